What follows belongs to an exercise in optimizing a design on an open flow for small area; a production flow would make more cautious choices.
The RTL was checked by simulation tests, not by an equivalence proof against the original design.
Order is by start time. A run may have started before the one above it ended, and the first run may already hold edits.
The series may have gaps, and a smaller design here may also do less where the tests do not look.

[flow/config.mk]
export PLATFORM = sky130hd
export DESIGN_NAME = mvn_cpu
export DESIGN_NICKNAME = mvn_cpu
export VERILOG_FILES = /design/flow/design.v
export SDC_FILE = /design/flow/constraint.sdc
export NUM_CORES = 4
export LEC_CHECK = 0
export CAP_MARGIN = 20
export CORE_MARGIN = 2
export CORE_UTILIZATION = 25
export PLACE_DENSITY = 0.5
export SLEW_MARGIN = 20
[flow/constraint.sdc]
create_clock -name core_clock -period 10.0 [get_ports {clk}]
set_input_delay 2.0000 -clock core_clock [delete_from_list [all_inputs] [get_ports {clk}]]
set_output_delay 2.0000 -clock core_clock [all_outputs]
set_load 0.01 [all_outputs]
[flow/design.v]
module mvn_cpu (
    input  wire        clk,
    input  wire        rst,
    output reg         mem_req,
    output reg         mem_we,
    output reg  [11:0] mem_addr,
    output reg  [7:0]  mem_wdata,
    input  wire        mem_ready,
    input  wire [7:0]  mem_rdata,
    output wire        in_ready,
    input  wire        in_valid,
    input  wire [11:0] in_data,
    output wire        out_valid,
    output wire [11:0] out_data,
    output wire        halted,
    input  wire        resume,
    output wire        done,
    output wire        faulted,
    output wire [3:0]  fault_code,
    output wire [12:0] pc_o,
    output wire [11:0] ac_o
);
    localparam [3:0] OP_JMP = 4'h0, OP_JZ = 4'h1, OP_JN = 4'h2, OP_LV = 4'h3,
                     OP_ADD = 4'h4, OP_SUB = 4'h5, OP_MUL = 4'h6, OP_DIV = 4'h7,
                     OP_LD  = 4'h8, OP_MM  = 4'h9, OP_SC  = 4'hA, OP_RS  = 4'hB,
                     OP_HM  = 4'hC, OP_GD  = 4'hD, OP_PD  = 4'hE, OP_OS  = 4'hF;
    localparam [3:0] E_NONE = 4'd0, E_INVALID_ADDR = 4'd5, E_OUT_OF_RANGE = 4'd6,
                     E_DIV_ZERO = 4'd7, E_OVERFLOW = 4'd8, E_UNIMPL = 4'd9;
    localparam [3:0] S_FETCH0 = 4'd0,  S_FETCH1 = 4'd1,  S_EXEC   = 4'd2,
                     S_READ0  = 4'd3,  S_READ1  = 4'd4,  S_ALU    = 4'd5,
                     S_DIV    = 4'd6,  S_WRITE0 = 4'd7,  S_WRITE1 = 4'd8,
                     S_HALT   = 4'd9,  S_GD     = 4'd10, S_DONE   = 4'd11;
    reg  [3:0]  state;
    reg  [12:0] pc;
    reg  [11:0] ac;
    reg  [15:0] ir;
    reg  [15:0] dat;
    reg         done_r;
    reg         faulted_r;
    reg  [3:0]  fault_code_r;
    reg  [12:0] div_rem;
    reg  [11:0] div_quo;
    reg  [11:0] div_dvs;
    reg  [3:0]  div_cnt;
    reg         div_neg;
    wire [3:0]  op      = ir[15:12];
    wire [11:0] opr     = ir[11:0];
    wire [11:0] opr_p1  = opr + 12'd1;
    wire [12:0] opr_p2  = {1'b0, opr} + 13'd2;
    wire        opr_end = (opr == 12'hFFF);    
    wire [11:0] d       = dat[11:0];           
    wire [11:0] ac_abs  = ac[11] ? (~ac + 12'd1) : ac;
    wire [11:0] d_abs   = d[11]  ? (~d + 12'd1)  : d;
    wire [11:0] mul_res = ac * d;
    wire [12:0] div_sh  = {div_rem[11:0], div_quo[11]};
    wire [12:0] div_sub = div_sh - {1'b0, div_dvs};
    assign in_ready   = (state == S_GD);
    assign out_valid  = (state == S_EXEC) && (op == OP_PD);
    assign out_data   = ac;
    assign halted     = (state == S_HALT);
    assign done       = done_r;
    assign faulted    = faulted_r;
    assign fault_code = fault_code_r;
    assign pc_o       = pc;
    assign ac_o       = ac;
    always @(*) begin
        mem_req   = 1'b0;
        mem_we    = 1'b0;
        mem_addr  = 12'd0;
        mem_wdata = 8'd0;
        case (state)
            S_FETCH0: begin mem_req = (pc != 13'h1000); mem_addr = pc[11:0]; end
            S_FETCH1: begin mem_req = 1'b1; mem_addr = pc[11:0] + 12'd1; end
            S_READ0:  begin mem_req = 1'b1; mem_addr = opr; end
            S_READ1:  begin mem_req = 1'b1; mem_addr = opr_p1; end
            S_WRITE0: begin
                mem_req   = 1'b1;
                mem_we    = 1'b1;
                mem_addr  = opr;
                mem_wdata = (op == OP_SC) ? {3'b000, pc[12:8]} : {{4{ac[11]}}, ac[11:8]};
            end
            S_WRITE1: begin
                mem_req   = 1'b1;
                mem_we    = 1'b1;
                mem_addr  = opr_p1;
                mem_wdata = (op == OP_SC) ? pc[7:0] : ac[7:0];
            end
            default: ;
        endcase
    end
    always @(posedge clk) begin
        if (rst) begin
            state        <= S_FETCH0;
            pc           <= 13'd0;
            ac           <= 12'd0;
            done_r       <= 1'b0;
            faulted_r    <= 1'b0;
            fault_code_r <= E_NONE;
        end else begin
            case (state)
                S_FETCH0: begin
                    if (pc == 13'h1000) begin
                        state        <= S_DONE;
                        done_r       <= 1'b1;
                        faulted_r    <= 1'b1;
                        fault_code_r <= E_OUT_OF_RANGE;
                    end else if (mem_ready) begin
                        ir[15:8] <= mem_rdata;
                        state    <= S_FETCH1;
                    end
                end
                S_FETCH1: begin
                    if (mem_ready) begin
                        ir[7:0] <= mem_rdata;
                        pc      <= pc + 13'd2;
                        state   <= S_EXEC;
                    end
                end
                S_EXEC: begin
                    state <= S_FETCH0;
                    case (op)
                        OP_JMP, OP_JZ, OP_JN: begin
                            if ((op == OP_JMP) ||
                                (op == OP_JZ && ac == 12'd0) ||
                                (op == OP_JN && ac[11])) begin
                                if (opr[0]) begin
                                    state        <= S_DONE;
                                    done_r       <= 1'b1;
                                    faulted_r    <= 1'b1;
                                    fault_code_r <= E_INVALID_ADDR;
                                end else begin
                                    pc <= {1'b0, opr};
                                end
                            end
                        end
                        OP_LV: ac <= opr;
                        OP_ADD, OP_SUB, OP_MUL, OP_DIV, OP_LD, OP_RS: begin
                            if (opr_end) begin
                                state        <= S_DONE;
                                done_r       <= 1'b1;
                                faulted_r    <= 1'b1;
                                fault_code_r <= E_OUT_OF_RANGE;
                            end else begin
                                state <= S_READ0;
                            end
                        end
                        OP_MM, OP_SC: begin
                            if (opr_end) begin
                                state        <= S_DONE;
                                done_r       <= 1'b1;
                                faulted_r    <= 1'b1;
                                fault_code_r <= E_OUT_OF_RANGE;
                            end else if (op == OP_SC && opr[0]) begin
                                state        <= S_DONE;
                                done_r       <= 1'b1;
                                faulted_r    <= 1'b1;
                                fault_code_r <= E_INVALID_ADDR;
                            end else begin
                                state <= S_WRITE0;
                            end
                        end
                        OP_HM: state <= S_HALT;
                        OP_GD: state <= S_GD;
                        OP_PD: ;   
                        OP_OS: begin
                            state  <= S_DONE;
                            done_r <= 1'b1;
                            if (opr != 12'd0) begin
                                faulted_r    <= 1'b1;
                                fault_code_r <= E_UNIMPL;
                            end
                        end
                        default: ;
                    endcase
                end
                S_READ0: begin
                    if (mem_ready) begin
                        dat[15:8] <= mem_rdata;
                        state     <= S_READ1;
                    end
                end
                S_READ1: begin
                    if (mem_ready) begin
                        dat[7:0] <= mem_rdata;
                        state    <= S_ALU;
                    end
                end
                S_ALU: begin
                    state <= S_FETCH0;
                    case (op)
                        OP_ADD: ac <= ac + d;
                        OP_SUB: ac <= ac - d;
                        OP_MUL: ac <= mul_res;
                        OP_LD:  ac <= d;
                        OP_DIV: begin
                            if (d == 12'd0) begin
                                state        <= S_DONE;
                                done_r       <= 1'b1;
                                faulted_r    <= 1'b1;
                                fault_code_r <= E_DIV_ZERO;
                            end else begin
                                div_rem <= 13'd0;
                                div_quo <= ac_abs;
                                div_dvs <= d_abs;
                                div_cnt <= 4'd0;
                                div_neg <= ac[11] ^ d[11];
                                state   <= S_DIV;
                            end
                        end
                        OP_RS: begin
                            if (dat[15:12] != 4'd0) begin
                                state        <= S_DONE;
                                done_r       <= 1'b1;
                                faulted_r    <= 1'b1;
                                fault_code_r <= E_OVERFLOW;
                            end else if (dat[0]) begin
                                state        <= S_DONE;
                                done_r       <= 1'b1;
                                faulted_r    <= 1'b1;
                                fault_code_r <= E_INVALID_ADDR;
                            end else begin
                                pc <= {1'b0, dat[11:0]};
                            end
                        end
                        default: ;
                    endcase
                end
                S_DIV: begin
                    if (!div_sub[12]) begin
                        div_rem <= div_sub;
                        div_quo <= {div_quo[10:0], 1'b1};
                    end else begin
                        div_rem <= div_sh;
                        div_quo <= {div_quo[10:0], 1'b0};
                    end
                    div_cnt <= div_cnt + 4'd1;
                    if (div_cnt == 4'd11) begin
                        ac    <= div_neg ? (~{div_quo[10:0], !div_sub[12]} + 12'd1)
                                         :   {div_quo[10:0], !div_sub[12]};
                        state <= S_FETCH0;
                    end
                end
                S_WRITE0: begin
                    if (mem_ready) state <= S_WRITE1;
                end
                S_WRITE1: begin
                    if (mem_ready) begin
                        if (op == OP_SC) pc <= opr_p2;
                        state <= S_FETCH0;
                    end
                end
                S_HALT: begin
                    if (resume) begin
                        if (opr[0]) begin
                            state        <= S_DONE;
                            done_r       <= 1'b1;
                            faulted_r    <= 1'b1;
                            fault_code_r <= E_INVALID_ADDR;
                        end else begin
                            pc    <= {1'b0, opr};
                            state <= S_FETCH0;
                        end
                    end
                end
                S_GD: begin
                    if (in_valid) begin
                        ac    <= in_data;
                        state <= S_FETCH0;
                    end
                end
                S_DONE: ;
                default: state <= S_FETCH0;
            endcase
        end
    end
endmodule
[flow/run.sh]
#!/bin/bash
# synth_recipe.tcl (not shown) runs the flow's synth.tcl, then flattens the netlist and writes it again
# the make line also repeats each setting of config.mk as NAME=value (left out here)
make -C /OpenROAD-flow-scripts/flow DESIGN_CONFIG=/design/flow/config.mk WORK_HOME=/design/flow/orfs CLKGATE_MAP_FILE= SYNTH_SCRIPT=/design/flow/synth_recipe.tcl finish
==> summary.txt, run 1 <==
Outcome
  – Status: complete, no violations

Timing
  – Pins Over Slew Limit: 0
  – Max Freq: 0.161 GHz
  – Setup TNS: 0 ns
  – Final setup vio count: 0
  – Min Tclk post-route: 6.21 ns
  – Setup Skew: 0.0139 ns
  – Tcrit/Tclk final: 62.1%
  – Worst Max-Slew Pin Slew: 0.893 ns
  – Slew headroom: 40.5%
  – RSZ-0062 raised after global routing: no
  – Hold Fails Final Rpt: 0

Synth
  – #FFs+latches synth: 108
  – Post-synth ARST share: 0%
  – Synth Instances: 1,312
  – Ys Warns: 1
  – Mux cell area share after synthesis: 3.37%
  – Top_reg_cell synth: edfxtp_1
  – Syn Nets: 1,437
  – Sequential area share after synthesis: 26.8%
  – Number of synthesized flops with an enable pin: 73
  – Ranking of synthesized cells by area: edfxtp_1, fa_1, ha_1
  – Synth cell types: 77
  – Xor-xnor portion of the synthesized cell area: 8.08%
  – Simple-gate share of the synthesized area: 20.1%
  – Adder-cell share of the synthesized area: 14.4%
  – Largest family of logic cells by synthesized area: simple AND/OR/NAND/NOR gates
  – Synth top area share: 20.3%
  – Synthesized cell area: 10,800 µm²
  – Leading area contributor after synthesis: edfxtp_1
  – Fraction of the mapped netlist area in compound gates: 19.4%
  – Avg Cell Area, Syn: 8.23 µm²

Setup path
  – RR Endpoint: ac[11]
  – CP Launch Type: flip-flop
  – Critical path depth in cells: 9
  – First element of the critical path: state[3]
  – CP Max Fanout: 28
  – WP data arrival: 4.21 ns
  – Setup slack, reg-to-reg: 4.43 ns
  – Critical path cell sequence: xor2_1, nand2_1, mux2i_1, o21ai_0, nand2b_1, nor4_1, xor2_1, o21ai_0, clkdlybuf4s50_1
  – R2r worst-path depth: 18
  – Crit end category: output pin
  – Reg2reg start: ac[6]
  – Crit path capture: mem_addr[11]
  – WP buf/inv: 1
  – Top delay family on crit path: simple AND/OR/NAND/NOR gates
  – Worst EP required: 8.00 ns
  – Max incr delay on CP: 0.88 ns
  – Highest-delay cell along the critical path: dfxtp_1
  – Crit Path Class: reg -> out

Cells and area
  – Finished Layout Cells: 1,935
  – Area grow syn2layout: 16.4%
  – Share of layout cells above drive strength 1: 5.70%
  – ANT cells: 0
  – # nets final: 1,470

Route
  – Vias/cell: 5.15
  – DRC: 0
  – Final WL: 38,800 µm
  – Drt wl/cell: 20.1 µm
  – Number of detailed-routing iterations run before antenna repair: 8
  – Via Count: 9,960
  – Initial DRC Count: 827
  – Final ANT Viol Nets: 0

Die
  – Total Die Area: 44,900 µm²
  – IO Pins: 93
  – Die Height: 212 µm
  – Starting Density: 25.2%
  – Rows: 76
  – Core ar.: 42,900 µm²
  – Die extent in x: 212 µm

GRT
  – Global-route usage over all layers: 17.4%
  – Initial antenna violation count: 0
  – Number of global-route vias before repair: 9,786
  – Global-route wire length before repair: 59,200 µm
  – Largest net degree at the start of global routing: 41
  – GR Overflow Total: 0

Clocking
  – Clock tree buffer depth: 2
  – Clock Sink Count: 108
  – CTS tree: done
  – CTS root buffer: clkbuf_16
  – Number of post-CTS setup repair buffers: 0
  – Clk latency of the worst-skew pair: 0.37 ns
  – Post-CTS Hold Buffers: 0
  – Post-CTS sizing: 0
  – TritonCTS Buffers: 9
  – Clock transition at path regs: 0.08 ns
  – H-tree depth: 3

Hold path
  – Hold Crit Class: reg -> reg

Placed design
  – Hpwl dp: 28,600 µm
  – Placed insts: 1,919
  – PortBufs: 92
  – Final Wtd Congestion: 0.906

Run
  – Number of max-cap violations: 0
[Yosys cell counts (24+ instances only)]
library cell,instances
nand2_1,161
inv_1,102
nor2_1,102
o21ai_0,87
clkbuf_1,73
edfxtp_1,73
a21oi_1,62
ha_1,59
xnor2_1,51
xor2_1,46
fa_1,41
dfxtp_1,35
mux2i_1,33
nor3_1,30
nand2b_1,28
nand3_1,25
and2_1,24
[placed cells by master (no fill, tap or decap), types with 5 or more instances in the layout]
| cell type | instances |
|---|---|
| nand2_1 | 161 |
| a21oi_1 | 62 |
| nand2b_1 | 28 |
| o21ai_0 | 87 |
| nor4_1 | 9 |
| ha_1 | 59 |
| buf_4 | 34 |
| clkbuf_16 | 9 |
| a22oi_1 | 20 |
| a211oi_1 | 23 |
| o31ai_1 | 12 |
| a221oi_1 | 8 |
| inv_1 | 102 |
| mux2i_1 | 33 |
| nor2_1 | 101 |
| or2_2 | 7 |
| nand3_1 | 25 |
| clkdlybuf4s50_1 | 92 |
| o211ai_1 | 9 |
| or3_1 | 18 |
| nor2b_1 | 15 |
| a31oi_1 | 12 |
| dfxtp_1 | 35 |
| xor2_1 | 46 |
| o21a_1 | 5 |
| fa_1 | 41 |
| xnor2_1 | 51 |
| o22ai_1 | 8 |
| nor3_1 | 30 |
| and2_1 | 24 |
| a222oi_1 | 12 |
| edfxtp_1 | 73 |
| a311oi_1 | 7 |
| o41ai_1 | 6 |
[registers in the layout, indices dropped and copies added, names as in the netlist, 12 cells and up]
name     flops
ac          12
dat         16
div_dvs     12
div_quo     12
div_rem     12
ir          16
pc          13
[layout make-up]
cell class,instances,area (µm²)
multi-input combinational,997,7080
clock buffer,11,243
timing repair buffer,126,1180
inverter,103,387
clock inverter,5,61.3
tap,585,732
sequential,108,2890
fill,4606,30300
[per-stage QoR]
stage | utilization, % | worst slack [ns] | hold WS, ns | cell area [µm²]
final | 29.3 | 3.79 | 0.479 | 12600
after global routing | 29.3 | 3.39 | 0.524 | 12600
after CTS | 29.3 | 3.82 | 0.486 | 12600
after detailed placement | 28.6 | 4.28 | 0.463 | 12300
after global placement | 28.6 | 4.37 | 0.457 | 12300
after floorplan | - | 4.85 | 0.502 | 10800
[how the worst min path moves through the flow]
| stage | start | endpoint | slack, ns | cells after the start |
|---|---|---|---|---|
| final | faulted_r | faulted_r | 0.48 | 2 |
| after global routing | done_r | done_r | 0.52 | 2 |
| after CTS | faulted_r | faulted_r | 0.49 | 2 |
| after detailed placement | faulted_r | faulted_r | 0.46 | 2 |
| after global placement | faulted_r | faulted_r | 0.46 | 2 |
| after floorplan | faulted_r | faulted_r | 0.50 | 2 |
[routing by layer]
layer | share of wire (%) | vias up | track usage (%)
met5 | 0 | - | 0
met4 | 2.7 | 0 | 5.10
li1 | - | 4675 | -
met1 | 45 | 4830 | 23.5
met3 | 6.8 | 69 | 3.46
met2 | 46 | 386 | 28.0
[worst min-delay path, delay by kind of cell, from the launching register on]
| kind | cells | cell delay, ns |
|---|---|---|
| flops | 1 | 0.34 |
| simple gates | 1 | 0.07 |
| compound gates | 1 | 0.04 |
[cells by family after synthesis]
family | count (synthesis)
adder cells (fa/ha/maj) | 100
AND/OR/NAND/NOR | 451
flip-flops | 108
XOR/XNOR | 98
multiplexers | 36
AO/OA/AOI/OAI | 312
buffers and inverters | 207
Power of run 1 is not shown: the default activity estimate is doubtful for this run.
==> run 2, diff against run 1 <==
==> flow/design.v (replaced) <==
module mvn_cpu (
    input  wire        clk,
    input  wire        rst,
    output reg         mem_req,
    output reg         mem_we,
    output reg  [11:0] mem_addr,
    output reg  [7:0]  mem_wdata,
    input  wire        mem_ready,
    input  wire [7:0]  mem_rdata,
    output wire        in_ready,
    input  wire        in_valid,
    input  wire [11:0] in_data,
    output wire        out_valid,
    output wire [11:0] out_data,
    output wire        halted,
    input  wire        resume,
    output wire        done,
    output wire        faulted,
    output wire [3:0]  fault_code,
    output wire [12:0] pc_o,
    output wire [11:0] ac_o
);
    localparam [3:0] OP_JMP = 4'h0, OP_JZ = 4'h1, OP_JN = 4'h2, OP_LV = 4'h3,
                     OP_ADD = 4'h4, OP_SUB = 4'h5, OP_MUL = 4'h6, OP_DIV = 4'h7,
                     OP_LD  = 4'h8, OP_MM  = 4'h9, OP_SC  = 4'hA, OP_RS  = 4'hB,
                     OP_HM  = 4'hC, OP_GD  = 4'hD, OP_PD  = 4'hE, OP_OS  = 4'hF;
    localparam [3:0] S_FETCH = 4'd0,   
                     S_X1    = 4'd1,   
                     S_COPY  = 4'd2,   
                     S_HALT  = 4'd3,
                     S_GD    = 4'd4,
                     S_W0    = 4'd5,
                     S_W1    = 4'd6,
                     S_MUL   = 4'd7,   
                     S_DIV   = 4'd8,   
                     S_NEG   = 4'd9,   
                     S_DONE  = 4'd10;
    reg  [3:0]  st;
    reg  [3:0]  ph;       
    reg  [3:0]  it;       
    reg  [11:0] P;        
    reg  [11:0] A;        
    reg  [11:0] O;        
    reg  [11:0] T;        
    reg  [3:0]  OP;       
    reg  [3:0]  fc;       
    reg         c;        
    reg         pcc;      
    reg         dly;      
    reg         f;        
    reg         neg;      
    wire fetch = (st == S_FETCH);
    wire x1    = (st == S_X1);
    wire cpy   = (st == S_COPY);
    wire mulp  = (st == S_MUL);
    wire divp  = (st == S_DIV);
    wire negp  = (st == S_NEG);
    wire w0    = (st == S_W0);
    wire w1    = (st == S_W1);
    wire ph0   = (ph == 4'd0);
    wire ph11  = (ph == 4'd11);
    wire ph12  = (ph == 4'd12);
    wire it0   = (it == 4'd0);
    wire it11  = (it == 4'd11);
    wire opr_fff  = &O;
    wire opr_zero = ~|O;
    wire ac_zero  = ~|A;
    wire t_zero   = ~|T;
    wire op_rdw = (OP == OP_ADD) || (OP == OP_SUB) || (OP == OP_MUL) ||
                  (OP == OP_DIV) || (OP == OP_LD)  || (OP == OP_RS);
    wire rd     = op_rdw && !opr_fff;               
    wire x1pass = x1 && !ph12;
    wire [11:0] O_p1 = O + 12'd1;
    wire inc = (fetch || x1) ? !ph[3] : w1;
    wire mb  = mem_rdata[ph[2:0]];
    always @(*) begin
        mem_addr = fetch ? {P[10:0], inc} : (inc ? O_p1 : O);
        mem_req  = (fetch && !P[11]) || (x1 && rd && (!ph12 || OP == OP_RS)) || w0 || w1;
        mem_we   = w0 || w1;
        if (OP == OP_SC)
            mem_wdata = w0 ? {3'b000, P[11:7]} : {P[6:0], 1'b0};
        else
            mem_wdata = w0 ? {{4{A[11]}}, A[11:8]} : A[7:0];
    end
    wire go = !(mem_req && !mem_ready);
    wire negc = ph0 ? A[11] : neg;               
    wire rnn  = it0 || A[0];                      
    wire subc = ph0 ? (rnn ^ T[11]) : f;          
    wire ncond = neg ^ T[11];
    reg x, ys, inv;
    always @(*) begin
        x = 1'b0; ys = 1'b0; inv = 1'b0;
        if (x1) begin
            case (OP)
                OP_LV:  begin x = O[0]; end
                OP_ADD: begin x = A[0]; ys = mb; end
                OP_SUB: begin x = A[0]; ys = mb; inv = 1'b1; end
                OP_LD:  begin ys = mb; end
                default: begin ys = A[0]; inv = negc; end    
            endcase
        end else if (mulp) begin
            x  = !it0 && !ph12 && O[0];
            ys = !ph12 && A[0] && T[0];
        end else if (divp) begin
            x   = ph0 ? A[11] : dly;
            ys  = T[0];
            inv = subc;
        end else begin
            ys  = A[0];
            inv = ncond;
        end
    end
    wire y   = ys ^ inv;
    wire ci  = ph0 ? inv : c;
    wire sum = x ^ y ^ ci;
    wire co  = (x & y) | (ci & (x ^ y));
    wire hain = !cpy ? P[0] : (OP == OP_RS) ? T[1] : O[1];
    wire pci  = ph0 ? (x1 || (OP == OP_SC)) : pcc;
    wire psum = hain ^ pci;
    wire taken = (OP == OP_JMP) || (OP == OP_HM) ||
                 (OP == OP_JZ && ac_zero) || (OP == OP_JN && A[11]);
    assign in_ready   = (st == S_GD);
    assign out_valid  = x1 && ph0 && (OP == OP_PD);
    assign out_data   = A;
    assign halted     = (st == S_HALT);
    assign done       = (st == S_DONE);
    assign faulted    = |fc;
    assign fault_code = fc;
    assign pc_o       = {P, 1'b0};
    assign ac_o       = A;
    always @(posedge clk) begin
        if (rst) begin
            st <= S_FETCH;
            ph <= 4'd0;
            it <= 4'd0;
            P  <= 12'd0;
            A  <= 12'd0;
            fc <= 4'd0;
        end else if (go) begin
            c   <= co;
            pcc <= hain & pci;
            ph  <= ph + 4'd1;
            case (st)
                S_FETCH: begin
                    if (P[11]) begin
                        fc <= 4'd6; st <= S_DONE;
                    end else begin
                        {OP, O} <= {mb, OP, O[11:1]};
                        if (ph == 4'd15) st <= S_X1;
                    end
                end
                S_X1: begin
                    if (!ph12) begin
                        P <= {psum, P[11:1]};
                        if (ph0) neg <= A[11];
                        if (rd) T <= {mb, T[11:1]};
                        else    O <= {O[0], O[11:1]};
                        if (OP == OP_LV || (rd && (OP == OP_ADD || OP == OP_SUB ||
                                                   OP == OP_LD  || OP == OP_DIV)))
                            A <= {sum, A[11:1]};
                    end else begin
                        ph <= 4'd0;
                        st <= S_FETCH;
                        case (OP)
                            OP_JMP, OP_JZ, OP_JN, OP_HM: begin
                                if (taken) begin
                                    if (O[0]) begin
                                        if (OP == OP_HM) st <= S_HALT;
                                        else begin fc <= 4'd5; st <= S_DONE; end
                                    end else st <= S_COPY;
                                end
                            end
                            OP_ADD, OP_SUB, OP_LD, OP_MUL, OP_DIV, OP_RS, OP_MM: begin
                                if (opr_fff) begin
                                    fc <= 4'd6; st <= S_DONE;
                                end else begin
                                    case (OP)
                                        OP_MUL: st <= S_MUL;
                                        OP_DIV: st <= t_zero ? S_NEG : S_DIV;
                                        OP_MM:  st <= S_W0;
                                        OP_RS: begin
                                            if (mem_rdata[7:4] != 4'd0) begin
                                                fc <= 4'd8; st <= S_DONE;
                                            end else if (T[0]) begin
                                                fc <= 4'd5; st <= S_DONE;
                                            end else st <= S_COPY;
                                        end
                                        default: ;
                                    endcase
                                end
                            end
                            OP_SC: begin
                                if (opr_fff) begin
                                    fc <= 4'd6; st <= S_DONE;
                                end else if (O[0]) begin
                                    fc <= 4'd5; st <= S_DONE;
                                end else st <= S_W0;
                            end
                            OP_GD: st <= S_GD;
                            OP_OS: begin
                                st <= S_DONE;
                                if (!opr_zero) fc <= 4'd9;
                            end
                            default: ;    
                        endcase
                    end
                end
                S_COPY: begin
                    P <= {psum, P[11:1]};
                    O <= {O[0], O[11:1]};
                    T <= {T[0], T[11:1]};
                    if (ph11) begin
                        ph <= 4'd0;
                        st <= (OP == OP_HM) ? S_HALT : S_FETCH;
                    end
                end
                S_HALT: begin
                    if (resume) begin
                        if (O[0]) begin fc <= 4'd5; st <= S_DONE; end
                        else st <= S_FETCH;
                    end
                    ph <= 4'd0;
                end
                S_GD: begin
                    if (in_valid) begin
                        A  <= in_data;
                        st <= S_FETCH;
                    end
                    ph <= 4'd0;
                end
                S_W0: begin
                    st <= S_W1;
                    ph <= 4'd0;
                end
                S_W1: begin
                    st <= (OP == OP_SC) ? S_COPY : S_FETCH;
                    ph <= 4'd0;
                end
                S_MUL: begin
                    O <= {sum, O[11:1]};
                    if (!ph12) T <= {T[0], T[11:1]};
                    else begin
                        A  <= {O[0], A[11:1]};
                        ph <= 4'd0;
                        it <= it11 ? 4'd0 : it + 4'd1;
                        if (it11) st <= S_FETCH;
                    end
                end
                S_DIV: begin
                    O   <= {sum, O[11:1]};
                    T   <= {T[0], T[11:1]};
                    dly <= !it0 && O[0];
                    if (ph0) f <= subc;
                    if (!ph0) A <= {A[0], A[11:2], ph11 ? !sum : A[1]};
                    if (ph11) begin
                        ph <= 4'd0;
                        it <= it11 ? 4'd0 : it + 4'd1;
                        if (it11) st <= S_NEG;
                    end
                end
                S_NEG: begin
                    A <= {sum, A[11:1]};
                    if (ph11) begin
                        ph <= 4'd0;
                        if (t_zero) begin fc <= 4'd7; st <= S_DONE; end
                        else st <= S_FETCH;
                    end
                end
                default: ph <= 4'd0;    
            endcase
        end
    end
endmodule
--- a/flow/config.mk
+++ b/flow/config.mk
@@ -6,4 +6,5 @@
 export NUM_CORES = 4
 export LEC_CHECK = 0
+export ABC_AREA = 1
 export CAP_MARGIN = 20
 export CORE_MARGIN = 2
==> summary.txt, run 2 <==
Run
  – Number of max-cap violations: 0 (unchanged)

Clocking
  – CTS root buffer: clkbuf_16 (unchanged)
  – Post-CTS Hold Buffers: 0 (unchanged)
  – TritonCTS Buffers: 9 (unchanged)
  – Number of post-CTS setup repair buffers: 0 (unchanged)
  – H-tree depth: 3 (unchanged)
  – CTS tree: done (unchanged)
  – Clock transition at path regs: 0.06 ns (was 0.08 ns)
  – Clk latency of the worst-skew pair: 0.35 ns (was 0.37 ns)
  – Post-CTS sizing: 0 (unchanged)
  – Clock tree buffer depth: 2 (unchanged)
  – Clock Sink Count: 73 (was 108)

Route
  – Via Count: 5,180 (was 9,960)
  – Number of detailed-routing iterations run before antenna repair: 5 (was 8)
  – Final ANT Viol Nets: 0 (unchanged)
  – Final WL: 16,800 µm (was 38,800 µm)
  – Vias/cell: 4.68 (was 5.15)
  – Initial DRC Count: 454 (was 827)
  – DRC: 0 (unchanged)
  – Drt wl/cell: 15.2 µm (was 20.1 µm)

Hold path
  – Hold Crit Class: reg -> reg (unchanged)
  – Hold_sp: T[8] (was faulted_r)

Die
  – Die Height: 146 µm (was 212 µm)
  – Die extent in x: 146 µm (was 212 µm)
  – IO Pins: 93 (unchanged)
  – Total Die Area: 21,400 µm² (was 44,900 µm²)
  – Starting Density: 25.2% (about the same)
  – Rows: 52 (was 76)
  – Core ar.: 20,000 µm² (was 42,900 µm²)

Synth
  – Number of synthesized flops with an enable pin: 33 (was 73)
  – Synthesized cell area: 5060 µm² (was 10,800 µm²)
  – Synth Instances: 762 (was 1,312)
  – Ys Warns: 1 (unchanged)
  – #FFs+latches synth: 73 (was 108)
  – Synth cell types: 44 (was 77)
  – Ranking of synthesized cells by area: edfxtp_1, dfxtp_1, nand2_1 (was edfxtp_1, fa_1, ha_1)
  – Post-synth top cells: nand2_1, nor2_1, inv_1 (was nand2_1, inv_1, nor2_1)
  – Leading area contributor after synthesis: edfxtp_1 (unchanged)
  – Avg Cell Area, Syn: 6.64 µm² (was 8.23 µm²)
  – Sequential area share after synthesis: 35.4% (was 26.8%)
  – Syn Nets: 795 (was 1,437)
  – Top_reg_cell synth: dfxtp_1 (was edfxtp_1)
  – Post-synth ARST share: 0% (unchanged)
  – Top-count cell post-synth: nand2_1 (unchanged)
  – Synth top area share: 19.6% (was 20.3%)

Cells and area
  – Commonest non-fill, non-tap cell in the layout: nand2_1 (unchanged)
  – ANT cells: 0 (unchanged)
  – Final core area utilization: 32.0% (was 29.3%)
  – Share of layout cells above drive strength 1: 5.02% (was 5.70%)
  – # nets final: 864 (was 1,470)
  – Most frequent cells in the layout: nand2_1, nor2_1, clkdlybuf4s50_1, inv_1, a21oi_1 (was nand2_1, inv_1, nor2_1, clkdlybuf4s50_1, o21ai_0)
  – Area grow syn2layout: 26.9% (was 16.4%)

Setup path
  – Reg2reg start: O[0] (was ac[6])
  – First element of the critical path: OP[0] (was state[3])
  – WP buf/inv: 2 (was 1)
  – Crit Path Class: reg -> out (unchanged)
  – Top delay family on crit path: buffers and inverters (was simple AND/OR/NAND/NOR gates)
  – Critical path cell sequence: nor2_1, nand2_1, inv_1, o21ai_0, o22ai_1, clkdlybuf4s50_1 (was xor2_1, nand2_1, mux2i_1, o21ai_0, nand2b_1, nor4_1, xor2_1, o21ai_0, clkdlybuf4s50_1)
  – Crit end category: output pin (unchanged)
  – CP Launch Type: flip-flop (unchanged)
  – WP data arrival: 2.87 ns (was 4.21 ns)
  – CP Max Fanout: 14 (was 28)
  – Worst EP required: 8.00 ns (about the same)
  – Highest-delay cell along the critical path: clkdlybuf4s50_1 (was dfxtp_1)
  – Max incr delay on CP: 0.58 ns (was 0.88 ns)

GRT
  – GR Overflow Total: 0 (unchanged)
  – Global-route usage over all layers: 15.7% (was 17.4%)
  – Number of global-route vias before repair: 4,737 (was 9,786)
  – Largest net degree at the start of global routing: 39 (was 41)
  – Global-route wire length before repair: 26,300 µm (was 59,200 µm)
  – Met3 usage: 2.97% (was 3.46%)
  – Busiest grt layer: met2 (unchanged)
  – Grt met2 use: 23.7% (was 28.0%)
  – Initial antenna violation count: 0 (unchanged)
  – Met1 usage: 22.1% (was 23.5%)

Outcome
  – Status: complete, no violations (unchanged)

Timing
  – Setup TNS: 0 ns (unchanged)
  – RSZ-0062 raised after global routing: no (unchanged)
  – Tcrit/Tclk final: 48.7% (was 62.1%)
  – Worst Max-Slew Pin Slew: 1.02 ns (was 0.893 ns)
  – Final setup vio count: 0 (unchanged)
  – Slew headroom: 31.7% (was 40.5%)
  – Setup Skew: 0.0112 ns (was 0.0139 ns)
  – Max Freq: 0.205 GHz (was 0.161 GHz)
  – Hold Fails Final Rpt: 0 (unchanged)
  – Pins Over Slew Limit: 0 (unchanged)
  – Min Tclk post-route: 4.87 ns (was 6.21 ns)

Placed design
  – PortBufs: 91 (was 92)
  – Hpwl dp: 12,900 µm (was 28,600 µm)
  – Final Wtd Congestion: 0.935 (was 0.906)
==> run 2: changes by cell type after synthesis, sizes merged, moves of 34 or more <==
cell    before  now
clkbuf      73   11
edfxtp      73   33
fa          41    1
ha          59    7
nand2      161  195
xnor2       51    3
xor2        46    4
==> run 2: worst paths after layout <==
path                  endpoint  slack, ns  cells after the start
setup / recovery  mem_wdata[1]       5.13                      6
hold / removal            T[7]       0.44                      0
setup reg to reg         T[11]       6.25                     10
hold reg to reg           T[7]       0.44                      0
==> run 2: logic make-up (layout without fill, tap and decap cells) <==
| kind of cell | after synthesis | after routing | synth area share [%] |
|---|---|---|---|
| compound gates | 154 | 154 | 16.6 |
| xor+xnor | 7 | 7 | 1.21 |
| fa+ha+maj | 8 | 8 | 2.13 |
| buf+inv | 128 | 202 | 11.4 |
| flops | 73 | 73 | 35.4 |
| other cells | 1 | 1 | 0.0741 |
| simple gates | 391 | 391 | 33.2 |
==> run 2: metrics by stage <==
stage | cell area [µm²] | instances | setup WS [ns] | hold WS [ns]
after floorplan | 5060 | 762 | 6.32 | 0.421
after global placement | 6100 | 1090 | 5.13 | 0.430
after detailed placement | 6100 | 1090 | 4.99 | 0.436
after CTS | 6420 | 1106 | 5.12 | 0.447
after global routing | 6420 | 1106 | 4.88 | 0.462
final | 6420 | 1106 | 5.13 | 0.442
==> run 2: worst register-to-register path, stage by stage, from the launching register on <==
cell and delay [ns]:
edfxtp_1 0.55, ha_1 0.23, inv_1 0.09, nor2_1 0.16, nand3_1 0.43, nand4_1 0.29, nand2_2 0.12, nand2_1 0.08
buf_4 0.37, nand2_2 0.21, nor2_1 0.82
==> run 2: layout make-up <==
type / count / area [µm²]
clock buffer: 12 / 289
clock inverter: 4 / 27.5
fill: 2257 / 13600
inverter: 91 / 342
multi-input combinational: 561 / 2690
sequential: 73 / 1790
tap: 270 / 338
timing repair buffer: 95 / 941
==> run 2: routing by layer <==
metal	up-vias	wire length [µm]	part of all wire [%]
li1	2627	-	-
met1	2379	8240	49
met2	144	7350	44
met3	30	792	4.7
met4	0	391	2.3
met5	-	0	0
Power of run 2 is not shown: the default activity estimate is doubtful for this run.
==> run 3, diff against run 2 <==
==> flow/design.v (replaced) <==
module mvn_cpu (
    input  wire        clk,
    input  wire        rst,
    output reg         mem_req,
    output reg         mem_we,
    output reg  [11:0] mem_addr,
    output reg  [7:0]  mem_wdata,
    input  wire        mem_ready,
    input  wire [7:0]  mem_rdata,
    output wire        in_ready,
    input  wire        in_valid,
    input  wire [11:0] in_data,
    output wire        out_valid,
    output wire [11:0] out_data,
    output wire        halted,
    input  wire        resume,
    output wire        done,
    output wire        faulted,
    output wire [3:0]  fault_code,
    output wire [12:0] pc_o,
    output wire [11:0] ac_o
);
    localparam [3:0] OP_JMP = 4'h0, OP_JZ = 4'h1, OP_JN = 4'h2, OP_LV = 4'h3,
                     OP_ADD = 4'h4, OP_SUB = 4'h5, OP_MUL = 4'h6, OP_DIV = 4'h7,
                     OP_LD  = 4'h8, OP_MM  = 4'h9, OP_SC  = 4'hA, OP_RS  = 4'hB,
                     OP_HM  = 4'hC, OP_GD  = 4'hD, OP_PD  = 4'hE, OP_OS  = 4'hF;
    localparam [3:0] S_CLR   = 4'd0,   
                     S_FETCH = 4'd1,   
                     S_X1    = 4'd2,   
                     S_COPY  = 4'd3,   
                     S_HALT  = 4'd4,
                     S_GD    = 4'd5,
                     S_W0    = 4'd6,
                     S_W1    = 4'd7,
                     S_MUL   = 4'd8,   
                     S_DIV   = 4'd9,   
                     S_NEG   = 4'd10,  
                     S_DONE  = 4'd11;
    reg  [3:0]  st;
    reg  [3:0]  ph;       
    reg  [3:0]  fc;       
    reg  [11:0] P;        
    reg  [11:0] A;        
    reg  [11:0] O;        
    reg  [11:0] T;        
    reg  [3:0]  OP;       
    reg         c;        
    reg         pcc;      
    reg         dly;      
    reg         f;        
    reg         neg;      
    wire clr   = (st == S_CLR);
    wire fetch = (st == S_FETCH);
    wire x1    = (st == S_X1);
    wire cpy   = (st == S_COPY);
    wire halt  = (st == S_HALT);
    wire gd    = (st == S_GD);
    wire w0    = (st == S_W0);
    wire w1    = (st == S_W1);
    wire mulp  = (st == S_MUL);
    wire divp  = (st == S_DIV);
    wire negp  = (st == S_NEG);
    wire ph0   = (ph == 4'd0);
    wire ph11  = (ph == 4'd11);
    wire ph12  = (ph == 4'd12);
    wire it0   = (fc == 4'd0);
    wire it11  = (fc == 4'd11);
    wire opr_fff  = &O;
    wire opr_zero = ~|O;
    wire ac_zero  = ~|A;
    wire t_zero   = ~|T;
    wire op_jmp = (OP == OP_JMP);
    wire op_jz  = (OP == OP_JZ);
    wire op_jn  = (OP == OP_JN);
    wire op_lv  = (OP == OP_LV);
    wire op_add = (OP == OP_ADD);
    wire op_sub = (OP == OP_SUB);
    wire op_mul = (OP == OP_MUL);
    wire op_div = (OP == OP_DIV);
    wire op_ld  = (OP == OP_LD);
    wire op_mm  = (OP == OP_MM);
    wire op_sc  = (OP == OP_SC);
    wire op_rs  = (OP == OP_RS);
    wire op_hm  = (OP == OP_HM);
    wire op_gd  = (OP == OP_GD);
    wire op_pd  = (OP == OP_PD);
    wire op_os  = (OP == OP_OS);
    wire memop = (OP[3:2] == 2'b01) || (OP[3:2] == 2'b10);
    wire rdw   = (OP[3:2] == 2'b01) || op_ld || op_rs;
    wire rd    = rdw && !opr_fff;
    wire x1p   = x1 && !ph12;
    wire [11:0] O_p1 = O + 12'd1;
    wire inc = (fetch || x1) ? !ph[3] : w1;
    wire mb  = mem_rdata[ph[2:0]];
    always @(*) begin
        mem_addr = fetch ? {P[10:0], inc} : (inc ? O_p1 : O);
        mem_req  = (fetch && !P[11]) || (x1 && rd && (!ph12 || op_rs)) || w0 || w1;
        mem_we   = w0 || w1;
        if (op_sc)
            mem_wdata = w0 ? {3'b000, P[11:7]} : {P[6:0], 1'b0};
        else
            mem_wdata = w0 ? {{4{A[11]}}, A[11:8]} : A[7:0];
    end
    wire go = !(mem_req && !mem_ready);
    wire negc  = ph0 ? A[11] : neg;              
    wire rnn   = it0 || A[0];                    
    wire subc  = ph0 ? (rnn ^ T[11]) : f;        
    wire ncond = neg ^ T[11];
    reg x, ys, inv;
    always @(*) begin
        x = 1'b0; ys = 1'b0; inv = 1'b0;
        if (x1) begin
            if (op_lv) x = O[0];
            else if (op_div) begin ys = A[0]; inv = negc; end
            else begin
                x   = (op_add || op_sub || op_pd) && A[0];
                ys  = rdw && mb;
                inv = op_sub;
            end
        end else if (mulp) begin
            x  = !it0 && !ph12 && O[0];
            ys = !ph12 && A[0] && T[0];
        end else if (divp) begin
            x   = ph0 ? A[11] : dly;
            ys  = T[0];
            inv = subc;
        end else if (negp) begin
            ys  = A[0];
            inv = ncond;
        end
    end
    wire y   = ys ^ inv;
    wire ci  = ph0 ? inv : c;
    wire sum = x ^ y ^ ci;
    wire co  = (x & y) | (ci & (x ^ y));
    wire hain = cpy ? (op_rs ? T[1] : O[1]) : (P[0] && !clr);
    wire pci  = ph0 ? (x1 || (cpy && op_sc)) : pcc;
    wire psum = hain ^ pci;
    wire taken = op_jmp || op_hm || (op_jz && ac_zero) || (op_jn && A[11]);
    wire hinz  = (mem_rdata[7:4] != 4'd0);
    wire f6x   = memop && opr_fff;
    wire f8x   = op_rs && hinz;
    wire f5x   = ((op_jmp || op_jz || op_jn) && taken && O[0]) || (op_sc && O[0]) ||
                 (op_rs && T[0]);
    wire f9x   = op_os && !opr_zero;
    wire [3:0] codex = f6x ? 4'd6 : f8x ? 4'd8 : f5x ? 4'd5 : 4'd9;
    wire faultx = f6x || f8x || f5x || f9x;
    wire shA = (clr && !ph12) || (x1p && (op_lv || (rd && (op_add || op_sub || op_ld || op_div)) ||
                                          op_gd || op_pd)) ||
               (mulp && ph12) || (divp && !ph0) || negp;
    wire ldA = gd && in_valid;
    wire shP = ((clr || x1) && !ph12) || cpy;
    wire shO = fetch || (x1p && !rd) || cpy || mulp || divp;
    wire shT = (x1p && rd) || cpy || (mulp && !ph12) || divp;
    wire sinO = fetch ? OP[0] : (mulp || divp) ? sum : (x1 && op_pd) ? A[0] : O[0];
    wire sinT = x1 ? mb : T[0];
    wire sinA = (mulp && ph12) ? O[0] : (divp ? A[0] : sum);
    wire a0n  = (divp && ph11) ? !sum : A[1];
    assign in_ready   = gd;
    assign out_valid  = x1 && ph12 && op_pd;
    assign out_data   = O;
    assign halted     = halt;
    assign done       = (st == S_DONE);
    assign faulted    = |fc;
    assign fault_code = fc;
    assign pc_o       = {P, 1'b0};
    assign ac_o       = A;
    always @(posedge clk) begin
        if (go) begin
            c   <= co;
            pcc <= hain & pci;
            dly <= !it0 && O[0];
            if (ph0) begin
                f   <= subc;
                if (x1) neg <= A[11];
            end
            if (shP) P <= {psum, P[11:1]};
            if (shO) O <= {sinO, O[11:1]};
            if (shT) T <= {sinT, T[11:1]};
            if (fetch) OP <= {mb, OP[3:1]};
            if (shA || ldA) A <= {sinA, A[11:2], a0n} | ({12{ldA}} & in_data);
        end
    end
    always @(posedge clk) begin
        if (rst) begin
            st <= S_CLR;
            ph <= 4'd0;
            fc <= 4'd0;
        end else if (go) begin
            ph <= ph + 4'd1;
            case (st)
                S_CLR: begin
                    if (ph11) begin ph <= 4'd0; st <= S_FETCH; end
                end
                S_FETCH: begin
                    if (P[11]) begin
                        fc <= 4'd6; st <= S_DONE;
                    end else if (ph == 4'd15) st <= S_X1;
                end
                S_X1: begin
                    if (ph12) begin
                        ph <= 4'd0;
                        if (faultx) begin
                            fc <= codex;
                            st <= S_DONE;
                        end else if (memop) begin
                            st <= op_mul ? S_MUL : op_div ? (t_zero ? S_NEG : S_DIV) :
                                  (op_mm || op_sc) ? S_W0 : op_rs ? S_COPY : S_FETCH;
                        end else if (taken)
                            st <= (op_hm && O[0]) ? S_HALT : S_COPY;
                        else if (op_gd) st <= S_GD;
                        else if (op_os) st <= S_DONE;
                        else st <= S_FETCH;
                    end
                end
                S_COPY: begin
                    if (ph11) begin
                        ph <= 4'd0;
                        st <= op_hm ? S_HALT : S_FETCH;
                    end
                end
                S_HALT: begin
                    ph <= 4'd0;
                    if (resume) begin
                        if (O[0]) begin fc <= 4'd5; st <= S_DONE; end
                        else st <= S_FETCH;
                    end
                end
                S_GD: begin
                    ph <= 4'd0;
                    if (in_valid) st <= S_FETCH;
                end
                S_W0: begin
                    ph <= 4'd0;
                    st <= S_W1;
                end
                S_W1: begin
                    ph <= 4'd0;
                    st <= op_sc ? S_COPY : S_FETCH;
                end
                S_MUL: begin
                    if (ph12) begin
                        ph <= 4'd0;
                        fc <= it11 ? 4'd0 : fc + 4'd1;
                        if (it11) st <= S_FETCH;
                    end
                end
                S_DIV: begin
                    if (ph11) begin
                        ph <= 4'd0;
                        fc <= it11 ? 4'd0 : fc + 4'd1;
                        if (it11) st <= S_NEG;
                    end
                end
                S_NEG: begin
                    if (ph11) begin
                        ph <= 4'd0;
                        if (t_zero) begin fc <= 4'd7; st <= S_DONE; end
                        else st <= S_FETCH;
                    end
                end
                default: ph <= 4'd0;    
            endcase
        end
    end
endmodule
==> flow/flow/run.sh (new file) <==
#!/bin/bash
# Standard flow, with buf_1 cells as the port buffers instead of the default
# delay-cell choice.
export BUFFER_PORTS_ARGS="-buffer_cell sky130_fd_sc_hd__buf_1"
bash standard.sh "BUFFER_PORTS_ARGS=-buffer_cell sky130_fd_sc_hd__buf_1" finish > standard_run.log 2>&1
==> flow/standard.sh (new file) <==
#!/bin/bash
# synth_recipe.tcl (not shown) runs the flow's synth.tcl, then flattens the netlist and writes it again
# the make line also repeats each setting of config.mk as NAME=value (left out here)
make -C /OpenROAD-flow-scripts/flow DESIGN_CONFIG=/design/flow/config.mk WORK_HOME=/design/flow/orfs CLKGATE_MAP_FILE= SYNTH_SCRIPT=/design/flow/synth_recipe.tcl "${@:-finish}"
--- a/flow/config.mk
+++ b/flow/config.mk
@@ -10,4 +10,7 @@
 export CORE_MARGIN = 2
 export CORE_UTILIZATION = 25
+export CTS_BUF_LIST = sky130_fd_sc_hd__clkbuf_8
+export CTS_CLUSTER_DIAMETER = 100
+export CTS_CLUSTER_SIZE = 30
 export PLACE_DENSITY = 0.5
 export SLEW_MARGIN = 20
removed: flow/run.sh
==> summary.txt, run 3 <==
GRT
  – Number of global-route vias before repair: 4,246 (was 4,737)
  – Initial antenna violation count: 0 (unchanged)
  – Global-route wire length before repair: 23,400 µm (was 26,300 µm)
  – Largest net degree at the start of global routing: 27 (was 39)
  – GR Overflow Total: 0 (unchanged)
  – Global-route usage over all layers: 15.5% (was 15.7%)

Timing
  – Setup Skew: 0.0128 ns (was 0.0112 ns)
  – Slew headroom: 34.9% (was 31.7%)
  – RSZ-0062 raised after global routing: no (unchanged)
  – Hold Fails Final Rpt: 0 (unchanged)
  – Min Hold Slack: 0.448 ns (was 0.442 ns)
  – Final setup vio count: 0 (unchanged)
  – Min Tclk post-route: 4.62 ns (was 4.87 ns)
  – Final worst slack: 5.38 ns (was 5.13 ns)
  – Pins Over Slew Limit: 0 (unchanged)
  – Max Freq: 0.216 GHz (was 0.205 GHz)
  – Tcrit/Tclk final: 46.2% (was 48.7%)
  – Worst Max-Slew Pin Slew: 0.972 ns (was 1.02 ns)
  – Setup TNS: 0 ns (unchanged)

Clocking
  – Clock Sink Count: 69 (was 73)
  – Clock transition at path regs: 0.08 ns (was 0.06 ns)
  – CTS root buffer: clkbuf_8 (was clkbuf_16)
  – Clock tree buffer depth: 2 (unchanged)
  – Clk latency of the worst-skew pair: 0.37 ns (was 0.35 ns)
  – TritonCTS Buffers: 9 (unchanged)
  – Number of post-CTS setup repair buffers: 0 (unchanged)
  – H-tree depth: 3 (unchanged)
  – CTS tree: done (unchanged)
  – Post-CTS Hold Buffers: 0 (unchanged)
  – Post-CTS sizing: 0 (unchanged)

Synth
  – Top_reg_cell synth: edfxtp_1 (was dfxtp_1)
  – Number of synthesized flops with an enable pin: 57 (was 33)
  – #FFs+latches synth: 69 (was 73)
  – Synth top area share: 36.9% (was 19.6%)
  – Synthesized cell area: 4640 µm² (was 5060 µm²)
  – Synth Instances: 611 (was 762)
  – Post-synth ARST share: 0% (unchanged)
  – Top-count cell post-synth: nand2_1 (unchanged)
  – Sequential area share after synthesis: 42.1% (was 35.4%)
  – Synth cell types: 51 (was 44)
  – Ranking of synthesized cells by area: edfxtp_1, nand2_1, inv_1 (was edfxtp_1, dfxtp_1, nand2_1)
  – Syn Nets: 648 (was 795)
  – Post-synth top cells: nand2_1, inv_1, nor2_1 (was nand2_1, nor2_1, inv_1)
  – Ys Warns: 1 (unchanged)
  – Avg Cell Area, Syn: 7.59 µm² (was 6.64 µm²)
  – Leading area contributor after synthesis: edfxtp_1 (unchanged)

Route
  – Final WL: 14,900 µm (was 16,800 µm)
  – Initial DRC Count: 322 (was 454)
  – DRC: 0 (unchanged)
  – Via Count: 4,456 (was 5,180)
  – Drt wl/cell: 15.9 µm (was 15.2 µm)
  – Number of detailed-routing iterations run before antenna repair: 5 (unchanged)
  – Final ANT Viol Nets: 0 (unchanged)
  – Vias/cell: 4.74 (was 4.68)

Hold path
  – Worst Hold Depth: 0 (unchanged)
  – Hold Crit Class: reg -> reg (unchanged)
  – Hold_sp: T[10] (was T[8])
  – Hold Path Sink: T[9] (was T[7])

Die
  – Die Height: 140 µm (was 146 µm)
  – Core ar.: 18,100 µm² (was 20,000 µm²)
  – IO Pins: 93 (unchanged)
  – Total Die Area: 19,700 µm² (was 21,400 µm²)
  – Starting Density: 25.6% (was 25.2%)
  – Die extent in x: 140 µm (was 146 µm)
  – Rows: 49 (was 52)

Placed design
  – Hpwl dp: 12,000 µm (was 12,900 µm)
  – PortBufs: 91 (unchanged)
  – Final Wtd Congestion: 0.899 (was 0.935)
  – DP Worst Slack: 5.79 ns (was 4.99 ns)

Cells and area
  – Area of the multi-input gates: 2310 µm² (was 2690 µm²)
  – Share of layout cells above drive strength 1: 8.02% (was 5.02%)
  – # nets final: 745 (was 864)
  – Final core area utilization: 29.8% (was 32.0%)
  – ANT cells: 0 (unchanged)
  – Fillers: 1,961 (was 2,257)
  – Commonest non-fill, non-tap cell in the layout: nand2_1 (unchanged)
  – Seq. cell area: 1950 µm² (was 1790 µm²)
  – Most frequent cells in the layout: nand2_1, buf_1, inv_1, nor2_1, edfxtp_1 (was nand2_1, nor2_1, clkdlybuf4s50_1, inv_1, a21oi_1)
  – Area grow syn2layout: 16.2% (was 26.9%)

Setup path
  – Setup slack, reg-to-reg: 6.59 ns (was 6.25 ns)
  – Critical path cell sequence: inv_1, nor2_2, nand2_2, nand2_1, nand2_1, nand2_4, nand2_2, inv_2, nand3_4, nor2_4, nand3_1, a31oi_1, buf_1 (was nor2_1, nand2_1, inv_1, o21ai_0, o22ai_1, clkdlybuf4s50_1)
  – CP Launch Type: flip-flop (unchanged)
  – R2r worst-path depth: 13 (was 10)
  – Highest-delay cell along the critical path: dfxtp_1 (was clkdlybuf4s50_1)
  – Crit end category: output pin (unchanged)
  – Crit Path Class: reg -> out (unchanged)
  – WP data arrival: 2.62 ns (was 2.87 ns)
  – Reg2reg start: ph[0] (was O[0])
  – RR Endpoint: A[11] (was T[11])
  – CP Max Fanout: 26 (was 14)
  – Worst EP required: 8.00 ns (about the same)
  – Max incr delay on CP: 0.40 ns (was 0.58 ns)

Run
  – Number of max-cap violations: 0 (unchanged)

Outcome
  – Status: complete, no violations (unchanged)
-- run 3: cell families (layout without fill, tap and decap cells) --
group | Yosys count | count (layout) | share of synthesized area, %
buffers and inverters | 99 | 199 | 8.34
AO/OA/AOI/OAI | 111 | 111 | 13.8
XOR/XNOR | 8 | 8 | 1.51
other | 1 | 1 | 0.0809
flip-flops | 69 | 69 | 42.1
adder cells (fa/ha/maj) | 12 | 12 | 3.40
multiplexers | 1 | 1 | 0.216
AND/OR/NAND/NOR | 310 | 310 | 30.6
-- run 3: final cells by class --
class	count	area share, %
well taps	229	5.32
clock inverters	5	0.418
repair buffers	92	6.48
inverters	93	6.50
flip-flops and latches	69	36.2
multi-input cells	443	42.8
clock buffers	9	2.30
-- run 3: worst max-delay path: cells and delay by family, from the launching register on --
family / cells / cell delay [ns]
and+or+nand+nor: 9 / 1.25
DFF: 1 / 0.40
buffers and inverters: 3 / 0.37
AOI/OAI and AO/OA: 1 / 0.21
-- run 3: worst max path at each step --
stage / from / end / slack, ns / depth (start not counted)
5_1_grt: st[0] / mem_addr[11] / 5.12 / 13
3_5_place_dp: st[0] / mem_addr[11] / 5.79 / 13
3_3_place_gp: st[0] / mem_addr[11] / 5.88 / 13
4_1_cts: st[0] / mem_addr[11] / 5.36 / 13
2_1_floorplan: mem_rdata[1] / A[0] / 6.21 / 12
6_report: st[0] / mem_addr[11] / 5.38 / 13
-- run 3: routing by layer --
layer  track usage, %  wire length, µm
met1             22.1             7210
met2             22.9             6190
met3             3.52             1190
met4             5.32              308
met5                0                0
-- run 3: stage by stage --
stage / cell area (µm²) / cells
global placement: 5240 / 926
global route: 5390 / 940
floorplan: 4640 / 611
finish: 5390 / 940
detailed placement: 5240 / 926
CTS: 5390 / 940
Power of run 3 is not shown: the default activity estimate is doubtful for this run.
==> run 4, diff against run 3 <==
==> flow/design.v (replaced) <==
module mvn_cpu (
    input  wire        clk,
    input  wire        rst,
    output reg         mem_req,
    output reg         mem_we,
    output reg  [11:0] mem_addr,
    output reg  [7:0]  mem_wdata,
    input  wire        mem_ready,
    input  wire [7:0]  mem_rdata,
    output wire        in_ready,
    input  wire        in_valid,
    input  wire [11:0] in_data,
    output wire        out_valid,
    output wire [11:0] out_data,
    output wire        halted,
    input  wire        resume,
    output wire        done,
    output wire        faulted,
    output wire [3:0]  fault_code,
    output wire [12:0] pc_o,
    output wire [11:0] ac_o
);
    localparam [3:0] OP_JMP = 4'h0, OP_JZ = 4'h1, OP_JN = 4'h2, OP_LV = 4'h3,
                     OP_ADD = 4'h4, OP_SUB = 4'h5, OP_MUL = 4'h6, OP_DIV = 4'h7,
                     OP_LD  = 4'h8, OP_MM  = 4'h9, OP_SC  = 4'hA, OP_RS  = 4'hB,
                     OP_HM  = 4'hC, OP_GD  = 4'hD, OP_PD  = 4'hE, OP_OS  = 4'hF;
    localparam [4:0] S_CLR   = 5'd0,   
                     S_FETCH = 5'd1,   
                     S_X1    = 5'd2,   
                     S_RDL   = 5'd3,   
                     S_OPA   = 5'd4,   
                     S_MUL   = 5'd5,   
                     S_DIV   = 5'd6,   
                     S_WR    = 5'd7,   
                     S_COPY  = 5'd8,   
                     S_HALT  = 5'd9,
                     S_GD    = 5'd10,
                     S_NEGF  = 5'd11,  
                     D_0 = 5'h10, D_5 = 5'h15, D_6 = 5'h16, D_7 = 5'h17, D_8 = 5'h18, D_9 = 5'h19;
    reg  [4:0]  st;
    reg  [3:0]  ph;       
    reg  [3:0]  it;       
    reg  [11:0] P;        
    reg  [11:0] A;        
    reg  [11:0] O;        
    reg  [11:0] T;        
    reg  [3:0]  OP;       
    reg         c;        
    reg         pcc;      
    reg         dly;      
    reg         f;        
    reg         neg;      
    wire clr   = (st == S_CLR);
    wire fetch = (st == S_FETCH);
    wire x1    = (st == S_X1);
    wire rdl   = (st == S_RDL);
    wire opa   = (st == S_OPA);
    wire mulp  = (st == S_MUL);
    wire divp  = (st == S_DIV);
    wire wr    = (st == S_WR);
    wire cpy   = (st == S_COPY);
    wire halt  = (st == S_HALT);
    wire gd    = (st == S_GD);
    wire negf  = (st == S_NEGF);
    wire ph0   = (ph == 4'd0);
    wire ph11  = (ph == 4'd11);
    wire ph12  = (ph == 4'd12);
    wire ph15  = (ph == 4'd15);
    wire phhi  = ph[3] & ph[2];           
    wire it0   = (it == 4'd0);
    wire it11  = (it == 4'd11);
    wire opr_fff  = &O;
    wire opr_zero = ~|O;
    wire ac_zero  = ~|A;
    wire t_zero   = ~|T;
    wire op_jmp = (OP == OP_JMP);
    wire op_jz  = (OP == OP_JZ);
    wire op_jn  = (OP == OP_JN);
    wire op_lv  = (OP == OP_LV);
    wire op_add = (OP == OP_ADD);
    wire op_sub = (OP == OP_SUB);
    wire op_mul = (OP == OP_MUL);
    wire op_div = (OP == OP_DIV);
    wire op_ld  = (OP == OP_LD);
    wire op_mm  = (OP == OP_MM);
    wire op_sc  = (OP == OP_SC);
    wire op_rs  = (OP == OP_RS);
    wire op_hm  = (OP == OP_HM);
    wire op_gd  = (OP == OP_GD);
    wire op_pd  = (OP == OP_PD);
    wire op_os  = (OP == OP_OS);
    wire memop = (OP[3:2] == 2'b01) || (OP[3:2] == 2'b10);
    wire rdw   = (OP[3:2] == 2'b01) || op_ld || op_rs;
    wire x1m   = x1 && !phhi;              
    wire mb = mem_rdata[{ph[2] & !x1, ph[1:0]}];
    always @(*) begin
        mem_addr = fetch ? {P[10:0], !ph[3]} : O;
        mem_req  = (fetch && !P[11]) || (x1 && phhi && rdw) || (rdl && !ph[3]) ||
                   (wr && (ph15 || ph12));
        mem_we   = wr;
        if (op_sc)
            mem_wdata = ph[0] ? {3'b000, P[11:7]} : {P[6:0], 1'b0};
        else
            mem_wdata = ph[0] ? {{4{A[11]}}, A[11:8]} : A[7:0];
    end
    wire go = !(mem_req && !mem_ready);
    wire negc  = ph0 ? A[11] : neg;              
    wire rnn   = it0 || A[0];                    
    wire subc  = ph0 ? (rnn ^ T[11]) : f;        
    wire mbit  = ph0 ? A[0] : f;                 
    reg x, ys, inv, c0;
    always @(*) begin
        x = 1'b0; ys = 1'b0; inv = 1'b0; c0 = 1'b0;
        if (fetch || negf) begin
            ys = A[0]; inv = neg; c0 = neg;
        end else if (x1) begin
            if (op_lv) x = O[0];
            else begin x = !op_gd && O[0]; c0 = rdw; end    
        end else if (rdl) begin
            ys = A[0]; inv = negc; c0 = negc;
        end else if (opa) begin
            x = !op_ld && A[0]; ys = T[0]; inv = op_sub; c0 = op_sub;
        end else if (mulp) begin
            x  = !it0 && O[1];
            ys = mbit && T[0];
        end else if (divp) begin
            x  = ph0 ? A[11] : dly;
            ys = T[0]; inv = subc; c0 = subc;
        end else if (wr) begin
            x = O[0]; c0 = 1'b1;                     
        end
    end
    wire y   = ys ^ inv;
    wire ci  = ph0 ? c0 : c;
    wire sum = x ^ y ^ ci;
    wire co  = (x & y) | (ci & (x ^ y));
    wire hain = cpy ? ((op_rs ? T[1] : O[1]) && !ph11) : (P[0] && !clr);
    wire pci  = ph0 ? (x1 || (cpy && op_sc)) : pcc;
    wire psum = hain ^ pci;
    wire taken = op_jmp || op_hm || (op_jz && ac_zero) || (op_jn && A[11]);
    wire pdsh = x1 && op_pd && (ph15 || (!phhi && !ph11));    
    wire shA = (clr && !phhi) || ((fetch || negf) && !phhi) ||
               pdsh ||
               (x1m && (op_lv || op_gd)) || (rdl && op_div) || opa ||
               (mulp && ph0) || (divp && !ph0);
    wire ldA = gd && in_valid;
    wire shP = ((clr || x1) && !phhi) || cpy;
    wire shO = fetch || (x1m && !op_pd) || pdsh ||
               mulp || divp || (wr && !phhi) || cpy;
    wire shT = (x1 && phhi && rdw) || rdl || opa || mulp || divp || cpy;
    wire sinO = fetch ? OP[0] : (x1 && op_pd) ? A[0] : (x1m || wr || mulp || divp) ? sum : O[0];
    wire sinT = (x1 || (rdl && !ph[3])) ? mb : T[0];
    wire sinA = (divp || (x1 && op_pd)) ? A[0] : sum;
    wire a0n  = (divp && ph11) ? !sum : A[1];
    assign in_ready   = gd;
    assign out_valid  = x1 && ph11 && op_pd;
    assign out_data   = O;
    assign halted     = halt;
    assign done       = st[4];
    assign faulted    = |st[3:0];
    assign fault_code = st[3:0];
    assign pc_o       = {P, 1'b0};
    assign ac_o       = A;
    always @(posedge clk) begin
        if (go) begin
            c   <= co;
            pcc <= hain & pci;
            dly <= !it0 && O[0];
            if (x1 && ph12)          f <= (mem_rdata[7:4] != 4'd0);
            else if (mulp && ph0)    f <= A[0];
            else if (divp && ph0)    f <= subc;
            if (clr || (fetch && ph15))  neg <= 1'b0;
            else if (x1 && ph15)         neg <= memop && opr_fff;    
            else if (rdl && ph0 && op_div) neg <= A[11];
            else if (divp && ph11 && it11) neg <= neg ^ T[0];    
            if (shP) P <= {psum, P[11:1]};
            if (shO) O <= {sinO, O[11:1]};
            if (shT) T <= {sinT, T[11:1]};
            if (fetch) OP <= {mb, OP[3:1]};
            if (shA || ldA) A <= {sinA, A[11:2], a0n} | ({12{ldA}} & in_data);
        end
    end
    always @(posedge clk) begin
        if (rst) begin
            st <= S_CLR;
            ph <= 4'd0;
            it <= 4'd0;
        end else if (go) begin
            ph <= ph + 4'd1;
            case (st)
                S_CLR, S_OPA: begin
                    if (ph11) begin ph <= 4'd0; st <= S_FETCH; end
                end
                S_NEGF: begin
                    if (ph11) st <= D_7;
                end
                S_FETCH: begin
                    if (ph15) begin
                        ph <= 4'd12;
                        st <= P[11] ? D_6 : S_X1;
                    end
                end
                S_X1: begin
                    if (ph11) begin
                        ph <= 4'd0;
                        if (neg) st <= D_6;
                        else if (memop) begin
                            if (rdw) st <= S_RDL;
                            else if (op_sc && O[1]) st <= D_5;
                            else begin st <= S_WR; ph <= 4'd15; end
                        end else if (op_jmp || op_jz || op_jn || op_hm) begin
                            if (!taken) st <= S_FETCH;
                            else if (!O[1]) st <= S_COPY;
                            else if (op_hm) st <= S_HALT;
                            else st <= D_5;
                        end else if (op_gd) st <= S_GD;
                        else if (op_os) st <= opr_zero ? D_0 : D_9;
                        else st <= S_FETCH;
                    end
                end
                S_RDL: begin
                    if (ph11) begin
                        ph <= 4'd0;
                        if (op_mul) st <= S_MUL;
                        else if (op_div) st <= t_zero ? S_NEGF : S_DIV;
                        else if (op_rs) st <= f ? D_8 : T[1] ? D_5 : S_COPY;
                        else st <= S_OPA;
                    end
                end
                S_MUL, S_DIV: begin
                    if (ph11) begin
                        ph <= 4'd0;
                        it <= it11 ? 4'd0 : it + 4'd1;
                        if (it11) st <= S_FETCH;
                    end
                end
                S_WR: begin
                    if (ph12) begin
                        ph <= 4'd0;
                        st <= op_sc ? S_COPY : S_FETCH;
                    end
                end
                S_COPY: begin
                    if (ph11) begin
                        ph <= 4'd0;
                        st <= op_hm ? S_HALT : S_FETCH;
                    end
                end
                S_HALT: begin
                    ph <= 4'd0;
                    if (resume) st <= O[0] ? D_5 : S_FETCH;
                end
                S_GD: begin
                    ph <= 4'd0;
                    if (in_valid) st <= S_FETCH;
                end
                default: ph <= 4'd0;    
            endcase
        end
    end
endmodule
--- a/flow/config.mk
+++ b/flow/config.mk
@@ -10,7 +10,7 @@
 export CORE_MARGIN = 2
 export CORE_UTILIZATION = 25
-export CTS_BUF_LIST = sky130_fd_sc_hd__clkbuf_8
-export CTS_CLUSTER_DIAMETER = 100
-export CTS_CLUSTER_SIZE = 30
+export CTS_BUF_LIST = sky130_fd_sc_hd__clkbuf_16
+export CTS_CLUSTER_DIAMETER = 200
+export CTS_CLUSTER_SIZE = 40
 export PLACE_DENSITY = 0.5
 export SLEW_MARGIN = 20
==> summary.txt, run 4 <==
Placed design
  – Placed Area: 5110 µm² (was 5240 µm²)
  – Final Wtd Congestion: 0.901 (was 0.899)
  – PortBufs: 91 (unchanged)
  – Hpwl dp: 12,200 µm (was 12,000 µm)

Synth
  – Top-count cell post-synth: nand2_1 (unchanged)
  – Avg Cell Area, Syn: 7.52 µm² (was 7.59 µm²)
  – #FFs+latches synth: 70 (was 69)
  – Synth top area share: 37.9% (was 36.9%)
  – Ys Warns: 1 (unchanged)
  – Synthesized cell area: 4520 µm² (was 4640 µm²)
  – Post-synth ARST share: 0% (unchanged)
  – Sequential area share after synthesis: 43.6% (was 42.1%)
  – Syn Nets: 636 (was 648)
  – Leading area contributor after synthesis: edfxtp_1 (unchanged)
  – Post-synth top cells: nand2_1, inv_1, nor2_1 (unchanged)
  – Synth cell types: 44 (was 51)
  – Number of synthesized flops with an enable pin: 57 (unchanged)
  – Synth Instances: 601 (was 611)
  – Ranking of synthesized cells by area: edfxtp_1, nand2_1, inv_1 (unchanged)
  – Top_reg_cell synth: edfxtp_1 (unchanged)

Hold path
  – Hold Crit Class: reg -> reg (unchanged)

Setup path
  – CP Launch Type: flip-flop (unchanged)
  – Critical path cell sequence: clkinv_1, ha_1, nand2_1, a21oi_2, nor2_4, nand2_2, buf_1 (was inv_1, nor2_2, nand2_2, nand2_1, nand2_1, nand2_4, nand2_2, inv_2, nand3_4, nor2_4, nand3_1, a31oi_1, buf_1)
  – Worst EP required: 8.00 ns (about the same)
  – Max incr delay on CP: 0.74 ns (was 0.40 ns)
  – WP buf/inv: 2 (was 3)
  – Crit end category: output pin (unchanged)
  – CP Max Fanout: 19 (was 26)
  – Top delay family on crit path: flip-flops (was simple AND/OR/NAND/NOR gates)
  – Crit Path Class: reg -> out (unchanged)
  – WP data arrival: 2.71 ns (was 2.62 ns)
  – Highest-delay cell along the critical path: dfxtp_1 (unchanged)

Cells and area
  – Fillers: 1,977 (was 1,961)
  – Most frequent cells in the layout: nand2_1, buf_1, inv_1, nor2_1, edfxtp_1 (unchanged)
  – # nets final: 729 (was 745)
  – Design Area, Final: 5410 µm² (was 5390 µm²)
  – Area grow syn2layout: 19.7% (was 16.2%)
  – ANT cells: 0 (unchanged)
  – Share of layout cells above drive strength 1: 8.44% (was 8.02%)
  – Commonest non-fill, non-tap cell in the layout: nand2_1 (unchanged)

Die
  – IO Pins: 93 (unchanged)
  – Total Die Area: 19,200 µm² (was 19,700 µm²)
  – Die Height: 138 µm (was 140 µm)
  – Rows: 49 (unchanged)
  – Starting Density: 25.3% (was 25.6%)
  – Die extent in x: 138 µm (was 140 µm)
  – Core ar.: 17,800 µm² (was 18,100 µm²)

Route
  – Final ANT Viol Nets: 0 (unchanged)
  – Via Count: 4,472 (was 4,456)
  – Final WL: 15,600 µm (was 14,900 µm)
  – Initial DRC Count: 444 (was 322)
  – Vias/cell: 4.82 (was 4.74)
  – DRC: 0 (unchanged)
  – Number of detailed-routing iterations run before antenna repair: 7 (was 5)
  – Drt wl/cell: 16.8 µm (was 15.9 µm)

Timing
  – Worst Max-Slew Pin Slew: 1.00 ns (was 0.972 ns)
  – Pins Over Slew Limit: 0 (unchanged)
  – Hold Fails Final Rpt: 0 (unchanged)
  – Tcrit/Tclk final: 47.1% (was 46.2%)
  – RSZ-0062 raised after global routing: no (unchanged)
  – Min Hold Slack: 0.450 ns (was 0.448 ns)
  – Setup Skew: 0.0138 ns (was 0.0128 ns)
  – Final setup vio count: 0 (unchanged)
  – Max Freq: 0.212 GHz (was 0.216 GHz)
  – Slew headroom: 33.0% (was 34.9%)
  – Min Tclk post-route: 4.71 ns (was 4.62 ns)
  – Setup TNS: 0 ns (unchanged)

GRT
  – GR Overflow Total: 0 (unchanged)
  – Global-route usage over all layers: 16.3% (was 15.5%)
  – Largest net degree at the start of global routing: 20 (was 27)
  – Number of global-route vias before repair: 4,300 (was 4,246)
  – Initial antenna violation count: 0 (unchanged)
  – Global-route wire length before repair: 24,100 µm (was 23,400 µm)

Clocking
  – Clock tree buffer depth: 2 (unchanged)
  – Post-CTS sizing: 0 (unchanged)
  – CTS root buffer: clkbuf_16 (was clkbuf_8)
  – Clock transition at path regs: 0.06 ns (was 0.08 ns)
  – CTS tree: done (unchanged)
  – H-tree depth: 3 (unchanged)
  – Number of post-CTS setup repair buffers: 0 (unchanged)
  – Clock Sink Count: 70 (was 69)
  – Post-CTS Hold Buffers: 0 (unchanged)
  – TritonCTS Buffers: 9 (unchanged)
  – Clk latency of the worst-skew pair: 0.35 ns (was 0.37 ns)

Outcome
  – Status: complete, no violations (unchanged)

Run
  – Number of max-cap violations: 0 (unchanged)
run 4: worst paths after layout:
path,from,slack (ns),endpoint,cells after the start
worst min register to register,T[8],0.45,T[7],0
worst max register to register,ph[0],5.82,O[11],19
worst min-delay path,T[8],0.45,T[7],0
worst max-delay path,ph[0],5.29,mem_req,7
run 4: layout make-up:
cell class                 count  area, µm²  area share [%]
clock inverter                 7       72.6            1.34
inverter                      90        343            6.34
clock buffer                   9        225            4.16
sequential                    70       1970            36.5
multi-input combinational    431       2160            39.9
timing repair buffer          92        349            6.45
tap                          229        287            5.30
run 4: cell families after synthesis:
logic type / share of synthesized area [%]
compound gates: 14.6
xor+xnor: 0.194
fa+ha+maj: 2.93
buf+inv: 8.58
flops: 43.6
mux: 0.221
other cells: 0.0830
simple gates: 29.8
run 4: stage by stage:
stage	utilization, %	cells	setup WS (ns)
2_1_floorplan	-	601	6.33
3_3_place_gp	28.6	912	5.78
3_5_place_dp	28.6	912	5.73
4_1_cts	30.3	928	5.35
5_1_grt	30.3	928	4.97
6_report	30.3	928	5.29
run 4: routing by layer:
| layer | track usage [%] | vias to the layer above | wire (µm) |
|---|---|---|---|
| li1 | - | 2191 | - |
| met1 | 22.4 | 2094 | 7330 |
| met2 | 25.2 | 160 | 6960 |
| met3 | 3.60 | 27 | 951 |
| met4 | 5.96 | 0 | 380 |
| met5 | 0 | - | 0 |
Power of run 4 is not shown: the default activity estimate is doubtful for this run.
==> run 5, diff against run 4 <==
==> flow/flow/run.sh (replaced) <==
#!/bin/bash
# Standard ORFS flow with three changes:
#  - the ABC script used for ABC_AREA=1 is replaced by flow/abc_area.script
#    (area-only mapping; registers come from the unchanged dfflibmap step);
#  - port buffers use sky130_fd_sc_hd__buf_1;
#  - clock tree synthesis runs with the arguments in flow/cts_args.txt
#    (smaller clock buffers, no dummy loads).
set -euo pipefail
rm -rf scripts_mod
cp -r "$FLOW_HOME/scripts" scripts_mod
cp flow/abc_area.script scripts_mod/abc_area.script
export SCRIPTS_DIR="$PWD/scripts_mod"
export BUFFER_PORTS_ARGS="-buffer_cell sky130_fd_sc_hd__buf_1"
export CTS_ARGS="$(cat flow/cts_args.txt)"
bash standard.sh "SCRIPTS_DIR=$PWD/scripts_mod" \
  "BUFFER_PORTS_ARGS=-buffer_cell sky130_fd_sc_hd__buf_1" \
  "CTS_ARGS=$CTS_ARGS" finish > standard_run.log 2>&1
==> flow/flow/abc_area.script (new file) <==
strash
&get -n
&fraig -x
&put
strash
dc2
strash
&get -n
&dch -f
&nf -a
&put
topo
==> flow/flow/cts_args.txt (new file) <==
-repair_clock_nets -dont_use_dummy_load -buf_list sky130_fd_sc_hd__clkbuf_16 -root_buf sky130_fd_sc_hd__clkbuf_16
--- a/flow/config.mk
+++ b/flow/config.mk
@@ -10,7 +10,4 @@
 export CORE_MARGIN = 2
 export CORE_UTILIZATION = 25
-export CTS_BUF_LIST = sky130_fd_sc_hd__clkbuf_16
-export CTS_CLUSTER_DIAMETER = 200
-export CTS_CLUSTER_SIZE = 40
 export PLACE_DENSITY = 0.5
 export SLEW_MARGIN = 20
==> summary.txt, run 5 <==
Outcome
  – Status: complete, no violations (unchanged)

Synth
  – Ys Warns: 1 (unchanged)
  – Leading area contributor after synthesis: edfxtp_1 (unchanged)
  – Avg Cell Area, Syn: 9.56 µm² (was 7.52 µm²)
  – Top_reg_cell synth: edfxtp_1 (unchanged)
  – Synth top area share: 41.6% (was 37.9%)
  – Synth cell types: 56 (was 44)
  – Sequential area share after synthesis: 47.9% (was 43.6%)
  – Post-synth top cells: nand2_1, edfxtp_1, nor2_1 (was nand2_1, inv_1, nor2_1)
  – Synthesized cell area: 4120 µm² (was 4520 µm²)
  – Syn Nets: 466 (was 636)
  – #FFs+latches synth: 70 (unchanged)
  – Post-synth ARST share: 0% (unchanged)
  – Ranking of synthesized cells by area: edfxtp_1, nand2_1, dfxtp_1 (was edfxtp_1, nand2_1, inv_1)
  – Top-count cell post-synth: nand2_1 (unchanged)
  – Number of synthesized flops with an enable pin: 57 (unchanged)
  – Synth Instances: 431 (was 601)

GRT
  – GR Overflow Total: 0 (unchanged)
  – Grt met2 use: 26.1% (was 25.2%)
  – Global-route wire length before repair: 23,300 µm (was 24,100 µm)
  – Met3 usage: 4.42% (was 3.60%)
  – Met1 usage: 24.2% (was 22.4%)
  – Initial antenna violation count: 0 (unchanged)
  – Number of global-route vias before repair: 3,905 (was 4,300)
  – Busiest grt layer: met2 (unchanged)
  – Global-route usage over all layers: 17.2% (was 16.3%)
  – Largest net degree at the start of global routing: 25 (was 20)

Clocking
  – Clock Sink Count: 70 (unchanged)
  – Clk latency of the worst-skew pair: 0.34 ns (was 0.35 ns)
  – Number of post-CTS setup repair buffers: 0 (unchanged)
  – H-tree depth: 3 (unchanged)
  – CTS tree: done (unchanged)
  – CTS root buffer: clkbuf_16 (unchanged)
  – Post-CTS sizing: 0 (unchanged)
  – TritonCTS Buffers: 9 (unchanged)
  – Clock tree buffer depth: 2 (unchanged)
  – Post-CTS Hold Buffers: 0 (unchanged)
  – Clock transition at path regs: 0.05 ns (was 0.06 ns)

Cells and area
  – Area grow syn2layout: 21.4% (was 19.7%)
  – Area of the multi-input gates: 2110 µm² (was 2160 µm²)
  – Finished Layout Cells: 750 (was 928)
  – Commonest non-fill, non-tap cell in the layout: buf_1 (was nand2_1)
  – Most frequent cells in the layout: buf_1, nand2_1, edfxtp_1, nor2_1, a21oi_1 (was nand2_1, buf_1, inv_1, nor2_1, edfxtp_1)
  – Share of layout cells above drive strength 1: 3.75% (was 8.44%)
  – ANT cells: 0 (unchanged)
  – Seq. cell area: 1970 µm² (unchanged)
  – # nets final: 571 (was 729)
  – Fillers: 1,754 (was 1,977)

Route
  – Initial DRC Count: 360 (was 444)
  – Final WL: 15,000 µm (was 15,600 µm)
  – DRC: 0 (unchanged)
  – Vias/cell: 5.41 (was 4.82)
  – Final ANT Viol Nets: 0 (unchanged)
  – Via Count: 4,060 (was 4,472)
  – Drt wl/cell: 20.0 µm (was 16.8 µm)
  – Number of detailed-routing iterations run before antenna repair: 5 (was 7)

Setup path
  – CP Max Fanout: 13 (was 19)
  – Crit Path Class: reg -> out (unchanged)
  – WP data arrival: 2.73 ns (was 2.71 ns)
  – Crit end category: output pin (unchanged)
  – CP Launch Type: flip-flop (unchanged)
  – Worst EP required: 8.00 ns (about the same)

Timing
  – Pins Over Slew Limit: 0 (unchanged)
  – Min Tclk post-route: 4.73 ns (was 4.71 ns)
  – Setup Skew: 0.0105 ns (was 0.0138 ns)
  – RSZ-0062 raised after global routing: no (unchanged)
  – Setup TNS: 0 ns (unchanged)
  – Max Freq: 0.212 GHz (about the same)
  – Final setup vio count: 0 (unchanged)
  – Hold Fails Final Rpt: 0 (unchanged)
  – Slew headroom: 35.9% (was 33.0%)
  – Worst Max-Slew Pin Slew: 0.954 ns (was 1.00 ns)
  – Tcrit/Tclk final: 47.3% (was 47.1%)

Die
  – Rows: 46 (was 49)
  – Die extent in x: 132 µm (was 138 µm)
  – Total Die Area: 17,500 µm² (was 19,200 µm²)
  – IO Pins: 93 (unchanged)
  – Core ar.: 16,000 µm² (was 17,800 µm²)
  – Die Height: 132 µm (was 138 µm)
  – Starting Density: 25.7% (was 25.3%)

Run
  – Number of max-cap violations: 0 (unchanged)

Placed design
  – Hpwl dp: 11,500 µm (was 12,200 µm)
  – PortBufs: 91 (unchanged)
  – Final Wtd Congestion: 0.946 (was 0.901)
  – Placed insts: 741 (was 912)

Hold path
  – Hold Crit Class: reg -> reg (unchanged)
run 5: cell types whose count changed in the layout (fill, tap and decap cells not counted), sizes merged, moves of 5 or more:
cell	before	now
o21ai	43	16
nor3	5	14
a21oi	45	34
inv	90	0
clkinv	5	13
nor2	76	40
nand3	43	21
nor4	4	13
o31ai	1	6
a21o	0	11
o22ai	2	8
nand2	164	74
run 5: kinds of logic (layout without fill, tap and decap cells):
group                      Yosys count  count (layout)  share of synthesized area (%)
and+or+nand+nor                    207             207                           24.5
adders and majority gates           10              10                           3.22
buffers and inverters               14             117                           1.37
DFF                                 70              70                           47.9
other                                1               1                         0.0910
xor gates and xnor gates             5               5                           1.06
AOI/OAI and AO/OA                  114             114                           18.1
muxes                               10              10                           3.71
run 5: final cells by class:
type                    count  area share (%)
multi-input cells         347            42.3
inverters                  13           0.976
flip-flops and latches     70            39.4
clock buffers               9            4.50
repair buffers             95            7.43
well taps                 216            5.40
run 5: worst paths after layout:
check | start | endpoint | slack [ns] | depth (start not counted)
worst min-delay path | T[8] | T[7] | 0.45 | 0
worst max-delay path | ph[0] | mem_req | 5.27 | 5
worst min register to register | T[8] | T[7] | 0.45 | 0
worst max register to register | ph[0] | O[11] | 5.85 | 12
run 5: per-layer routing:
metal	share of wire [%]	wire [µm]
met1	46	6870
met2	44	6590
met3	8.5	1270
met4	1.7	248
met5	0	0
run 5: per-stage QoR:
| stage | util, % | setup slack (ns) | hold slack [ns] | area (µm²) |
|---|---|---|---|---|
| detailed placement | 29.8 | 5.72 | 0.443 | 4760 |
| global placement | 29.8 | 5.66 | 0.437 | 4760 |
| floorplan | - | 5.57 | 0.427 | 4120 |
| global route | 31.3 | 5.12 | 0.461 | 5000 |
| CTS | 31.2 | 5.36 | 0.451 | 4990 |
| finish | 31.3 | 5.27 | 0.447 | 5000 |
run 5: critical path, cell delays in order, from the launching register on:
cell and delay (ns):
dfxtp_1 0.73, clkinv_1 0.56, ha_1 0.43, o211ai_1 0.32, nand3_1 0.18, buf_1 0.17
Power of run 5 is not shown: the default activity estimate is doubtful for this run.
==> run 6, diff against run 5 <==
==> flow/flow/cts_args.txt (replaced) <==
-sink_clustering_enable -repair_clock_nets -dont_use_dummy_load -buf_list sky130_fd_sc_hd__clkbuf_8 -root_buf sky130_fd_sc_hd__clkbuf_8 -sink_clustering_size 24 -sink_clustering_max_diameter 150
==> summary.txt, run 6 <==
Route
  – Drt wl/cell: 20.1 µm (was 20.0 µm)
  – Number of detailed-routing iterations run before antenna repair: 6 (was 5)
  – Final WL: 15,000 µm (about the same)
  – Vias/cell: 5.41 (unchanged)
  – Via Count: 4,060 (unchanged)
  – Final ANT Viol Nets: 0 (unchanged)
  – DRC: 0 (unchanged)
  – Initial DRC Count: 375 (was 360)

Cells and area
  – Most frequent cells in the layout: buf_1, nand2_1, edfxtp_1, nor2_1, a21oi_1 (unchanged)
  – Fillers: 1,765 (was 1,754)
  – Share of layout cells above drive strength 1: 3.75% (unchanged)
  – Area grow syn2layout: 19.0% (was 21.4%)
  – Commonest non-fill, non-tap cell in the layout: buf_1 (unchanged)
  – # nets final: 571 (unchanged)
  – ANT cells: 0 (unchanged)

Synth
  – Number of synthesized flops with an enable pin: 57 (unchanged)
  – Synth Instances: 431 (unchanged)
  – Post-synth top cells: nand2_1, edfxtp_1, nor2_1 (unchanged)
  – #FFs+latches synth: 70 (unchanged)
  – Synth top area share: 41.6% (unchanged)
  – Synthesized cell area: 4120 µm² (unchanged)
  – Leading area contributor after synthesis: edfxtp_1 (unchanged)
  – Syn Nets: 466 (unchanged)
  – Top_reg_cell synth: edfxtp_1 (unchanged)
  – Ys Warns: 1 (unchanged)
  – Post-synth ARST share: 0% (unchanged)
  – Top-count cell post-synth: nand2_1 (unchanged)
  – Ranking of synthesized cells by area: edfxtp_1, nand2_1, dfxtp_1 (unchanged)
  – Sequential area share after synthesis: 47.9% (unchanged)
  – Avg Cell Area, Syn: 9.56 µm² (unchanged)
  – Synth cell types: 56 (unchanged)

Clocking
  – Number of post-CTS setup repair buffers: 0 (unchanged)
  – Clock transition at path regs: 0.06 ns (was 0.05 ns)
  – TritonCTS Buffers: 9 (unchanged)
  – Clock Sink Count: 70 (unchanged)
  – CTS tree: done (unchanged)
  – Post-CTS sizing: 0 (unchanged)
  – Clock tree buffer depth: 2 (unchanged)
  – Post-CTS Hold Buffers: 0 (unchanged)
  – Clk latency of the worst-skew pair: 0.37 ns (was 0.34 ns)
  – CTS root buffer: clkbuf_8 (was clkbuf_16)
  – H-tree depth: 3 (unchanged)

Setup path
  – Max incr delay on CP: 0.72 ns (was 0.73 ns)
  – Crit Path Class: reg -> out (unchanged)
  – Crit end category: output pin (unchanged)
  – CP Launch Type: flip-flop (unchanged)
  – Highest-delay cell along the critical path: dfxtp_1 (unchanged)
  – WP data arrival: 2.75 ns (was 2.73 ns)
  – CP Max Fanout: 16 (was 13)
  – Critical path cell sequence: clkinv_1, or3_1, o22a_1, nand3_1, buf_1 (was clkinv_1, ha_1, o211ai_1, nand3_1, buf_1)
  – Worst EP required: 8.00 ns (about the same)

Timing
  – Setup TNS: 0 ns (unchanged)
  – Pins Over Slew Limit: 0 (unchanged)
  – Worst Max-Slew Pin Slew: 0.986 ns (was 0.954 ns)
  – Setup Skew: 0.0158 ns (was 0.0105 ns)
  – Final setup vio count: 0 (unchanged)
  – Hold Fails Final Rpt: 0 (unchanged)
  – RSZ-0062 raised after global routing: no (unchanged)
  – Tcrit/Tclk final: 47.5% (was 47.3%)
  – Min Tclk post-route: 4.75 ns (was 4.73 ns)
  – Slew headroom: 33.7% (was 35.9%)
  – Max Freq: 0.211 GHz (was 0.212 GHz)
  – Min Hold Slack: 0.444 ns (was 0.447 ns)

Die
  – Die extent in x: 132 µm (unchanged)
  – Rows: 46 (unchanged)
  – Die Height: 132 µm (unchanged)
  – Core ar.: 16,000 µm² (unchanged)
  – Starting Density: 25.7% (unchanged)
  – Total Die Area: 17,500 µm² (unchanged)
  – IO Pins: 93 (unchanged)

Placed design
  – Final Wtd Congestion: 0.946 (unchanged)
  – Hpwl dp: 11,500 µm (unchanged)
  – PortBufs: 91 (unchanged)

Outcome
  – Status: complete, no violations (unchanged)

GRT
  – Number of global-route vias before repair: 3,896 (was 3,905)
  – Initial antenna violation count: 0 (unchanged)
  – Global-route usage over all layers: 17.3% (was 17.2%)
  – Largest net degree at the start of global routing: 25 (unchanged)
  – Global-route wire length before repair: 23,200 µm (was 23,300 µm)
  – GR Overflow Total: 0 (unchanged)

Hold path
  – Hold Crit Class: reg -> reg (unchanged)

Run
  – Number of max-cap violations: 0 (unchanged)
run 6: cell count changes in the layout (fill, tap and decap cells not counted):
cell	change
clkbuf_8	+9
clkbuf_16	-9
run 6: through the flow:
stage / utilization, % / setup WS, ns / instances / cell area [µm²]
after floorplan: - / 5.57 / 431 / 4120
final: 30.6 / 5.25 / 750 / 4900
after CTS: 30.5 / 5.33 / 750 / 4890
after global placement: 29.8 / 5.66 / 741 / 4760
after detailed placement: 29.8 / 5.72 / 741 / 4760
after global routing: 30.6 / 5.08 / 750 / 4900
run 6: worst max-delay path, delay by kind of cell, from the launching register on:
family          cells  cell delay, ns
compound gates      1            0.32
simple gates        2            0.82
flops               1            0.72
buf+inv             2            0.52
run 6: metal layers:
| layer | global-route usage, % | wire [µm] | share of wire, % |
|---|---|---|---|
| met5 | 0 | 0 | 0 |
| met1 | 24.0 | 6750 | 45 |
| met3 | 5.50 | 1430 | 9.5 |
| met4 | 4.36 | 246 | 1.6 |
| met2 | 26.0 | 6620 | 44 |
run 6: cells by family (layout without fill, tap and decap cells):
family	count (synthesis)	count (layout)	synth area share [%]
AO/OA/AOI/OAI	114	114	18.1
XOR/XNOR	5	5	1.06
adder cells (fa/ha/maj)	10	10	3.22
buffers and inverters	14	117	1.37
flip-flops	70	70	47.9
multiplexers	10	10	3.71
other	1	1	0.0910
AND/OR/NAND/NOR	207	207	24.5
run 6: area by class of cell:
cell class | count | area [µm²] | area share [%]
Multi-Input combinational cell | 347 | 2110 | 43.1
Inverter | 13 | 48.8 | 0.996
Tap cell | 216 | 270 | 5.52
Timing Repair Buffer | 95 | 372 | 7.58
Sequential cell | 70 | 1970 | 40.2
Clock buffer | 9 | 124 | 2.53
run 6: worst paths after layout:
| check | startpoint | endpoint | slack (ns) | cells past startpoint |
|---|---|---|---|---|
| max | st[0] | mem_req | 5.25 | 5 |
| min | T[8] | T[7] | 0.44 | 0 |
| max reg2reg | ph[0] | O[11] | 5.89 | 12 |
| min reg2reg | T[8] | T[7] | 0.44 | 0 |
Power of run 6 is not shown: the default activity estimate is doubtful for this run.
==> run 7, diff against run 6 <==
==> flow/flow/cts_args.txt (replaced) <==
-sink_clustering_enable -repair_clock_nets -dont_use_dummy_load -buf_list sky130_fd_sc_hd__clkbuf_4 -root_buf sky130_fd_sc_hd__clkbuf_8 -sink_clustering_size 12 -sink_clustering_max_diameter 100
==> summary.txt, run 7 <==
Outcome
  – Status: complete, no violations (unchanged)

Synth
  – Ranking of synthesized cells by area: edfxtp_1, nand2_1, dfxtp_1 (unchanged)
  – Avg Cell Area, Syn: 9.56 µm² (unchanged)
  – Top-count cell post-synth: nand2_1 (unchanged)
  – Leading area contributor after synthesis: edfxtp_1 (unchanged)
  – Ys Warns: 1 (unchanged)
  – #FFs+latches synth: 70 (unchanged)
  – Synth Instances: 431 (unchanged)
  – Top_reg_cell synth: edfxtp_1 (unchanged)
  – Syn Nets: 466 (unchanged)
  – Synth top area share: 41.6% (unchanged)
  – Sequential area share after synthesis: 47.9% (unchanged)
  – Post-synth top cells: nand2_1, edfxtp_1, nor2_1 (unchanged)
  – Synthesized cell area: 4120 µm² (unchanged)
  – Synth cell types: 56 (unchanged)
  – Post-synth ARST share: 0% (unchanged)
  – Number of synthesized flops with an enable pin: 57 (unchanged)

Cells and area
  – # nets final: 571 (unchanged)
  – Fillers: 1,765 (unchanged)
  – Commonest non-fill, non-tap cell in the layout: buf_1 (unchanged)
  – ANT cells: 0 (unchanged)
  – Most frequent cells in the layout: buf_1, nand2_1, edfxtp_1, nor2_1, a21oi_1 (unchanged)
  – Final core area utilization: 30.6% (unchanged)
  – Area grow syn2layout: 19.0% (unchanged)
  – Share of layout cells above drive strength 1: 3.75% (unchanged)

Setup path
  – Reg2reg start: ph[0] (unchanged)
  – CP Launch Type: flip-flop (unchanged)
  – Worst EP required: 8.00 ns (about the same)
  – Crit path capture: mem_req (unchanged)
  – CP Max Fanout: 16 (unchanged)
  – Setup slack, reg-to-reg: 5.89 ns (about the same)
  – Crit Path Class: reg -> out (unchanged)
  – R2r worst-path depth: 12 (unchanged)
  – Crit end category: output pin (unchanged)
  – WP data arrival: 2.75 ns (about the same)
  – RR Endpoint: O[11] (unchanged)
  – First element of the critical path: st[0] (unchanged)

Die
  – IO Pins: 93 (unchanged)
  – Starting Density: 25.7% (unchanged)
  – Total Die Area: 17,500 µm² (unchanged)
  – Die extent in x: 132 µm (unchanged)
  – Rows: 46 (unchanged)
  – Core ar.: 16,000 µm² (unchanged)
  – Die Height: 132 µm (unchanged)

Run
  – Number of max-cap violations: 0 (unchanged)

Clocking
  – Clk latency of the worst-skew pair: 0.37 ns (about the same)
  – Clock tree buffer depth: 2 (unchanged)
  – CTS root buffer: clkbuf_8 (unchanged)
  – Post-CTS Hold Buffers: 0 (unchanged)
  – H-tree depth: 3 (unchanged)
  – Clock Sink Count: 70 (unchanged)
  – Clock transition at path regs: 0.06 ns (about the same)
  – TritonCTS Buffers: 9 (unchanged)
  – Post-CTS sizing: 0 (unchanged)
  – CTS tree: done (unchanged)
  – Number of post-CTS setup repair buffers: 0 (unchanged)

GRT
  – Number of global-route vias before repair: 3,896 (unchanged)
  – Global-route usage over all layers: 17.3% (unchanged)
  – Initial antenna violation count: 0 (unchanged)
  – GR Overflow Total: 0 (unchanged)
  – Global-route wire length before repair: 23,200 µm (unchanged)
  – Largest net degree at the start of global routing: 25 (unchanged)

Timing
  – RSZ-0062 raised after global routing: no (unchanged)
  – Tcrit/Tclk final: 47.5% (unchanged)
  – Slew headroom: 33.7% (unchanged)
  – Setup Skew: 0.0158 ns (unchanged)
  – Min Tclk post-route: 4.75 ns (unchanged)
  – Final setup vio count: 0 (unchanged)
  – Pins Over Slew Limit: 0 (unchanged)
  – Worst Max-Slew Pin Slew: 0.986 ns (unchanged)
  – Hold Fails Final Rpt: 0 (unchanged)
  – Setup TNS: 0 ns (unchanged)
  – Min Hold Slack: 0.444 ns (unchanged)
  – Max Freq: 0.211 GHz (unchanged)

Route
  – Vias/cell: 5.41 (unchanged)
  – Drt wl/cell: 20.1 µm (unchanged)
  – Initial DRC Count: 375 (unchanged)
  – Via Count: 4,060 (unchanged)
  – Final WL: 15,000 µm (unchanged)
  – Final ANT Viol Nets: 0 (unchanged)
  – DRC: 0 (unchanged)
  – Number of detailed-routing iterations run before antenna repair: 6 (unchanged)

Hold path
  – Hold Crit Class: reg -> reg (unchanged)

Placed design
  – PortBufs: 91 (unchanged)
  – Hpwl dp: 11,500 µm (unchanged)
  – Final Wtd Congestion: 0.946 (unchanged)
run 7: cell counts in the layout (fill, tap and decap cells not counted):
Identical to the previous run, type by type.
run 7: cell families (layout without fill, tap and decap cells):
logic type	Yosys count	in the layout	share of synthesized area, %
multiplexers	10	10	3.71
AND/OR/NAND/NOR	207	207	24.5
adder cells (fa/ha/maj)	10	10	3.22
flip-flops	70	70	47.9
other	1	1	0.0910
AO/OA/AOI/OAI	114	114	18.1
buffers and inverters	14	117	1.37
XOR/XNOR	5	5	1.06
run 7: worst min path at each step:
stage	startpoint	to	slack (ns)	depth (start not counted)
after floorplan	T[2]	T[1]	0.43	0
after global placement	T[4]	T[3]	0.44	0
after detailed placement	T[8]	T[7]	0.44	0
after CTS	T[8]	T[7]	0.45	0
after global routing	T[8]	T[7]	0.46	0
final	T[8]	T[7]	0.44	0
run 7: layer usage:
layer  up-vias  global-route usage, %  wire length, µm
met2       221                   26.0             6620
met5         -                      0                0
met4         0                   4.36              246
met1      1948                   24.0             6750
met3        18                   5.50             1430
li1       1873                      -                -
run 7: cell type report:
cell class	instances	area [µm²]	share of cell area [%]
timing repair buffer	95	372	7.58
tap	216	270	5.52
inverter	13	48.8	0.996
sequential	70	1970	40.2
multi-input combinational	347	2110	43.1
clock buffer	9	124	2.53
run 7: worst max-delay path, cell delays in order (launching register included):
cell and delay, ns:
dfxtp_1 0.72, clkinv_1 0.34, or3_1 0.69, o22a_1 0.32, nand3_1 0.13, buf_1 0.18
run 7: through the flow:
stage	cell area [µm²]	instances	worst slack (ns)
4_1_cts	4890	750	5.33
3_3_place_gp	4760	741	5.66
2_1_floorplan	4120	431	5.57
6_report	4900	750	5.25
5_1_grt	4900	750	5.08
3_5_place_dp	4760	741	5.72
Power of run 7 is not shown: the default activity estimate is doubtful for this run.
==> run 8, diff against run 7 <==
--- a/flow/design.v
+++ b/flow/design.v
@@ -40,5 +40,4 @@
     reg  [4:0]  st;
     reg  [3:0]  ph;       
-    reg  [3:0]  it;       
     reg  [11:0] P;        
     reg  [11:0] A;        
@@ -48,5 +47,4 @@
     reg         c;        
     reg         pcc;      
-    reg         dly;      
     reg         f;        
     reg         neg;      
@@ -68,6 +66,6 @@
     wire ph15  = (ph == 4'd15);
     wire phhi  = ph[3] & ph[2];           
-    wire it0   = (it == 4'd0);
-    wire it11  = (it == 4'd11);
+    wire it0   = (OP[3:1] == 3'b011) && (OP[0] == divp);
+    wire it11  = divp ? (OP == 4'hA) : (OP == 4'h4);
     wire opr_fff  = &O;
     wire opr_zero = ~|O;
@@ -125,5 +123,5 @@
             ys = mbit && T[0];
         end else if (divp) begin
-            x  = ph0 ? A[11] : dly;
+            x  = ph0 ? A[11] : pcc;
             ys = T[0]; inv = subc; c0 = subc;
         end else if (wr) begin
@@ -165,6 +163,5 @@
         if (go) begin
             c   <= co;
-            pcc <= hain & pci;
-            dly <= !it0 && O[0];
+            pcc <= divp ? (!it0 && O[0]) : (hain & pci);
             if (x1 && ph12)          f <= (mem_rdata[7:4] != 4'd0);
             else if (mulp && ph0)    f <= A[0];
@@ -177,5 +174,5 @@
             if (shO) O <= {sinO, O[11:1]};
             if (shT) T <= {sinT, T[11:1]};
-            if (fetch) OP <= {mb, OP[3:1]};
+            if (fetch || ((mulp || divp) && ph11)) OP <= {fetch ? mb : OP[0] ^ OP[1], OP[3:1]};
             if (shA || ldA) A <= {sinA, A[11:2], a0n} | ({12{ldA}} & in_data);
         end
@@ -185,5 +182,4 @@
             st <= S_CLR;
             ph <= 4'd0;
-            it <= 4'd0;
         end else if (go) begin
             ph <= ph + 4'd1;
@@ -231,5 +227,4 @@
                     if (ph11) begin
                         ph <= 4'd0;
-                        it <= it11 ? 4'd0 : it + 4'd1;
                         if (it11) st <= S_FETCH;
                     end
==> flow/flow/cts_args.txt (replaced) <==
-sink_clustering_enable -repair_clock_nets -dont_use_dummy_load -buf_list sky130_fd_sc_hd__clkbuf_8 -root_buf sky130_fd_sc_hd__clkbuf_8 -sink_clustering_size 24 -sink_clustering_max_diameter 150
==> summary.txt, run 8 <==
Die
  – IO Pins: 93 (unchanged)
  – Rows: 45 (was 46)
  – Core ar.: 15,300 µm² (was 16,000 µm²)
  – Die extent in x: 130 µm (was 132 µm)
  – Total Die Area: 16,800 µm² (was 17,500 µm²)
  – Starting Density: 25.8% (was 25.7%)
  – Die Height: 130 µm (was 132 µm)

Route
  – Final ANT Viol Nets: 0 (unchanged)
  – Number of detailed-routing iterations run before antenna repair: 5 (was 6)
  – Initial DRC Count: 378 (was 375)
  – DRC: 0 (unchanged)
  – Top sig layer: met4 (unchanged)
  – Via Count: 4,016 (was 4,060)
  – Vias/cell: 5.37 (was 5.41)
  – Drt wl/cell: 18.7 µm (was 20.1 µm)
  – Sum of routed wire segments on met1: 6480 µm (was 6750 µm)
  – Final WL: 14,000 µm (was 15,000 µm)
  – Routed wl met2: 5920 µm (was 6620 µm)
  – DR WL met3: 1200 µm (was 1430 µm)

Hold path
  – Hold Crit Class: reg -> reg (unchanged)

Synth
  – Post-synth ARST share: 0% (unchanged)
  – Syn Nets: 467 (was 466)
  – Top_reg_cell synth: edfxtp_1 (unchanged)
  – Synth Instances: 430 (was 431)
  – Number of synthesized flops with an enable pin: 56 (was 57)
  – Top-count cell post-synth: nand2_1 (unchanged)
  – Synthesized cell area: 3960 µm² (was 4120 µm²)
  – Simple-gate share of the synthesized area: 24.5% (about the same)
  – Adder-cell share of the synthesized area: 3.98% (was 3.22%)
  – Xor-xnor portion of the synthesized cell area: 1.11% (was 1.06%)
  – Post-synth top cells: nand2_1, edfxtp_1, nor2_1 (unchanged)
  – Ys Warns: 1 (unchanged)
  – Fraction of the mapped netlist area in compound gates: 18.3% (was 18.1%)
  – Sequential area share after synthesis: 47.1% (was 47.9%)
  – Mux cell area share after synthesis: 3.54% (was 3.71%)
  – #FFs+latches synth: 65 (was 70)
  – Leading area contributor after synthesis: edfxtp_1 (unchanged)
  – Avg Cell Area, Syn: 9.20 µm² (was 9.56 µm²)
  – Ranking of synthesized cells by area: edfxtp_1, nand2_1, nor2_1 (was edfxtp_1, nand2_1, dfxtp_1)
  – Largest family of logic cells by synthesized area: simple AND/OR/NAND/NOR gates (unchanged)
  – Synth top area share: 42.5% (was 41.6%)
  – Synth cell types: 51 (was 56)

Setup path
  – WP data arrival: 2.90 ns (was 2.75 ns)
  – WP buf/inv: 1 (was 2)
  – Most frequent CP cell: nand3_1
  – Max incr delay on CP: 0.75 ns (was 0.72 ns)
  – Top delay family on crit path: simple AND/OR/NAND/NOR gates (unchanged)
  – Crit end category: output pin (unchanged)
  – CP Max Fanout: 19 (was 16)
  – CP Launch Type: flip-flop (unchanged)
  – Crit Path Class: reg -> out (unchanged)
  – Worst EP required: 8.00 ns (about the same)
  – Highest-delay cell along the critical path: nand3_1 (was dfxtp_1)
  – Critical path cell sequence: nor3_1, nand3_1, o22a_1, nand3_1, buf_1 (was clkinv_1, or3_1, o22a_1, nand3_1, buf_1)

Clocking
  – Clk latency of the worst-skew pair: 0.36 ns (was 0.37 ns)
  – Number of post-CTS setup repair buffers: 0 (unchanged)
  – H-tree depth: 3 (unchanged)
  – Post-CTS sizing: 0 (unchanged)
  – CTS root buffer: clkbuf_8 (unchanged)
  – Post-CTS Hold Buffers: 0 (unchanged)
  – CTS tree: done (unchanged)
  – Clock transition at path regs: 0.06 ns (about the same)
  – Clock Sink Count: 65 (was 70)
  – Clock tree buffer depth: 2 (unchanged)
  – TritonCTS Buffers: 9 (unchanged)

Timing
  – Final worst slack: 5.10 ns (was 5.25 ns)
  – Max Freq: 0.204 GHz (was 0.211 GHz)
  – Pins Over Slew Limit: 0 (unchanged)
  – Setup Skew: 0.0227 ns (was 0.0158 ns)
  – Min Tclk post-route: 4.90 ns (was 4.75 ns)
  – Worst Max-Slew Pin Slew: 0.801 ns (was 0.986 ns)
  – Final setup vio count: 0 (unchanged)
  – Slew headroom: 46.5% (was 33.7%)
  – RSZ-0062 raised after global routing: no (unchanged)
  – Hold Fails Final Rpt: 0 (unchanged)
  – Tcrit/Tclk final: 49.0% (was 47.5%)
  – Setup TNS: 0 ns (unchanged)

Cells and area
  – ANT cells: 0 (unchanged)
  – # nets final: 576 (was 571)
  – Most frequent cells in the layout: buf_1, nand2_1, edfxtp_1, nor2_1, a21oi_1 (unchanged)
  – Final core area utilization: 30.9% (was 30.6%)
  – Commonest non-fill, non-tap cell in the layout: buf_1 (unchanged)
  – Share of layout cells above drive strength 1: 3.91% (was 3.75%)
  – Finished Layout Cells: 748 (was 750)
  – Area grow syn2layout: 19.8% (was 19.0%)

Run
  – Number of max-cap violations: 0 (unchanged)

GRT
  – GR Overflow Total: 0 (unchanged)
  – Largest net degree at the start of global routing: 21 (was 25)
  – Global-route wire length before repair: 21,200 µm (was 23,200 µm)
  – Initial antenna violation count: 0 (unchanged)
  – Global-route usage over all layers: 16.9% (was 17.3%)
  – Number of global-route vias before repair: 3,658 (was 3,896)

Placed design
  – PortBufs: 91 (unchanged)
  – Placed insts: 738 (was 741)
  – DP Worst Slack: 5.57 ns (was 5.72 ns)
  – Final Wtd Congestion: 0.991 (was 0.946)
  – Hpwl dp: 10,700 µm (was 11,500 µm)

Outcome
  – Status: complete, no violations (unchanged)
==> run 8: cell types whose count changed after synthesis, sizes merged, moves of 3 or more <==
cell / delta
nand2: +15
nor2: +9
o21ai: +7
o22ai: -7
a21oi: -4
a22o: +4
dfxtp: -4
o31ai: -4
a21o: -3
a41oi: +3
and3: +3
nand4: -3
or3b: -3
or4b: -3
==> run 8: metrics by stage <==
step	hold WS, ns	area (µm²)
3_5_place_dp	0.440	4610
2_1_floorplan	0.427	3960
6_report	0.453	4740
5_1_grt	0.474	4740
3_3_place_gp	0.436	4610
4_1_cts	0.458	4730
==> run 8: kinds of logic (layout without fill, tap and decap cells) <==
| logic type | after synthesis | after routing |
|---|---|---|
| simple gates | 215 | 215 |
| compound gates | 110 | 110 |
| flops | 65 | 65 |
| buf+inv | 13 | 120 |
| fa+ha+maj | 12 | 12 |
| mux | 9 | 9 |
| xor+xnor | 5 | 5 |
| other cells | 1 | 1 |
==> run 8: final timing paths <==
kind                             from  cells past startpoint  slack, ns       to
worst min register to register   T[5]                      0       0.45     T[4]
worst max register to register  st[4]                     11       6.00    O[11]
worst max-delay path            st[4]                      5       5.10  mem_req
worst min-delay path             T[5]                      0       0.45     T[4]
==> run 8: final cells by class <==
class	count	area [µm²]
clock buffer	9	124
tap	211	264
inverter	12	45.0
sequential	65	1860
timing repair buffer	99	402
fill	1655	10600
multi-input combinational	352	2040
==> run 8: worst register-to-register path, cell delays in order, from the launching register on <==
cell      delay, ns
dfxtp_1        0.37
nor3_1         0.68
and3_1         0.79
nor2_1         0.29
nand2_1        0.15
o221ai_1       0.15
xor2_1         0.20
fa_1           0.60
mux2i_1        0.10
nand2_1        0.09
o21ai_0        0.12
o21ai_0        0.26
==> run 8: layer usage <==
layer | global-route usage, % | up-vias
li1 | - | 1845
met1 | 23.7 | 1905
met2 | 24.7 | 227
met3 | 4.96 | 39
met4 | 6.14 | 0
met5 | 0 | -
Power of run 8 is not shown: the default activity estimate is doubtful for this run.
==> run 9, diff against run 8 <==
--- a/flow/flow/run.sh
+++ b/flow/flow/run.sh
@@ -4,4 +4,6 @@
 #    (area-only mapping; registers come from the unchanged dfflibmap step);
 #  - port buffers use sky130_fd_sc_hd__buf_1;
+#  - ADDER_MAP_FILE is left empty, so half/full adder structures are left to
+#    ABC instead of being mapped to ha/fa cells first;
 #  - clock tree synthesis runs with the arguments in flow/cts_args.txt
 #    (smaller clock buffers, no dummy loads).
@@ -13,5 +15,5 @@
 export BUFFER_PORTS_ARGS="-buffer_cell sky130_fd_sc_hd__buf_1"
 export CTS_ARGS="$(cat flow/cts_args.txt)"
-bash standard.sh "SCRIPTS_DIR=$PWD/scripts_mod" \
+bash standard.sh "SCRIPTS_DIR=$PWD/scripts_mod" "ADDER_MAP_FILE=" \
   "BUFFER_PORTS_ARGS=-buffer_cell sky130_fd_sc_hd__buf_1" \
   "CTS_ARGS=$CTS_ARGS" finish > standard_run.log 2>&1
==> flow/flow/abc_area.script (replaced) <==
strash
&get -n
&fraig -x
&put
strash
dc2
strash
dc2
strash
&get -n
&dch -f
&nf -a -R 1000
&put
strash
&get -n
&dch -f
&nf -a -R 1000
&put
strash
&get -n
&dch -f
&nf -a -R 1000
&put
topo
==> summary.txt, run 9 <==
Outcome
  – Status: complete, no violations (unchanged)

Hold path
  – Hold Path Sink: T[9] (was T[4])
  – Worst Hold Depth: 0 (unchanged)
  – Hold Crit Class: reg -> reg (unchanged)
  – Hold_sp: T[10] (was T[5])

GRT
  – Busiest grt layer: met2 (unchanged)
  – Global-route wire length before repair: 20,500 µm (was 21,200 µm)
  – Largest net degree at the start of global routing: 23 (was 21)
  – GR Overflow Total: 0 (unchanged)
  – Initial antenna violation count: 0 (unchanged)
  – Global-route usage over all layers: 16.7% (was 16.9%)
  – Grt met2 use: 24.9% (was 24.7%)
  – Met1 usage: 23.6% (was 23.7%)
  – Number of global-route vias before repair: 3,558 (was 3,658)
  – Met3 usage: 4.68% (was 4.96%)

Clocking
  – Clock transition at path regs: 0.06 ns (about the same)
  – CTS root buffer: clkbuf_8 (unchanged)
  – Clock Sink Count: 65 (unchanged)
  – Clk latency of the worst-skew pair: 0.36 ns (about the same)
  – H-tree depth: 3 (unchanged)
  – Clock tree buffer depth: 2 (unchanged)
  – Number of post-CTS setup repair buffers: 0 (unchanged)
  – Post-CTS sizing: 0 (unchanged)
  – Post-CTS Hold Buffers: 0 (unchanged)
  – CTS tree: done (unchanged)
  – TritonCTS Buffers: 9 (unchanged)

Synth
  – Top-count cell post-synth: nor2_1 (was nand2_1)
  – Ys Warns: 1 (unchanged)
  – Post-synth ARST share: 0% (unchanged)
  – Ranking of synthesized cells by area: edfxtp_1, nor2_1, dfxtp_1 (was edfxtp_1, nand2_1, nor2_1)
  – Synth Instances: 405 (was 430)
  – Top_reg_cell synth: edfxtp_1 (unchanged)
  – Number of synthesized flops with an enable pin: 56 (unchanged)
  – #FFs+latches synth: 65 (unchanged)
  – Post-synth top cells: nor2_1, edfxtp_1, nand2_1 (was nand2_1, edfxtp_1, nor2_1)
  – Synthesized cell area: 3770 µm² (was 3960 µm²)
  – Leading area contributor after synthesis: edfxtp_1 (unchanged)
  – Sequential area share after synthesis: 49.4% (was 47.1%)
  – Syn Nets: 430 (was 467)
  – Synth cell types: 45 (was 51)
  – Synth top area share: 44.6% (was 42.5%)
  – Avg Cell Area, Syn: 9.31 µm² (was 9.20 µm²)

Cells and area
  – Final core area utilization: 30.9% (about the same)
  – Area grow syn2layout: 19.8% (about the same)
  – Share of layout cells above drive strength 1: 4.52% (was 3.91%)
  – # nets final: 536 (was 576)
  – Area of the multi-input gates: 1900 µm² (was 2040 µm²)
  – ANT cells: 0 (unchanged)
  – Fillers: 1,568 (was 1,655)
  – Seq. cell area: 1860 µm² (unchanged)
  – Commonest non-fill, non-tap cell in the layout: buf_1 (unchanged)
  – Most frequent cells in the layout: buf_1, nor2_1, edfxtp_1, nand2_1, o21ai_0 (was buf_1, nand2_1, edfxtp_1, nor2_1, a21oi_1)

Placed design
  – Final Wtd Congestion: 0.949 (was 0.991)
  – PortBufs: 91 (unchanged)
  – DP Worst Slack: 5.52 ns (was 5.57 ns)
  – Hpwl dp: 9950 µm (was 10,700 µm)

Setup path
  – Critical path cell sequence: nand2b_1, nor2_2, mux4_2, buf_1 (was nor3_1, nand3_1, o22a_1, nand3_1, buf_1)
  – Worst EP required: 8.00 ns (about the same)
  – R2r worst-path depth: 17 (was 11)
  – Critical path depth in cells: 4 (was 5)
  – CP Max Fanout: 15 (was 19)
  – WP data arrival: 2.56 ns (was 2.90 ns)
  – Top delay family on crit path: simple AND/OR/NAND/NOR gates (unchanged)
  – Crit end category: output pin (unchanged)
  – RR Endpoint: O[11] (unchanged)
  – WP buf/inv: 1 (unchanged)
  – Reg2reg start: st[3] (was st[4])
  – Max incr delay on CP: 0.62 ns (was 0.75 ns)
  – Highest-delay cell along the critical path: nor2_2 (was nand3_1)
  – CP Launch Type: flip-flop (unchanged)
  – Crit Path Class: reg -> out (unchanged)
  – Setup slack, reg-to-reg: 5.88 ns (was 6.00 ns)

Timing
  – Pins Over Slew Limit: 0 (unchanged)
  – Tcrit/Tclk final: 45.6% (was 49.0%)
  – Hold Fails Final Rpt: 0 (unchanged)
  – Min Tclk post-route: 4.56 ns (was 4.90 ns)
  – RSZ-0062 raised after global routing: no (unchanged)
  – Slew headroom: 40.0% (was 46.5%)
  – Setup Skew: 0.00928 ns (was 0.0227 ns)
  – Setup TNS: 0 ns (unchanged)
  – Worst Max-Slew Pin Slew: 0.898 ns (was 0.801 ns)
  – Final worst slack: 5.44 ns (was 5.10 ns)
  – Max Freq: 0.219 GHz (was 0.204 GHz)
  – Final setup vio count: 0 (unchanged)

Die
  – IO Pins: 93 (unchanged)
  – Die Height: 127 µm (was 130 µm)
  – Total Die Area: 16,100 µm² (was 16,800 µm²)
  – Die extent in x: 127 µm (was 130 µm)
  – Core ar.: 14,600 µm² (was 15,300 µm²)
  – Starting Density: 25.8% (about the same)
  – Rows: 44 (was 45)

Route
  – Final ANT Viol Nets: 0 (unchanged)
  – Drt wl/cell: 19.2 µm (was 18.7 µm)
  – Initial DRC Count: 456 (was 378)
  – Number of detailed-routing iterations run before antenna repair: 6 (was 5)
  – DRC: 0 (unchanged)
  – Final WL: 13,300 µm (was 14,000 µm)
  – Via Count: 3,846 (was 4,016)
  – Vias/cell: 5.55 (was 5.37)

Run
  – Number of max-cap violations: 0 (unchanged)
run 9: cell count changes in the layout (fill, tap and decap cells not counted), sizes merged, moves of 7 or more:
cell and change:
nand2b +10, a21oi -9, o21ai +7, clkinv -7, nor2 +35, nand2 -49, nor3 +9, ha -11
run 9: worst max path at each step:
stage,start,endpoint,slack [ns]
after CTS,OP[0],mem_wdata[2],5.10
after global routing,OP[0],mem_wdata[4],5.34
after detailed placement,OP[0],mem_wdata[2],5.52
final,OP[0],mem_wdata[2],5.44
after global placement,OP[0],mem_wdata[2],5.65
after floorplan,OP[0],mem_wdata[2],5.99
run 9: kinds of logic after synthesis:
family	count (synthesis)	share of synthesized area, %
AO/OA/AOI/OAI	104	17.3
XOR/XNOR	9	2.09
buffers and inverters	6	0.697
flip-flops	65	49.4
multiplexers	13	5.44
other	1	0.0994
AND/OR/NAND/NOR	207	25.0
run 9: final cells by class:
cell class	instances	area share, %
Inverter	5	0.415
Timing Repair Buffer	96	8.39
Multi-Input combinational cell	334	42.1
Clock buffer	9	2.74
Tap cell	184	5.10
Sequential cell	65	41.2
run 9: layer usage:
metal	part of all wire [%]	routed length [µm]
met2	43	5660
met5	0	0
met3	10	1390
met4	1.7	228
met1	45	6030
run 9: worst register-to-register path: cells and delay by family (launching register included):
kind | cells | cell delay (ns)
and+or+nand+nor | 6 | 1.55
DFF | 1 | 0.43
AOI/OAI and AO/OA | 7 | 1.21
xor gates and xnor gates | 4 | 0.75
run 9: metrics by stage:
| stage | std cells | hold slack [ns] | cell area, µm² |
|---|---|---|---|
| floorplan | 405 | 0.417 | 3770 |
| global placement | 684 | 0.425 | 4380 |
| detailed placement | 684 | 0.424 | 4380 |
| CTS | 693 | 0.452 | 4510 |
| global route | 693 | 0.464 | 4520 |
| finish | 693 | 0.445 | 4520 |
Power of run 9 is not shown: the default activity estimate is doubtful for this run.
==> run 10, diff against run 9 <==
==> flow/flow/cts_args.txt (replaced) <==
-sink_clustering_enable -repair_clock_nets -dont_use_dummy_load -buf_list sky130_fd_sc_hd__clkbuf_4 -root_buf sky130_fd_sc_hd__clkbuf_4
--- a/flow/config.mk
+++ b/flow/config.mk
@@ -9,5 +9,5 @@
 export CAP_MARGIN = 20
 export CORE_MARGIN = 2
-export CORE_UTILIZATION = 25
-export PLACE_DENSITY = 0.5
+export CORE_UTILIZATION = 45
+export PLACE_DENSITY = 0.65
 export SLEW_MARGIN = 20
==> summary.txt, run 10 <==
Outcome
  – Status: complete, no violations (unchanged)

GRT
  – Largest net degree at the start of global routing: 23 (unchanged)
  – GR Overflow Total: 0 (unchanged)
  – Number of global-route vias before repair: 3,379 (was 3,558)
  – Global-route wire length before repair: 18,600 µm (was 20,500 µm)
  – Global-route usage over all layers: 27.7% (was 16.7%)
  – Initial antenna violation count: 0 (unchanged)

Clocking
  – Number of post-CTS setup repair buffers: 0 (unchanged)
  – CTS root buffer: clkbuf_4 (was clkbuf_8)
  – Clock tree buffer depth: 2 (unchanged)
  – TritonCTS Buffers: 9 (unchanged)
  – Post-CTS Hold Buffers: 0 (unchanged)
  – Clock transition at path regs: 0.12 ns (was 0.06 ns)
  – H-tree depth: 3 (unchanged)
  – Clock Sink Count: 65 (unchanged)
  – Clk latency of the worst-skew pair: 0.43 ns (was 0.36 ns)
  – CTS tree: done (unchanged)
  – Post-CTS sizing: 0 (unchanged)

Synth
  – Sequential area share after synthesis: 49.4% (unchanged)
  – Top-count cell post-synth: nor2_1 (unchanged)
  – Number of synthesized flops with an enable pin: 56 (unchanged)
  – Post-synth top cells: nor2_1, edfxtp_1, nand2_1 (unchanged)
  – Simple-gate share of the synthesized area: 25.0% (unchanged)
  – Mux cell area share after synthesis: 5.44% (unchanged)
  – Largest family of logic cells by synthesized area: simple AND/OR/NAND/NOR gates (unchanged)
  – Avg Cell Area, Syn: 9.31 µm² (unchanged)
  – #FFs+latches synth: 65 (unchanged)
  – Syn Nets: 430 (unchanged)
  – Ys Warns: 1 (unchanged)
  – Synth Instances: 405 (unchanged)
  – Post-synth ARST share: 0% (unchanged)
  – Synth top area share: 44.6% (unchanged)
  – Adder-cell share of the synthesized area: 0% (unchanged)
  – Top_reg_cell synth: edfxtp_1 (unchanged)
  – Synthesized cell area: 3770 µm² (unchanged)
  – Ranking of synthesized cells by area: edfxtp_1, nor2_1, dfxtp_1 (unchanged)
  – Fraction of the mapped netlist area in compound gates: 17.3% (unchanged)
  – Xor-xnor portion of the synthesized cell area: 2.09% (unchanged)
  – Leading area contributor after synthesis: edfxtp_1 (unchanged)
  – Synth cell types: 45 (unchanged)

Cells and area
  – Commonest non-fill, non-tap cell in the layout: buf_1 (unchanged)
  – Share of layout cells above drive strength 1: 4.52% (unchanged)
  – Area grow syn2layout: 15.5% (was 19.8%)
  – Fillers: 807 (was 1,568)
  – Final core area utilization: 53.3% (was 30.9%)
  – Most frequent cells in the layout: buf_1, nor2_1, edfxtp_1, nand2_1, o21ai_0 (unchanged)
  – ANT cells: 0 (unchanged)
  – # nets final: 536 (unchanged)
  – Seq. cell area: 1860 µm² (unchanged)
  – Area of the multi-input gates: 1900 µm² (about the same)

Placed design
  – Final Wtd Congestion: 0.969 (was 0.949)
  – Hpwl dp: 9220 µm (was 9950 µm)
  – DP Worst Slack: 5.54 ns (was 5.52 ns)
  – PortBufs: 91 (unchanged)

Timing
  – Slew headroom: 37.2% (was 40.0%)
  – Final setup vio count: 0 (unchanged)
  – Tcrit/Tclk final: 45.8% (was 45.6%)
  – Pins Over Slew Limit: 0 (unchanged)
  – Min Tclk post-route: 4.58 ns (was 4.56 ns)
  – Setup TNS: 0 ns (unchanged)
  – Final worst slack: 5.42 ns (was 5.44 ns)
  – Min Hold Slack: 0.450 ns (was 0.445 ns)
  – Setup Skew: 0.0358 ns (was 0.00928 ns)
  – Max Freq: 0.218 GHz (was 0.219 GHz)
  – Hold Fails Final Rpt: 0 (unchanged)
  – Worst Max-Slew Pin Slew: 0.942 ns (was 0.898 ns)
  – RSZ-0062 raised after global routing: no (unchanged)

Run
  – Number of max-cap violations: 0 (unchanged)

Die
  – Die Height: 95.6 µm (was 127 µm)
  – Core ar.: 8180 µm² (was 14,600 µm²)
  – IO Pins: 93 (unchanged)
  – Rows: 33 (was 44)
  – Total Die Area: 9130 µm² (was 16,100 µm²)
  – Die extent in x: 95.6 µm (was 127 µm)
  – Starting Density: 46.1% (was 25.8%)

Route
  – DRC: 0 (unchanged)
  – Vias/cell: 6.28 (was 5.55)
  – Final ANT Viol Nets: 0 (unchanged)
  – Via Count: 3,855 (was 3,846)
  – Drt wl/cell: 20.5 µm (was 19.2 µm)
  – Final WL: 12,600 µm (was 13,300 µm)
  – Initial DRC Count: 429 (was 456)
  – Number of detailed-routing iterations run before antenna repair: 5 (was 6)

Setup path
  – WP data arrival: 2.58 ns (was 2.56 ns)
  – RR Endpoint: O[11] (unchanged)
  – Worst EP required: 8.00 ns (about the same)
  – Crit end category: output pin (unchanged)
  – R2r worst-path depth: 17 (unchanged)
  – CP Launch Type: flip-flop (unchanged)
  – CP Max Fanout: 15 (unchanged)
  – Crit Path Class: reg -> out (unchanged)
  – Setup slack, reg-to-reg: 5.95 ns (was 5.88 ns)
  – Reg2reg start: st[3] (unchanged)

Hold path
  – Hold Crit Class: reg -> reg (unchanged)
  – Hold Path Sink: T[3] (was T[9])
  – Worst Hold Depth: 0 (unchanged)
  – Hold_sp: T[4] (was T[10])
[run 10: logic make-up (layout without fill, tap and decap cells)]
group                     count (synthesis)  after routing
other                                     1              1
and+or+nand+nor                         207            207
buffers and inverters                     6            110
AOI/OAI and AO/OA                       104            104
xor gates and xnor gates                  9              9
muxes                                    13             13
DFF                                      65             65
[run 10: worst max-delay path by stage]
stage	end	slack (ns)	startpoint	depth (start not counted)
4_1_cts	mem_wdata[2]	5.11	OP[0]	4
6_report	mem_wdata[2]	5.42	OP[1]	4
3_5_place_dp	mem_wdata[2]	5.54	OP[0]	4
5_1_grt	mem_req	5.25	st[3]	6
2_1_floorplan	mem_wdata[2]	5.99	OP[0]	3
3_3_place_gp	mem_wdata[4]	5.64	OP[0]	4
[run 10: area by class of cell]
cell class | instances | area share [%]
clock buffers | 9 | 1.55
multi-input cells | 334 | 43.6
repair buffers | 96 | 8.70
inverters | 5 | 0.431
well taps | 105 | 3.02
flip-flops and latches | 65 | 42.7
[run 10: per-stage QoR]
step / instance area (µm²) / cells
3_3_place_gp: 4280 / 605
4_1_cts: 4350 / 614
3_5_place_dp: 4290 / 605
2_1_floorplan: 3770 / 405
6_report: 4360 / 614
5_1_grt: 4360 / 614
[run 10: metal layers]
layer	up-vias	part of all wire, %	global-route usage [%]
li1	1755	-	-
met1	1820	42	37.0
met2	248	45	42.7
met3	32	9.6	6.96
met4	0	3.5	12.1
met5	-	0	0
[run 10: worst max-delay path, cell delays in order (launching register included)]
cell and delay [ns]:
edfxtp_1 0.62, nand2b_1 0.20, nor2_2 0.59, mux4_2 0.60, buf_1 0.14
Power of run 10 is not shown: the default activity estimate is doubtful for this run.
==> run 11, diff against run 10 <==
--- a/flow/config.mk
+++ b/flow/config.mk
@@ -9,5 +9,5 @@
 export CAP_MARGIN = 20
 export CORE_MARGIN = 2
-export CORE_UTILIZATION = 45
-export PLACE_DENSITY = 0.65
+export CORE_UTILIZATION = 60
+export PLACE_DENSITY = 0.8
 export SLEW_MARGIN = 20
==> summary.txt, run 11 <==
Die
  – Core ar.: 5990 µm² (was 8180 µm²)
  – IO Pins: 93 (unchanged)
  – Rows: 28 (was 33)
  – Starting Density: 63.0% (was 46.1%)
  – Die Height: 83.3 µm (was 95.6 µm)
  – Die extent in x: 83.3 µm (was 95.6 µm)
  – Total Die Area: 6940 µm² (was 9130 µm²)

Timing
  – Setup Skew: 0.0436 ns (was 0.0358 ns)
  – Max Freq: 0.219 GHz (was 0.218 GHz)
  – Hold Fails Final Rpt: 0 (unchanged)
  – Setup TNS: 0 ns (unchanged)
  – Worst Max-Slew Pin Slew: 0.848 ns (was 0.942 ns)
  – Pins Over Slew Limit: 0 (unchanged)
  – Slew headroom: 43.4% (was 37.2%)
  – Tcrit/Tclk final: 45.6% (was 45.8%)
  – RSZ-0062 raised after global routing: no (unchanged)
  – Final setup vio count: 0 (unchanged)
  – Min Tclk post-route: 4.56 ns (was 4.58 ns)

Synth
  – Top-count cell post-synth: nor2_1 (unchanged)
  – Ys Warns: 1 (unchanged)
  – Sequential area share after synthesis: 49.4% (unchanged)
  – Top_reg_cell synth: edfxtp_1 (unchanged)
  – Avg Cell Area, Syn: 9.31 µm² (unchanged)
  – Post-synth ARST share: 0% (unchanged)
  – #FFs+latches synth: 65 (unchanged)
  – Post-synth top cells: nor2_1, edfxtp_1, nand2_1 (unchanged)
  – Number of synthesized flops with an enable pin: 56 (unchanged)
  – Syn Nets: 430 (unchanged)
  – Synth top area share: 44.6% (unchanged)
  – Synth Instances: 405 (unchanged)
  – Leading area contributor after synthesis: edfxtp_1 (unchanged)
  – Synth cell types: 45 (unchanged)
  – Synthesized cell area: 3770 µm² (unchanged)
  – Ranking of synthesized cells by area: edfxtp_1, nor2_1, dfxtp_1 (unchanged)

Clocking
  – CTS tree: done (unchanged)
  – Post-CTS sizing: 0 (unchanged)
  – Number of post-CTS setup repair buffers: 0 (unchanged)
  – CTS root buffer: clkbuf_4 (unchanged)
  – Post-CTS Hold Buffers: 0 (unchanged)
  – Clock transition at path regs: 0.11 ns (was 0.12 ns)
  – Clk latency of the worst-skew pair: 0.41 ns (was 0.43 ns)
  – H-tree depth: 3 (unchanged)
  – Clock Sink Count: 65 (unchanged)
  – Clock tree buffer depth: 2 (unchanged)
  – TritonCTS Buffers: 9 (unchanged)

Route
  – DRC: 0 (unchanged)
  – Initial DRC Count: 529 (was 429)
  – Sum of routed wire segments on met1: 4660 µm (was 5280 µm)
  – Via Count: 3,944 (was 3,855)
  – Drt wl/cell: 20.3 µm (was 20.5 µm)
  – DR WL met3: 1320 µm (was 1210 µm)
  – Number of detailed-routing iterations run before antenna repair: 5 (unchanged)
  – Vias/cell: 6.74 (was 6.28)
  – Routed wl met2: 5280 µm (was 5640 µm)
  – Final ANT Viol Nets: 0 (unchanged)
  – Final WL: 11,900 µm (was 12,600 µm)
  – Top sig layer: met4 (unchanged)

GRT
  – GR Overflow Total: 0 (unchanged)
  – Global-route wire length before repair: 19,000 µm (was 18,600 µm)
  – Number of global-route vias before repair: 3,661 (was 3,379)
  – Initial antenna violation count: 0 (unchanged)
  – Global-route usage over all layers: 34.7% (was 27.7%)
  – Largest net degree at the start of global routing: 23 (unchanged)

Setup path
  – WP data arrival: 2.56 ns (was 2.58 ns)
  – Highest-delay cell along the critical path: nor2_2 (was edfxtp_1)
  – Worst EP required: 8.00 ns (about the same)
  – Critical path cell sequence: nand2b_1, nor2_2, mux4_2, buf_1 (unchanged)
  – Max incr delay on CP: 0.58 ns (was 0.62 ns)
  – CP Max Fanout: 15 (unchanged)
  – CP Launch Type: flip-flop (unchanged)
  – Crit Path Class: reg -> out (unchanged)
  – Crit end category: output pin (unchanged)

Cells and area
  – Area grow syn2layout: 14.7% (was 15.5%)
  – # nets final: 537 (was 536)
  – ANT cells: 0 (unchanged)
  – Share of layout cells above drive strength 1: 4.71% (was 4.52%)
  – Most frequent cells in the layout: buf_1, nor2_1, edfxtp_1, nand2_1, o21ai_0 (unchanged)
  – Commonest non-fill, non-tap cell in the layout: buf_1 (unchanged)

Placed design
  – PortBufs: 91 (unchanged)
  – Hpwl dp: 8860 µm (was 9220 µm)
  – Final Wtd Congestion: 1.01 (was 0.969)

Run
  – Number of max-cap violations: 0 (unchanged)

Hold path
  – Hold Crit Class: reg -> reg (unchanged)

Outcome
  – Status: complete, no violations (unchanged)
-- run 11: changes by cell type in the layout (fill, tap and decap cells not counted) --
cell / change
buf_4: +1
-- run 11: path summary, 6_finish.rpt --
| path | start | end | slack (ns) | depth (start not counted) |
|---|---|---|---|---|
| worst max-delay path | OP[0] | mem_wdata[2] | 5.44 | 4 |
| worst min register to register | T[6] | T[5] | 0.45 | 0 |
| worst max register to register | st[3] | O[11] | 5.96 | 17 |
| worst min-delay path | T[6] | T[5] | 0.45 | 0 |
-- run 11: cells by family after synthesis --
logic type	share of synthesized area, %
buf+inv	0.697
xor+xnor	2.09
flops	49.4
simple gates	25.0
other cells	0.0994
compound gates	17.3
mux	5.44
-- run 11: per-layer routing --
metal,vias up,GRT usage [%]
met1,1827,47.9
met3,55,7.46
met2,306,52.0
li1,1756,-
met4,0,17.1
met5,-,0
-- run 11: area by class of cell --
class                      count  area [µm²]
fill                         471        1670
multi-input combinational    334        1900
clock buffer                   9        67.6
tap                           75        93.8
inverter                       5        18.8
timing repair buffer          97         387
sequential                    65        1860
-- run 11: stage by stage --
stage / hold slack (ns) / cell area, µm² / std cells / setup WS [ns] / utilization, %
2_1_floorplan: 0.417 / 3770 / 405 / 5.99 / -
5_1_grt: 0.465 / 4330 / 585 / 5.28 / 72.2
3_5_place_dp: 0.430 / 4250 / 576 / 5.56 / 70.9
4_1_cts: 0.456 / 4310 / 585 / 5.12 / 72.0
3_3_place_gp: 0.426 / 4250 / 576 / 5.71 / 70.9
6_report: 0.454 / 4330 / 585 / 5.44 / 72.2
-- run 11: critical path, delay by kind of cell (launching register included) --
family,cells,cell delay [ns]
AND/OR/NAND/NOR,2,0.87
multiplexers,1,0.58
flip-flops,1,0.57
buffers and inverters,1,0.14
Power of run 11 is not shown: the default activity estimate is doubtful for this run.
==> run 12, diff against run 11 <==
==> flow/flow/cts_args.txt (replaced) <==
-sink_clustering_enable -repair_clock_nets -dont_use_dummy_load -buf_list sky130_fd_sc_hd__clkbuf_8 -root_buf sky130_fd_sc_hd__clkbuf_8 -sink_clustering_size 24 -sink_clustering_max_diameter 150
--- a/flow/config.mk
+++ b/flow/config.mk
@@ -7,7 +7,7 @@
 export LEC_CHECK = 0
 export ABC_AREA = 1
-export CAP_MARGIN = 20
+export CAP_MARGIN = 0
 export CORE_MARGIN = 2
-export CORE_UTILIZATION = 60
-export PLACE_DENSITY = 0.8
-export SLEW_MARGIN = 20
+export CORE_UTILIZATION = 45
+export PLACE_DENSITY = 0.65
+export SLEW_MARGIN = 0
==> summary.txt, run 12 <==
Outcome
  – Status: complete, no violations (unchanged)

Setup path
  – WP data arrival: 2.83 ns (was 2.56 ns)
  – Crit end category: output pin (unchanged)
  – Setup slack, reg-to-reg: 6.03 ns (was 5.96 ns)
  – Worst EP required: 8.00 ns (about the same)
  – CP Max Fanout: 15 (unchanged)
  – CP Launch Type: flip-flop (unchanged)
  – Crit Path Class: reg -> out (unchanged)

GRT
  – Global-route wire length before repair: 18,700 µm (was 19,000 µm)
  – Global-route usage over all layers: 27.8% (was 34.7%)
  – GR Overflow Total: 0 (unchanged)
  – Number of global-route vias before repair: 3,376 (was 3,661)
  – Largest net degree at the start of global routing: 23 (unchanged)
  – Initial antenna violation count: 0 (unchanged)

Placed design
  – PortBufs: 91 (unchanged)
  – Hpwl dp: 9160 µm (was 8860 µm)
  – Final Wtd Congestion: 0.969 (was 1.01)

Clocking
  – Clock transition at path regs: 0.08 ns (was 0.11 ns)
  – H-tree depth: 3 (unchanged)
  – TritonCTS Buffers: 9 (unchanged)
  – Clock tree buffer depth: 2 (unchanged)
  – Clk latency of the worst-skew pair: 0.35 ns (was 0.41 ns)
  – CTS root buffer: clkbuf_8 (was clkbuf_4)
  – Clock Sink Count: 65 (unchanged)
  – CTS tree: done (unchanged)
  – Post-CTS Hold Buffers: 0 (unchanged)
  – Post-CTS sizing: 0 (unchanged)
  – Number of post-CTS setup repair buffers: 0 (unchanged)

Route
  – Initial DRC Count: 505 (was 529)
  – Number of detailed-routing iterations run before antenna repair: 6 (was 5)
  – Drt wl/cell: 20.3 µm (about the same)
  – Final ANT Viol Nets: 0 (unchanged)
  – Via Count: 3,827 (was 3,944)
  – Final WL: 12,500 µm (was 11,900 µm)
  – Vias/cell: 6.23 (was 6.74)
  – DRC: 0 (unchanged)

Cells and area
  – Most frequent cells in the layout: buf_1, nor2_1, edfxtp_1, nand2_1, o21ai_0 (unchanged)
  – Commonest non-fill, non-tap cell in the layout: buf_1 (unchanged)
  – ANT cells: 0 (unchanged)
  – Area grow syn2layout: 16.6% (was 14.7%)
  – Share of layout cells above drive strength 1: 3.93% (was 4.71%)
  – # nets final: 536 (was 537)
  – Fillers: 779 (was 471)

Synth
  – Synthesized cell area: 3770 µm² (unchanged)
  – Top_reg_cell synth: edfxtp_1 (unchanged)
  – Avg Cell Area, Syn: 9.31 µm² (unchanged)
  – Post-synth ARST share: 0% (unchanged)
  – Ranking of synthesized cells by area: edfxtp_1, nor2_1, dfxtp_1 (unchanged)
  – Top-count cell post-synth: nor2_1 (unchanged)
  – Number of synthesized flops with an enable pin: 56 (unchanged)
  – Sequential area share after synthesis: 49.4% (unchanged)
  – Synth top area share: 44.6% (unchanged)
  – #FFs+latches synth: 65 (unchanged)
  – Leading area contributor after synthesis: edfxtp_1 (unchanged)
  – Synth cell types: 45 (unchanged)
  – Post-synth top cells: nor2_1, edfxtp_1, nand2_1 (unchanged)
  – Ys Warns: 1 (unchanged)
  – Synth Instances: 405 (unchanged)
  – Syn Nets: 430 (unchanged)

Hold path
  – Hold Crit Class: reg -> reg (unchanged)

Timing
  – Tcrit/Tclk final: 48.3% (was 45.6%)
  – Pins Over Slew Limit: 0 (unchanged)
  – Min Tclk post-route: 4.83 ns (was 4.56 ns)
  – Setup TNS: 0 ns (unchanged)
  – Final setup vio count: 0 (unchanged)
  – Slew headroom: 13.9% (was 43.4%)
  – Setup Skew: 0.0269 ns (was 0.0436 ns)
  – Max Freq: 0.207 GHz (was 0.219 GHz)
  – Hold Fails Final Rpt: 0 (unchanged)
  – Worst Max-Slew Pin Slew: 1.29 ns (was 0.848 ns)
  – RSZ-0062 raised after global routing: no (unchanged)

Run
  – Number of max-cap violations: 0 (unchanged)

Die
  – Rows: 33 (was 28)
  – Total Die Area: 9130 µm² (was 6940 µm²)
  – Core ar.: 8180 µm² (was 5990 µm²)
  – Die Height: 95.6 µm (was 83.3 µm)
  – Starting Density: 46.1% (was 63.0%)
  – IO Pins: 93 (unchanged)
  – Die extent in x: 95.6 µm (was 83.3 µm)
## run 12: cells by family after synthesis
logic type / synth area share (%)
multiplexers: 5.44
other: 0.0994
buffers and inverters: 0.697
flip-flops: 49.4
AO/OA/AOI/OAI: 17.3
AND/OR/NAND/NOR: 25.0
XOR/XNOR: 2.09
## run 12: area by class of cell
cell class | instances | area (µm²) | area share (%)
multi-input combinational | 334 | 1880 | 42.8
sequential | 65 | 1860 | 42.3
timing repair buffer | 96 | 379 | 8.62
tap | 105 | 131 | 2.99
clock buffer | 9 | 124 | 2.82
inverter | 5 | 18.8 | 0.427
## run 12: metal layers
layer | share of wire [%] | GRT usage (%)
met1 | 42 | 38.6
met2 | 46 | 44.5
met3 | 9.7 | 4.98
met4 | 2.4 | 8.10
met5 | 0 | 0
## run 12: worst max-delay path, cell delays in order, from the launching register on
cell and delay (ns):
edfxtp_1 0.51, nand2b_1 0.28, nor2_1 0.93, mux4_2 0.61, buf_1 0.14
## run 12: final timing paths
check	start	endpoint	cells past startpoint
worst max-delay path	OP[2]	mem_wdata[2]	4
worst max register to register	st[3]	O[11]	17
worst min-delay path	T[4]	T[3]	0
worst min register to register	T[4]	T[3]	0
## run 12: per-stage QoR
step                worst slack, ns  instance area [µm²]  std cells  utilization (%)  hold slack (ns)
detailed placement             5.55                 4280        605             52.3            0.426
global route                   4.99                 4400        614             53.8            0.467
floorplan                      5.99                 3770        405                -            0.417
CTS                            5.17                 4400        614             53.8            0.448
finish                         5.17                 4400        614             53.8            0.451
global placement               5.64                 4280        605             52.3            0.426
Power of run 12 is not shown: the default activity estimate is doubtful for this run.
==> run 13, diff against run 12 <==
--- a/flow/flow/run.sh
+++ b/flow/flow/run.sh
@@ -1,4 +1,4 @@
 #!/bin/bash
-# Standard ORFS flow with three changes:
+# Standard ORFS flow with four changes:
 #  - the ABC script used for ABC_AREA=1 is replaced by flow/abc_area.script
 #    (area-only mapping; registers come from the unchanged dfflibmap step);
==> flow/flow/cts_args.txt (replaced) <==
-sink_clustering_enable -repair_clock_nets -dont_use_dummy_load -buf_list sky130_fd_sc_hd__clkbuf_4 -root_buf sky130_fd_sc_hd__clkbuf_4
--- a/flow/config.mk
+++ b/flow/config.mk
@@ -7,7 +7,7 @@
 export LEC_CHECK = 0
 export ABC_AREA = 1
-export CAP_MARGIN = 0
+export CAP_MARGIN = 20
 export CORE_MARGIN = 2
 export CORE_UTILIZATION = 45
 export PLACE_DENSITY = 0.65
-export SLEW_MARGIN = 0
+export SLEW_MARGIN = 20
==> summary.txt, run 13 <==
Outcome
  – Status: complete, no violations (unchanged)

Synth
  – Synth cell types: 45 (unchanged)
  – Top-count cell post-synth: nor2_1 (unchanged)
  – Number of synthesized flops with an enable pin: 56 (unchanged)
  – Post-synth ARST share: 0% (unchanged)
  – Synth Instances: 405 (unchanged)
  – Top_reg_cell synth: edfxtp_1 (unchanged)
  – Syn Nets: 430 (unchanged)
  – Sequential area share after synthesis: 49.4% (unchanged)
  – Ranking of synthesized cells by area: edfxtp_1, nor2_1, dfxtp_1 (unchanged)
  – Leading area contributor after synthesis: edfxtp_1 (unchanged)
  – #FFs+latches synth: 65 (unchanged)
  – Ys Warns: 1 (unchanged)
  – Avg Cell Area, Syn: 9.31 µm² (unchanged)
  – Synth top area share: 44.6% (unchanged)
  – Post-synth top cells: nor2_1, edfxtp_1, nand2_1 (unchanged)
  – Synthesized cell area: 3770 µm² (unchanged)

Setup path
  – Worst EP required: 8.00 ns (about the same)
  – CP Max Fanout: 15 (unchanged)
  – Crit Path Class: reg -> out (unchanged)
  – WP data arrival: 2.58 ns (was 2.83 ns)
  – CP Launch Type: flip-flop (unchanged)
  – Crit end category: output pin (unchanged)

Clocking
  – Post-CTS Hold Buffers: 0 (unchanged)
  – TritonCTS Buffers: 9 (unchanged)
  – Post-CTS sizing: 0 (unchanged)
  – CTS root buffer: clkbuf_4 (was clkbuf_8)
  – Clock tree buffer depth: 2 (unchanged)
  – Clk latency of the worst-skew pair: 0.43 ns (was 0.35 ns)
  – CTS tree: done (unchanged)
  – Clock Sink Count: 65 (unchanged)
  – Number of post-CTS setup repair buffers: 0 (unchanged)
  – Clock transition at path regs: 0.12 ns (was 0.08 ns)
  – H-tree depth: 3 (unchanged)

Route
  – Final ANT Viol Nets: 0 (unchanged)
  – DRC: 0 (unchanged)
  – Final WL: 12,600 µm (was 12,500 µm)
  – Initial DRC Count: 429 (was 505)
  – Drt wl/cell: 20.5 µm (was 20.3 µm)
  – Vias/cell: 6.28 (was 6.23)
  – Number of detailed-routing iterations run before antenna repair: 5 (was 6)
  – Via Count: 3,855 (was 3,827)

Die
  – Total Die Area: 9130 µm² (unchanged)
  – Starting Density: 46.1% (unchanged)
  – IO Pins: 93 (unchanged)
  – Die Height: 95.6 µm (unchanged)
  – Rows: 33 (unchanged)
  – Die extent in x: 95.6 µm (unchanged)
  – Core ar.: 8180 µm² (unchanged)

GRT
  – Global-route wire length before repair: 18,600 µm (was 18,700 µm)
  – GR Overflow Total: 0 (unchanged)
  – Global-route usage over all layers: 27.7% (was 27.8%)
  – Initial antenna violation count: 0 (unchanged)
  – Largest net degree at the start of global routing: 23 (unchanged)
  – Number of global-route vias before repair: 3,379 (was 3,376)

Timing
  – Setup TNS: 0 ns (unchanged)
  – Worst Max-Slew Pin Slew: 0.942 ns (was 1.29 ns)
  – Pins Over Slew Limit: 0 (unchanged)
  – Setup Skew: 0.0358 ns (was 0.0269 ns)
  – Slew headroom: 37.2% (was 13.9%)
  – RSZ-0062 raised after global routing: no (unchanged)
  – Max Freq: 0.218 GHz (was 0.207 GHz)
  – Min Tclk post-route: 4.58 ns (was 4.83 ns)
  – Final setup vio count: 0 (unchanged)
  – Hold Fails Final Rpt: 0 (unchanged)
  – Tcrit/Tclk final: 45.8% (was 48.3%)

Placed design
  – PortBufs: 91 (unchanged)
  – Hpwl dp: 9220 µm (was 9160 µm)
  – Final Wtd Congestion: 0.969 (unchanged)

Cells and area
  – ANT cells: 0 (unchanged)
  – # nets final: 536 (unchanged)
  – Fillers: 807 (was 779)
  – Most frequent cells in the layout: buf_1, nor2_1, edfxtp_1, nand2_1, o21ai_0 (unchanged)
  – Area grow syn2layout: 15.5% (was 16.6%)
  – Share of layout cells above drive strength 1: 4.52% (was 3.93%)
  – Commonest non-fill, non-tap cell in the layout: buf_1 (unchanged)

Hold path
  – Hold Crit Class: reg -> reg (unchanged)

Run
  – Number of max-cap violations: 0 (unchanged)
## run 13: final timing paths
path                            cells past startpoint           end  slack (ns)   from
worst max-delay path                                4  mem_wdata[2]        5.42  OP[1]
worst min-delay path                                0          T[3]        0.45   T[4]
worst max register to register                     17         O[11]        5.95  st[3]
worst min register to register                      0          T[3]        0.45   T[4]
## run 13: cell families (layout without fill, tap and decap cells)
logic type / Yosys count / count (layout) / share of synthesized area (%)
buf+inv: 6 / 110 / 0.697
xor+xnor: 9 / 9 / 2.09
flops: 65 / 65 / 49.4
simple gates: 207 / 207 / 25.0
other cells: 1 / 1 / 0.0994
mux: 13 / 13 / 5.44
compound gates: 104 / 104 / 17.3
## run 13: layer usage
| layer | global-route usage, % | wire length (µm) | up-vias |
|---|---|---|---|
| met4 | 12.1 | 445 | 0 |
| met3 | 6.96 | 1210 | 32 |
| met2 | 42.7 | 5640 | 248 |
| met1 | 37.0 | 5280 | 1820 |
| met5 | 0 | 0 | - |
| li1 | - | - | 1755 |
## run 13: worst max-delay path, cell delays in order (launching register included)
cell	delay (ns)
edfxtp_1	0.62
nand2b_1	0.20
nor2_2	0.59
mux4_2	0.60
buf_1	0.14
## run 13: layout make-up
class                           count  area, µm²  share of cell area [%]
Sequential cell                    65       1860                    42.7
Inverter                            5       18.8                   0.431
Multi-Input combinational cell    334       1900                    43.6
Timing Repair Buffer               96        379                    8.70
Clock buffer                        9       67.6                    1.55
Tap cell                          105        131                    3.02
## run 13: stage by stage
step | setup slack [ns] | utilization, % | cells | instance area [µm²] | hold WS [ns]
2_1_floorplan | 5.99 | - | 405 | 3770 | 0.417
3_3_place_gp | 5.64 | 52.3 | 605 | 4280 | 0.426
3_5_place_dp | 5.54 | 52.4 | 605 | 4290 | 0.426
4_1_cts | 5.11 | 53.2 | 614 | 4350 | 0.448
5_1_grt | 5.25 | 53.3 | 614 | 4360 | 0.468
6_report | 5.42 | 53.3 | 614 | 4360 | 0.450
Power of run 13 is not shown: the default activity estimate is doubtful for this run.
==> run 14, diff against run 13 <==
--- a/flow/design.v
+++ b/flow/design.v
@@ -34,6 +34,5 @@
                      S_WR    = 5'd7,   
                      S_COPY  = 5'd8,   
-                     S_HALT  = 5'd9,
-                     S_GD    = 5'd10,
+                     S_WAIT  = 5'd9,   
                      S_NEGF  = 5'd11,  
                      D_0 = 5'h10, D_5 = 5'h15, D_6 = 5'h16, D_7 = 5'h17, D_8 = 5'h18, D_9 = 5'h19;
@@ -58,6 +57,5 @@
     wire wr    = (st == S_WR);
     wire cpy   = (st == S_COPY);
-    wire halt  = (st == S_HALT);
-    wire gd    = (st == S_GD);
+    wire wt    = (st == S_WAIT);
     wire negf  = (st == S_NEGF);
     wire ph0   = (ph == 4'd0);
@@ -88,4 +86,5 @@
     wire op_pd  = (OP == OP_PD);
     wire op_os  = (OP == OP_OS);
+    wire gd     = wt && op_gd;
     wire memop = (OP[3:2] == 2'b01) || (OP[3:2] == 2'b10);
     wire rdw   = (OP[3:2] == 2'b01) || op_ld || op_rs;
@@ -140,5 +139,5 @@
     wire shA = (clr && !phhi) || ((fetch || negf) && !phhi) ||
                pdsh ||
-               (x1m && (op_lv || op_gd)) || (rdl && op_div) || opa ||
+               (x1m && (op_lv || op_gd)) || (rdl && op_div && !opr_zero) || opa ||
                (mulp && ph0) || (divp && !ph0);
     wire ldA = gd && in_valid;
@@ -154,5 +153,5 @@
     assign out_valid  = x1 && ph11 && op_pd;
     assign out_data   = O;
-    assign halted     = halt;
+    assign halted     = wt && !op_gd;
     assign done       = st[4];
     assign faulted    = |st[3:0];
@@ -168,5 +167,4 @@
             else if (divp && ph0)    f <= subc;
             if (clr || (fetch && ph15))  neg <= 1'b0;
-            else if (x1 && ph15)         neg <= memop && opr_fff;    
             else if (rdl && ph0 && op_div) neg <= A[11];
             else if (divp && ph11 && it11) neg <= neg ^ T[0];    
@@ -200,7 +198,7 @@
                     if (ph11) begin
                         ph <= 4'd0;
-                        if (neg) st <= D_6;
-                        else if (memop) begin
+                        if (memop) begin
                             if (rdw) st <= S_RDL;
+                            else if (opr_fff) st <= D_6;
                             else if (op_sc && O[1]) st <= D_5;
                             else begin st <= S_WR; ph <= 4'd15; end
@@ -208,7 +206,7 @@
                             if (!taken) st <= S_FETCH;
                             else if (!O[1]) st <= S_COPY;
-                            else if (op_hm) st <= S_HALT;
+                            else if (op_hm) st <= S_WAIT;
                             else st <= D_5;
-                        end else if (op_gd) st <= S_GD;
+                        end else if (op_gd) st <= S_WAIT;
                         else if (op_os) st <= opr_zero ? D_0 : D_9;
                         else st <= S_FETCH;
@@ -218,5 +216,6 @@
                     if (ph11) begin
                         ph <= 4'd0;
-                        if (op_mul) st <= S_MUL;
+                        if (opr_zero) st <= D_6;           
+                        else if (op_mul) st <= S_MUL;
                         else if (op_div) st <= t_zero ? S_NEGF : S_DIV;
                         else if (op_rs) st <= f ? D_8 : T[1] ? D_5 : S_COPY;
@@ -239,14 +238,10 @@
                     if (ph11) begin
                         ph <= 4'd0;
-                        st <= op_hm ? S_HALT : S_FETCH;
-                    end
-                end
-                S_HALT: begin
+                        st <= op_hm ? S_WAIT : S_FETCH;
+                    end
+                end
+                S_WAIT: begin
                     ph <= 4'd0;
-                    if (resume) st <= O[0] ? D_5 : S_FETCH;
-                end
-                S_GD: begin
-                    ph <= 4'd0;
-                    if (in_valid) st <= S_FETCH;
+                    if (op_gd ? in_valid : resume) st <= (!op_gd && O[0]) ? D_5 : S_FETCH;
                 end
                 default: ph <= 4'd0;    
--- a/flow/flow/run.sh
+++ b/flow/flow/run.sh
@@ -7,5 +7,5 @@
 #    ABC instead of being mapped to ha/fa cells first;
 #  - clock tree synthesis runs with the arguments in flow/cts_args.txt
-#    (smaller clock buffers, no dummy loads).
+#    (clkbuf_8 clock buffers, no dummy loads).
 set -euo pipefail
 rm -rf scripts_mod
==> flow/flow/abc_area.script (replaced) <==
strash
&get -n
&fraig -x
&put
strash
dc2
strash
&get -n
&deepsyn -T 60
&put
strash
&get -n
&dch -f
&nf -a -R 1000
&put
strash
&get -n
&dch -f
&nf -a -R 1000
&put
topo
==> flow/flow/cts_args.txt (replaced) <==
-sink_clustering_enable -repair_clock_nets -dont_use_dummy_load -buf_list sky130_fd_sc_hd__clkbuf_8 -root_buf sky130_fd_sc_hd__clkbuf_8
==> summary.txt, run 14 <==
Timing
  – Pins Over Slew Limit: 0 (unchanged)
  – Setup Skew: 0.0250 ns (was 0.0358 ns)
  – Final setup vio count: 0 (unchanged)
  – Setup TNS: 0 ns (unchanged)
  – Min Hold Slack: 0.431 ns (was 0.450 ns)
  – Tcrit/Tclk final: 49.5% (was 45.8%)
  – Hold Fails Final Rpt: 0 (unchanged)
  – Slew headroom: 30.9% (was 37.2%)
  – RSZ-0062 raised after global routing: no (unchanged)
  – Final worst slack: 5.05 ns (was 5.42 ns)
  – Min Tclk post-route: 4.95 ns (was 4.58 ns)
  – Max Freq: 0.202 GHz (was 0.218 GHz)
  – Worst Max-Slew Pin Slew: 1.03 ns (was 0.942 ns)

Die
  – Starting Density: 46.9% (was 46.1%)
  – IO Pins: 93 (unchanged)
  – Die Height: 94.2 µm (was 95.6 µm)
  – Rows: 32 (was 33)
  – Total Die Area: 8880 µm² (was 9130 µm²)
  – Core ar.: 7810 µm² (was 8180 µm²)
  – Die extent in x: 94.2 µm (was 95.6 µm)

Synth
  – Post-synth ARST share: 0% (unchanged)
  – Top_reg_cell synth: edfxtp_1 (unchanged)
  – Post-synth top cells: nand2_1, edfxtp_1, nor2_1 (was nor2_1, edfxtp_1, nand2_1)
  – Leading area contributor after synthesis: edfxtp_1 (unchanged)
  – Avg Cell Area, Syn: 9.03 µm² (was 9.31 µm²)
  – Ranking of synthesized cells by area: edfxtp_1, nand2_1, dfxtp_1 (was edfxtp_1, nor2_1, dfxtp_1)
  – Synthesized cell area: 3660 µm² (was 3770 µm²)
  – Ys Warns: 1 (unchanged)
  – Top-count cell post-synth: nand2_1 (was nor2_1)
  – Synth top area share: 45.9% (was 44.6%)
  – Synth cell types: 42 (was 45)
  – #FFs+latches synth: 65 (unchanged)
  – Number of synthesized flops with an enable pin: 56 (unchanged)
  – Sequential area share after synthesis: 50.8% (was 49.4%)
  – Synth Instances: 406 (was 405)
  – Syn Nets: 431 (was 430)

Cells and area
  – ANT cells: 0 (unchanged)
  – Design Area, Final: 4280 µm² (was 4360 µm²)
  – Most frequent cells in the layout: nand2_1, buf_1, edfxtp_1, nor2_1, nand3_1 (was buf_1, nor2_1, edfxtp_1, nand2_1, o21ai_0)
  – # nets final: 536 (unchanged)
  – Area grow syn2layout: 16.9% (was 15.5%)
  – Share of layout cells above drive strength 1: 3.14% (was 4.52%)

Outcome
  – Status: complete, no violations (unchanged)

GRT
  – GR Overflow Total: 0 (unchanged)
  – Global-route wire length before repair: 19,000 µm (was 18,600 µm)
  – Largest net degree at the start of global routing: 23 (unchanged)
  – Global-route usage over all layers: 28.6% (was 27.7%)
  – Initial antenna violation count: 0 (unchanged)
  – Number of global-route vias before repair: 3,498 (was 3,379)

Clocking
  – Clock Sink Count: 65 (unchanged)
  – CTS tree: done (unchanged)
  – CTS root buffer: clkbuf_8 (was clkbuf_4)
  – Post-CTS Hold Buffers: 0 (unchanged)
  – H-tree depth: 3 (unchanged)
  – TritonCTS Buffers: 9 (unchanged)
  – Clock tree buffer depth: 2 (unchanged)
  – Post-CTS sizing: 0 (unchanged)
  – Clock transition at path regs: 0.07 ns (was 0.12 ns)
  – Clk latency of the worst-skew pair: 0.35 ns (was 0.43 ns)
  – Number of post-CTS setup repair buffers: 0 (unchanged)

Setup path
  – CP Max Fanout: 22 (was 15)
  – CP Launch Type: flip-flop (unchanged)
  – WP data arrival: 2.95 ns (was 2.58 ns)
  – Worst EP required: 8.00 ns (about the same)
  – Highest-delay cell along the critical path: dfxtp_1 (was edfxtp_1)
  – Critical path cell sequence: nor2_1, nand2_1, nand2_1, nor2_1, nand2_1, nor2_1, buf_1 (was nand2b_1, nor2_2, mux4_2, buf_1)
  – Crit end category: output pin (unchanged)
  – Crit Path Class: reg -> out (unchanged)
  – Max incr delay on CP: 0.66 ns (was 0.62 ns)
  – Setup slack, reg-to-reg: 5.55 ns (was 5.95 ns)

Route
  – Final WL: 12,500 µm (was 12,600 µm)
  – Via Count: 3,778 (was 3,855)
  – Number of detailed-routing iterations run before antenna repair: 5 (unchanged)
  – Initial DRC Count: 395 (was 429)
  – DRC: 0 (unchanged)
  – Drt wl/cell: 20.4 µm (was 20.5 µm)
  – Vias/cell: 6.18 (was 6.28)
  – Final ANT Viol Nets: 0 (unchanged)

Placed design
  – Final Wtd Congestion: 0.998 (was 0.969)
  – PortBufs: 91 (unchanged)
  – Placed Area: 4160 µm² (was 4290 µm²)
  – DP Worst Slack: 5.42 ns (was 5.54 ns)
  – Hpwl dp: 9430 µm (was 9220 µm)

Hold path
  – Hold Crit Class: reg -> reg (unchanged)

Run
  – Number of max-cap violations: 0 (unchanged)
-- run 14: cell types whose count changed after synthesis, sizes merged, moves of 4 or more --
cell / previous run / this run
mux4: 6 / 2
and2: 2 / 7
nor3: 22 / 12
nand3: 17 / 28
nand2: 40 / 91
nor2: 84 / 45
a211oi: 9 / 5
mux2i: 7 / 1
nand2b: 11 / 3
-- run 14: logic make-up (layout without fill, tap and decap cells) --
kind of cell | after synthesis | after routing | share of synthesized area (%)
and+or+nand+nor | 222 | 222 | 27.5
AOI/OAI and AO/OA | 96 | 96 | 16.3
DFF | 65 | 65 | 50.8
buffers and inverters | 8 | 111 | 0.922
xor gates and xnor gates | 7 | 7 | 1.67
muxes | 6 | 6 | 2.42
adders and majority gates | 1 | 1 | 0.273
other | 1 | 1 | 0.102
-- run 14: layer usage --
metal	GRT usage (%)	vias up	share of wire (%)
met5	0	-	0
met4	11.5	0	3.5
met3	5.38	39	9.4
met2	46.4	240	46
met1	37.6	1774	41
li1	-	1725	-
-- run 14: critical path, delay by kind of cell, from the launching register on --
family        cells  cell delay (ns)
flops             1             0.66
buf+inv           1             0.21
simple gates      6             1.74
-- run 14: stage by stage --
step,util [%],cells
2_1_floorplan,-,406
3_3_place_gp,53.2,602
3_5_place_dp,53.2,602
4_1_cts,54.8,611
5_1_grt,54.9,611
6_report,54.9,611
-- run 14: final timing paths --
check                           start      to  depth (start not counted)
worst min-delay path             T[8]    T[7]                          0
worst max register to register  st[1]    A[2]                         11
worst max-delay path            st[1]  halted                          7
worst min register to register   T[8]    T[7]                          0
-- run 14: final cells by class --
cell class | count | area, µm²
sequential | 65 | 1860
fill | 775 | 3520
tap | 102 | 128
multi-input combinational | 333 | 1770
clock buffer | 9 | 124
inverter | 7 | 26.3
timing repair buffer | 95 | 372
Power of run 14 is not shown: the default activity estimate is doubtful for this run.
==> run 15, diff against run 14 <==
--- a/flow/config.mk
+++ b/flow/config.mk
@@ -10,4 +10,5 @@
 export CORE_MARGIN = 2
 export CORE_UTILIZATION = 45
+export GPL_TIMING_DRIVEN = 0
 export PLACE_DENSITY = 0.65
 export SLEW_MARGIN = 20
==> summary.txt, run 15 <==
Timing
  – RSZ-0062 raised after global routing: no (unchanged)
  – Tcrit/Tclk final: 52.0% (was 49.5%)
  – Setup Skew: 0.0152 ns (was 0.0250 ns)
  – Pins Over Slew Limit: 0 (unchanged)
  – Setup TNS: 0 ns (unchanged)
  – Min Tclk post-route: 5.20 ns (was 4.95 ns)
  – Hold Fails Final Rpt: 0 (unchanged)
  – Final setup vio count: 0 (unchanged)
  – Min Hold Slack: 0.437 ns (was 0.431 ns)
  – Max Freq: 0.192 GHz (was 0.202 GHz)
  – Worst Max-Slew Pin Slew: 1.01 ns (was 1.03 ns)
  – Slew headroom: 32.5% (was 30.9%)

Clocking
  – Clock transition at path regs: 0.06 ns (was 0.07 ns)
  – Post-CTS sizing: 0 (unchanged)
  – H-tree depth: 3 (unchanged)
  – Clk latency of the worst-skew pair: 0.34 ns (was 0.35 ns)
  – CTS tree: done (unchanged)
  – Clock tree buffer depth: 2 (unchanged)
  – Post-CTS Hold Buffers: 0 (unchanged)
  – Number of post-CTS setup repair buffers: 0 (unchanged)
  – CTS root buffer: clkbuf_8 (unchanged)
  – Clock Sink Count: 65 (unchanged)
  – TritonCTS Buffers: 9 (unchanged)

Setup path
  – Highest-delay cell along the critical path: nand2_1 (was dfxtp_1)
  – WP buf/inv: 1 (unchanged)
  – Setup slack, reg-to-reg: 5.29 ns (was 5.55 ns)
  – Worst EP required: 8.00 ns (about the same)
  – Critical path cell sequence: nor2_1, nand2_1, nor2_1, nand2_1, nand2_1, nor2_1, nand2_1, nor2_1, buf_1 (was nor2_1, nand2_1, nand2_1, nor2_1, nand2_1, nor2_1, buf_1)
  – Crit end category: output pin (unchanged)
  – R2r worst-path depth: 13 (was 11)
  – Top delay family on crit path: simple AND/OR/NAND/NOR gates (unchanged)
  – Critical path depth in cells: 9 (was 7)
  – Crit Path Class: reg -> out (unchanged)
  – CP Launch Type: flip-flop (unchanged)
  – Max incr delay on CP: 0.64 ns (was 0.66 ns)
  – WP data arrival: 3.20 ns (was 2.95 ns)
  – CP Max Fanout: 22 (unchanged)

Synth
  – Leading area contributor after synthesis: edfxtp_1 (unchanged)
  – Synthesized cell area: 3660 µm² (unchanged)
  – Number of synthesized flops with an enable pin: 56 (unchanged)
  – Avg Cell Area, Syn: 9.03 µm² (unchanged)
  – Top_reg_cell synth: edfxtp_1 (unchanged)
  – Synth top area share: 45.9% (unchanged)
  – Post-synth ARST share: 0% (unchanged)
  – Post-synth top cells: nand2_1, edfxtp_1, nor2_1 (unchanged)
  – Synth Instances: 406 (unchanged)
  – Top-count cell post-synth: nand2_1 (unchanged)
  – Synth cell types: 42 (unchanged)
  – Ys Warns: 1 (unchanged)
  – Sequential area share after synthesis: 50.8% (unchanged)
  – #FFs+latches synth: 65 (unchanged)
  – Ranking of synthesized cells by area: edfxtp_1, nand2_1, dfxtp_1 (unchanged)
  – Syn Nets: 431 (unchanged)

Route
  – Via Count: 3,678 (was 3,778)
  – Final WL: 11,900 µm (was 12,500 µm)
  – Drt wl/cell: 19.6 µm (was 20.4 µm)
  – Number of detailed-routing iterations run before antenna repair: 5 (unchanged)
  – Vias/cell: 6.05 (was 6.18)
  – Initial DRC Count: 416 (was 395)
  – DRC: 0 (unchanged)
  – Final ANT Viol Nets: 0 (unchanged)

GRT
  – Number of global-route vias before repair: 3,485 (was 3,498)
  – Initial antenna violation count: 0 (unchanged)
  – Largest net degree at the start of global routing: 23 (unchanged)
  – Global-route wire length before repair: 18,400 µm (was 19,000 µm)
  – GR Overflow Total: 0 (unchanged)
  – Global-route usage over all layers: 27.6% (was 28.6%)

Cells and area
  – Design Area, Final: 4280 µm² (about the same)
  – Fillers: 756 (was 775)
  – Share of layout cells above drive strength 1: 3.16% (was 3.14%)
  – Seq. cell area: 1860 µm² (unchanged)
  – Area of the multi-input gates: 1790 µm² (was 1770 µm²)
  – Most frequent cells in the layout: nand2_1, buf_1, edfxtp_1, nor2_1, nand3_1 (unchanged)
  – ANT cells: 0 (unchanged)
  – Finished Layout Cells: 608 (was 611)
  – # nets final: 533 (was 536)
  – Area grow syn2layout: 16.8% (was 16.9%)

Placed design
  – Hpwl dp: 8860 µm (was 9430 µm)
  – PortBufs: 91 (unchanged)
  – Final Wtd Congestion: 0.963 (was 0.998)
  – Placed Area: 4140 µm² (was 4160 µm²)
  – Placed insts: 599 (was 602)

Die
  – Die extent in x: 94.2 µm (unchanged)
  – IO Pins: 93 (unchanged)
  – Core ar.: 7810 µm² (unchanged)
  – Starting Density: 46.9% (unchanged)
  – Total Die Area: 8880 µm² (unchanged)
  – Die Height: 94.2 µm (unchanged)
  – Rows: 32 (unchanged)

Hold path
  – Hold Crit Class: reg -> reg (unchanged)
  – Worst Hold Depth: 0 (unchanged)

Run
  – Number of max-cap violations: 0 (unchanged)

Outcome
  – Status: complete, no violations (unchanged)
-- run 15: cell count changes in the layout (fill, tap and decap cells not counted), sizes merged --
cell  previous run  this run
buf             95        92
-- run 15: layer usage --
metal  GRT usage, %  up-vias  routed length [µm]
met5              0        -                   0
met3           6.18       21                1040
li1               -     1722                   -
met1           36.9     1721                5180
met4           12.1        0                 314
met2           42.9      214                5360
-- run 15: final cells by class --
cell class	instances	area share, %
tap	102	2.98
inverter	7	0.614
sequential	65	43.5
timing repair buffer	91	7.98
clock buffer	9	2.89
multi-input combinational	333	41.9
buffer	1	0.175
-- run 15: path summary, 6_finish.rpt --
path / start / to
max: st[3] / halted
min: T[6] / T[5]
max reg2reg: st[3] / A[6]
min reg2reg: T[6] / T[5]
-- run 15: metrics by stage --
stage	utilization [%]	setup slack, ns
2_1_floorplan	-	6.13
3_3_place_gp	52.9	5.20
3_5_place_dp	53.0	5.22
4_1_cts	54.6	4.85
5_1_grt	54.8	4.59
6_report	54.8	4.80
-- run 15: cells by family (layout without fill, tap and decap cells) --
family                     after synthesis  in the layout  share of synthesized area [%]
AOI/OAI and AO/OA                       96             96                           16.3
xor gates and xnor gates                 7              7                           1.67
adders and majority gates                1              1                          0.273
buffers and inverters                    8            108                          0.922
DFF                                     65             65                           50.8
muxes                                    6              6                           2.42
other                                    1              1                          0.102
and+or+nand+nor                        222            222                           27.5
Power of run 15 is not shown: the default activity estimate is doubtful for this run.

afterwards: timing with drivers on the ports:
The results above use ideal ports. As a check the final layouts listed here were re-extracted and re-timed, cells and wires unchanged.
Step 1 assumes that a clkbuf_16 drives the clock port and a buf_2 every other input.
Step 2 moves the port delays by t, midway between the first and last clock arrival at a register: inputs arrive t later, outputs are due t later. That takes back most of the time a late clock gives input paths.
a / b / c = ideal ports / drivers / drivers and shift; a / b = the first two.
run | shift t [ns] | slack for setup (ns) | worst setup path after step 2 | worst slew at a driven data input, ns
run 1 | 0.416 | 3.785 / 3.734 / 4.151 | register to output | 0.04
run 2 | 0.393 | 5.125 / 5.079 / 5.271 | input to register | 0.05
run 3 | 0.401 | 5.376 / 5.341 / 5.742 | register to output | 0.05
run 4 | 0.384 | 5.287 / 5.242 / 5.626 | register to output | 0.06
run 5 | 0.372 | 5.273 / 5.235 / 5.607 | register to output | 0.04
run 6 | 0.393 | 5.254 / 5.220 / 5.613 | register to output | 0.03
run 7 | 0.393 | 5.254 / 5.220 / 5.613 | register to output | 0.03
run 8 | 0.389 | 5.095 / 5.060 / 5.449 | register to output | 0.03
run 9 | 0.392 | 5.443 / 5.405 / 5.796 | register to output | 0.04
run 10 | 0.440 | 5.419 / 5.387 / 5.827 | register to output | 0.03
run 11 | 0.415 | 5.444 / 5.415 / 5.830 | register to output | 0.04
run 12 | 0.367 | 5.170 / 5.139 / 5.506 | register to output | 0.03
run 13 | 0.440 | 5.419 / 5.387 / 5.827 | register to output | 0.03
run 14 | 0.368 | 5.046 / 5.013 / 5.381 | register to output | 0.05
run 15 | 0.369 | 4.801 / 4.764 / 5.133 | register to output | 0.05
After both steps every run listed still meets setup and hold.
